Source: an optimization exercise on an open RTL-to-GDS flow (aim: small area, a short achievable clock period and few clock cycles per item). Production flows keep margins and buffers that such runs may drop. RTL that was checked went through simulation tests only; none was proved equivalent to the original. The runs stand in the order in which they began. Some may have run side by side, so a run need not build on the results above it, and the first need not be the original design. Not every run is shown, and edits may drop behaviour that the tests do not exercise. Function not checked in runs 2, 3, 9 and 13 to 19: the RTL went through the layout flow alone.

==> flow/design.v <==
module dpcm2d_codec (
    input  wire        clk,
    input  wire        rst,           
    input  wire        cfg_valid,
    input  wire [31:0] cfg_mode,      
    input  wire [31:0] cfg_levels,    
    input  wire        start,
    input  wire [6:0]  width,         
    input  wire [7:0]  height,        
    input  wire        pix_valid,
    output wire        pix_ready,
    input  wire [7:0]  pix,
    output reg         out_valid,
    output reg  [10:0] out_q,         
    output reg  [7:0]  out_recon,     
    output reg         busy,
    output reg         done,
    output reg  [31:0] sse,           
    output reg         cfg_ok,
    output reg  [8:0]  step,
    output reg  [1:0]  err            
);
    localparam MAXW       = 64;     
    localparam ERR_NONE   = 2'd0;
    localparam ERR_CONFIG = 2'd1;
    localparam ERR_INPUT  = 2'd2;
    reg  [1:0] mode;
    wire       cfg_bad      = (cfg_mode > 32'd2) || $signed(cfg_levels) <= 0;
    wire [8:0] levels_small = cfg_levels[8:0];
    wire [9:0] step_num     = 10'd255 + {1'b0, levels_small};
    wire [8:0] step_calc    = (cfg_levels >= 32'd256) ? 9'd1
                                                      : step_num / {1'b0, levels_small};
    reg [6:0] fw;                  
    reg [7:0] fh;                  
    reg [6:0] col;
    reg [7:0] row;
    reg [7:0] orig_line  [0:MAXW-1];    
    reg [7:0] recon_line [0:MAXW-1];    
    reg [7:0] orig_left, orig_tl;       
    reg [7:0] recon_left, recon_tl;     
    assign pix_ready = busy;
    wire accept = busy && pix_valid;
    wire first_col = (col == 7'd0);
    wire first_row = (row == 8'd0);
    wire last_col  = (col == fw - 7'd1);
    wire last_row  = (row == fh - 8'd1);
    wire [7:0] o_l  = first_col              ? 8'd0 : orig_left;
    wire [7:0] o_t  = first_row              ? 8'd0 : orig_line[col[5:0]];
    wire [7:0] o_tl = (first_col | first_row) ? 8'd0 : orig_tl;
    wire [7:0] r_l  = first_col              ? 8'd0 : recon_left;
    wire [7:0] r_t  = first_row              ? 8'd0 : recon_line[col[5:0]];
    wire [7:0] r_tl = (first_col | first_row) ? 8'd0 : recon_tl;
    wire [8:0] o_sum = {1'b0, o_l} + {1'b0, o_t};
    wire [8:0] r_sum = {1'b0, r_l} + {1'b0, r_t};
    wire signed [10:0] p_enc = (mode == 2'd0) ? {3'b000, o_l} :
                               (mode == 2'd1) ? {2'b00, o_sum} - {3'b000, o_tl} :
                                                {3'b000, o_sum[8:1]};
    wire signed [10:0] p_dec = (mode == 2'd0) ? {3'b000, r_l} :
                               (mode == 2'd1) ? {2'b00, r_sum} - {3'b000, r_tl} :
                                                {3'b000, r_sum[8:1]};
    wire signed [11:0] e     = $signed({4'b0000, pix}) - p_enc;
    wire signed [12:0] num   = (e <<< 1) + $signed({4'b0000, step});
    wire        [9:0]  den   = {step, 1'b0};
    wire        [12:0] mag   = num[12] ? (-num + den - 13'd1) : num;
    wire        [12:0] qmag  = mag / den;
    wire signed [10:0] q     = num[12] ? -qmag[10:0] : qmag[10:0];
    wire signed [20:0] d     = q * $signed({1'b0, step});
    wire signed [21:0] v     = p_dec + d;
    wire        [7:0]  recon = (v < 0) ? 8'd0 : (v > 255) ? 8'd255 : v[7:0];
    wire signed [8:0]  diff  = $signed({1'b0, pix}) - $signed({1'b0, recon});
    wire        [15:0] sq    = diff * diff;
    always @(posedge clk) begin
        if (accept) begin
            orig_line[col[5:0]]  <= pix;
            recon_line[col[5:0]] <= recon;
        end
    end
    always @(posedge clk) begin
        if (rst) begin
            mode      <= 2'd0;
            cfg_ok    <= 1'b0;
            step      <= 9'd0;
            err       <= ERR_NONE;
            busy      <= 1'b0;
            done      <= 1'b0;
            sse       <= 32'd0;
            out_valid <= 1'b0;
            out_q     <= 11'd0;
            out_recon <= 8'd0;
            fw        <= 7'd0;
            fh        <= 8'd0;
            col       <= 7'd0;
            row       <= 8'd0;
            orig_left  <= 8'd0;
            orig_tl    <= 8'd0;
            recon_left <= 8'd0;
            recon_tl   <= 8'd0;
        end else begin
            done      <= 1'b0;
            out_valid <= 1'b0;
            if (!busy && cfg_valid) begin
                if (cfg_bad) begin
                    cfg_ok <= 1'b0;
                    mode   <= 2'd0;
                    step   <= 9'd0;
                    err    <= ERR_CONFIG;
                end else begin
                    cfg_ok <= 1'b1;
                    mode   <= cfg_mode[1:0];
                    step   <= step_calc;
                    err    <= ERR_NONE;
                end
            end else if (!busy && start) begin
                if (!cfg_ok) begin
                    err <= ERR_CONFIG;
                end else if (width == 7'd0 || width > MAXW || height == 8'd0) begin
                    err <= ERR_INPUT;
                end else begin
                    err  <= ERR_NONE;
                    busy <= 1'b1;
                    fw   <= width;
                    fh   <= height;
                    col  <= 7'd0;
                    row  <= 8'd0;
                    sse  <= 32'd0;
                end
            end
            if (accept) begin
                out_valid  <= 1'b1;
                out_q      <= q;
                out_recon  <= recon;
                sse        <= sse + {16'd0, sq};
                orig_tl    <= o_t;
                recon_tl   <= r_t;
                orig_left  <= pix;
                recon_left <= recon;
                if (last_col) begin
                    col <= 7'd0;
                    row <= row + 8'd1;
                    if (last_row) begin
                        busy <= 1'b0;
                        done <= 1'b1;
                    end
                end else begin
                    col <= col + 7'd1;
                end
            end
        end
    end
endmodule
==> flow/run.sh <==
#!/bin/bash
# synth_recipe.tcl (not shown) runs the flow's synth.tcl, then flattens the netlist and writes it again
# the make line also repeats each setting of config.mk as NAME=value (left out here)
make -C /OpenROAD-flow-scripts/flow DESIGN_CONFIG=/design/flow/config.mk WORK_HOME=/design/flow/orfs CLKGATE_MAP_FILE= SYNTH_SCRIPT=/design/flow/synth_recipe.tcl finish
==> flow/config.mk <==
export PLATFORM = sky130hd
export DESIGN_NAME = dpcm2d_codec
export DESIGN_NICKNAME = dpcm2d_codec
export VERILOG_FILES = /design/flow/design.v
export SDC_FILE = /design/flow/constraint.sdc
export NUM_CORES = 4
export LEC_CHECK = 0
export CAP_MARGIN = 20
export CORE_MARGIN = 2
export CORE_UTILIZATION = 40
export SLEW_MARGIN = 20
==> flow/constraint.sdc <==
create_clock -name core_clock -period 42.0 [get_ports {clk}]
set_input_delay 8.4000 -clock core_clock [delete_from_list [all_inputs] [get_ports {clk}]]
set_output_delay 8.4000 -clock core_clock [all_outputs]
set_load 0.01 [all_outputs]
==> impl_metrics.ini, run 1 <==
[routing]
vias = 38200
ant_nets = 0
drtIter0Drc = 3043
wirelength_um = 160000
wire_per_inst_um = 23.0
drc = 0
drt_pass1_iterations = 6
avgViaCountPerCell = 5.50

[clock_network]
cts_tree = built
cts_made_buffers = 116
postCtsHoldBufs = 0
cts_root_buf = clkbuf_16
cts.path.max_buffers = 3
clock_latency_ns = 0.77
cts_htree_levels = 3
path_clk_slew_ns = 0.06
clock_sinks = 1152

[place]
routabilityCongestion = 0.885
dp_slack_ns = -0.630
dpl.hpwl_um = 109000
portBuffers = 158

[critical_path]
cp-start-kind = primary input
cp-end-kind = register
crit_fanout = 7
crit_required_ns = 42.64
max_stage_delay_ns = 0.63
critPathKind = in2reg
cpMostUsedCell = ha_1
crit_slowest_cell = fa_2
arrival_ns = 41.19

[timing]
final.setup.tns_ns = 0
finClkSkew_ns = 0.0781
timing.final.crit_share = 0.965
finalWorstSetupSlack_ns = 1.46
hold_viol = 0
setup_viol = 0
layout_min_cycle_time_ns = 40.54
slew_headroom = 0.313
tightest_slew_ns = 1.03
max_freq_mhz = 24.7
hold_slack_ns = 0.452
drv_slew = 0

[floorplanning]
die_w_um = 396
row_count = 143
io_pins = 159
initial_core_util = 0.404
die_h_um = 396
die-area_sq_um = 157000
core-area_sq_um = 152000

[final_layout]
mostFrequentLayoutCell = edfxtp_1
final_cell_mix = edfxtp_1, inv_1, mux4_2, buf_4, ha_1
fin_util = 0.473
nNetsFinal = 5385
area_growth_pct = 17.2
drive_gt1_frac = 0.221
antennaDiodeCount = 0

[job]
cap_violations = 0

[global_route]
grt_max_degree = 89
antenna_found_initial = 9
grt_pass1_wl_um = 242000
grt_pass1_vias = 38600
overflow = 0
grtUsageTotal = 0.203

[logic_synthesis]
synth-seq-cells = 1152
synth_top_area_share = 0.500
yosysTopAreaCell = edfxtp_1
synth_area_leaders = edfxtp_1, mux4_2, ha_1
synth_comb_area_leader = multiplexers
ys_warn_count = 1
synthMuxAreaShare = 0.137
async_reset_ff_frac = 0
synth_compound_area_frac = 0.0697
synthSimpleGateAreaFrac = 0.0786
syn_area_sq_um = 61500
yosysUniqueCellTypes = 88
synth_edf_count = 1024
syn_area_per_cell_sq_um = 14.0
netlist_instances = 4398
ys_seq_area_frac = 0.542
synth-main-ff-cell = edfxtp_1
synth_xor_area_frac = 0.0248
synthAdderAreaFrac = 0.116

[min_path]
min_path_type = reg2reg

[run_status]
status = finished clean
[area by class of cell]
class | instances | area [sq um]
Clock buffer | 144 | 3040
Clock inverter | 71 | 747
Fill cell | 13200 | 80200
Inverter | 353 | 1340
Multi-Input combinational cell | 2725 | 27100
Sequential cell | 1152 | 33300
Tap cell | 2030 | 2540
Timing Repair Buffer | 474 | 3990
[sequential cells by signal, summed over array words and instances (netlist names), 7 cells and up, named ones only]
register	cells
orig_tl	8
recon_line	512
step	9
row	8
recon_tl	8
out_q	11
col	7
fw	7
sse	32
orig_line	512
orig_left	8
fh	8
out_recon	8
[what timing repair did]
item	CTS	global route
pin swaps	0	108
cloned	0	1
gates resized for setup	1	181
setup buffers	0	45
endpoints found under the setup margin	1	26
[worst max-delay path, delay by kind of cell]
kind	cells	cell delay (ns)
AND/OR/NAND/NOR	44	6.34
XOR/XNOR	6	0.98
buffers and inverters	15	1.50
multiplexers	4	0.88
AO/OA/AOI/OAI	69	12.55
adder cells (fa/ha/maj)	29	10.49
[cell families (layout without fill, tap and decap cells)]
group | after synthesis | count (layout)
flops | 1152 | 1152
simple gates | 1005 | 1005
compound gates | 659 | 659
buf+inv | 521 | 1042
fa+ha+maj | 471 | 471
mux | 415 | 415
xor+xnor | 174 | 174
other cells | 1 | 1
[through the flow]
| step | instance area (sq um) | instances |
|---|---|---|
| final | 72000 | 6949 |
| after CTS | 70900 | 6903 |
| after floorplan | 61600 | 4398 |
| after global routing | 72000 | 6949 |
| after global placement | 67100 | 6688 |
| after detailed placement | 67100 | 6688 |
[synthesized netlist by cell type (58+ instances only)]
library cell and instances:
edfxtp_1 1024, inv_1 351, mux4_2 336, ha_1 305, nor2_1 290, nand2_1 274, a21oi_1 196, fa_1 166
dfxtp_1 128, clkbuf_1 127, o21ai_0 127, xnor2_1 124, nor3_1 96, o21a_1 72, and2_1 70, a21o_1 58
[per-layer routing]
| metal | global-route usage | vias to the layer above | part of all wire |
|---|---|---|---|
| met5 | 0 | - | 0.000050 |
| met2 | 0.333 | 1060 | 0.48 |
| met1 | 0.284 | 19500 | 0.44 |
| met3 | 0.0304 | 218 | 0.058 |
| li1 | - | 17400 | - |
| met4 | 0.0499 | 2 | 0.023 |
[final timing paths]
check | start | to | slack, ns | cells past startpoint
setup / recovery | pix[0] | sse[28] | 1.46 | 167
setup reg to reg | register | sse[28] | 4.13 | 178
hold reg to reg | orig_left[2] | orig_left[2] | 0.45 | 2
hold / removal | orig_left[2] | orig_left[2] | 0.45 | 2
Testbench counts, summed over its fixed seeds: cycles 49,248, pixels 49,152.
Power of run 1 is not shown: default switching activity piles up to over one toggle a cycle in this logic, so the estimate is an artifact.
==> run 2: changes to the inputs <==
==> flow/design.v (replaced) <==
module dpcm2d_codec (
    input  wire        clk,
    input  wire        rst,           
    input  wire        cfg_valid,
    input  wire [31:0] cfg_mode,      
    input  wire [31:0] cfg_levels,    
    input  wire        start,
    input  wire [6:0]  width,         
    input  wire [7:0]  height,        
    input  wire        pix_valid,
    output wire        pix_ready,
    input  wire [7:0]  pix,
    output reg         out_valid,
    output reg  [10:0] out_q,         
    output wire [7:0]  out_recon,     
    output reg         busy,
    output reg         done,
    output reg  [31:0] sse,           
    output reg         cfg_ok,
    output reg  [8:0]  step,
    output reg  [1:0]  err            
);
    localparam ERR_NONE   = 2'd0;
    localparam ERR_CONFIG = 2'd1;
    localparam ERR_INPUT  = 2'd2;
    reg  [1:0] mode;
    wire cfg_bad = (|cfg_mode[31:2]) | (&cfg_mode[1:0]) |
                   cfg_levels[31] | ~(|cfg_levels[30:0]);
    wire lev_big = |cfg_levels[30:8];
    reg [8:0] step_lut;
    always @* begin
        case (cfg_levels[7:0])
            8'd1: step_lut = 9'd256;
            8'd2: step_lut = 9'd128;
            8'd3: step_lut = 9'd86;
            8'd4: step_lut = 9'd64;
            8'd5: step_lut = 9'd52;
            8'd6: step_lut = 9'd43;
            8'd7: step_lut = 9'd37;
            8'd8: step_lut = 9'd32;
            8'd9: step_lut = 9'd29;
            8'd10: step_lut = 9'd26;
            8'd11: step_lut = 9'd24;
            8'd12: step_lut = 9'd22;
            8'd13: step_lut = 9'd20;
            8'd14: step_lut = 9'd19;
            8'd15: step_lut = 9'd18;
            8'd16: step_lut = 9'd16;
            8'd17: step_lut = 9'd16;
            8'd18: step_lut = 9'd15;
            8'd19: step_lut = 9'd14;
            8'd20: step_lut = 9'd13;
            8'd21: step_lut = 9'd13;
            8'd22: step_lut = 9'd12;
            8'd23: step_lut = 9'd12;
            8'd24: step_lut = 9'd11;
            8'd25: step_lut = 9'd11;
            8'd26: step_lut = 9'd10;
            8'd27: step_lut = 9'd10;
            8'd28: step_lut = 9'd10;
            8'd29: step_lut = 9'd9;
            8'd30: step_lut = 9'd9;
            8'd31: step_lut = 9'd9;
            8'd32: step_lut = 9'd8;
            8'd33: step_lut = 9'd8;
            8'd34: step_lut = 9'd8;
            8'd35: step_lut = 9'd8;
            8'd36: step_lut = 9'd8;
            8'd37: step_lut = 9'd7;
            8'd38: step_lut = 9'd7;
            8'd39: step_lut = 9'd7;
            8'd40: step_lut = 9'd7;
            8'd41: step_lut = 9'd7;
            8'd42: step_lut = 9'd7;
            8'd43: step_lut = 9'd6;
            8'd44: step_lut = 9'd6;
            8'd45: step_lut = 9'd6;
            8'd46: step_lut = 9'd6;
            8'd47: step_lut = 9'd6;
            8'd48: step_lut = 9'd6;
            8'd49: step_lut = 9'd6;
            8'd50: step_lut = 9'd6;
            8'd51: step_lut = 9'd6;
            8'd52: step_lut = 9'd5;
            8'd53: step_lut = 9'd5;
            8'd54: step_lut = 9'd5;
            8'd55: step_lut = 9'd5;
            8'd56: step_lut = 9'd5;
            8'd57: step_lut = 9'd5;
            8'd58: step_lut = 9'd5;
            8'd59: step_lut = 9'd5;
            8'd60: step_lut = 9'd5;
            8'd61: step_lut = 9'd5;
            8'd62: step_lut = 9'd5;
            8'd63: step_lut = 9'd5;
            8'd64: step_lut = 9'd4;
            8'd65: step_lut = 9'd4;
            8'd66: step_lut = 9'd4;
            8'd67: step_lut = 9'd4;
            8'd68: step_lut = 9'd4;
            8'd69: step_lut = 9'd4;
            8'd70: step_lut = 9'd4;
            8'd71: step_lut = 9'd4;
            8'd72: step_lut = 9'd4;
            8'd73: step_lut = 9'd4;
            8'd74: step_lut = 9'd4;
            8'd75: step_lut = 9'd4;
            8'd76: step_lut = 9'd4;
            8'd77: step_lut = 9'd4;
            8'd78: step_lut = 9'd4;
            8'd79: step_lut = 9'd4;
            8'd80: step_lut = 9'd4;
            8'd81: step_lut = 9'd4;
            8'd82: step_lut = 9'd4;
            8'd83: step_lut = 9'd4;
            8'd84: step_lut = 9'd4;
            8'd85: step_lut = 9'd4;
            8'd86: step_lut = 9'd3;
            8'd87: step_lut = 9'd3;
            8'd88: step_lut = 9'd3;
            8'd89: step_lut = 9'd3;
            8'd90: step_lut = 9'd3;
            8'd91: step_lut = 9'd3;
            8'd92: step_lut = 9'd3;
            8'd93: step_lut = 9'd3;
            8'd94: step_lut = 9'd3;
            8'd95: step_lut = 9'd3;
            8'd96: step_lut = 9'd3;
            8'd97: step_lut = 9'd3;
            8'd98: step_lut = 9'd3;
            8'd99: step_lut = 9'd3;
            8'd100: step_lut = 9'd3;
            8'd101: step_lut = 9'd3;
            8'd102: step_lut = 9'd3;
            8'd103: step_lut = 9'd3;
            8'd104: step_lut = 9'd3;
            8'd105: step_lut = 9'd3;
            8'd106: step_lut = 9'd3;
            8'd107: step_lut = 9'd3;
            8'd108: step_lut = 9'd3;
            8'd109: step_lut = 9'd3;
            8'd110: step_lut = 9'd3;
            8'd111: step_lut = 9'd3;
            8'd112: step_lut = 9'd3;
            8'd113: step_lut = 9'd3;
            8'd114: step_lut = 9'd3;
            8'd115: step_lut = 9'd3;
            8'd116: step_lut = 9'd3;
            8'd117: step_lut = 9'd3;
            8'd118: step_lut = 9'd3;
            8'd119: step_lut = 9'd3;
            8'd120: step_lut = 9'd3;
            8'd121: step_lut = 9'd3;
            8'd122: step_lut = 9'd3;
            8'd123: step_lut = 9'd3;
            8'd124: step_lut = 9'd3;
            8'd125: step_lut = 9'd3;
            8'd126: step_lut = 9'd3;
            8'd127: step_lut = 9'd3;
            8'd128: step_lut = 9'd2;
            8'd129: step_lut = 9'd2;
            8'd130: step_lut = 9'd2;
            8'd131: step_lut = 9'd2;
            8'd132: step_lut = 9'd2;
            8'd133: step_lut = 9'd2;
            8'd134: step_lut = 9'd2;
            8'd135: step_lut = 9'd2;
            8'd136: step_lut = 9'd2;
            8'd137: step_lut = 9'd2;
            8'd138: step_lut = 9'd2;
            8'd139: step_lut = 9'd2;
            8'd140: step_lut = 9'd2;
            8'd141: step_lut = 9'd2;
            8'd142: step_lut = 9'd2;
            8'd143: step_lut = 9'd2;
            8'd144: step_lut = 9'd2;
            8'd145: step_lut = 9'd2;
            8'd146: step_lut = 9'd2;
            8'd147: step_lut = 9'd2;
            8'd148: step_lut = 9'd2;
            8'd149: step_lut = 9'd2;
            8'd150: step_lut = 9'd2;
            8'd151: step_lut = 9'd2;
            8'd152: step_lut = 9'd2;
            8'd153: step_lut = 9'd2;
            8'd154: step_lut = 9'd2;
            8'd155: step_lut = 9'd2;
            8'd156: step_lut = 9'd2;
            8'd157: step_lut = 9'd2;
            8'd158: step_lut = 9'd2;
            8'd159: step_lut = 9'd2;
            8'd160: step_lut = 9'd2;
            8'd161: step_lut = 9'd2;
            8'd162: step_lut = 9'd2;
            8'd163: step_lut = 9'd2;
            8'd164: step_lut = 9'd2;
            8'd165: step_lut = 9'd2;
            8'd166: step_lut = 9'd2;
            8'd167: step_lut = 9'd2;
            8'd168: step_lut = 9'd2;
            8'd169: step_lut = 9'd2;
            8'd170: step_lut = 9'd2;
            8'd171: step_lut = 9'd2;
            8'd172: step_lut = 9'd2;
            8'd173: step_lut = 9'd2;
            8'd174: step_lut = 9'd2;
            8'd175: step_lut = 9'd2;
            8'd176: step_lut = 9'd2;
            8'd177: step_lut = 9'd2;
            8'd178: step_lut = 9'd2;
            8'd179: step_lut = 9'd2;
            8'd180: step_lut = 9'd2;
            8'd181: step_lut = 9'd2;
            8'd182: step_lut = 9'd2;
            8'd183: step_lut = 9'd2;
            8'd184: step_lut = 9'd2;
            8'd185: step_lut = 9'd2;
            8'd186: step_lut = 9'd2;
            8'd187: step_lut = 9'd2;
            8'd188: step_lut = 9'd2;
            8'd189: step_lut = 9'd2;
            8'd190: step_lut = 9'd2;
            8'd191: step_lut = 9'd2;
            8'd192: step_lut = 9'd2;
            8'd193: step_lut = 9'd2;
            8'd194: step_lut = 9'd2;
            8'd195: step_lut = 9'd2;
            8'd196: step_lut = 9'd2;
            8'd197: step_lut = 9'd2;
            8'd198: step_lut = 9'd2;
            8'd199: step_lut = 9'd2;
            8'd200: step_lut = 9'd2;
            8'd201: step_lut = 9'd2;
            8'd202: step_lut = 9'd2;
            8'd203: step_lut = 9'd2;
            8'd204: step_lut = 9'd2;
            8'd205: step_lut = 9'd2;
            8'd206: step_lut = 9'd2;
            8'd207: step_lut = 9'd2;
            8'd208: step_lut = 9'd2;
            8'd209: step_lut = 9'd2;
            8'd210: step_lut = 9'd2;
            8'd211: step_lut = 9'd2;
            8'd212: step_lut = 9'd2;
            8'd213: step_lut = 9'd2;
            8'd214: step_lut = 9'd2;
            8'd215: step_lut = 9'd2;
            8'd216: step_lut = 9'd2;
            8'd217: step_lut = 9'd2;
            8'd218: step_lut = 9'd2;
            8'd219: step_lut = 9'd2;
            8'd220: step_lut = 9'd2;
            8'd221: step_lut = 9'd2;
            8'd222: step_lut = 9'd2;
            8'd223: step_lut = 9'd2;
            8'd224: step_lut = 9'd2;
            8'd225: step_lut = 9'd2;
            8'd226: step_lut = 9'd2;
            8'd227: step_lut = 9'd2;
            8'd228: step_lut = 9'd2;
            8'd229: step_lut = 9'd2;
            8'd230: step_lut = 9'd2;
            8'd231: step_lut = 9'd2;
            8'd232: step_lut = 9'd2;
            8'd233: step_lut = 9'd2;
            8'd234: step_lut = 9'd2;
            8'd235: step_lut = 9'd2;
            8'd236: step_lut = 9'd2;
            8'd237: step_lut = 9'd2;
            8'd238: step_lut = 9'd2;
            8'd239: step_lut = 9'd2;
            8'd240: step_lut = 9'd2;
            8'd241: step_lut = 9'd2;
            8'd242: step_lut = 9'd2;
            8'd243: step_lut = 9'd2;
            8'd244: step_lut = 9'd2;
            8'd245: step_lut = 9'd2;
            8'd246: step_lut = 9'd2;
            8'd247: step_lut = 9'd2;
            8'd248: step_lut = 9'd2;
            8'd249: step_lut = 9'd2;
            8'd250: step_lut = 9'd2;
            8'd251: step_lut = 9'd2;
            8'd252: step_lut = 9'd2;
            8'd253: step_lut = 9'd2;
            8'd254: step_lut = 9'd2;
            8'd255: step_lut = 9'd2;
            default: step_lut = 9'd1;
        endcase
    end
    wire [8:0] step_calc = lev_big ? 9'd1 : step_lut;
    reg  [5:0] fwm1;               
    reg  [7:0] fhm1;               
    reg  [5:0] col;
    reg  [7:0] row;
    reg  [5:0] wait_c;             
    reg        full;               
    reg  [7:0] xb;                 
    reg        fin;                
    wire aligned  = (wait_c == 6'd0);
    wire issue    = full & aligned;
    wire last_col = (col == fwm1);
    wire last_row = (row == fhm1);
    wire is_last  = last_col & last_row;
    wire first_col = (col == 6'd0);
    wire first_row = (row == 8'd0);
    assign pix_ready = busy & ~fin & (~full | (aligned & ~is_last));
    wire accept = pix_valid & pix_ready;
    wire start_ok = start & ~busy & ~cfg_valid & cfg_ok &
                    (|width) & ~(width[6] & (|width[5:0])) & (|height);
    reg [7:0] ro [0:63];           
    reg [7:0] rr [0:63];           
    reg [7:0] tl_o, tl_r;          
    wire [7:0] o_l  = first_col ? 8'd0 : ro[0];
    wire [7:0] o_t  = first_row ? 8'd0 : ro[63];
    wire [7:0] o_tl = (first_col | first_row) ? 8'd0 : tl_o;
    wire [8:0] o_sum = {1'b0, o_l} + {1'b0, o_t};
    wire signed [11:0] p_enc = (mode == 2'd0) ? {4'b0000, o_l} :
                               (mode == 2'd1) ? {3'b000, o_sum} - {4'b0000, o_tl} :
                                                {4'b0000, o_sum[8:1]};
    wire signed [11:0] np_e  = {4'b0000, xb} - p_enc + {4'b0000, step[8:1]};
    wire        neg_e = np_e[11];
    wire [9:0]  m_e   = neg_e ? ~np_e[9:0] : np_e[9:0];
    reg        v1, last1, fc1, fr1, neg1;
    reg [9:0]  m1;
    function [10:0] drow;    
        input [9:0] rem;
        input [8:0] s;
        input integer k;
        reg [19:0] sk;
        reg [19:0] t;
        begin
            sk = {11'd0, s} << k;
            t  = {10'd0, rem} - sk;
            if (t[19]) drow = {1'b0, rem};
            else       drow = {1'b1, t[9:0]};
        end
    endfunction
    localparam KSPLIT = 5;         
    reg [9:0]  rem_v [0:9];
    reg [8:0]  qv;
    integer k;
    always @* begin
        rem_v[9] = m1;
        qv = 9'd0;
        for (k = 8; k >= KSPLIT; k = k - 1) begin
            {qv[k], rem_v[k]} = drow(rem_v[k+1], step, k);
        end
    end
    reg        v2, last2, fc2, fr2, neg2;
    reg [9:0]  m2, rem2;
    reg [8:0]  q2;
    reg [9:0]  rem_d [0:9];
    reg [8:0]  qd;
    always @* begin
        rem_d[KSPLIT] = rem2;
        qd = q2;
        for (k = KSPLIT - 1; k >= 0; k = k - 1) begin
            {qd[k], rem_d[k]} = drow(rem_d[k+1], step, k);
        end
    end
    wire [9:0]  a_d   = m2 - rem_d[0];                      
    wire [10:0] b_d   = {1'b0, a_d} + (neg2 ? {2'b00, step} : 11'd0);
    wire [11:0] dq    = neg2 ? ~{1'b0, b_d} + 12'd1 : {1'b0, b_d};    
    wire [10:0] q_d   = neg2 ? ~{2'b00, qd} : {2'b00, qd};
    wire [7:0] r_l  = fc2 ? 8'd0 : rr[0];
    wire [7:0] r_t  = fr2 ? 8'd0 : rr[63];
    wire [7:0] r_tl = (fc2 | fr2) ? 8'd0 : tl_r;
    wire [8:0] r_sum = {1'b0, r_l} + {1'b0, r_t};
    wire signed [11:0] p_dec = (mode == 2'd0) ? {4'b0000, r_l} :
                               (mode == 2'd1) ? {3'b000, r_sum} - {4'b0000, r_tl} :
                                                {4'b0000, r_sum[8:1]};
    wire signed [11:0] v_d = p_dec + dq;
    wire [7:0] recon = v_d[11] ? 8'd0 : (|v_d[10:8]) ? 8'd255 : v_d[7:0];
    reg        last3, first3;
    assign out_recon = rr[0];
    wire signed [8:0] diff = $signed({1'b0, ro[2]}) - $signed({1'b0, rr[0]});
    wire [15:0] sq = diff * diff;
    integer i;
    always @(posedge clk) begin
        for (i = 1; i < 64; i = i + 1) begin
            ro[i] <= ro[i-1];
            rr[i] <= rr[i-1];
        end
        ro[0] <= issue ? xb : ro[63];
        rr[0] <= v2 ? recon : rr[63];
        if (issue) tl_o <= ro[63];
        if (v2)    tl_r <= rr[63];
        if (accept) xb <= pix;
        if (!busy) begin
            fwm1 <= width[5:0] - 6'd1;
            fhm1 <= height - 8'd1;
        end
        m1    <= m_e;
        neg1  <= neg_e;
        fc1   <= first_col;
        fr1   <= first_row;
        last1 <= is_last;
        m2    <= m1;
        rem2  <= rem_v[KSPLIT];
        q2    <= qv;
        neg2  <= neg1;
        fc2   <= fc1;
        fr2   <= fr1;
        last2 <= last1;
        out_q <= q_d;
        last3 <= last2;
        first3 <= fc2 & fr2;
        if (out_valid) sse <= (first3 ? 32'd0 : sse) + {16'd0, sq};
    end
    always @(posedge clk) begin
        if (rst) begin
            mode      <= 2'd0;
            cfg_ok    <= 1'b0;
            step      <= 9'd0;
            err       <= ERR_NONE;
            busy      <= 1'b0;
            done      <= 1'b0;
            out_valid <= 1'b0;
            full      <= 1'b0;
            fin       <= 1'b0;
            v1        <= 1'b0;
            v2        <= 1'b0;
        end else begin
            v1        <= issue;
            v2        <= v1;
            out_valid <= v2;
            done      <= out_valid & last3;
            if (out_valid & last3) busy <= 1'b0;
            if (!busy && cfg_valid) begin
                if (cfg_bad) begin
                    cfg_ok <= 1'b0;
                    mode   <= 2'd0;
                    step   <= 9'd0;
                    err    <= ERR_CONFIG;
                end else begin
                    cfg_ok <= 1'b1;
                    mode   <= cfg_mode[1:0];
                    step   <= step_calc;
                    err    <= ERR_NONE;
                end
            end else if (!busy && start) begin
                if (!cfg_ok) begin
                    err <= ERR_CONFIG;
                end else if (width == 7'd0 || width > 7'd64 || height == 8'd0) begin
                    err <= ERR_INPUT;
                end else begin
                    err  <= ERR_NONE;
                    busy <= 1'b1;
                    fin  <= 1'b0;
                end
            end
            if (start_ok) begin
                col    <= 6'd0;
                row    <= 8'd0;
                wait_c <= 6'd1;            
            end else if (busy) begin
                if (issue) begin
                    if (last_col) begin
                        col    <= 6'd0;
                        row    <= row + 8'd1;
                        wait_c <= ~fwm1;        
                    end else begin
                        col    <= col + 6'd1;
                    end
                    if (is_last) fin <= 1'b1;
                end else begin
                    wait_c <= wait_c - 6'd1;
                end
            end
            if (accept) full <= 1'b1;
            else if (issue) full <= 1'b0;
        end
    end
endmodule
==> run 2 against run 1 <==
Net effect: via count down 48%; synthesized area down 40%; clock skew down 0.031 ns; critical path depth down 103; utilization up 0.38 points; cell count down 36%; count of clock-buffer cells in the layout up 15; worst hold slack worse by 0.16 ns; worst setup slack better by 24 ns; first-iteration DRC count down 67%; global-route usage down 6.9 points; sequential cell count up 32.
==> impl_metrics.ini, run 2 <==
[place]
routabilityCongestion = 0.817
dpl.hpwl_um = 42500
portBuffers = 158

[logic_synthesis]
netlist_instances = 2913
synth-main-ff-cell = dfxtp_1
synth-seq-cells = 1184
yosysUniqueCellTypes = 82
synth_most_common_cell = dfxtp_1
synth_compound_area_frac = 0.0697
ys_seq_area_frac = 0.665
ys_warn_count = 5
synthAdderAreaFrac = 0.106
synth_top_cells_by_count = dfxtp_1, ha_1, inv_1
syn_area_sq_um = 37000
syn_area_per_cell_sq_um = 12.7
synth_comb_area_leader = adder cells
synth_edf_count = 90
synthMuxAreaShare = 0.0122
synth_area_leaders = dfxtp_1, edfxtp_1, ha_1
synth_top_area_share = 0.592
async_reset_ff_frac = 0
synthSimpleGateAreaFrac = 0.0806
synth_xor_area_frac = 0.0428
yosysTopAreaCell = dfxtp_1

[timing]
layout_min_cycle_time_ns = 16.91
max_freq_mhz = 59.2
tightest_slew_ns = 1.06
hold_slack_ns = 0.289
drv_slew = 0
timing.final.crit_share = 0.403
hold_viol = 0
finClkSkew_ns = 0.0474
setup_viol = 0
slew_headroom = 0.285
final.setup.tns_ns = 0
rsz0062_at_grt = no

[floorplanning]
io_pins = 159
die_w_um = 308
core-area_sq_um = 91700
die-area_sq_um = 95000
die_h_um = 308
initial_core_util = 0.404
row_count = 111

[clock_network]
cts_root_buf = clkbuf_16
clock_sinks = 1184
cts.path.max_buffers = 3
cts_made_buffers = 109
cts_tree = built
postCtsHoldBufs = 0
clock_latency_ns = 0.68
cts_htree_levels = 3
ctsResizeCount = 0
post_cts_buffers = 0
path_clk_slew_ns = 0.07

[global_route]
grt_pass1_wl_um = 103000
antenna_found_initial = 2
grt_pass1_vias = 20000
overflow = 0
grtUsageTotal = 0.134
grt_max_degree = 40

[routing]
vias = 20000
wire_per_inst_um = 14.1
drt_pass1_iterations = 5
drtIter0Drc = 1013
avgViaCountPerCell = 4.54
ant_nets = 0
drc = 0
wirelength_um = 62200

[critical_path]
crit_slowest_cell = dfxtp_1
cp-end-kind = register
max_stage_delay_ns = 0.74
cpMostUsedCell = ha_1
r2r_cells = 64
rrSetupSlack_ns = 25.09
crit_required_ns = 42.51
cp-start-kind = register
timing.rr.start = step[1]
r2r-end = rr[0][4]
arrival_ns = 17.42
critPathKind = reg2reg
crit_fanout = 16

[run_status]
status = finished clean

[final_layout]
multiInputGateArea_sq_um = 11500
regArea_sq_um = 24600
final_cell_mix = dfxtp_1, ha_1, inv_1, nor2_1, clkdlybuf4s50_1
drive_gt1_frac = 0.0727
n_fill_cell = 8166
mostFrequentLayoutCell = dfxtp_1
antennaDiodeCount = 0
area_growth_pct = 18.1
nNetsFinal = 3502

[min_path]
min_path_type = reg2reg
holdPathStages = 0
hp-start = ro[60][6]
min_to = ro[61][6]

[job]
cap_violations = 0
## run 2: stage by stage
stage	std cells	worst slack, ns	util	cell area [sq um]
2_1_floorplan	2913	27.55	-	37000
4_1_cts	4419	24.79	0.477	43700
5_1_grt	4419	23.35	0.477	43700
3_3_place_gp	4218	25.27	0.436	40000
6_report	4419	25.09	0.477	43700
3_5_place_dp	4218	24.94	0.436	40000
## run 2: logic make-up (layout without fill, tap and decap cells)
kind of cell | count (synthesis) | in the layout
adders and majority gates | 268 | 268
xor gates and xnor gates | 181 | 181
DFF | 1184 | 1184
AOI/OAI and AO/OA | 403 | 403
buffers and inverters | 233 | 553
and+or+nand+nor | 603 | 603
muxes | 41 | 41
## run 2: worst max path at each step
stage                     endpoint  depth (start not counted)  slack [ns]  startpoint
after floorplan           rr[0][2]                         62       27.55     step[1]
after global placement    rr[0][2]                         61       25.27     step[1]
after detailed placement  rr[0][4]                         61       24.94     step[1]
after CTS                 rr[0][4]                         61       24.79     step[1]
after global routing      rr[0][4]                         64       23.35     step[1]
final                     rr[0][4]                         64       25.09     step[1]
## run 2: critical path: cells and delay by family, from the launching register on
kind / cells / cell delay [ns]
compound gates: 26 / 7.23
xor+xnor: 4 / 0.54
fa+ha+maj: 9 / 2.72
buf+inv: 5 / 0.93
flops: 1 / 0.74
mux: 4 / 1.15
simple gates: 16 / 3.42
## run 2: cell type report
cell class	count	share of cell area
flip-flops and latches	1184	0.563
multi-input cells	1496	0.264
repair buffers	169	0.0381
inverters	183	0.0157
clock buffers	159	0.0750
clock inverters	42	0.0107
well taps	1186	0.0339
## run 2: routing by layer
metal | vias to the layer above | GRT usage | wire length (um)
li1 | 10200 | - | -
met1 | 9375 | 0.190 | 31000
met2 | 350 | 0.205 | 26700
met3 | 117 | 0.0272 | 2820
met4 | 0 | 0.0442 | 1660
met5 | - | 0 | 0
Power of run 2 is not shown: the default activity estimate is doubtful for this run.
==> run 3: changes to the inputs <==
--- a/flow/design.v
+++ b/flow/design.v
@@ -291,4 +291,4 @@
     wire [8:0] step_calc = lev_big ? 9'd1 : step_lut;
-    reg  [5:0] fwm1;               
-    reg  [7:0] fhm1;               
+    reg  [5:0] fw;                 
+    reg  [7:0] fh;                 
     reg  [5:0] col;
@@ -296,2 +296,3 @@
     reg  [5:0] wait_c;             
+    reg        go;                 
     reg        full;               
@@ -299,7 +300,7 @@
     reg        fin;                
-    wire aligned  = (wait_c == 6'd0);
-    wire issue    = full & aligned;
-    wire last_col = (col == fwm1);
-    wire last_row = (row == fhm1);
-    wire is_last  = last_col & last_row;
+    wire aligned   = (wait_c == 6'd0);
+    wire issue     = full & aligned;
+    wire last_col  = (col + 6'd1 == fw);
+    wire last_row  = (row + 8'd1 == fh);
+    wire is_last   = last_col & last_row;
     wire first_col = (col == 6'd0);
@@ -308,4 +309,5 @@
     wire accept = pix_valid & pix_ready;
-    wire start_ok = start & ~busy & ~cfg_valid & cfg_ok &
-                    (|width) & ~(width[6] & (|width[5:0])) & (|height);
+    wire cmd_cfg   = cfg_valid & ~busy;
+    wire cmd_start = start & ~busy & ~cfg_valid;
+    wire wh_bad    = ~(|width) | (width[6] & (|width[5:0])) | ~(|height);
     reg [7:0] ro [0:63];           
@@ -313,14 +315,2 @@
     reg [7:0] tl_o, tl_r;          
-    wire [7:0] o_l  = first_col ? 8'd0 : ro[0];
-    wire [7:0] o_t  = first_row ? 8'd0 : ro[63];
-    wire [7:0] o_tl = (first_col | first_row) ? 8'd0 : tl_o;
-    wire [8:0] o_sum = {1'b0, o_l} + {1'b0, o_t};
-    wire signed [11:0] p_enc = (mode == 2'd0) ? {4'b0000, o_l} :
-                               (mode == 2'd1) ? {3'b000, o_sum} - {4'b0000, o_tl} :
-                                                {4'b0000, o_sum[8:1]};
-    wire signed [11:0] np_e  = {4'b0000, xb} - p_enc + {4'b0000, step[8:1]};
-    wire        neg_e = np_e[11];
-    wire [9:0]  m_e   = neg_e ? ~np_e[9:0] : np_e[9:0];
-    reg        v1, last1, fc1, fr1, neg1;
-    reg [9:0]  m1;
     function [10:0] drow;    
@@ -338,29 +328,51 @@
     endfunction
-    localparam KSPLIT = 5;         
-    reg [9:0]  rem_v [0:9];
-    reg [8:0]  qv;
+    localparam KE = 8;             
+    localparam KV = 3;             
     integer k;
+    wire [7:0] o_l  = first_col ? 8'd0 : ro[0];
+    wire [7:0] o_t  = first_row ? 8'd0 : ro[63];
+    wire [7:0] o_tl = (first_col | first_row) ? 8'd0 : tl_o;
+    wire [8:0] o_sum = {1'b0, o_l} + {1'b0, o_t};
+    wire signed [11:0] p_enc = (mode == 2'd0) ? {4'b0000, o_l} :
+                               (mode == 2'd1) ? {3'b000, o_sum} - {4'b0000, o_tl} :
+                                                {4'b0000, o_sum[8:1]};
+    wire signed [11:0] np_e  = {4'b0000, xb} - p_enc + {4'b0000, step[8:1]};
+    wire        neg_e = np_e[11];
+    wire [9:0]  m_e   = neg_e ? ~np_e[9:0] : np_e[9:0];
+    reg [9:0]  rem_e [0:9];
+    reg [8:0]  q_e;
     always @* begin
-        rem_v[9] = m1;
-        qv = 9'd0;
-        for (k = 8; k >= KSPLIT; k = k - 1) begin
-            {qv[k], rem_v[k]} = drow(rem_v[k+1], step, k);
-        end
+        rem_e[9] = m_e;
+        q_e = 9'd0;
+        for (k = 8; k >= KE; k = k - 1)
+            {q_e[k], rem_e[k]} = drow(rem_e[k+1], step, k);
     end
+    reg        v1, last1, fc1, fr1, neg1;
+    reg [9:0]  m1, rem1;
+    reg [8:0]  q1;
+    reg [9:0]  rem_v [0:9];
+    reg [8:0]  q_v;
+    always @* begin
+        rem_v[KE] = rem1;
+        q_v = q1;
+        for (k = KE - 1; k >= KV; k = k - 1)
+            {q_v[k], rem_v[k]} = drow(rem_v[k+1], step, k);
+    end
+    wire [10:0] ms_v = {1'b0, m1} + (neg1 ? {2'b00, step} : 11'd0);
     reg        v2, last2, fc2, fr2, neg2;
-    reg [9:0]  m2, rem2;
+    reg [10:0] ms2;
+    reg [9:0]  rem2;
     reg [8:0]  q2;
     reg [9:0]  rem_d [0:9];
-    reg [8:0]  qd;
+    reg [8:0]  q_d;
     always @* begin
-        rem_d[KSPLIT] = rem2;
-        qd = q2;
-        for (k = KSPLIT - 1; k >= 0; k = k - 1) begin
-            {qd[k], rem_d[k]} = drow(rem_d[k+1], step, k);
-        end
+        rem_d[KV] = rem2;
+        q_d = q2;
+        for (k = KV - 1; k >= 0; k = k - 1)
+            {q_d[k], rem_d[k]} = drow(rem_d[k+1], step, k);
     end
-    wire [9:0]  a_d   = m2 - rem_d[0];                      
-    wire [10:0] b_d   = {1'b0, a_d} + (neg2 ? {2'b00, step} : 11'd0);
-    wire [11:0] dq    = neg2 ? ~{1'b0, b_d} + 12'd1 : {1'b0, b_d};    
-    wire [10:0] q_d   = neg2 ? ~{2'b00, qd} : {2'b00, qd};
+    wire [10:0] q_out = neg2 ? ~{2'b00, q_d} : {2'b00, q_d};
+    wire [10:0] rf    = {1'b0, rem_d[0]};
+    wire [10:0] dq_p  = neg2 ? rf : ms2;
+    wire [10:0] dq_n  = neg2 ? ms2 : rf;
     wire [7:0] r_l  = fc2 ? 8'd0 : rr[0];
@@ -368,8 +380,10 @@
     wire [7:0] r_tl = (fc2 | fr2) ? 8'd0 : tl_r;
-    wire [8:0] r_sum = {1'b0, r_l} + {1'b0, r_t};
-    wire signed [11:0] p_dec = (mode == 2'd0) ? {4'b0000, r_l} :
-                               (mode == 2'd1) ? {3'b000, r_sum} - {4'b0000, r_tl} :
-                                                {4'b0000, r_sum[8:1]};
-    wire signed [11:0] v_d = p_dec + dq;
-    wire [7:0] recon = v_d[11] ? 8'd0 : (|v_d[10:8]) ? 8'd255 : v_d[7:0];
+    wire [7:0] r_t2  = (mode == 2'd0) ? 8'd0 : r_t;
+    wire [7:0] r_tl2 = (mode == 2'd1) ? r_tl : 8'd0;
+    wire       dbl   = (mode == 2'd2);
+    wire signed [13:0] v_pre = $signed({6'd0, r_l}) + $signed({6'd0, r_t2}) - $signed({6'd0, r_tl2})
+                             + (dbl ? $signed({2'b00, dq_p, 1'b0}) : $signed({3'b000, dq_p}))
+                             - (dbl ? $signed({2'b00, dq_n, 1'b0}) : $signed({3'b000, dq_n}));
+    wire signed [13:0] v_d = dbl ? (v_pre >>> 1) : v_pre;
+    wire [7:0] recon = v_d[13] ? 8'd0 : (|v_d[12:8]) ? 8'd255 : v_d[7:0];
     reg        last3, first3;
@@ -390,6 +404,8 @@
         if (!busy) begin
-            fwm1 <= width[5:0] - 6'd1;
-            fhm1 <= height - 8'd1;
+            fw <= width[5:0];
+            fh <= height;
         end
         m1    <= m_e;
+        rem1  <= rem_e[KE];
+        q1    <= q_e;
         neg1  <= neg_e;
@@ -398,5 +414,5 @@
         last1 <= is_last;
-        m2    <= m1;
-        rem2  <= rem_v[KSPLIT];
-        q2    <= qv;
+        ms2   <= ms_v;
+        rem2  <= rem_v[KV];
+        q2    <= q_v;
         neg2  <= neg1;
@@ -405,3 +421,3 @@
         last2 <= last1;
-        out_q <= q_d;
+        out_q <= q_out;
         last3 <= last2;
@@ -409,2 +425,17 @@
         if (out_valid) sse <= (first3 ? 32'd0 : sse) + {16'd0, sq};
+        if (go) begin
+            col    <= 6'd0;
+            row    <= 8'd0;
+            wait_c <= 6'd0;
+        end else if (issue) begin
+            if (last_col) begin
+                col    <= 6'd0;
+                row    <= row + 8'd1;
+                wait_c <= 6'd0 - fw;       
+            end else begin
+                col    <= col + 6'd1;
+            end
+        end else begin
+            wait_c <= wait_c - 6'd1;
+        end
     end
@@ -417,2 +448,3 @@
             busy      <= 1'b0;
+            go        <= 1'b0;
             done      <= 1'b0;
@@ -428,4 +460,9 @@
             done      <= out_valid & last3;
-            if (out_valid & last3) busy <= 1'b0;
-            if (!busy && cfg_valid) begin
+            go        <= cmd_start & cfg_ok & ~wh_bad;
+            if (out_valid & last3) begin
+                busy <= 1'b0;
+                fin  <= 1'b0;
+            end
+            if (issue & is_last) fin <= 1'b1;
+            if (cmd_cfg) begin
                 if (cfg_bad) begin
@@ -441,6 +478,6 @@
                 end
-            end else if (!busy && start) begin
+            end else if (cmd_start) begin
                 if (!cfg_ok) begin
                     err <= ERR_CONFIG;
-                end else if (width == 7'd0 || width > 7'd64 || height == 8'd0) begin
+                end else if (wh_bad) begin
                     err <= ERR_INPUT;
@@ -449,21 +486,2 @@
                     busy <= 1'b1;
-                    fin  <= 1'b0;
-                end
-            end
-            if (start_ok) begin
-                col    <= 6'd0;
-                row    <= 8'd0;
-                wait_c <= 6'd1;            
-            end else if (busy) begin
-                if (issue) begin
-                    if (last_col) begin
-                        col    <= 6'd0;
-                        row    <= row + 8'd1;
-                        wait_c <= ~fwm1;        
-                    end else begin
-                        col    <= col + 6'd1;
-                    end
-                    if (is_last) fin <= 1'b1;
-                end else begin
-                    wait_c <= wait_c - 6'd1;
                 end
==> run 3 against run 2 <==
Net effect: register-to-register slack gained 6.5 ns; worst hold slack gained 0.013 ns; clock skew is 0.0092 ns lower; synthesized cell count up 0.65%; synthesized area is 0.86% higher; via count grew 0.44%; first-iteration DRC count decreased by 19%; highest routed layer unchanged.
==> impl_metrics.ini, run 3 <==
[critical_path]
arrival_ns = 3.69
crit_required_ns = 33.60
critPathKind = reg2out
cp-end-kind = output port
timing.rr.start = step[1]
r2r_cells = 35
cp-start-kind = register
rrSetupSlack_ns = 31.64
r2r-end = rr[0][6]
crit_fanout = 18

[global_route]
overflow = 0
grt_pass1_wl_um = 103000
grt_pass1_vias = 20100
grt_max_degree = 36
antenna_found_initial = 1
grtUsageTotal = 0.135

[clock_network]
cts_made_buffers = 111
path_clk_slew_ns = 0.07
clock_sinks = 1196
cts.path.max_buffers = 3
post_cts_buffers = 0
clock_latency_ns = 0.69
cts_htree_levels = 3
cts_root_buf = clkbuf_16
ctsResizeCount = 0
postCtsHoldBufs = 0
cts_tree = built

[floorplanning]
die_w_um = 309
initial_core_util = 0.402
row_count = 112
die-area_sq_um = 95800
die_h_um = 309
core-area_sq_um = 92900
io_pins = 159

[min_path]
min_to = rr[38][6]
holdPathStages = 0
min_path_type = reg2reg
hp-start = rr[37][6]

[final_layout]
regArea_sq_um = 24600
final_cell_mix = dfxtp_1, inv_1, ha_1, nor2_1, clkdlybuf4s50_1
final_cells = 4520
mostFrequentLayoutCell = dfxtp_1
n_fill_cell = 8225
nNetsFinal = 3527
multiInputGateArea_sq_um = 11700
antennaDiodeCount = 0
area_growth_pct = 19.1
drive_gt1_frac = 0.0842

[routing]
avgViaCountPerCell = 4.45
drt_pass1_iterations = 5
wire_per_inst_um = 13.9
ant_nets = 0
drc = 0
drtIter0Drc = 820
vias = 20100
wirelength_um = 63000

[timing]
hold_viol = 0
timing.final.crit_share = 0.288
setup_viol = 0
slew_headroom = 0.323
final.setup.tns_ns = 0
rsz0062_at_grt = no
max_freq_mhz = 82.7
tightest_slew_ns = 1.02
drv_slew = 0
finClkSkew_ns = 0.0382
layout_min_cycle_time_ns = 12.09

[logic_synthesis]
ys_warn_count = 6
synth-main-ff-cell = dfxtp_1
syn_area_sq_um = 37300
synth-seq-cells = 1196
yosysUniqueCellTypes = 88
yosysTopAreaCell = dfxtp_1
synth_most_common_cell = dfxtp_1
async_reset_ff_frac = 0
syn_area_per_cell_sq_um = 12.7
synth_top_cells_by_count = dfxtp_1, inv_1, ha_1
ys_seq_area_frac = 0.660
synth_edf_count = 70
netlist_instances = 2932
synth_top_area_share = 0.604
synth_area_leaders = dfxtp_1, ha_1, edfxtp_1

[job]
cap_violations = 0

[place]
dpl.hpwl_um = 42700
numPlacedInstances = 4310
portBuffers = 158
routabilityCongestion = 0.827

[run_status]
status = finished clean
==> run 3: critical path, stage by stage, from the launching register on <==
cell and delay (ns):
dfxtp_1 0.47, inv_1 0.08, ha_1 0.32, xor2_1 0.17, nor4_1 0.29, and3_1 0.61
o2111a_1 0.35, o21a_1 0.12, nor3_1 0.06, clkdlybuf4s50_1 0.55
==> run 3: layout make-up <==
type                    instances  share of cell area
clock inverters                64              0.0193
flip-flops and latches       1196               0.555
repair buffers                175              0.0385
multi-input cells            1481               0.263
clock buffers                 146              0.0717
inverters                     204              0.0172
well taps                    1254              0.0353
==> run 3: cells by family (layout without fill, tap and decap cells) <==
kind of cell | Yosys count | after routing | synth area share
compound gates | 397 | 397 | 0.0701
xor+xnor | 164 | 164 | 0.0389
fa+ha+maj | 267 | 267 | 0.108
buf+inv | 255 | 589 | 0.0263
flops | 1196 | 1196 | 0.660
mux | 74 | 74 | 0.0217
simple gates | 579 | 579 | 0.0748
==> run 3: how the worst max path moves through the flow <==
stage / start / to / slack, ns / cells after the start
finish: col[0] / pix_ready / 29.91 / 9
global route: col[0] / pix_ready / 29.68 / 9
CTS: col[0] / pix_ready / 29.86 / 9
detailed placement: col[0] / pix_ready / 30.63 / 9
global placement: col[0] / pix_ready / 30.65 / 9
floorplan: col[0] / pix_ready / 31.56 / 9
==> run 3: routing by layer <==
layer / GRT usage / vias to the layer above / wire length (um)
li1: - / 10200 / -
met1: 0.189 / 9518 / 31900
met2: 0.207 / 261 / 27000
met3: 0.0263 / 119 / 2260
met4: 0.0500 / 0 / 1900
met5: 0 / - / 0
==> run 3: metrics by stage <==
stage               setup slack, ns  instance area, sq um  hold slack, ns   util
floorplan                     31.56                 37300           0.310      -
global placement              30.65                 40400           0.310  0.435
detailed placement            30.63                 40400           0.312  0.435
CTS                           29.86                 44400           0.298  0.478
global route                  29.68                 44400           0.311  0.478
finish                        29.91                 44400           0.302  0.478
Power of run 3 is not shown: the default activity estimate is doubtful for this run.
==> run 4: changes to the inputs <==
--- a/flow/design.v
+++ b/flow/design.v
@@ -293,3 +293,3 @@
     reg  [7:0] fh;                 
-    reg  [5:0] col;
+    reg  [5:0] col;                
     reg  [7:0] row;
@@ -300,2 +300,5 @@
     reg        fin;                
+    reg        ready_r;            
+    reg        v1, v2, v3;         
+    reg        last4, first4;      
     wire aligned   = (wait_c == 6'd0);
@@ -307,4 +310,5 @@
     wire first_row = (row == 8'd0);
-    assign pix_ready = busy & ~fin & (~full | (aligned & ~is_last));
-    wire accept = pix_valid & pix_ready;
+    wire finish    = out_valid & last4;
+    assign pix_ready = ready_r;
+    wire accept = pix_valid & ready_r;
     wire cmd_cfg   = cfg_valid & ~busy;
@@ -312,2 +316,29 @@
     wire wh_bad    = ~(|width) | (width[6] & (|width[5:0])) | ~(|height);
+    wire start_ok  = cmd_start & cfg_ok & ~wh_bad;
+    reg  [5:0] col_n, wait_n;
+    reg  [7:0] row_n;
+    always @* begin
+        col_n  = col;
+        row_n  = row;
+        wait_n = wait_c - 6'd1;
+        if (go) begin
+            col_n  = 6'd0;
+            row_n  = 8'd0;
+            wait_n = 6'd1;                 
+        end else if (issue) begin
+            wait_n = 6'd0;
+            if (last_col) begin
+                col_n  = 6'd0;
+                row_n  = row + 8'd1;
+                wait_n = 6'd0 - fw;        
+            end else begin
+                col_n  = col + 6'd1;
+            end
+        end
+    end
+    wire fin_n     = fin | (issue & is_last);
+    wire last_n    = (col_n + 6'd1 == fw) & (row_n + 8'd1 == fh);
+    wire slot_n    = (wait_n == 6'd0) & ~last_n;    
+    wire hold_n    = full & ~issue;                 
+    wire ready_n   = busy & ~fin_n & (accept ? slot_n : (~hold_n | slot_n));
     reg [7:0] ro [0:63];           
@@ -329,3 +360,4 @@
     localparam KE = 8;             
-    localparam KV = 3;             
+    localparam K1 = 4;             
+    localparam K2 = 1;             
     integer k;
@@ -349,15 +381,15 @@
     end
-    reg        v1, last1, fc1, fr1, neg1;
+    reg        last1, fc1, fr1, neg1;
     reg [9:0]  m1, rem1;
     reg [8:0]  q1;
-    reg [9:0]  rem_v [0:9];
-    reg [8:0]  q_v;
+    reg [9:0]  rem_a [0:9];
+    reg [8:0]  q_a;
     always @* begin
-        rem_v[KE] = rem1;
-        q_v = q1;
-        for (k = KE - 1; k >= KV; k = k - 1)
-            {q_v[k], rem_v[k]} = drow(rem_v[k+1], step, k);
+        rem_a[KE] = rem1;
+        q_a = q1;
+        for (k = KE - 1; k >= K1; k = k - 1)
+            {q_a[k], rem_a[k]} = drow(rem_a[k+1], step, k);
     end
-    wire [10:0] ms_v = {1'b0, m1} + (neg1 ? {2'b00, step} : 11'd0);
-    reg        v2, last2, fc2, fr2, neg2;
+    wire [10:0] ms_a = {1'b0, m1} + (neg1 ? {2'b00, step} : 11'd0);
+    reg        last2, fc2, fr2, neg2;
     reg [10:0] ms2;
@@ -365,2 +397,14 @@
     reg [8:0]  q2;
+    reg [9:0]  rem_b [0:9];
+    reg [8:0]  q_b;
+    always @* begin
+        rem_b[K1] = rem2;
+        q_b = q2;
+        for (k = K1 - 1; k >= K2; k = k - 1)
+            {q_b[k], rem_b[k]} = drow(rem_b[k+1], step, k);
+    end
+    reg        last3, fc3, fr3, neg3;
+    reg [10:0] ms3;
+    reg [9:0]  rem3;
+    reg [8:0]  q3;
     reg [9:0]  rem_d [0:9];
@@ -368,14 +412,14 @@
     always @* begin
-        rem_d[KV] = rem2;
-        q_d = q2;
-        for (k = KV - 1; k >= 0; k = k - 1)
+        rem_d[K2] = rem3;
+        q_d = q3;
+        for (k = K2 - 1; k >= 0; k = k - 1)
             {q_d[k], rem_d[k]} = drow(rem_d[k+1], step, k);
     end
-    wire [10:0] q_out = neg2 ? ~{2'b00, q_d} : {2'b00, q_d};
+    wire [10:0] q_out = neg3 ? ~{2'b00, q_d} : {2'b00, q_d};
     wire [10:0] rf    = {1'b0, rem_d[0]};
-    wire [10:0] dq_p  = neg2 ? rf : ms2;
-    wire [10:0] dq_n  = neg2 ? ms2 : rf;
-    wire [7:0] r_l  = fc2 ? 8'd0 : rr[0];
-    wire [7:0] r_t  = fr2 ? 8'd0 : rr[63];
-    wire [7:0] r_tl = (fc2 | fr2) ? 8'd0 : tl_r;
+    wire [10:0] dq_p  = neg3 ? rf : ms3;
+    wire [10:0] dq_n  = neg3 ? ms3 : rf;
+    wire [7:0] r_l  = fc3 ? 8'd0 : rr[0];
+    wire [7:0] r_t  = fr3 ? 8'd0 : rr[63];
+    wire [7:0] r_tl = (fc3 | fr3) ? 8'd0 : tl_r;
     wire [7:0] r_t2  = (mode == 2'd0) ? 8'd0 : r_t;
@@ -388,6 +432,17 @@
     wire [7:0] recon = v_d[13] ? 8'd0 : (|v_d[12:8]) ? 8'd255 : v_d[7:0];
-    reg        last3, first3;
     assign out_recon = rr[0];
-    wire signed [8:0] diff = $signed({1'b0, ro[2]}) - $signed({1'b0, rr[0]});
-    wire [15:0] sq = diff * diff;
+    wire [8:0] diff = {1'b0, ro[3]} - {1'b0, rr[0]};
+    wire       dneg = diff[8] & out_valid;
+    wire [7:0] dm   = (diff[7:0] ^ {8{diff[8]}}) & {8{out_valid}};
+    reg  [15:0] sq;
+    integer a, b;
+    always @* begin
+        sq = 16'd0;
+        for (a = 0; a < 8; a = a + 1) begin
+            sq = sq + ({15'd0, dm[a]} << (2 * a));
+            for (b = a + 1; b < 8; b = b + 1)
+                sq = sq + ({15'd0, dm[a] & dm[b]} << (a + b + 1));
+        end
+    end
+    wire [31:0] acc = first4 ? 32'd0 : sse;
     integer i;
@@ -399,5 +454,5 @@
         ro[0] <= issue ? xb : ro[63];
-        rr[0] <= v2 ? recon : rr[63];
+        rr[0] <= v3 ? recon : rr[63];
         if (issue) tl_o <= ro[63];
-        if (v2)    tl_r <= rr[63];
+        if (v3)    tl_r <= rr[63];
         if (accept) xb <= pix;
@@ -407,2 +462,5 @@
         end
+        col    <= col_n;
+        row    <= row_n;
+        wait_c <= wait_n;
         m1    <= m_e;
@@ -414,5 +472,5 @@
         last1 <= is_last;
-        ms2   <= ms_v;
-        rem2  <= rem_v[KV];
-        q2    <= q_v;
+        ms2   <= ms_a;
+        rem2  <= rem_a[K1];
+        q2    <= q_a;
         neg2  <= neg1;
@@ -421,21 +479,13 @@
         last2 <= last1;
-        out_q <= q_out;
+        ms3   <= ms2;
+        rem3  <= rem_b[K2];
+        q3    <= q_b;
+        neg3  <= neg2;
+        fc3   <= fc2;
+        fr3   <= fr2;
         last3 <= last2;
-        first3 <= fc2 & fr2;
-        if (out_valid) sse <= (first3 ? 32'd0 : sse) + {16'd0, sq};
-        if (go) begin
-            col    <= 6'd0;
-            row    <= 8'd0;
-            wait_c <= 6'd0;
-        end else if (issue) begin
-            if (last_col) begin
-                col    <= 6'd0;
-                row    <= row + 8'd1;
-                wait_c <= 6'd0 - fw;       
-            end else begin
-                col    <= col + 6'd1;
-            end
-        end else begin
-            wait_c <= wait_c - 6'd1;
-        end
+        out_q <= q_out;
+        last4 <= last3;
+        first4 <= v3 & fc3 & fr3;
+        sse   <= acc + {16'd0, sq} + (dneg ? {23'd0, dm, 1'b1} : 32'd0);
     end
@@ -453,4 +503,6 @@
             fin       <= 1'b0;
+            ready_r   <= 1'b0;
             v1        <= 1'b0;
             v2        <= 1'b0;
+            v3        <= 1'b0;
         end else begin
@@ -458,10 +510,10 @@
             v2        <= v1;
-            out_valid <= v2;
-            done      <= out_valid & last3;
-            go        <= cmd_start & cfg_ok & ~wh_bad;
-            if (out_valid & last3) begin
-                busy <= 1'b0;
-                fin  <= 1'b0;
-            end
-            if (issue & is_last) fin <= 1'b1;
+            v3        <= v2;
+            out_valid <= v3;
+            done      <= finish;
+            go        <= start_ok;
+            ready_r   <= ready_n;
+            full      <= accept | (full & ~issue);
+            fin       <= fin_n & ~finish;
+            if (finish) busy <= 1'b0;
             if (cmd_cfg) begin
@@ -488,4 +540,2 @@
             end
-            if (accept) full <= 1'b1;
-            else if (issue) full <= 1'b0;
         end
==> run 4 against run 3 <==
Net effect: highest routed layer unchanged; global-route usage is 0.074 points lower; cell area rose by 0.53%; sequential cell count rose by 34; maximum frequency is 15% higher; register-to-register slack better by 1.8 ns; largest cell class unchanged; worst setup slack improved by 1.6 ns.
==> impl_metrics.ini, run 4 <==
[critical_path]
crit_required_ns = 42.62
rrSetupSlack_ns = 33.42
cp-start-kind = primary input
cp-end-kind = register
timing.rr.start = step[1]
r2r-end = rem3[9]
r2r_cells = 33
critPathKind = in2reg
crit_fanout = 6
arrival_ns = 11.15

[final_layout]
mostFrequentLayoutCell = dfxtp_1
drive_gt1_frac = 0.0843
final_cell_mix = dfxtp_1, inv_1, ha_1, clkdlybuf4s50_1, nand2_1
area_growth_pct = 19.1
nNetsFinal = 3577

[global_route]
antenna_found_initial = 2
overflow = 0
grt_max_degree = 45
grt_pass1_wl_um = 104000
grtUsageTotal = 0.134
grt_pass1_vias = 20200

[floorplanning]
initial_core_util = 0.403
core-area_sq_um = 93200
die_w_um = 310
die-area_sq_um = 96300
row_count = 112
die_h_um = 310
io_pins = 159

[routing]
drt_pass1_iterations = 4
drtIter0Drc = 915
wirelength_um = 63000
vias = 20500
avgViaCountPerCell = 4.46
drc = 0
ant_nets = 0
wire_per_inst_um = 13.7

[clock_network]
cts_made_buffers = 115
cts_htree_levels = 3
cts.path.max_buffers = 3
clock_sinks = 1230
ctsResizeCount = 0
clock_latency_ns = 0.70
cts_root_buf = clkbuf_16
cts_tree = built
path_clk_slew_ns = 0.06
post_cts_buffers = 0
postCtsHoldBufs = 0

[run_status]
status = finished clean

[logic_synthesis]
yosysUniqueCellTypes = 88
synth_edf_count = 38
synth-seq-cells = 1230
syn_area_per_cell_sq_um = 12.4
netlist_instances = 3016
synth_most_common_cell = dfxtp_1
yosysTopAreaCell = dfxtp_1
synth-main-ff-cell = dfxtp_1
synth_top_area_share = 0.636
async_reset_ff_frac = 0
synth_area_leaders = dfxtp_1, ha_1, fa_1
synth_top_cells_by_count = dfxtp_1, inv_1, ha_1
ys_warn_count = 7
syn_area_sq_um = 37500
ys_seq_area_frac = 0.666

[timing]
tightest_slew_ns = 1.03
finClkSkew_ns = 0.0421
setup_viol = 0
layout_min_cycle_time_ns = 10.53
hold_viol = 0
timing.final.crit_share = 0.251
rsz0062_at_grt = no
drv_slew = 0
final.setup.tns_ns = 0
slew_headroom = 0.307
max_freq_mhz = 95.0

[min_path]
min_to = ro[44][6]
hp-start = ro[43][6]
holdPathStages = 0
min_path_type = reg2reg

[place]
portBuffers = 158
routabilityCongestion = 0.792
dpl.hpwl_um = 42200

[job]
cap_violations = 0
## run 4: changes by cell type in the layout (fill, tap and decap cells not counted), moves of 12 or more
cell      delta
dfxtp_1     +67
nand3_1     +27
nor2_1      -41
o21ai_0     +36
fa_1        -33
edfxtp_1    -32
and3_1      +12
clkbuf_8    +12
## run 4: layout make-up
class                      instances  area, sq um
tap                             1254         1570
inverter                         197          739
multi-input combinational       1524        11500
clock buffer                     159         3380
clock inverter                    56          724
sequential                      1230        25000
fill                            8372        48500
antenna                            1         2.50
timing repair buffer             178         1730
## run 4: logic make-up after synthesis
logic type,after synthesis,synth area share
XOR/XNOR,176,0.0419
AO/OA/AOI/OAI,430,0.0727
buffers and inverters,262,0.0267
AND/OR/NAND/NOR,619,0.0837
multiplexers,59,0.0168
adder cells (fa/ha/maj),240,0.0918
flip-flops,1230,0.666
## run 4: worst max-delay path by stage
| stage | slack [ns] | start | endpoint |
|---|---|---|---|
| after CTS | 31.52 | step[7] | step[7] |
| final | 31.47 | cfg_mode[3] | step[8] |
| after floorplan | 31.64 | cfg_mode[11] | step[8] |
| after global routing | 31.32 | cfg_mode[3] | step[8] |
| after global placement | 30.85 | cfg_mode[3] | step[8] |
| after detailed placement | 30.82 | cfg_mode[11] | step[8] |
## run 4: per-stage QoR
stage	utilization	instance area (sq um)	setup WS, ns	hold slack [ns]	instances
3_5_place_dp	0.435	40600	30.82	0.312	4383
2_1_floorplan	-	37500	31.64	0.310	3016
6_report	0.479	44700	31.47	0.299	4599
3_3_place_gp	0.435	40600	30.85	0.310	4383
4_1_cts	0.479	44700	31.52	0.296	4598
5_1_grt	0.479	44700	31.32	0.319	4598
## run 4: worst max-delay path: stages
cell and delay (ns):
clkdlybuf4s50_1 0.40, nor4_1 0.34, nand4_1 0.14, a2111oi_0 0.37, nand4_1 0.14, a41o_1 0.26, nor2_1 0.36, nand3_1 0.21
nor3_1 0.33, a32o_1 0.21
## run 4: layer usage
| metal | routed length [um] | part of all wire | track usage |
|---|---|---|---|
| met1 | 31700 | 0.50 | 0.187 |
| met2 | 27500 | 0.44 | 0.208 |
| met3 | 2010 | 0.032 | 0.0243 |
| met4 | 1830 | 0.029 | 0.0506 |
| met5 | 0 | 0 | 0 |
Testbench counts for the RTL of run 4, summed over its fixed seeds: cycles 49,536, pixels 49,152.
Power of run 4 is not shown: the default activity estimate is doubtful for this run.
==> run 5: changes to the inputs <==
==> flow/flow/run.sh (new file) <==
#!/bin/bash
# Standard layout, with the port buffers made from buf_2 cells instead of the
# slow delay buffers buffer_ports picks by default.
set -e
cp standard.sh standard_sh.txt
echo 'export BUFFER_PORTS_ARGS = -buffer_cell sky130_fd_sc_hd__buf_2' >> config.mk
bash standard.sh > standard.log 2>&1
==> flow/standard.sh (new file) <==
#!/bin/bash
# synth_recipe.tcl (not shown) runs the flow's synth.tcl, then flattens the netlist and writes it again
# the make line also repeats each setting of config.mk as NAME=value (left out here)
make -C /OpenROAD-flow-scripts/flow DESIGN_CONFIG=/design/flow/config.mk WORK_HOME=/design/flow/orfs CLKGATE_MAP_FILE= SYNTH_SCRIPT=/design/flow/synth_recipe.tcl "${@:-finish}"
--- a/flow/config.mk
+++ b/flow/config.mk
@@ -11 +11,2 @@
 export SLEW_MARGIN = 20
+export BUFFER_PORTS_ARGS = -buffer_cell sky130_fd_sc_hd__buf_2
removed: flow/run.sh
==> run 5 against run 4 <==
Net effect: still clean; via count fell by 0.53%; maximum frequency rose by 3.1%; worst setup slack improved by 0.32 ns; count of clock-buffer cells in the layout fell by 6; register-to-register slack got worse by 0.22 ns; first-iteration DRC count fell by 4.6%; worst hold slack improved by 0.0073 ns; clock skew fell by 0.0079 ns; sequential cell count did not move; wire length fell by 0.86%; critical path type unchanged.
==> impl_metrics.ini, run 5 <==
[run_status]
status = finished clean

[clock_network]
path_clk_slew_ns = 0.06
clock_latency_ns = 0.69
cts.path.max_buffers = 3
clock_sinks = 1230
cts_tree = built
cts_made_buffers = 116
postCtsHoldBufs = 0
post_cts_buffers = 0
cts_root_buf = clkbuf_16
ctsResizeCount = 0
cts_htree_levels = 3

[final_layout]
drive_gt1_frac = 0.130
multiInputGateArea_sq_um = 11500
nNetsFinal = 3574
final_cell_mix = dfxtp_1, inv_1, ha_1, buf_2, nand2_1
n_fill_cell = 8355
regArea_sq_um = 25000
area_growth_pct = 17.0
mostFrequentLayoutCell = dfxtp_1

[floorplanning]
io_pins = 159
row_count = 112
die-area_sq_um = 96300
initial_core_util = 0.403
die_w_um = 310
core-area_sq_um = 93200
die_h_um = 310

[place]
dpl.hpwl_um = 41700
routabilityCongestion = 0.812
portBuffers = 158

[timing]
drv_slew = 0
slew_headroom = 0.301
finClkSkew_ns = 0.0342
rsz0062_at_grt = no
tightest_slew_ns = 1.04
final.setup.tns_ns = 0
hold_viol = 0
layout_min_cycle_time_ns = 10.21
hold_slack_ns = 0.306
timing.final.crit_share = 0.243
max_freq_mhz = 97.9
setup_viol = 0

[logic_synthesis]
netlist_instances = 3016
synth_area_leaders = dfxtp_1, ha_1, fa_1
syn_area_per_cell_sq_um = 12.4
synth_compound_area_frac = 0.0727
synth_edf_count = 38
synth_xor_area_frac = 0.0419
synth-seq-cells = 1230
synth_comb_area_leader = adder cells
ys_warn_count = 7
synthSimpleGateAreaFrac = 0.0837
synth_top_area_share = 0.636
synth_most_common_cell = dfxtp_1
synthAdderAreaFrac = 0.0918
ys_seq_area_frac = 0.666
synth-main-ff-cell = dfxtp_1
synth_top_cells_by_count = dfxtp_1, inv_1, ha_1
syn_area_sq_um = 37500
yosysTopAreaCell = dfxtp_1
async_reset_ff_frac = 0
synthMuxAreaShare = 0.0168
yosysUniqueCellTypes = 88

[critical_path]
critPathKind = in2reg
max_stage_delay_ns = 0.50
cp-end-kind = register
cp_cell_sequence = buf_2 -> or4_1 -> a2111oi_0 -> nand4_1 -> a41o_1 -> nor2_1 -> nand3_1 -> nor3_1 -> a32o_1
path_buf_inv = 1
path_delay_family = simple AND/OR/NAND/NOR gates
crit_fanout = 6
crit_slowest_cell = or4_1
arrival_ns = 10.82
crit_required_ns = 42.60
cp-start-kind = primary input

[global_route]
antenna_found_initial = 2
grt_pass1_vias = 20100
grtUsageTotal = 0.133
grt_pass1_wl_um = 103000
grt_max_degree = 45
overflow = 0

[routing]
avgViaCountPerCell = 4.44
drt_pass1_iterations = 5
wire_per_inst_um = 13.6
wirelength_um = 62500
drtIter0Drc = 873
vias = 20400
ant_nets = 0
drc = 0

[min_path]
min_path_type = reg2reg

[job]
cap_violations = 0
## run 5: layout make-up
class	instances	area share
clock buffer	153	0.0744
multi-input combinational	1524	0.263
tap	1254	0.0357
inverter	197	0.0168
clock inverter	63	0.0195
antenna	1	0.0000570
sequential	1230	0.570
timing repair buffer	174	0.0212
## run 5: cells by family (layout without fill, tap and decap cells)
family,count (synthesis),after routing
XOR/XNOR,176,176
AND/OR/NAND/NOR,619,619
flip-flops,1230,1230
other,0,1
multiplexers,59,59
adder cells (fa/ha/maj),240,240
buffers and inverters,262,587
AO/OA/AOI/OAI,430,430
## run 5: final timing paths
kind                startpoint  cells past startpoint        end  slack (ns)
setup / recovery  cfg_mode[11]                      9    step[8]       31.79
setup reg to reg       step[1]                     33    rem3[9]       33.20
hold / removal        rr[9][3]                      0  rr[10][3]        0.31
hold reg to reg       rr[9][3]                      0  rr[10][3]        0.31
## run 5: layer usage
metal  vias to the layer above  track usage  wire (um)
met2                       266        0.203      26900
li1                      10500            -          -
met3                       116       0.0268       2360
met4                         0       0.0490       1740
met5                         -            0          0
met1                      9517        0.187      31500
## run 5: metrics by stage
step           setup WS [ns]  utilization  cell area, sq um  instances
6_report               31.79        0.471             43900       4596
4_1_cts                31.82        0.471             43900       4594
5_1_grt                31.57        0.471             43900       4595
3_5_place_dp           31.15        0.426             39700       4378
3_3_place_gp           31.20        0.426             39700       4378
2_1_floorplan          31.64            -             37500       3016
Power of run 5 is not shown: the default activity estimate is doubtful for this run.
==> run 6: changes to the inputs <==
--- a/flow/design.v
+++ b/flow/design.v
@@ -14,3 +14,3 @@
     output reg  [10:0] out_q,         
-    output wire [7:0]  out_recon,     
+    output reg  [7:0]  out_recon,     
     output reg         busy,
@@ -22,2 +22,270 @@
 );
+    reg  [1:0] mode;
+    reg  [5:0] fw;                 
+    reg  [7:0] fh;                 
+    reg  [5:0] col;                
+    reg  [7:0] row;
+    reg  [5:0] wait_c;             
+    reg        go;                 
+    reg        full;               
+    reg  [7:0] xb;                 
+    reg        fin;                
+    reg        ready_r;            
+    reg        run;                
+    reg  [8:0] sdiv;               
+    reg        acc_v;              
+    reg        v1, v2, v3;         
+    reg        last4, first4;      
+    wire aligned   = (wait_c == 6'd0);
+    wire issue     = full & aligned;
+    wire last_col  = (col + 6'd1 == fw);
+    wire last_row  = (row + 8'd1 == fh);
+    wire is_last   = last_col & last_row;
+    wire first_col = (col == 6'd0);
+    wire first_row = (row == 8'd0);
+    wire finish    = out_valid & last4;
+    assign pix_ready = ready_r;
+    reg  [5:0] col_n, wait_n;
+    reg  [7:0] row_n;
+    always @* begin
+        col_n  = col;
+        row_n  = row;
+        wait_n = wait_c - 6'd1;
+        if (go) begin
+            col_n  = 6'd0;
+            row_n  = 8'd0;
+            wait_n = 6'd1;                 
+        end else if (issue) begin
+            wait_n = 6'd0;
+            if (last_col) begin
+                col_n  = 6'd0;
+                row_n  = row + 8'd1;
+                wait_n = 6'd0 - fw;        
+            end else begin
+                col_n  = col + 6'd1;
+            end
+        end
+    end
+    wire fin_n     = fin | (issue & is_last);
+    wire last_n    = (col_n + 6'd1 == fw) & (row_n + 8'd1 == fh);
+    wire slot_n    = (wait_n == 6'd0) & ~last_n;    
+    wire hold_n    = full & ~issue;                 
+    wire rdy_a     = run & ~fin_n & slot_n;                
+    wire rdy_b     = run & ~fin_n & (~hold_n | slot_n);    
+    wire [1:0] mode_n, err_n;
+    wire [8:0] step_n;
+    wire       cfg_ok_n, busy_n, run_n, go_n, ready_n, full_n;
+    dpcm2d_cmd u_cmd (
+        .rst(rst), .cfg_valid(cfg_valid), .cfg_mode(cfg_mode), .cfg_levels(cfg_levels),
+        .start(start), .width(width), .height(height),
+        .busy(busy), .run(run), .cfg_ok(cfg_ok), .mode(mode), .step(step), .err(err),
+        .finish(finish), .fin_n(fin_n),
+        .mode_n(mode_n), .cfg_ok_n(cfg_ok_n), .step_n(step_n), .err_n(err_n),
+        .busy_n(busy_n), .run_n(run_n), .go_n(go_n)
+    );
+    dpcm2d_hs u_hs (
+        .rst(rst), .pix_valid(pix_valid), .ready(ready_r), .full(full), .issue(issue),
+        .rdy_a(rdy_a), .rdy_b(rdy_b), .ready_n(ready_n), .full_n(full_n)
+    );
+    reg [7:0] ro [0:63];           
+    reg [7:0] rr [0:63];           
+    reg [7:0] tl_o, tl_r;          
+    function [10:0] drow;    
+        input [9:0] rem;
+        input [8:0] s;
+        input integer k;
+        reg [19:0] sk;
+        reg [19:0] t;
+        begin
+            sk = {11'd0, s} << k;
+            t  = {10'd0, rem} - sk;
+            if (t[19]) drow = {1'b0, rem};
+            else       drow = {1'b1, t[9:0]};
+        end
+    endfunction
+    localparam KE = 8;             
+    localparam K1 = 4;             
+    localparam K2 = 1;             
+    integer k;
+    wire [7:0] o_l  = first_col ? 8'd0 : ro[0];
+    wire [7:0] o_t  = first_row ? 8'd0 : ro[63];
+    wire [7:0] o_tl = (first_col | first_row) ? 8'd0 : tl_o;
+    wire [8:0] o_sum = {1'b0, o_l} + {1'b0, o_t};
+    wire signed [11:0] p_enc = (mode == 2'd0) ? {4'b0000, o_l} :
+                               (mode == 2'd1) ? {3'b000, o_sum} - {4'b0000, o_tl} :
+                                                {4'b0000, o_sum[8:1]};
+    wire signed [11:0] np_e  = {4'b0000, xb} - p_enc + {4'b0000, sdiv[8:1]};
+    wire        neg_e = np_e[11];
+    wire [9:0]  m_e   = neg_e ? ~np_e[9:0] : np_e[9:0];
+    reg [9:0]  rem_e [0:9];
+    reg [8:0]  q_e;
+    always @* begin
+        rem_e[9] = m_e;
+        q_e = 9'd0;
+        for (k = 8; k >= KE; k = k - 1)
+            {q_e[k], rem_e[k]} = drow(rem_e[k+1], sdiv, k);
+    end
+    reg        last1, fc1, fr1, neg1;
+    reg [9:0]  m1, rem1;
+    reg [8:0]  q1;
+    reg [9:0]  rem_a [0:9];
+    reg [8:0]  q_a;
+    always @* begin
+        rem_a[KE] = rem1;
+        q_a = q1;
+        for (k = KE - 1; k >= K1; k = k - 1)
+            {q_a[k], rem_a[k]} = drow(rem_a[k+1], sdiv, k);
+    end
+    wire [10:0] ms_a = {1'b0, m1} + (neg1 ? {2'b00, sdiv} : 11'd0);
+    reg        last2, fc2, fr2, neg2;
+    reg [10:0] ms2;
+    reg [9:0]  rem2;
+    reg [8:0]  q2;
+    reg [9:0]  rem_b [0:9];
+    reg [8:0]  q_b;
+    always @* begin
+        rem_b[K1] = rem2;
+        q_b = q2;
+        for (k = K1 - 1; k >= K2; k = k - 1)
+            {q_b[k], rem_b[k]} = drow(rem_b[k+1], sdiv, k);
+    end
+    reg        last3, fc3, fr3, neg3;
+    reg [10:0] ms3;
+    reg [9:0]  rem3;
+    reg [8:0]  q3;
+    reg [9:0]  rem_d [0:9];
+    reg [8:0]  q_d;
+    always @* begin
+        rem_d[K2] = rem3;
+        q_d = q3;
+        for (k = K2 - 1; k >= 0; k = k - 1)
+            {q_d[k], rem_d[k]} = drow(rem_d[k+1], sdiv, k);
+    end
+    wire [10:0] q_out = neg3 ? ~{2'b00, q_d} : {2'b00, q_d};
+    wire [10:0] rf    = {1'b0, rem_d[0]};
+    wire [10:0] dq_p  = neg3 ? rf : ms3;
+    wire [10:0] dq_n  = neg3 ? ms3 : rf;
+    wire [7:0] r_l  = fc3 ? 8'd0 : rr[0];
+    wire [7:0] r_t  = fr3 ? 8'd0 : rr[63];
+    wire [7:0] r_tl = (fc3 | fr3) ? 8'd0 : tl_r;
+    wire [7:0] r_t2  = (mode == 2'd0) ? 8'd0 : r_t;
+    wire [7:0] r_tl2 = (mode == 2'd1) ? r_tl : 8'd0;
+    wire       dbl   = (mode == 2'd2);
+    wire signed [13:0] v_pre = $signed({6'd0, r_l}) + $signed({6'd0, r_t2}) - $signed({6'd0, r_tl2})
+                             + (dbl ? $signed({2'b00, dq_p, 1'b0}) : $signed({3'b000, dq_p}))
+                             - (dbl ? $signed({2'b00, dq_n, 1'b0}) : $signed({3'b000, dq_n}));
+    wire signed [13:0] v_d = dbl ? (v_pre >>> 1) : v_pre;
+    wire [7:0] recon = v_d[13] ? 8'd0 : (|v_d[12:8]) ? 8'd255 : v_d[7:0];
+    wire [8:0] diff = {1'b0, ro[3]} - {1'b0, rr[0]};
+    wire       dneg = diff[8] & acc_v;
+    wire [7:0] dm   = (diff[7:0] ^ {8{diff[8]}}) & {8{acc_v}};
+    reg  [15:0] sq;
+    integer a, b;
+    always @* begin
+        sq = 16'd0;
+        for (a = 0; a < 8; a = a + 1) begin
+            sq = sq + ({15'd0, dm[a]} << (2 * a));
+            for (b = a + 1; b < 8; b = b + 1)
+                sq = sq + ({15'd0, dm[a] & dm[b]} << (a + b + 1));
+        end
+    end
+    wire [31:0] acc = first4 ? 32'd0 : sse;
+    integer i;
+    always @(posedge clk) begin
+        for (i = 1; i < 64; i = i + 1) begin
+            ro[i] <= ro[i-1];
+            rr[i] <= rr[i-1];
+        end
+        ro[0] <= issue ? xb : ro[63];
+        rr[0] <= v3 ? recon : rr[63];
+        if (issue) tl_o <= ro[63];
+        if (v3)    tl_r <= rr[63];
+        if (~full | aligned) xb <= pix;    
+        if (go) sdiv <= step;
+        acc_v <= v3;
+        if (!run) begin
+            fw <= width[5:0];
+            fh <= height;
+        end
+        col    <= col_n;
+        row    <= row_n;
+        wait_c <= wait_n;
+        m1    <= m_e;
+        rem1  <= rem_e[KE];
+        q1    <= q_e;
+        neg1  <= neg_e;
+        fc1   <= first_col;
+        fr1   <= first_row;
+        last1 <= is_last;
+        ms2   <= ms_a;
+        rem2  <= rem_a[K1];
+        q2    <= q_a;
+        neg2  <= neg1;
+        fc2   <= fc1;
+        fr2   <= fr1;
+        last2 <= last1;
+        ms3   <= ms2;
+        rem3  <= rem_b[K2];
+        q3    <= q_b;
+        neg3  <= neg2;
+        fc3   <= fc2;
+        fr3   <= fr2;
+        last3 <= last2;
+        out_q <= q_out;
+        out_recon <= recon;
+        last4 <= last3;
+        first4 <= v3 & fc3 & fr3;
+        sse   <= acc + {16'd0, sq} + (dneg ? {23'd0, dm, 1'b1} : 32'd0);
+    end
+    always @(posedge clk) begin
+        mode    <= mode_n;
+        cfg_ok  <= cfg_ok_n;
+        step    <= step_n;
+        err     <= err_n;
+        busy    <= busy_n;
+        run     <= run_n;
+        go      <= go_n;
+        ready_r <= ready_n;
+        full    <= full_n;
+        if (rst) begin
+            done      <= 1'b0;
+            out_valid <= 1'b0;
+            fin       <= 1'b0;
+            v1        <= 1'b0;
+            v2        <= 1'b0;
+            v3        <= 1'b0;
+        end else begin
+            v1        <= issue;
+            v2        <= v1;
+            v3        <= v2;
+            out_valid <= v3;
+            done      <= finish;
+            fin       <= fin_n & ~finish;
+        end
+    end
+endmodule
+module dpcm2d_cmd (
+    input  wire        rst,
+    input  wire        cfg_valid,
+    input  wire [31:0] cfg_mode,
+    input  wire [31:0] cfg_levels,
+    input  wire        start,
+    input  wire [6:0]  width,
+    input  wire [7:0]  height,
+    input  wire        busy,
+    input  wire        run,
+    input  wire        cfg_ok,
+    input  wire [1:0]  mode,
+    input  wire [8:0]  step,
+    input  wire [1:0]  err,
+    input  wire        finish,         
+    input  wire        fin_n,          
+    output reg  [1:0]  mode_n,
+    output reg         cfg_ok_n,
+    output reg  [8:0]  step_n,
+    output reg  [1:0]  err_n,
+    output wire        busy_n,
+    output wire        run_n,
+    output wire        go_n
+);
     localparam ERR_NONE   = 2'd0;
@@ -25,6 +293,5 @@
     localparam ERR_INPUT  = 2'd2;
-    reg  [1:0] mode;
-    wire cfg_bad = (|cfg_mode[31:2]) | (&cfg_mode[1:0]) |
-                   cfg_levels[31] | ~(|cfg_levels[30:0]);
-    wire lev_big = |cfg_levels[30:8];
+    wire bad = (|cfg_mode[31:2]) | (&cfg_mode[1:0]) |
+               cfg_levels[31] | ~(|cfg_levels[30:0]);
+    wire big = |cfg_levels[30:8];
     reg [8:0] step_lut;
@@ -290,25 +557,2 @@
     end
-    wire [8:0] step_calc = lev_big ? 9'd1 : step_lut;
-    reg  [5:0] fw;                 
-    reg  [7:0] fh;                 
-    reg  [5:0] col;                
-    reg  [7:0] row;
-    reg  [5:0] wait_c;             
-    reg        go;                 
-    reg        full;               
-    reg  [7:0] xb;                 
-    reg        fin;                
-    reg        ready_r;            
-    reg        v1, v2, v3;         
-    reg        last4, first4;      
-    wire aligned   = (wait_c == 6'd0);
-    wire issue     = full & aligned;
-    wire last_col  = (col + 6'd1 == fw);
-    wire last_row  = (row + 8'd1 == fh);
-    wire is_last   = last_col & last_row;
-    wire first_col = (col == 6'd0);
-    wire first_row = (row == 8'd0);
-    wire finish    = out_valid & last4;
-    assign pix_ready = ready_r;
-    wire accept = pix_valid & ready_r;
     wire cmd_cfg   = cfg_valid & ~busy;
@@ -317,227 +561,39 @@
     wire start_ok  = cmd_start & cfg_ok & ~wh_bad;
-    reg  [5:0] col_n, wait_n;
-    reg  [7:0] row_n;
     always @* begin
-        col_n  = col;
-        row_n  = row;
-        wait_n = wait_c - 6'd1;
-        if (go) begin
-            col_n  = 6'd0;
-            row_n  = 8'd0;
-            wait_n = 6'd1;                 
-        end else if (issue) begin
-            wait_n = 6'd0;
-            if (last_col) begin
-                col_n  = 6'd0;
-                row_n  = row + 8'd1;
-                wait_n = 6'd0 - fw;        
-            end else begin
-                col_n  = col + 6'd1;
-            end
-        end
-    end
-    wire fin_n     = fin | (issue & is_last);
-    wire last_n    = (col_n + 6'd1 == fw) & (row_n + 8'd1 == fh);
-    wire slot_n    = (wait_n == 6'd0) & ~last_n;    
-    wire hold_n    = full & ~issue;                 
-    wire ready_n   = busy & ~fin_n & (accept ? slot_n : (~hold_n | slot_n));
-    reg [7:0] ro [0:63];           
-    reg [7:0] rr [0:63];           
-    reg [7:0] tl_o, tl_r;          
-    function [10:0] drow;    
-        input [9:0] rem;
-        input [8:0] s;
-        input integer k;
-        reg [19:0] sk;
-        reg [19:0] t;
-        begin
-            sk = {11'd0, s} << k;
-            t  = {10'd0, rem} - sk;
-            if (t[19]) drow = {1'b0, rem};
-            else       drow = {1'b1, t[9:0]};
-        end
-    endfunction
-    localparam KE = 8;             
-    localparam K1 = 4;             
-    localparam K2 = 1;             
-    integer k;
-    wire [7:0] o_l  = first_col ? 8'd0 : ro[0];
-    wire [7:0] o_t  = first_row ? 8'd0 : ro[63];
-    wire [7:0] o_tl = (first_col | first_row) ? 8'd0 : tl_o;
-    wire [8:0] o_sum = {1'b0, o_l} + {1'b0, o_t};
-    wire signed [11:0] p_enc = (mode == 2'd0) ? {4'b0000, o_l} :
-                               (mode == 2'd1) ? {3'b000, o_sum} - {4'b0000, o_tl} :
-                                                {4'b0000, o_sum[8:1]};
-    wire signed [11:0] np_e  = {4'b0000, xb} - p_enc + {4'b0000, step[8:1]};
-    wire        neg_e = np_e[11];
-    wire [9:0]  m_e   = neg_e ? ~np_e[9:0] : np_e[9:0];
-    reg [9:0]  rem_e [0:9];
-    reg [8:0]  q_e;
-    always @* begin
-        rem_e[9] = m_e;
-        q_e = 9'd0;
-        for (k = 8; k >= KE; k = k - 1)
-            {q_e[k], rem_e[k]} = drow(rem_e[k+1], step, k);
-    end
-    reg        last1, fc1, fr1, neg1;
-    reg [9:0]  m1, rem1;
-    reg [8:0]  q1;
-    reg [9:0]  rem_a [0:9];
-    reg [8:0]  q_a;
-    always @* begin
-        rem_a[KE] = rem1;
-        q_a = q1;
-        for (k = KE - 1; k >= K1; k = k - 1)
-            {q_a[k], rem_a[k]} = drow(rem_a[k+1], step, k);
-    end
-    wire [10:0] ms_a = {1'b0, m1} + (neg1 ? {2'b00, step} : 11'd0);
-    reg        last2, fc2, fr2, neg2;
-    reg [10:0] ms2;
-    reg [9:0]  rem2;
-    reg [8:0]  q2;
-    reg [9:0]  rem_b [0:9];
-    reg [8:0]  q_b;
-    always @* begin
-        rem_b[K1] = rem2;
-        q_b = q2;
-        for (k = K1 - 1; k >= K2; k = k - 1)
-            {q_b[k], rem_b[k]} = drow(rem_b[k+1], step, k);
-    end
-    reg        last3, fc3, fr3, neg3;
-    reg [10:0] ms3;
-    reg [9:0]  rem3;
-    reg [8:0]  q3;
-    reg [9:0]  rem_d [0:9];
-    reg [8:0]  q_d;
-    always @* begin
-        rem_d[K2] = rem3;
-        q_d = q3;
-        for (k = K2 - 1; k >= 0; k = k - 1)
-            {q_d[k], rem_d[k]} = drow(rem_d[k+1], step, k);
-    end
-    wire [10:0] q_out = neg3 ? ~{2'b00, q_d} : {2'b00, q_d};
-    wire [10:0] rf    = {1'b0, rem_d[0]};
-    wire [10:0] dq_p  = neg3 ? rf : ms3;
-    wire [10:0] dq_n  = neg3 ? ms3 : rf;
-    wire [7:0] r_l  = fc3 ? 8'd0 : rr[0];
-    wire [7:0] r_t  = fr3 ? 8'd0 : rr[63];
-    wire [7:0] r_tl = (fc3 | fr3) ? 8'd0 : tl_r;
-    wire [7:0] r_t2  = (mode == 2'd0) ? 8'd0 : r_t;
-    wire [7:0] r_tl2 = (mode == 2'd1) ? r_tl : 8'd0;
-    wire       dbl   = (mode == 2'd2);
-    wire signed [13:0] v_pre = $signed({6'd0, r_l}) + $signed({6'd0, r_t2}) - $signed({6'd0, r_tl2})
-                             + (dbl ? $signed({2'b00, dq_p, 1'b0}) : $signed({3'b000, dq_p}))
-                             - (dbl ? $signed({2'b00, dq_n, 1'b0}) : $signed({3'b000, dq_n}));
-    wire signed [13:0] v_d = dbl ? (v_pre >>> 1) : v_pre;
-    wire [7:0] recon = v_d[13] ? 8'd0 : (|v_d[12:8]) ? 8'd255 : v_d[7:0];
-    assign out_recon = rr[0];
-    wire [8:0] diff = {1'b0, ro[3]} - {1'b0, rr[0]};
-    wire       dneg = diff[8] & out_valid;
-    wire [7:0] dm   = (diff[7:0] ^ {8{diff[8]}}) & {8{out_valid}};
-    reg  [15:0] sq;
-    integer a, b;
-    always @* begin
-        sq = 16'd0;
-        for (a = 0; a < 8; a = a + 1) begin
-            sq = sq + ({15'd0, dm[a]} << (2 * a));
-            for (b = a + 1; b < 8; b = b + 1)
-                sq = sq + ({15'd0, dm[a] & dm[b]} << (a + b + 1));
-        end
-    end
-    wire [31:0] acc = first4 ? 32'd0 : sse;
-    integer i;
-    always @(posedge clk) begin
-        for (i = 1; i < 64; i = i + 1) begin
-            ro[i] <= ro[i-1];
-            rr[i] <= rr[i-1];
-        end
-        ro[0] <= issue ? xb : ro[63];
-        rr[0] <= v3 ? recon : rr[63];
-        if (issue) tl_o <= ro[63];
-        if (v3)    tl_r <= rr[63];
-        if (accept) xb <= pix;
-        if (!busy) begin
-            fw <= width[5:0];
-            fh <= height;
-        end
-        col    <= col_n;
-        row    <= row_n;
-        wait_c <= wait_n;
-        m1    <= m_e;
-        rem1  <= rem_e[KE];
-        q1    <= q_e;
-        neg1  <= neg_e;
-        fc1   <= first_col;
-        fr1   <= first_row;
-        last1 <= is_last;
-        ms2   <= ms_a;
-        rem2  <= rem_a[K1];
-        q2    <= q_a;
-        neg2  <= neg1;
-        fc2   <= fc1;
-        fr2   <= fr1;
-        last2 <= last1;
-        ms3   <= ms2;
-        rem3  <= rem_b[K2];
-        q3    <= q_b;
-        neg3  <= neg2;
-        fc3   <= fc2;
-        fr3   <= fr2;
-        last3 <= last2;
-        out_q <= q_out;
-        last4 <= last3;
-        first4 <= v3 & fc3 & fr3;
-        sse   <= acc + {16'd0, sq} + (dneg ? {23'd0, dm, 1'b1} : 32'd0);
-    end
-    always @(posedge clk) begin
+        mode_n   = mode;
+        cfg_ok_n = cfg_ok;
+        step_n   = step;
+        err_n    = err;
         if (rst) begin
-            mode      <= 2'd0;
-            cfg_ok    <= 1'b0;
-            step      <= 9'd0;
-            err       <= ERR_NONE;
-            busy      <= 1'b0;
-            go        <= 1'b0;
-            done      <= 1'b0;
-            out_valid <= 1'b0;
-            full      <= 1'b0;
-            fin       <= 1'b0;
-            ready_r   <= 1'b0;
-            v1        <= 1'b0;
-            v2        <= 1'b0;
-            v3        <= 1'b0;
-        end else begin
-            v1        <= issue;
-            v2        <= v1;
-            v3        <= v2;
-            out_valid <= v3;
-            done      <= finish;
-            go        <= start_ok;
-            ready_r   <= ready_n;
-            full      <= accept | (full & ~issue);
-            fin       <= fin_n & ~finish;
-            if (finish) busy <= 1'b0;
-            if (cmd_cfg) begin
-                if (cfg_bad) begin
-                    cfg_ok <= 1'b0;
-                    mode   <= 2'd0;
-                    step   <= 9'd0;
-                    err    <= ERR_CONFIG;
-                end else begin
-                    cfg_ok <= 1'b1;
-                    mode   <= cfg_mode[1:0];
-                    step   <= step_calc;
-                    err    <= ERR_NONE;
-                end
-            end else if (cmd_start) begin
-                if (!cfg_ok) begin
-                    err <= ERR_CONFIG;
-                end else if (wh_bad) begin
-                    err <= ERR_INPUT;
-                end else begin
-                    err  <= ERR_NONE;
-                    busy <= 1'b1;
-                end
-            end
+            mode_n   = 2'd0;
+            cfg_ok_n = 1'b0;
+            step_n   = 9'd0;
+            err_n    = ERR_NONE;
+        end else if (cmd_cfg) begin
+            mode_n   = bad ? 2'd0 : cfg_mode[1:0];
+            cfg_ok_n = ~bad;
+            step_n   = bad ? 9'd0 : big ? 9'd1 : step_lut;
+            err_n    = bad ? ERR_CONFIG : ERR_NONE;
+        end else if (cmd_start) begin
+            err_n    = ~cfg_ok ? ERR_CONFIG : wh_bad ? ERR_INPUT : ERR_NONE;
         end
     end
+    assign busy_n = ~rst & (start_ok | (busy & ~finish));
+    assign run_n  = ~rst & (start_ok | (run & ~fin_n));
+    assign go_n   = ~rst & start_ok;
+endmodule
+module dpcm2d_hs (
+    input  wire rst,
+    input  wire pix_valid,
+    input  wire ready,
+    input  wire full,
+    input  wire issue,
+    input  wire rdy_a,                
+    input  wire rdy_b,                
+    output wire ready_n,
+    output wire full_n
+);
+    wire accept = pix_valid & ready;
+    assign ready_n = ~rst & (accept ? rdy_a : rdy_b);
+    assign full_n  = ~rst & (accept | (full & ~issue));
 endmodule
--- a/flow/config.mk
+++ b/flow/config.mk
@@ -11,2 +11,3 @@
 export SLEW_MARGIN = 20
+export SYNTH_HIERARCHICAL = 1
 export BUFFER_PORTS_ARGS = -buffer_cell sky130_fd_sc_hd__buf_2
==> run 6 against run 5 <==
Net effect: critical path type is now reg2out; synthesized area rose by 1.1%; critical path depth is 8 lower; count of clock-buffer cells in the layout is 2 lower; synthesized cell count stayed put; sequential cell count increased by 19; cell area up 0.60%; utilization rose by 0.072 points; non-clock buffer count down 8; wire length fell by 3.5%; still clean; cell count about the same; register-to-register slack better by 0.18 ns; maximum frequency is 5.2% higher.
==> impl_metrics.ini, run 6 <==
[global_route]
overflow = 0
antenna_found_initial = 4
grtUsageTotal = 0.126
grt_max_degree = 62
grt_pass1_vias = 20100
grt_pass1_wl_um = 101000

[floorplanning]
io_pins = 159
die-area_sq_um = 97300
die_w_um = 312
die_h_um = 312
core-area_sq_um = 93600
initial_core_util = 0.405
row_count = 112

[routing]
drt_pass1_iterations = 4
ant_nets = 0
avgViaCountPerCell = 4.39
vias = 20200
drtIter0Drc = 886
wire_per_inst_um = 13.1
wirelength_um = 60300
drc = 0

[logic_synthesis]
synth_most_common_cell = dfxtp_1
synth_top_cells_by_count = dfxtp_1, inv_1, ha_1
synthSimpleGateAreaFrac = 0.0871
synthMuxAreaShare = 0.0192
synth_comb_area_leader = adder cells
synth-main-ff-cell = dfxtp_1
syn_area_per_cell_sq_um = 12.6
synth_area_leaders = dfxtp_1, ha_1, edfxtp_1
ys_warn_count = 14
syn_area_sq_um = 37900
yosysUniqueCellTypes = 92
synth_edf_count = 47
netlist_instances = 3016
async_reset_ff_frac = 0
synth_compound_area_frac = 0.0646
synth_top_area_share = 0.634
yosysTopAreaCell = dfxtp_1
ys_seq_area_frac = 0.672
synthAdderAreaFrac = 0.0905
synth_xor_area_frac = 0.0410
synth-seq-cells = 1249

[critical_path]
cp-start-kind = register
crit_slowest_cell = dfxtp_1
r2r-end = rem3[5]
cp-end-kind = output port
cp_cell_sequence = buf_2
max_stage_delay_ns = 0.45
path_delay_family = flip-flops
crit_fanout = 5
r2r_cells = 34
arrival_ns = 1.31
path_buf_inv = 1
critPathKind = reg2out
crit_required_ns = 33.60
rrSetupSlack_ns = 33.38
timing.rr.start = sdiv[1]

[clock_network]
clock_latency_ns = 0.69
ctsResizeCount = 0
clock_sinks = 1249
cts_tree = built
cts.path.max_buffers = 3
cts_made_buffers = 114
post_cts_buffers = 0
path_clk_slew_ns = 0.07
postCtsHoldBufs = 0
cts_htree_levels = 3
cts_root_buf = clkbuf_16

[timing]
rsz0062_at_grt = no
setup_viol = 0
timing.final.crit_share = 0.231
drv_slew = 0
slew_headroom = 0.313
final.setup.tns_ns = 0
layout_min_cycle_time_ns = 9.71
finClkSkew_ns = 0.0407
max_freq_mhz = 103
tightest_slew_ns = 1.02
hold_viol = 0

[place]
dpl_cell_area_sq_um = 40100
routabilityCongestion = 0.810
portBuffers = 158
dpl.hpwl_um = 40400

[min_path]
min_path_type = reg2reg
hp-start = ro[13][2]
holdPathStages = 0
min_to = ro[14][2]

[final_layout]
fin_area_sq_um = 44200
final_cell_mix = dfxtp_1, inv_1, ha_1, nand2_1, buf_2
mostFrequentLayoutCell = dfxtp_1
nNetsFinal = 3569
area_growth_pct = 16.4
drive_gt1_frac = 0.132

[run_status]
status = finished clean

[job]
cap_violations = 0
==> run 6: Yosys stat by module (local to each module, per instance) <==
module | cell area (sq um) | flip-flops and latches
dpcm2d_cmd | 908 | 0
dpcm2d_hs | 38.8 | 0
dpcm2d_codec | 37000 | 1249
==> run 6: worst max path at each step <==
stage               slack [ns]    startpoint  endpoint  cells past startpoint
finish                   32.29          busy      busy                      1
global route             32.22       sdiv[1]   rem3[5]                     34
CTS                      32.25          busy      busy                      1
detailed placement       31.90  cfg_mode[28]   step[6]                      6
global placement         31.96  cfg_mode[28]   step[5]                      6
floorplan                32.26      width[1]      busy                      5
==> run 6: worst register-to-register path, delay by kind of cell, from the launching register on <==
family          cells  cell delay [ns]
simple gates        5             0.56
mux                 2             0.79
flops               1             0.75
compound gates     21             4.89
buf+inv             3             0.63
fa+ha+maj           3             0.88
==> run 6: final cells by class <==
| type | instances | area, sq um |
|---|---|---|
| fill | 8449 | 49400 |
| sequential | 1249 | 25500 |
| multi-input combinational | 1512 | 11500 |
| clock buffer | 151 | 3250 |
| tap | 1254 | 1570 |
| timing repair buffer | 166 | 851 |
| clock inverter | 64 | 808 |
| inverter | 195 | 737 |
| antenna | 3 | 7.51 |
==> run 6: layer usage <==
layer | GRT usage | part of all wire
met5 | 0 | 0
met4 | 0.0484 | 0.029
met3 | 0.0264 | 0.038
met2 | 0.193 | 0.43
met1 | 0.176 | 0.50
==> run 6: through the flow <==
| stage | cells | util | hold WS, ns | setup WS [ns] |
|---|---|---|---|---|
| 2_1_floorplan | 3016 | - | 0.310 | 32.26 |
| 3_3_place_gp | 4376 | 0.428 | 0.310 | 31.96 |
| 3_5_place_dp | 4376 | 0.428 | 0.312 | 31.90 |
| 4_1_cts | 4591 | 0.472 | 0.304 | 32.25 |
| 5_1_grt | 4594 | 0.472 | 0.303 | 32.22 |
| 6_report | 4594 | 0.472 | 0.302 | 32.29 |
==> run 6: cell families after synthesis <==
logic type                 count (synthesis)
DFF                                     1249
muxes                                     67
buffers and inverters                    255
xor gates and xnor gates                 176
and+or+nand+nor                          648
adders and majority gates                239
AOI/OAI and AO/OA                        382
Testbench counts for the RTL of run 6, summed over its fixed seeds: cycles 49,536, pixels 49,152.
Power of run 6 is not shown: the default activity estimate is doubtful for this run.
==> run 7: changes to the inputs <==
--- a/flow/config.mk
+++ b/flow/config.mk
@@ -10,2 +10,4 @@
 export CORE_UTILIZATION = 40
+export CTS_CLUSTER_DIAMETER = 60
+export CTS_CLUSTER_SIZE = 30
 export SLEW_MARGIN = 20
==> run 7 against run 6 <==
Net effect: register-to-register slack is essentially flat; die area unchanged; utilization fell by 1.2 points; critical endpoint unchanged; largest cell class unchanged.
==> impl_metrics.ini, run 7 <==
[routing]
drt_pass1_iterations = 4
top_layer_used = met4
avgViaCountPerCell = 4.40
drtIter0Drc = 887
vias = 19900
ant_nets = 0
wire_per_inst_um = 13.1
drc = 0
wl_met1_um = 30100
wirelength_um = 59200
route.met2.wl_um = 25300
met3_length_um = 2100

[timing]
rsz0062_at_grt = no
hold_viol = 0
drv_slew = 0
max_freq_mhz = 103
finClkSkew_ns = 0.0406
layout_min_cycle_time_ns = 9.70
slew_headroom = 0.316
final.setup.tns_ns = 0
setup_viol = 0
timing.final.crit_share = 0.231
tightest_slew_ns = 1.02

[critical_path]
crit_fanout = 5
r2r_cells = 34
timing.rr.start = sdiv[1]
path_buf_inv = 1
crit_required_ns = 33.60
arrival_ns = 1.30
cp_cell_sequence = buf_2
path_delay_family = flip-flops
cp.depth = 1
crit_slowest_cell = dfxtp_1
rrSetupSlack_ns = 33.39
cp-end-kind = output port
endpoint = busy
r2r-end = rem3[9]
critPathKind = reg2out
cp-startpoint = busy
cp-start-kind = register
max_stage_delay_ns = 0.46

[logic_synthesis]
yosysUniqueCellTypes = 92
synth-seq-cells = 1249
synth_top_cells_by_count = dfxtp_1, inv_1, ha_1
synth-main-ff-cell = dfxtp_1
synth_area_leaders = dfxtp_1, ha_1, edfxtp_1
synth_top_area_share = 0.634
ys_seq_area_frac = 0.672
netlist_instances = 3016
synth_most_common_cell = dfxtp_1
async_reset_ff_frac = 0
yosysTopAreaCell = dfxtp_1
syn_area_sq_um = 37900
syn_area_per_cell_sq_um = 12.6
synth_edf_count = 47
ys_warn_count = 14

[place]
dpl.hpwl_um = 40400
routabilityCongestion = 0.810
portBuffers = 158

[floorplanning]
die_h_um = 312
io_pins = 159
row_count = 112
die_w_um = 312
initial_core_util = 0.405
core-area_sq_um = 93600
die-area_sq_um = 97300

[final_layout]
final_cell_mix = dfxtp_1, inv_1, ha_1, nand2_1, buf_2
mostFrequentLayoutCell = dfxtp_1
drive_gt1_frac = 0.116
n_fill_cell = 8549
nNetsFinal = 3531
area_growth_pct = 13.4

[clock_network]
clock_sinks = 1249
cts_htree_levels = 3
cts.path.max_buffers = 3
clock_latency_ns = 0.66
cts_made_buffers = 76
path_clk_slew_ns = 0.10
ctsResizeCount = 0
postCtsHoldBufs = 0
post_cts_buffers = 0
cts_root_buf = clkbuf_16
cts_tree = built

[global_route]
overflow = 0
grt_pass1_wl_um = 99100
grt_max_degree = 62
antenna_found_initial = 4
grt_pass1_vias = 19600
grtUsageTotal = 0.124

[job]
cap_violations = 0

[min_path]
min_path_type = reg2reg

[run_status]
status = finished clean
[run 7: cell counts after synthesis]
Identical to the previous run, type by type.
[run 7: worst min path at each step]
stage                    from         to  slack [ns]  depth (start not counted)
floorplan                 fc1        fc2        0.31                          0
global placement    ro[57][2]  ro[58][2]        0.31                          0
detailed placement  ro[13][4]  ro[14][4]        0.31                          0
CTS                 rr[60][5]  rr[61][5]        0.29                          0
global route        rr[60][5]  rr[61][5]        0.29                          0
finish              rr[60][5]  rr[61][5]        0.30                          0
[run 7: logic make-up after synthesis]
family	count (synthesis)	synth area share
flip-flops	1249	0.672
AND/OR/NAND/NOR	648	0.0871
AO/OA/AOI/OAI	382	0.0646
buffers and inverters	255	0.0261
adder cells (fa/ha/maj)	239	0.0905
XOR/XNOR	176	0.0410
multiplexers	67	0.0192
[run 7: area by class of cell]
class	count	area (sq um)	area share
Antenna cell	3	7.51	0.000175
Clock buffer	81	1940	0.0452
Clock inverter	60	953	0.0222
Inverter	195	737	0.0171
Multi-Input combinational cell	1512	11500	0.267
Sequential cell	1249	25500	0.592
Tap cell	1254	1570	0.0365
Timing Repair Buffer	166	851	0.0198
[run 7: worst reg2reg max path: cells and delay by family (launching register included)]
family | cells | cell delay [ns]
mux | 2 | 0.80
flops | 1 | 0.75
buf+inv | 3 | 0.63
fa+ha+maj | 3 | 0.88
compound gates | 21 | 4.88
simple gates | 5 | 0.56
[run 7: routing by layer]
layer,track usage,vias up
li1,-,10300
met1,0.176,9245
met2,0.188,223
met3,0.0235,107
met4,0.0461,0
met5,0,-
[run 7: Yosys stat by module (local to each module, per instance)]
module	area [sq um]	flops+latches	times used
dpcm2d_cmd	908	0	1
dpcm2d_hs	38.8	0	1
dpcm2d_codec	37000	1249	1
[run 7: metrics by stage]
step,instance area (sq um),utilization,hold WS (ns),std cells,setup slack [ns]
2_1_floorplan,37900,-,0.310,3016,32.26
3_3_place_gp,40100,0.428,0.310,4376,31.96
3_5_place_dp,40100,0.428,0.312,4376,31.90
4_1_cts,43000,0.459,0.295,4517,32.25
5_1_grt,43000,0.459,0.290,4520,32.21
6_report,43000,0.459,0.302,4520,32.30
Power of run 7 is not shown: the default activity estimate is doubtful for this run.
==> run 8: changes to the inputs <==
--- a/flow/config.mk
+++ b/flow/config.mk
@@ -9,5 +9,4 @@
 export CORE_MARGIN = 2
-export CORE_UTILIZATION = 40
-export CTS_CLUSTER_DIAMETER = 60
-export CTS_CLUSTER_SIZE = 30
+export CORE_UTILIZATION = 65
+export PLACE_DENSITY = 0.75
 export SLEW_MARGIN = 20
==> run 8 against run 7 <==
Net effect: critical endpoint is now sse[21]; sequential share of layout area decreased by 0.26 points; critical path depth is the same; synthesized cell count stayed put.
==> impl_metrics.ini, run 8 <==
[timing]
max_freq_mhz = 103
drv_slew = 0
finClkSkew_ns = 0.0277
layout_min_cycle_time_ns = 9.69
timing.final.crit_share = 0.231
setup_viol = 0
final.setup.tns_ns = 0
slew_headroom = 0.396
rsz0062_at_grt = no
hold_viol = 0
tightest_slew_ns = 0.906

[critical_path]
cp_cell_sequence = buf_2
path_delay_family = flip-flops
crit_slowest_cell = dfxtp_1
cp.depth = 1
critPathKind = reg2out
cp-end-kind = output port
crit_fanout = 5
crit_required_ns = 33.60
path_buf_inv = 1
arrival_ns = 1.29
cp-start-kind = register
max_stage_delay_ns = 0.44
r2r_cells = 34

[floorplanning]
die_h_um = 246
io_pins = 159
core-area_sq_um = 57700
die-area_sq_um = 60300
row_count = 88
die_w_um = 246
initial_core_util = 0.657

[place]
portBuffers = 158
routabilityCongestion = 0.860
dpl.hpwl_um = 44200

[final_layout]
drive_gt1_frac = 0.127
nNetsFinal = 3558
mostFrequentLayoutCell = dfxtp_1
final_cell_mix = dfxtp_1, inv_1, ha_1, nand2_1, buf_2
fin_util = 0.749
n_fill_cell = 3520
area_growth_pct = 13.9

[logic_synthesis]
synth_top_cells_by_count = dfxtp_1, inv_1, ha_1
synth_top_area_share = 0.634
syn_area_sq_um = 37900
async_reset_ff_frac = 0
synth_edf_count = 47
netlist_instances = 3016
yosysUniqueCellTypes = 92
ys_warn_count = 14
yosysTopAreaCell = dfxtp_1
ys_seq_area_frac = 0.672
synth-main-ff-cell = dfxtp_1
syn_area_per_cell_sq_um = 12.6
synth_most_common_cell = dfxtp_1
synth-seq-cells = 1249
synth_area_leaders = dfxtp_1, ha_1, edfxtp_1

[clock_network]
clock_sinks = 1249
ctsResizeCount = 0
cts.path.max_buffers = 3
cts_htree_levels = 3
post_cts_buffers = 0
cts_tree = built
clock_latency_ns = 0.68
cts_root_buf = clkbuf_16
postCtsHoldBufs = 0
path_clk_slew_ns = 0.07
cts_made_buffers = 106

[routing]
vias = 21400
ant_nets = 0
wire_per_inst_um = 18.3
drtIter0Drc = 1115
avgViaCountPerCell = 5.23
wirelength_um = 75000
drt_pass1_iterations = 8
drc = 0

[job]
cap_violations = 0

[global_route]
grtUsageTotal = 0.255
grt_pass1_vias = 22600
grt_max_degree = 62
grt_pass1_wl_um = 120000
antenna_found_initial = 10
overflow = 0

[min_path]
holdPathStages = 0
min_path_type = reg2reg

[run_status]
status = finished clean
==> run 8: cell counts after synthesis <==
Identical to the previous run, type by type.
==> run 8: final timing paths <==
check               to  slack, ns      start
max            sse[21]      32.31    sse[21]
min reg2reg  ro[51][2]       0.31  ro[50][2]
min          ro[51][2]       0.31  ro[50][2]
max reg2reg    rem3[9]      33.46    sdiv[1]
==> run 8: per-module statistics from Yosys, one instance, submodules excluded <==
module,cell area (sq um),flip-flops and latches,copies in the design,cells inside
dpcm2d_codec,37000,1249,1,2853
dpcm2d_cmd,908,0,1,157
dpcm2d_hs,38.8,0,1,6
==> run 8: stage by stage <==
stage,std cells,hold WS [ns],setup WS (ns),instance area (sq um)
after detailed placement,3884,0.312,31.92,39500
after floorplan,3016,0.310,32.26,37900
after CTS,4082,0.311,32.27,43200
final,4089,0.311,32.31,43200
after global routing,4088,0.316,32.27,43200
after global placement,3884,0.310,31.98,39500
==> run 8: kinds of logic (layout without fill, tap and decap cells) <==
kind of cell	after synthesis	after routing	synth area share
multiplexers	67	67	0.0192
adder cells (fa/ha/maj)	239	239	0.0905
AO/OA/AOI/OAI	382	382	0.0646
buffers and inverters	255	556	0.0261
flip-flops	1249	1249	0.672
XOR/XNOR	176	176	0.0410
AND/OR/NAND/NOR	648	648	0.0871
other	0	7	0
==> run 8: layout make-up <==
class                   count  area, sq um  area share
inverters                 195          737      0.0171
well taps                 765          957      0.0222
clock buffers             145         3000      0.0694
flip-flops and latches   1249        25500       0.590
multi-input cells        1512        11500       0.266
repair buffers            163          828      0.0192
clock inverters            53          707      0.0164
diodes                      7         17.5    0.000405
==> run 8: metal layers <==
layer / share of wire / wire length (um) / up-vias / GRT usage
met3: 0.041 / 3070 / 171 / 0.0431
met5: 0 / 0 / - / 0
met1: 0.42 / 31700 / 10300 / 0.316
met2: 0.50 / 37800 / 532 / 0.445
li1: - / - / 10400 / -
met4: 0.032 / 2430 / 0 / 0.101
Power of run 8 is not shown: the default activity estimate is doubtful for this run.
==> run 9: changes to the inputs <==
--- a/flow/design.v
+++ b/flow/design.v
@@ -24,5 +24,5 @@
     reg  [5:0] fw;                 
-    reg  [7:0] fh;                 
     reg  [5:0] col;                
-    reg  [7:0] row;
+    reg  [7:0] rleft;              
+    reg        frow;               
     reg  [5:0] wait_c;             
@@ -31,3 +31,2 @@
     reg  [7:0] xb;                 
-    reg        fin;                
     reg        ready_r;            
@@ -41,6 +40,6 @@
     wire last_col  = (col + 6'd1 == fw);
-    wire last_row  = (row + 8'd1 == fh);
+    wire last_row  = (rleft == 8'd1);
     wire is_last   = last_col & last_row;
     wire first_col = (col == 6'd0);
-    wire first_row = (row == 8'd0);
+    wire first_row = frow;
     wire finish    = out_valid & last4;
@@ -48,6 +47,8 @@
     reg  [5:0] col_n, wait_n;
-    reg  [7:0] row_n;
+    reg  [7:0] rleft_n;
+    reg        frow_n;
     always @* begin
         col_n  = col;
-        row_n  = row;
+        rleft_n = rleft;
+        frow_n  = frow;
         wait_n = wait_c - 6'd1;
@@ -55,3 +56,3 @@
             col_n  = 6'd0;
-            row_n  = 8'd0;
+            frow_n = 1'b1;
             wait_n = 6'd1;                 
@@ -61,3 +62,4 @@
                 col_n  = 6'd0;
-                row_n  = row + 8'd1;
+                rleft_n = rleft - 8'd1;
+                frow_n  = 1'b0;
                 wait_n = 6'd0 - fw;        
@@ -68,4 +70,6 @@
     end
-    wire fin_n     = fin | (issue & is_last);
-    wire last_n    = (col_n + 6'd1 == fw) & (row_n + 8'd1 == fh);
+    wire [7:0] rleft_c = rleft_n;
+    wire [7:0] rleft_d = run ? rleft_n : height;    
+    wire fin_n     = issue & is_last;      
+    wire last_n    = (col_n + 6'd1 == fw) & (rleft_c == 8'd1);
     wire slot_n    = (wait_n == 6'd0) & ~last_n;    
@@ -128,3 +132,3 @@
     reg        last1, fc1, fr1, neg1;
-    reg [9:0]  m1, rem1;
+    reg [9:0]  rem1;
     reg [8:0]  q1;
@@ -138,3 +142,4 @@
     end
-    wire [10:0] ms_a = {1'b0, m1} + (neg1 ? {2'b00, sdiv} : 11'd0);
+    wire [10:0] ms_a = {1'b0, rem1} + (q1[8] ? {sdiv[2:0], 8'd0} : 11'd0)
+                     + (neg1 ? {2'b00, sdiv} : 11'd0);
     reg        last2, fc2, fr2, neg2;
@@ -207,8 +212,7 @@
             fw <= width[5:0];
-            fh <= height;
         end
         col    <= col_n;
-        row    <= row_n;
+        rleft  <= rleft_d;
+        frow   <= frow_n;
         wait_c <= wait_n;
-        m1    <= m_e;
         rem1  <= rem_e[KE];
@@ -252,3 +256,2 @@
             out_valid <= 1'b0;
-            fin       <= 1'b0;
             v1        <= 1'b0;
@@ -262,3 +265,2 @@
             done      <= finish;
-            fin       <= fin_n & ~finish;
         end
==> flow/flow/run.sh (replaced) <==
#!/bin/bash
# The standard layout (standard.sh, standard synthesis unchanged) with
# three changes to how the layout is made:
#  * port buffers are buf_2 cells instead of the slow delay buffers that
#    buffer_ports picks by default;
#  * after the placement resize step, the flip-flops that drive output ports
#    get drive strength 2 (flow/post_resize.tcl);
#  * clock tree synthesis without dummy loads, with larger sink clusters.
# Each tool's output is in standard.log (and ORFS's own logs under orfs/logs).
set -e
here=$(pwd)
cp standard.sh standard_sh.txt
cat >> config.mk <<EOC
export BUFFER_PORTS_ARGS = -buffer_cell sky130_fd_sc_hd__buf_2
export POST_RESIZE_TCL = $here/flow/post_resize.tcl
export CTS_ARGS = -sink_clustering_enable -repair_clock_nets -dont_use_dummy_load -sink_clustering_size 30 -sink_clustering_max_diameter 60
EOC
bash standard.sh > standard.log 2>&1
==> flow/flow/post_resize.tcl (new file) <==
# Upsize the flip-flops that drive output ports (through their port buffer)
# so that their clock-to-output delay depends less on their other loads.
set n_up 0
set block [ord::get_db_block]
foreach bterm [$block getBTerms] {
  if {[$bterm getIoType] != "OUTPUT"} { continue }
  set net [$bterm getNet]
  if {$net == "NULL"} { continue }
  foreach iterm [$net getITerms] {
    if {![$iterm isOutputSignal]} { continue }
    set buf [$iterm getInst]
    foreach bi [$buf getITerms] {
      if {![$bi isInputSignal]} { continue }
      set inet [$bi getNet]
      if {$inet == "NULL"} { continue }
      foreach di [$inet getITerms] {
        if {![$di isOutputSignal]} { continue }
        set drv [$di getInst]
        if {[[$drv getMaster] getName] == "sky130_fd_sc_hd__dfxtp_1"} {
          replace_cell [get_cells [$drv getName]] sky130_fd_sc_hd__dfxtp_2
          incr n_up
        }
      }
    }
  }
}
puts "post_resize: upsized $n_up output flip-flops"
--- a/flow/config.mk
+++ b/flow/config.mk
@@ -14 +14,3 @@
 export BUFFER_PORTS_ARGS = -buffer_cell sky130_fd_sc_hd__buf_2
+export POST_RESIZE_TCL = /design/flow/flow/post_resize.tcl
+export CTS_ARGS = -sink_clustering_enable -repair_clock_nets -dont_use_dummy_load -sink_clustering_size 30 -sink_clustering_max_diameter 60
==> run 9 against run 8 <==
Net effect: clock skew increased by 0.070 ns; still clean; cell area shrank 4.8%; utilization is 3.7 points lower; largest cell class unchanged; critical path type unchanged.
==> impl_metrics.ini, run 9 <==
[run_status]
status = finished clean

[critical_path]
path_buf_inv = 1
cp-end-kind = output port
path_delay_family = flip-flops
max_stage_delay_ns = 0.45
crit_required_ns = 33.60
cp_cell_sequence = buf_2
arrival_ns = 1.19
crit_fanout = 12
cp-start-kind = register
critPathKind = reg2out
crit_slowest_cell = dfxtp_2

[clock_network]
path_clk_slew_ns = 0.10
clock_latency_ns = 0.65
cts_htree_levels = 2
cts_made_buffers = 57
postCtsHoldBufs = 0
cts_tree = built
cts_root_buf = clkbuf_16
ctsResizeCount = 0
clock_sinks = 1239
cts.path.max_buffers = 3
post_cts_buffers = 0

[timing]
tightest_slew_ns = 1.02
layout_min_cycle_time_ns = 9.59
finClkSkew_ns = 0.0973
final.setup.tns_ns = 0
slew_headroom = 0.321
hold_viol = 0
max_freq_mhz = 104
drv_slew = 0
rsz0062_at_grt = no
finalWorstSetupSlack_ns = 32.41
setup_viol = 0
timing.final.crit_share = 0.228

[floorplanning]
die_w_um = 246
core-area_sq_um = 57800
row_count = 88
io_pins = 159
die-area_sq_um = 60400
die_h_um = 246
initial_core_util = 0.658

[logic_synthesis]
async_reset_ff_frac = 0
synth_top_area_share = 0.632
synth_top_cells_by_count = dfxtp_1, inv_1, ha_1
synth_edf_count = 39
syn_area_sq_um = 38000
synth-main-ff-cell = dfxtp_1
ys_warn_count = 14
syn_area_per_cell_sq_um = 12.4
synth-seq-cells = 1239
netlist_instances = 3061
synth_area_leaders = dfxtp_1, ha_1, fa_1
synth_most_common_cell = dfxtp_1
yosysUniqueCellTypes = 96
ys_seq_area_frac = 0.663
yosysTopAreaCell = dfxtp_1

[final_layout]
drive_gt1_frac = 0.110
fin_util = 0.711
nNetsFinal = 3567
area_growth_pct = 8.17
mostFrequentLayoutCell = dfxtp_1
final_cell_mix = dfxtp_1, inv_1, ha_1, nor2_1, buf_2
final_cells = 3993
n_fill_cell = 3953
regArea_sq_um = 25300
multiInputGateArea_sq_um = 11900

[routing]
drtIter0Drc = 1097
wire_per_inst_um = 17.0
avgViaCountPerCell = 5.31
met3_length_um = 2410
top_layer_used = met4
vias = 21200
ant_nets = 0
drc = 0
drt_pass1_iterations = 6
wirelength_um = 68000
route.met2.wl_um = 32800
wl_met1_um = 30900

[global_route]
grtUsageTotal = 0.230
overflow = 0
grt_max_degree = 35
antenna_found_initial = 2
grt_pass1_wl_um = 111000
grt_pass1_vias = 21500

[place]
portBuffers = 158
numPlacedInstances = 3933
dp_slack_ns = 31.84
dpl.hpwl_um = 46200
routabilityCongestion = 0.901

[min_path]
min_path_type = reg2reg

[job]
cap_violations = 0
-- run 9: changes by cell type after synthesis, sizes merged, moves of 11 or more --
cell    change
or3        +14
xor2       -14
o21a       +13
nor2       +30
a31oi      +14
a211oi     +15
mux2       -13
nand2b     -14
and2       -11
-- run 9: per-layer routing --
metal	vias up	GRT usage
li1	10500	-
met1	10100	0.307
met2	409	0.390
met3	116	0.0291
met4	0	0.0736
met5	-	0
-- run 9: cells by family after synthesis --
family / after synthesis / synth area share
buffers and inverters: 252 / 0.0256
flip-flops: 1239 / 0.663
XOR/XNOR: 153 / 0.0360
AO/OA/AOI/OAI: 452 / 0.0789
AND/OR/NAND/NOR: 661 / 0.0880
multiplexers: 57 / 0.0157
adder cells (fa/ha/maj): 247 / 0.0931
-- run 9: stage by stage --
step	cell area, sq um	hold slack [ns]
finish	41100	0.260
global route	41100	0.259
CTS	41100	0.252
detailed placement	39700	0.312
global placement	39600	0.310
floorplan	38000	0.310
-- run 9: final cells by class --
| type | instances | share of cell area |
|---|---|---|
| multi-input combinational | 1570 | 0.289 |
| tap | 765 | 0.0233 |
| clock buffer | 57 | 0.0347 |
| inverter | 190 | 0.0174 |
| antenna | 2 | 0.000122 |
| sequential | 1239 | 0.615 |
| timing repair buffer | 170 | 0.0214 |
-- run 9: final timing paths --
| kind | startpoint | to | slack [ns] | depth (start not counted) |
|---|---|---|---|---|
| worst min register to register | rr[16][1] | rr[17][1] | 0.26 | 0 |
| worst max register to register | ro[3][0] | sse[31] | 33.00 | 31 |
| worst min-delay path | rr[16][1] | rr[17][1] | 0.26 | 0 |
| worst max-delay path | sse[17] | sse[17] | 32.41 | 1 |
-- run 9: Yosys stat by module, one instance, submodules excluded --
module | cell area (sq um) | copies in the design
dpcm2d_hs | 38.8 | 1
dpcm2d_codec | 37100 | 1
dpcm2d_cmd | 865 | 1
-- run 9: worst reg2reg max path, delay by kind of cell, from the launching register on --
family / cells / cell delay [ns]
fa+ha+maj: 8 / 2.86
compound gates: 11 / 3.38
flops: 1 / 0.35
mux: 1 / 0.26
xor+xnor: 2 / 0.67
simple gates: 7 / 1.22
buf+inv: 2 / 0.09
Power of run 9 is not shown: the default activity estimate is doubtful for this run.
==> run 10: changes to the inputs <==
==> flow/design.v: back to that of run 6 <==
--- a/flow/config.mk
+++ b/flow/config.mk
@@ -9,4 +9,3 @@
 export CORE_MARGIN = 2
-export CORE_UTILIZATION = 65
-export PLACE_DENSITY = 0.75
+export CORE_UTILIZATION = 40
 export SLEW_MARGIN = 20
==> run 10 against run 9 <==
Net effect: still clean; register-to-register slack better by 0.43 ns; synthesized cell count down 1.5%; die area is 61% higher; first-iteration DRC count down 21%; worst hold slack better by 0.0012 ns; via count is 7.1% lower; synthesized area shrank 0.24%; critical endpoint is now sse[18]; largest cell class unchanged; highest routed layer unchanged.
==> impl_metrics.ini, run 10 <==
[routing]
drc = 0
drt_pass1_iterations = 5
drtIter0Drc = 866
vias = 19700
wirelength_um = 59200
ant_nets = 0
avgViaCountPerCell = 4.42
wire_per_inst_um = 13.3

[clock_network]
ctsResizeCount = 0
clock_sinks = 1249
postCtsHoldBufs = 0
post_cts_buffers = 0
clock_latency_ns = 0.66
cts_htree_levels = 3
path_clk_slew_ns = 0.09
cts_root_buf = clkbuf_16
cts.path.max_buffers = 3
cts_tree = built
cts_made_buffers = 77

[final_layout]
drive_gt1_frac = 0.120
mostFrequentLayoutCell = dfxtp_1
nNetsFinal = 3532
n_fill_cell = 8639
final_cell_mix = dfxtp_1, inv_1, ha_1, nand2_1, buf_2
area_growth_pct = 11.0

[logic_synthesis]
ys_seq_area_frac = 0.672
netlist_instances = 3016
async_reset_ff_frac = 0
syn_area_per_cell_sq_um = 12.6
syn_area_sq_um = 37900
synth-main-ff-cell = dfxtp_1
yosysUniqueCellTypes = 92
synth_top_area_share = 0.634
synth_most_common_cell = dfxtp_1
synth_area_leaders = dfxtp_1, ha_1, edfxtp_1
yosysTopAreaCell = dfxtp_1
synth_top_cells_by_count = dfxtp_1, inv_1, ha_1
ys_warn_count = 14
synth_edf_count = 47
synth-seq-cells = 1249

[critical_path]
max_stage_delay_ns = 0.37
endpoint = sse[18]
cp-startpoint = sse[18]
cp.depth = 1
critPathKind = reg2out
crit_required_ns = 33.60
cp-end-kind = output port
r2r_cells = 34
rrSetupSlack_ns = 33.43
crit_fanout = 4
crit_slowest_cell = dfxtp_2
path_buf_inv = 1
r2r-end = rem3[9]
timing.rr.start = sdiv[1]
cp_cell_sequence = buf_2
cp-start-kind = register
arrival_ns = 1.14
path_delay_family = flip-flops

[timing]
final.setup.tns_ns = 0
finClkSkew_ns = 0.0740
layout_min_cycle_time_ns = 9.54
max_freq_mhz = 105
tightest_slew_ns = 0.970
drv_slew = 0
hold_viol = 0
slew_headroom = 0.348
rsz0062_at_grt = no
timing.final.crit_share = 0.227
setup_viol = 0

[global_route]
grt_pass1_vias = 19300
grt_pass1_wl_um = 98400
overflow = 0
grt_max_degree = 62
antenna_found_initial = 3
grtUsageTotal = 0.124

[floorplanning]
io_pins = 159
die-area_sq_um = 97300
die_h_um = 312
row_count = 112
die_w_um = 312
initial_core_util = 0.405
core-area_sq_um = 93600

[job]
cap_violations = 0

[place]
portBuffers = 158
routabilityCongestion = 0.810
dpl.hpwl_um = 40400

[run_status]
status = finished clean

[min_path]
min_path_type = reg2reg
[run 10: cell types whose count changed after synthesis, sizes merged, moves of 14 or more]
| cell | before | now |
|---|---|---|
| a31oi | 23 | 9 |
| nor2 | 176 | 146 |
| xor2 | 60 | 74 |
| or3 | 24 | 10 |
| nand2b | 35 | 49 |
| a211oi | 20 | 5 |
[run 10: layout make-up]
type | count | area, sq um | area share
Timing Repair Buffer | 166 | 851 | 0.0202
Antenna cell | 3 | 7.51 | 0.000178
Sequential cell | 1249 | 25600 | 0.607
Clock buffer | 77 | 1930 | 0.0457
Tap cell | 1254 | 1570 | 0.0373
Inverter | 195 | 737 | 0.0175
Multi-Input combinational cell | 1512 | 11500 | 0.272
[run 10: metrics by stage]
| stage | setup WS [ns] | hold WS, ns | cells | cell area [sq um] | utilization |
|---|---|---|---|---|---|
| 2_1_floorplan | 32.26 | 0.310 | 3016 | 37900 | - |
| 3_5_place_dp | 31.90 | 0.312 | 4376 | 40200 | 0.429 |
| 6_report | 32.46 | 0.262 | 4456 | 42100 | 0.450 |
| 4_1_cts | 32.36 | 0.263 | 4453 | 42100 | 0.450 |
| 3_3_place_gp | 31.96 | 0.310 | 4376 | 40100 | 0.428 |
| 5_1_grt | 32.30 | 0.260 | 4456 | 42100 | 0.450 |
[run 10: worst min-delay path by stage]
stage	cells after the start	slack, ns	to	startpoint
floorplan	0	0.31	fc2	fc1
global placement	0	0.31	ro[58][2]	ro[57][2]
detailed placement	0	0.31	ro[10][2]	ro[9][2]
CTS	0	0.26	fc2	fc1
global route	0	0.26	rr[23][2]	rr[22][2]
finish	0	0.26	fc2	fc1
[run 10: modules after synthesis, one instance, submodules excluded]
module        cell area, sq um  cells  times used
dpcm2d_cmd                 908    157           1
dpcm2d_codec             37000   2853           1
dpcm2d_hs                 38.8      6           1
[run 10: per-layer routing]
metal / part of all wire / wire length (um) / vias up / global-route usage
li1: - / - / 10200 / -
met1: 0.51 / 30000 / 9148 / 0.175
met2: 0.43 / 25400 / 211 / 0.188
met3: 0.036 / 2150 / 95 / 0.0262
met4: 0.027 / 1600 / 0 / 0.0411
met5: 0 / 0 / - / 0
[run 10: kinds of logic (layout without fill, tap and decap cells)]
family	Yosys count	after routing	share of synthesized area
buffers and inverters	255	438	0.0261
XOR/XNOR	176	176	0.0410
multiplexers	67	67	0.0192
flip-flops	1249	1249	0.672
adder cells (fa/ha/maj)	239	239	0.0905
AO/OA/AOI/OAI	382	382	0.0646
AND/OR/NAND/NOR	648	648	0.0871
other	0	3	0
Testbench counts for the RTL of run 10, summed over its fixed seeds: cycles 49,536, pixels 49,152.
Power of run 10 is not shown: the default activity estimate is doubtful for this run.
==> run 11: changes to the inputs <==
--- a/flow/design.v
+++ b/flow/design.v
@@ -14,6 +14,6 @@
     output reg  [10:0] out_q,         
-    output reg  [7:0]  out_recon,     
+    output wire [7:0]  out_recon,     
     output reg         busy,
     output reg         done,
-    output reg  [31:0] sse,           
+    output wire [31:0] sse,           
     output reg         cfg_ok,
@@ -24,5 +24,5 @@
     reg  [5:0] fw;                 
-    reg  [7:0] fh;                 
     reg  [5:0] col;                
-    reg  [7:0] row;
+    reg  [7:0] rleft;              
+    reg        frow;               
     reg  [5:0] wait_c;             
@@ -31,3 +31,2 @@
     reg  [7:0] xb;                 
-    reg        fin;                
     reg        ready_r;            
@@ -37,3 +36,5 @@
     reg        v1, v2, v3;         
-    reg        last4, first4;      
+    reg        last4;              
+    reg [29:0] sse_r;
+    assign sse = {2'b00, sse_r};
     wire aligned   = (wait_c == 6'd0);
@@ -41,6 +42,6 @@
     wire last_col  = (col + 6'd1 == fw);
-    wire last_row  = (row + 8'd1 == fh);
+    wire last_row  = (rleft == 8'd1);
     wire is_last   = last_col & last_row;
     wire first_col = (col == 6'd0);
-    wire first_row = (row == 8'd0);
+    wire first_row = frow;
     wire finish    = out_valid & last4;
@@ -48,6 +49,8 @@
     reg  [5:0] col_n, wait_n;
-    reg  [7:0] row_n;
+    reg  [7:0] rleft_n;
+    reg        frow_n;
     always @* begin
         col_n  = col;
-        row_n  = row;
+        rleft_n = rleft;
+        frow_n  = frow;
         wait_n = wait_c - 6'd1;
@@ -55,3 +58,3 @@
             col_n  = 6'd0;
-            row_n  = 8'd0;
+            frow_n = 1'b1;
             wait_n = 6'd1;                 
@@ -61,3 +64,4 @@
                 col_n  = 6'd0;
-                row_n  = row + 8'd1;
+                rleft_n = rleft - 8'd1;
+                frow_n  = 1'b0;
                 wait_n = 6'd0 - fw;        
@@ -68,4 +72,6 @@
     end
-    wire fin_n     = fin | (issue & is_last);
-    wire last_n    = (col_n + 6'd1 == fw) & (row_n + 8'd1 == fh);
+    wire [7:0] rleft_c = rleft_n;
+    wire [7:0] rleft_d = run ? rleft_n : height;    
+    wire fin_n     = issue & is_last;      
+    wire last_n    = (col_n + 6'd1 == fw) & (rleft_c == 8'd1);
     wire slot_n    = (wait_n == 6'd0) & ~last_n;    
@@ -128,3 +134,3 @@
     reg        last1, fc1, fr1, neg1;
-    reg [9:0]  m1, rem1;
+    reg [9:0]  rem1;
     reg [8:0]  q1;
@@ -138,5 +144,6 @@
     end
-    wire [10:0] ms_a = {1'b0, m1} + (neg1 ? {2'b00, sdiv} : 11'd0);
+    wire [9:0]  ms_a = rem1 + (q1[8] ? {sdiv[1:0], 8'd0} : 10'd0)
+                     + (neg1 ? {1'b0, sdiv} : 10'd0);
     reg        last2, fc2, fr2, neg2;
-    reg [10:0] ms2;
+    reg [9:0]  ms2;
     reg [9:0]  rem2;
@@ -152,3 +159,3 @@
     reg        last3, fc3, fr3, neg3;
-    reg [10:0] ms3;
+    reg [9:0]  ms3;
     reg [9:0]  rem3;
@@ -165,4 +172,4 @@
     wire [10:0] rf    = {1'b0, rem_d[0]};
-    wire [10:0] dq_p  = neg3 ? rf : ms3;
-    wire [10:0] dq_n  = neg3 ? ms3 : rf;
+    wire [10:0] dq_p  = neg3 ? rf : {1'b0, ms3};
+    wire [10:0] dq_n  = neg3 ? {1'b0, ms3} : rf;
     wire [7:0] r_l  = fc3 ? 8'd0 : rr[0];
@@ -178,2 +185,3 @@
     wire [7:0] recon = v_d[13] ? 8'd0 : (|v_d[12:8]) ? 8'd255 : v_d[7:0];
+    assign out_recon = rr[0];
     wire [8:0] diff = {1'b0, ro[3]} - {1'b0, rr[0]};
@@ -191,3 +199,3 @@
     end
-    wire [31:0] acc = first4 ? 32'd0 : sse;
+    wire [29:0] acc = go ? 30'd0 : sse_r;      
     integer i;
@@ -203,3 +211,3 @@
         if (~full | aligned) xb <= pix;    
-        if (go) sdiv <= step;
+        sdiv  <= step;                   
         acc_v <= v3;
@@ -207,8 +215,7 @@
             fw <= width[5:0];
-            fh <= height;
         end
         col    <= col_n;
-        row    <= row_n;
+        rleft  <= rleft_d;
+        frow   <= frow_n;
         wait_c <= wait_n;
-        m1    <= m_e;
         rem1  <= rem_e[KE];
@@ -234,6 +241,4 @@
         out_q <= q_out;
-        out_recon <= recon;
         last4 <= last3;
-        first4 <= v3 & fc3 & fr3;
-        sse   <= acc + {16'd0, sq} + (dneg ? {23'd0, dm, 1'b1} : 32'd0);
+        sse_r <= acc + {14'd0, sq} + (dneg ? {21'd0, dm, 1'b1} : 30'd0);
     end
@@ -252,3 +257,2 @@
             out_valid <= 1'b0;
-            fin       <= 1'b0;
             v1        <= 1'b0;
@@ -262,3 +266,2 @@
             done      <= finish;
-            fin       <= fin_n & ~finish;
         end
--- a/flow/config.mk
+++ b/flow/config.mk
@@ -9,3 +9,4 @@
 export CORE_MARGIN = 2
-export CORE_UTILIZATION = 40
+export CORE_UTILIZATION = 65
+export PLACE_DENSITY = 0.75
 export SLEW_MARGIN = 20
==> run 11 against run 10 <==
Net effect: worst hold slack gained 0.0021 ns; global-route usage rose by 11 points; synthesized cell count shrank 1.1%; die area down 39%; still clean on timing, DRC and antenna; count of clock-buffer cells in the layout shrank 19; clock skew up 0.022 ns; sequential share of layout area grew 1.1 points.
==> impl_metrics.ini, run 11 <==
[run_status]
status = finished clean

[critical_path]
r2r-end = sse_r[29]
path_delay_family = flip-flops
max_stage_delay_ns = 0.42
timing.rr.start = rr[0][2]
cp-start-kind = register
arrival_ns = 1.24
crit_slowest_cell = dfxtp_2
crit_fanout = 4
r2r_cells = 29
crit_required_ns = 33.60
cp_cell_sequence = buf_2
cp-end-kind = output port
critPathKind = reg2out
rrSetupSlack_ns = 33.69
path_buf_inv = 1

[final_layout]
fin_util = 0.714
drive_gt1_frac = 0.113
nNetsFinal = 3488
final_cell_mix = dfxtp_1, ha_1, inv_1, buf_2, nor2_1
area_growth_pct = 8.40
mostFrequentLayoutCell = dfxtp_1
n_fill_cell = 3772

[routing]
avgViaCountPerCell = 5.24
wire_per_inst_um = 17.4
ant_nets = 0
drtIter0Drc = 1201
wirelength_um = 67900
drt_pass1_iterations = 5
drc = 0
vias = 20500

[min_path]
holdPathStages = 0
hp-start = rr[45][2]
min_to = rr[46][2]
min_path_type = reg2reg

[logic_synthesis]
yosysUniqueCellTypes = 85
netlist_instances = 2984
yosysTopAreaCell = dfxtp_1
ys_seq_area_frac = 0.667
synth-seq-cells = 1226
ys_warn_count = 14
synth_area_leaders = dfxtp_1, ha_1, fa_1
syn_area_sq_um = 37200
syn_area_per_cell_sq_um = 12.5
synth_top_cells_by_count = dfxtp_1, ha_1, inv_1
synth_most_common_cell = dfxtp_1
synth_top_area_share = 0.643
async_reset_ff_frac = 0
synth_edf_count = 30
synth-main-ff-cell = dfxtp_1

[clock_network]
post_cts_buffers = 0
cts_made_buffers = 58
path_clk_slew_ns = 0.11
clock_sinks = 1226
cts_htree_levels = 2
cts.path.max_buffers = 3
cts_tree = built
clock_latency_ns = 0.66
postCtsHoldBufs = 0
cts_root_buf = clkbuf_16
ctsResizeCount = 0

[global_route]
antenna_found_initial = 7
grt_max_degree = 58
overflow = 0
grtUsageTotal = 0.232
grt_pass1_vias = 21000
grt_pass1_wl_um = 110000

[timing]
slew_headroom = 0.311
layout_min_cycle_time_ns = 9.64
final.setup.tns_ns = 0
tightest_slew_ns = 1.03
rsz0062_at_grt = no
hold_viol = 0
finClkSkew_ns = 0.0962
finalWorstSetupSlack_ns = 32.36
setup_viol = 0
drv_slew = 0
max_freq_mhz = 104
timing.final.crit_share = 0.230

[job]
cap_violations = 0

[floorplanning]
initial_core_util = 0.659
core-area_sq_um = 56500
row_count = 87
die_h_um = 243
io_pins = 159
die-area_sq_um = 59200
die_w_um = 243

[place]
portBuffers = 156
dpl.hpwl_um = 43800
routabilityCongestion = 0.876
dp_slack_ns = 31.81
## run 11: final cells by class
cell class / instances / area (sq um) / area share
inverter: 180 / 676 / 0.0167
clock buffer: 58 / 1450 / 0.0360
antenna: 5 / 12.5 / 0.000310
multi-input combinational: 1517 / 11500 / 0.284
timing repair buffer: 170 / 886 / 0.0220
sequential: 1226 / 24900 / 0.618
tap: 756 / 946 / 0.0234
## run 11: metal layers
metal,share of wire,global-route usage,wire [um],vias up
li1,-,-,-,10200
met5,0,0,0,-
met1,0.45,0.313,30500,9776
met3,0.040,0.0295,2700,122
met2,0.49,0.395,33000,402
met4,0.024,0.0695,1640,0
## run 11: Yosys stat by module (local to each module, per instance)
module	flops+latches	cell area [sq um]	copies in the design
dpcm2d_cmd	0	865	1
dpcm2d_codec	1226	36300	1
dpcm2d_hs	0	38.8	1
## run 11: how the worst max path moves through the flow
stage,startpoint,to,slack (ns),depth (start not counted)
detailed placement,cfg_mode[5],step[7],31.81,6
CTS,rr[0][5],out_recon[5],32.30,1
finish,rr[0][4],out_recon[4],32.36,1
global route,rr[0][6],out_recon[6],32.29,1
floorplan,cfg_mode[5],step[0],32.10,5
global placement,cfg_mode[5],step[8],31.89,6
## run 11: logic make-up after synthesis
family	count (synthesis)	synth area share
compound gates	415	0.0700
xor+xnor	158	0.0372
fa+ha+maj	243	0.0936
buf+inv	242	0.0251
flops	1226	0.667
mux	64	0.0186
other cells	1	0.000101
simple gates	635	0.0881
## run 11: through the flow
stage | cell area (sq um) | cells | hold slack [ns]
final | 40400 | 3912 | 0.264
after global routing | 40400 | 3912 | 0.247
after CTS | 40300 | 3907 | 0.252
after detailed placement | 38900 | 3849 | 0.312
after global placement | 38800 | 3849 | 0.310
after floorplan | 37200 | 2985 | 0.310
Testbench counts for the RTL of run 11, summed over its fixed seeds: cycles 49,536, pixels 49,152.
Power of run 11 is not shown: the default activity estimate is doubtful for this run.
==> run 12: changes to the inputs <==
--- a/flow/flow/run.sh
+++ b/flow/flow/run.sh
@@ -15,3 +15,3 @@
 export POST_RESIZE_TCL = $here/flow/post_resize.tcl
-export CTS_ARGS = -sink_clustering_enable -repair_clock_nets -dont_use_dummy_load -sink_clustering_size 30 -sink_clustering_max_diameter 60
+export CTS_ARGS = -sink_clustering_enable -repair_clock_nets -dont_use_dummy_load -sink_clustering_size 36 -sink_clustering_max_diameter 45
 EOC
--- a/flow/config.mk
+++ b/flow/config.mk
@@ -15,2 +15,2 @@
 export POST_RESIZE_TCL = /design/flow/flow/post_resize.tcl
-export CTS_ARGS = -sink_clustering_enable -repair_clock_nets -dont_use_dummy_load -sink_clustering_size 30 -sink_clustering_max_diameter 60
+export CTS_ARGS = -sink_clustering_enable -repair_clock_nets -dont_use_dummy_load -sink_clustering_size 36 -sink_clustering_max_diameter 45
==> run 12 against run 11 <==
Net effect: maximum frequency fell by 0.40%; first-iteration DRC count up 8.7%; clock skew grew 0.0017 ns; sequential share of layout area down 1.2 points; via count rose by 2.5%; cell count is 0.82% higher; worst hold slack worse by 0.0052 ns; non-clock buffer count unchanged; synthesized area unchanged; critical endpoint unchanged; register-to-register slack barely moved.
==> impl_metrics.ini, run 12 <==
[global_route]
overflow = 0
grt_max_degree = 58
busiest_layer = met2
grtUsageTotal = 0.245
grt_pass1_wl_um = 116000
gr-usage-met3 = 0.0394
use_met2 = 0.414
antenna_found_initial = 8
grtUsageMet1 = 0.321
grt_pass1_vias = 21900

[logic_synthesis]
synth_top_area_share = 0.643
synth-main-ff-cell = dfxtp_1
netlist_instances = 2984
synth_most_common_cell = dfxtp_1
ys_seq_area_frac = 0.667
ys_warn_count = 14
yosysTopAreaCell = dfxtp_1
syn_area_per_cell_sq_um = 12.5
synth_edf_count = 30
syn_area_sq_um = 37200
yosysUniqueCellTypes = 85
async_reset_ff_frac = 0
synth-seq-cells = 1226
synth_top_cells_by_count = dfxtp_1, ha_1, inv_1
synth_area_leaders = dfxtp_1, ha_1, fa_1

[timing]
finClkSkew_ns = 0.0979
slew_headroom = 0.265
timing.final.crit_share = 0.230
final.setup.tns_ns = 0
layout_min_cycle_time_ns = 9.68
hold_viol = 0
finalWorstSetupSlack_ns = 32.32
setup_viol = 0
rsz0062_at_grt = no
tightest_slew_ns = 1.09
drv_slew = 0
max_freq_mhz = 103

[place]
dp_slack_ns = 31.81
dpl.hpwl_um = 43800
routabilityCongestion = 0.876
portBuffers = 156

[critical_path]
critPathKind = reg2out
rrSetupSlack_ns = 33.68
crit_fanout = 4
max_stage_delay_ns = 0.44
crit_slowest_cell = dfxtp_2
path_delay_family = flip-flops
cp_cell_sequence = buf_2
arrival_ns = 1.28
crit_required_ns = 33.60
cp-end-kind = output port
path_buf_inv = 1
cp-start-kind = register

[final_layout]
area_growth_pct = 10.6
mostFrequentLayoutCell = dfxtp_1
nNetsFinal = 3520
final_cell_mix = dfxtp_1, ha_1, inv_1, buf_2, nor2_1
drive_gt1_frac = 0.122
n_fill_cell = 3627

[clock_network]
clock_sinks = 1226
cts_tree = built
clock_latency_ns = 0.66
cts_made_buffers = 90
path_clk_slew_ns = 0.09
ctsResizeCount = 0
cts_root_buf = clkbuf_16
postCtsHoldBufs = 0
cts_htree_levels = 3
cts.path.max_buffers = 3
post_cts_buffers = 0

[floorplanning]
initial_core_util = 0.659
core-area_sq_um = 56500
io_pins = 159
die_w_um = 243
row_count = 87
die_h_um = 243
die-area_sq_um = 59200

[routing]
wirelength_um = 70700
drtIter0Drc = 1306
avgViaCountPerCell = 5.33
ant_nets = 0
drc = 0
vias = 21000
wire_per_inst_um = 17.9
drt_pass1_iterations = 5

[min_path]
min_path_type = reg2reg

[job]
cap_violations = 0

[run_status]
status = finished clean
-- run 12: cell types whose count changed in the layout (fill, tap and decap cells not counted) --
cell	before	now
clkbuf_16	58	90
-- run 12: per-module statistics from Yosys, one instance, submodules excluded --
module / area (sq um) / flops+latches
dpcm2d_codec: 36300 / 1226
dpcm2d_cmd: 865 / 0
dpcm2d_hs: 38.8 / 0
-- run 12: path summary, 6_finish.rpt --
check / start / end / cells after the start
max: rr[0][4] / out_recon[4] / 1
min: rr[45][2] / rr[46][2] / 0
max reg2reg: rr[0][2] / sse_r[29] / 29
min reg2reg: rr[45][2] / rr[46][2] / 0
-- run 12: final cells by class --
class                           instances  area, sq um  area share
Sequential cell                      1226        24900       0.606
Multi-Input combinational cell       1517        11500       0.278
Clock buffer                           90         2250      0.0547
Tap cell                              756          946      0.0230
Timing Repair Buffer                  170          886      0.0215
Inverter                              180          676      0.0164
Antenna cell                            5         12.5    0.000304
-- run 12: kinds of logic (layout without fill, tap and decap cells) --
group / after synthesis / after routing / share of synthesized area
other: 1 / 7 / 0.000101
buffers and inverters: 242 / 440 / 0.0251
adder cells (fa/ha/maj): 243 / 243 / 0.0936
AND/OR/NAND/NOR: 635 / 635 / 0.0881
AO/OA/AOI/OAI: 415 / 415 / 0.0700
XOR/XNOR: 158 / 158 / 0.0372
flip-flops: 1226 / 1226 / 0.667
multiplexers: 64 / 64 / 0.0186
-- run 12: through the flow --
step	hold WS, ns	instance area, sq um	instances	util
2_1_floorplan	0.310	37200	2985	-
3_3_place_gp	0.310	38800	3849	0.687
3_5_place_dp	0.312	38900	3849	0.688
4_1_cts	0.253	41100	3939	0.728
5_1_grt	0.258	41200	3944	0.728
6_report	0.259	41200	3944	0.728
-- run 12: layer usage --
| layer | routed length [um] | up-vias |
|---|---|---|
| met3 | 3060 | 164 |
| met2 | 34800 | 541 |
| met5 | 0 | - |
| met1 | 30700 | 10100 |
| li1 | - | 10300 |
| met4 | 2170 | 0 |
Power of run 12 is not shown: the default activity estimate is doubtful for this run.
==> run 13: changes to the inputs <==
--- a/flow/design.v
+++ b/flow/design.v
@@ -27,3 +27,3 @@
     reg        frow;               
-    reg  [5:0] wait_c;             
+    reg  [6:0] wait_c;             
     reg        go;                 
@@ -39,3 +39,3 @@
     assign sse = {2'b00, sse_r};
-    wire aligned   = (wait_c == 6'd0);
+    wire aligned   = (wait_c == 7'd0);
     wire issue     = full & aligned;
@@ -48,3 +48,4 @@
     assign pix_ready = ready_r;
-    reg  [5:0] col_n, wait_n;
+    reg  [5:0] col_n;
+    reg  [6:0] wait_n;
     reg  [7:0] rleft_n;
@@ -55,3 +56,3 @@
         frow_n  = frow;
-        wait_n = wait_c - 6'd1;
+        wait_n = aligned ? 7'd64 : wait_c - 7'd1;    
         if (go) begin
@@ -59,5 +60,5 @@
             frow_n = 1'b1;
-            wait_n = 6'd1;                 
+            wait_n = 7'd1;                 
         end else if (issue) begin
-            wait_n = 6'd0;
+            wait_n = 7'd0;
             if (last_col) begin
@@ -66,3 +67,3 @@
                 frow_n  = 1'b0;
-                wait_n = 6'd0 - fw;        
+                wait_n = {1'b0, 6'd0 - fw};    
             end else begin
@@ -76,3 +77,3 @@
     wire last_n    = (col_n + 6'd1 == fw) & (rleft_c == 8'd1);
-    wire slot_n    = (wait_n == 6'd0) & ~last_n;    
+    wire slot_n    = (wait_n == 7'd0) & ~last_n;    
     wire hold_n    = full & ~issue;                 
@@ -95,5 +96,4 @@
     );
-    reg [7:0] ro [0:63];           
-    reg [7:0] rr [0:63];           
-    reg [7:0] tl_o, tl_r;          
+    reg [7:0] ro [0:64];           
+    reg [7:0] rr [0:64];           
     function [10:0] drow;    
@@ -117,3 +117,3 @@
     wire [7:0] o_t  = first_row ? 8'd0 : ro[63];
-    wire [7:0] o_tl = (first_col | first_row) ? 8'd0 : tl_o;
+    wire [7:0] o_tl = (first_col | first_row) ? 8'd0 : ro[64];
     wire [8:0] o_sum = {1'b0, o_l} + {1'b0, o_t};
@@ -176,3 +176,3 @@
     wire [7:0] r_t  = fr3 ? 8'd0 : rr[63];
-    wire [7:0] r_tl = (fc3 | fr3) ? 8'd0 : tl_r;
+    wire [7:0] r_tl = (fc3 | fr3) ? 8'd0 : rr[64];
     wire [7:0] r_t2  = (mode == 2'd0) ? 8'd0 : r_t;
@@ -202,3 +202,3 @@
     always @(posedge clk) begin
-        for (i = 1; i < 64; i = i + 1) begin
+        for (i = 1; i < 65; i = i + 1) begin
             ro[i] <= ro[i-1];
@@ -206,6 +206,4 @@
         end
-        ro[0] <= issue ? xb : ro[63];
-        rr[0] <= v3 ? recon : rr[63];
-        if (issue) tl_o <= ro[63];
-        if (v3)    tl_r <= rr[63];
+        ro[0] <= issue ? xb : ro[64];
+        rr[0] <= v3 ? recon : rr[64];
         if (~full | aligned) xb <= pix;    
--- a/flow/flow/run.sh
+++ b/flow/flow/run.sh
@@ -15,3 +15,3 @@
 export POST_RESIZE_TCL = $here/flow/post_resize.tcl
-export CTS_ARGS = -sink_clustering_enable -repair_clock_nets -dont_use_dummy_load -sink_clustering_size 36 -sink_clustering_max_diameter 45
+export CTS_ARGS = -sink_clustering_enable -repair_clock_nets -dont_use_dummy_load -sink_clustering_size 30 -sink_clustering_max_diameter 60
 EOC
--- a/flow/config.mk
+++ b/flow/config.mk
@@ -15,2 +15,2 @@
 export POST_RESIZE_TCL = /design/flow/flow/post_resize.tcl
-export CTS_ARGS = -sink_clustering_enable -repair_clock_nets -dont_use_dummy_load -sink_clustering_size 36 -sink_clustering_max_diameter 45
+export CTS_ARGS = -sink_clustering_enable -repair_clock_nets -dont_use_dummy_load -sink_clustering_size 30 -sink_clustering_max_diameter 60
==> run 13 against run 12 <==
Net effect: cell count down 2.0%; synthesized cell count down 1.1%; global-route usage down 2.8 points; sequential cell count up 1; maximum frequency up 0.22%; register-to-register slack worse by 0.33 ns.
==> impl_metrics.ini, run 13 <==
[clock_network]
cts_htree_levels = 2
post_cts_buffers = 0
path_clk_slew_ns = 0.10
cts_tree = built
cts.path.max_buffers = 3
ctsResizeCount = 0
clock_sinks = 1227
cts_root_buf = clkbuf_16
clock_latency_ns = 0.64
postCtsHoldBufs = 0
cts_made_buffers = 58

[critical_path]
max_stage_delay_ns = 0.45
crit_slowest_cell = dfxtp_2
crit_fanout = 4
path_delay_family = flip-flops
path_buf_inv = 1
critPathKind = reg2out
crit_required_ns = 33.60
cp-end-kind = output port
arrival_ns = 1.26
cp_cell_sequence = buf_2
cp-start-kind = register

[place]
portBuffers = 156
routabilityCongestion = 0.893
dpl.hpwl_um = 42100
dp_slack_ns = 31.89
dpl_cell_area_sq_um = 38500

[timing]
hold_viol = 0
final.setup.tns_ns = 0
finClkSkew_ns = 0.0970
setup_viol = 0
hold_slack_ns = 0.291
timing.final.crit_share = 0.230
layout_min_cycle_time_ns = 9.66
finalWorstSetupSlack_ns = 32.34
slew_headroom = 0.289
rsz0062_at_grt = no
tightest_slew_ns = 1.06
max_freq_mhz = 104
drv_slew = 0

[routing]
wire_per_inst_um = 16.4
drtIter0Drc = 1074
wirelength_um = 63500
drc = 0
ant_nets = 0
vias = 20100
avgViaCountPerCell = 5.19
drt_pass1_iterations = 5

[global_route]
grt_max_degree = 40
grt_pass1_vias = 20400
grt_pass1_wl_um = 104000
grtUsageTotal = 0.217
antenna_found_initial = 4
overflow = 0

[floorplanning]
row_count = 87
core-area_sq_um = 56300
die_w_um = 242
die_h_um = 242
io_pins = 159
die-area_sq_um = 58700
initial_core_util = 0.656

[logic_synthesis]
yosysTopAreaCell = dfxtp_1
async_reset_ff_frac = 0
synth_area_leaders = dfxtp_1, ha_1, fa_1
synth_top_cells_by_count = dfxtp_1, ha_1, inv_1
syn_area_per_cell_sq_um = 12.5
ys_seq_area_frac = 0.669
synth_top_area_share = 0.658
yosysUniqueCellTypes = 90
synth-seq-cells = 1227
ys_warn_count = 14
synth_edf_count = 14
syn_area_sq_um = 36900
synth-main-ff-cell = dfxtp_1
synth_most_common_cell = dfxtp_1
netlist_instances = 2950

[final_layout]
final_cell_mix = dfxtp_1, ha_1, inv_1, buf_2, nor2_1
nNetsFinal = 3446
drive_gt1_frac = 0.113
fin_area_sq_um = 40000
area_growth_pct = 8.29
mostFrequentLayoutCell = dfxtp_1

[job]
cap_violations = 0

[run_status]
status = finished clean

[min_path]
min_path_type = reg2reg
-- run 13: cell count changes in the layout (fill, tap and decap cells not counted), sizes merged, moves of 8 or more --
cell    change
edfxtp     -16
a211oi      -8
nor4       +10
xor2        +9
xnor2      -10
nand2b      -8
a21oi      -16
nor3b       -8
dfxtp      +17
and2       -11
clkbuf     -32
-- run 13: area by class of cell --
cell class	instances	area (sq um)
Clock buffer	58	1450
Inverter	186	698
Multi-Input combinational cell	1474	11300
Timing Repair Buffer	163	833
Antenna cell	3	7.51
Fill cell	3801	16300
Tap cell	756	946
Sequential cell	1227	24800
-- run 13: per-stage QoR --
| step | utilization | std cells |
|---|---|---|
| 2_1_floorplan | - | 2951 |
| 3_3_place_gp | 0.683 | 3806 |
| 3_5_place_dp | 0.684 | 3806 |
| 4_1_cts | 0.710 | 3864 |
| 5_1_grt | 0.711 | 3867 |
| 6_report | 0.711 | 3867 |
-- run 13: kinds of logic (layout without fill, tap and decap cells) --
kind of cell / count (synthesis) / in the layout / synth area share
and+or+nand+nor: 599 / 599 / 0.0815
other: 1 / 5 / 0.000102
buffers and inverters: 250 / 407 / 0.0264
muxes: 68 / 68 / 0.0204
adders and majority gates: 244 / 244 / 0.0947
AOI/OAI and AO/OA: 404 / 404 / 0.0707
xor gates and xnor gates: 157 / 157 / 0.0374
DFF: 1227 / 1227 / 0.669
-- run 13: worst paths after layout --
kind	end	start	cells after the start	slack, ns
max	out_recon[6]	rr[0][6]	1	32.34
max reg2reg	rem3[8]	sdiv[1]	30	33.35
min reg2reg	ro[61][0]	ro[60][0]	0	0.29
min	ro[61][0]	ro[60][0]	0	0.29
-- run 13: modules after synthesis (local to each module, per instance) --
| module | times used | cell area [sq um] | flip-flops and latches |
|---|---|---|---|
| dpcm2d_cmd | 1 | 908 | 0 |
| dpcm2d_codec | 1 | 36000 | 1227 |
| dpcm2d_hs | 1 | 38.8 | 0 |
-- run 13: per-layer routing --
layer	wire (um)	vias up	global-route usage	share of wire
met1	29500	9540	0.299	0.46
li1	-	10100	-	-
met4	1620	0	0.0628	0.025
met3	2500	115	0.0285	0.039
met5	0	-	0	0
met2	29900	360	0.363	0.47
Power of run 13 is not shown: the default activity estimate is doubtful for this run.
==> run 14: changes to the inputs <==
--- a/flow/design.v
+++ b/flow/design.v
@@ -14,3 +14,3 @@
     output reg  [10:0] out_q,         
-    output wire [7:0]  out_recon,     
+    output reg  [7:0]  out_recon,     
     output reg         busy,
@@ -185,3 +185,2 @@
     wire [7:0] recon = v_d[13] ? 8'd0 : (|v_d[12:8]) ? 8'd255 : v_d[7:0];
-    assign out_recon = rr[0];
     wire [8:0] diff = {1'b0, ro[3]} - {1'b0, rr[0]};
@@ -239,2 +238,3 @@
         out_q <= q_out;
+        out_recon <= recon;                
         last4 <= last3;
==> run 14 against run 13 <==
Net effect: still clean; clock skew decreased by 0.031 ns; sequential cell count grew 8; die area up 0.74%; first-iteration DRC count down 5.1%.
==> impl_metrics.ini, run 14 <==
[place]
portBuffers = 156
dpl.hpwl_um = 45700
numPlacedInstances = 3850
dp_slack_ns = 31.34
routabilityCongestion = 0.868

[logic_synthesis]
synth_most_common_cell = dfxtp_1
syn_area_sq_um = 37200
netlist_instances = 2995
synth-main-ff-cell = dfxtp_1
synth_top_area_share = 0.657
synth_xor_area_frac = 0.0370
synth_top_cells_by_count = dfxtp_1, ha_1, inv_1
synthAdderAreaFrac = 0.0940
synth-seq-cells = 1235
synth_area_leaders = dfxtp_1, ha_1, fa_1
synthSimpleGateAreaFrac = 0.0861
ys_seq_area_frac = 0.668
yosysUniqueCellTypes = 96
synth_edf_count = 14
synth_compound_area_frac = 0.0760
synth_comb_area_leader = adder cells
synthMuxAreaShare = 0.0139
yosysTopAreaCell = dfxtp_1
syn_area_per_cell_sq_um = 12.4
ys_warn_count = 14
async_reset_ff_frac = 0

[final_layout]
final_cell_mix = dfxtp_1, ha_1, inv_1, nor2_1
final_cells = 3906
area_growth_pct = 7.88
nNetsFinal = 3486
mostFrequentLayoutCell = dfxtp_1
drive_gt1_frac = 0.111

[routing]
drt_pass1_iterations = 7
met3_length_um = 2810
wirelength_um = 65100
vias = 20400
avgViaCountPerCell = 5.22
wl_met1_um = 30800
drc = 0
route.met2.wl_um = 30100
drtIter0Drc = 1019
ant_nets = 0
top_layer_used = met4
wire_per_inst_um = 16.7

[clock_network]
clock_latency_ns = 0.64
postCtsHoldBufs = 0
cts.path.max_buffers = 3
cts_tree = built
post_cts_buffers = 0
clock_sinks = 1235
cts_root_buf = clkbuf_16
path_clk_slew_ns = 0.10
cts_htree_levels = 2
cts_made_buffers = 53
ctsResizeCount = 0

[timing]
drv_slew = 0
final.setup.tns_ns = 0
layout_min_cycle_time_ns = 10.02
tightest_slew_ns = 0.998
setup_viol = 0
timing.final.crit_share = 0.239
finalWorstSetupSlack_ns = 31.98
slew_headroom = 0.330
finClkSkew_ns = 0.0658
max_freq_mhz = 99.8
hold_slack_ns = 0.280
hold_viol = 0
rsz0062_at_grt = no

[global_route]
grt_pass1_vias = 20500
grtUsageTotal = 0.223
overflow = 0
antenna_found_initial = 5
grt_pass1_wl_um = 106000
grt_max_degree = 45

[floorplanning]
die_h_um = 243
io_pins = 159
die-area_sq_um = 59200
die_w_um = 243
row_count = 87
core-area_sq_um = 56500
initial_core_util = 0.659

[critical_path]
crit_slowest_cell = nor4_1
crit_fanout = 5
cp_cell_sequence = buf_2 -> nor4_1 -> nand4_1 -> nor4_1 -> nand4_1 -> o21ai_1
critPathKind = in2reg
crit_required_ns = 42.54
cp-start-kind = primary input
arrival_ns = 10.56
max_stage_delay_ns = 0.88
cp-end-kind = register

[job]
cap_violations = 0

[min_path]
min_path_type = reg2reg

[run_status]
status = finished clean
==> run 14: Yosys stat by module (local to each module, per instance) <==
| module | copies in the design | cell area, sq um | flip-flops and latches |
|---|---|---|---|
| dpcm2d_cmd | 1 | 908 | 0 |
| dpcm2d_codec | 1 | 36300 | 1235 |
| dpcm2d_hs | 1 | 38.8 | 0 |
==> run 14: layout make-up <==
class | count | area (sq um)
clock buffer | 53 | 1330
fill | 3934 | 16400
tap | 756 | 946
inverter | 176 | 661
timing repair buffer | 163 | 833
antenna | 2 | 5.00
multi-input combinational | 1521 | 11400
sequential | 1235 | 24900
==> run 14: path summary, 6_finish.rpt <==
kind / from / end / slack (ns) / depth (start not counted)
min reg2reg: ro[40][3] / ro[41][3] / 0.28 / 0
max: cfg_mode[10] / step[4] / 31.98 / 6
max reg2reg: rr[0][0] / sse_r[21] / 33.54 / 30
min: ro[40][3] / ro[41][3] / 0.28 / 0
==> run 14: metal layers <==
metal	up-vias	GRT usage
met1	9637	0.306
met2	403	0.372
met3	99	0.0311
met4	0	0.0613
met5	-	0
li1	10300	-
==> run 14: metrics by stage <==
| step | util | cell area [sq um] |
|---|---|---|
| after floorplan | - | 37200 |
| after global placement | 0.685 | 38700 |
| after detailed placement | 0.687 | 38800 |
| after CTS | 0.710 | 40100 |
| after global routing | 0.710 | 40100 |
| final | 0.711 | 40100 |
==> run 14: critical path: cells and delay by family <==
kind                   cells  cell delay, ns
AND/OR/NAND/NOR            4            1.81
buffers and inverters      1            0.12
AO/OA/AOI/OAI              1            0.23
==> run 14: cells by family (layout without fill, tap and decap cells) <==
kind of cell / count (synthesis) / after routing
simple gates: 638 / 638
other cells: 1 / 4
mux: 47 / 47
xor+xnor: 157 / 157
fa+ha+maj: 244 / 244
compound gates: 433 / 433
buf+inv: 240 / 392
flops: 1235 / 1235
Power of run 14 is not shown: the default activity estimate is doubtful for this run.
==> run 15: changes to the inputs <==
--- a/flow/config.mk
+++ b/flow/config.mk
@@ -9,4 +9,4 @@
 export CORE_MARGIN = 2
-export CORE_UTILIZATION = 65
-export PLACE_DENSITY = 0.75
+export CORE_UTILIZATION = 60
+export PLACE_DENSITY = 0.7
 export SLEW_MARGIN = 20
==> run 15 against run 14 <==
Net effect: cell area increased by 0.35%; largest cell class unchanged; count of clock-buffer cells in the layout rose by 3; cell count rose by 1.0%; worst setup slack worse by 0.086 ns; critical path type unchanged; maximum frequency decreased by 0.85%; non-clock buffer count is 2 higher; via count increased by 0.49%; utilization fell by 5.5 points; critical path depth unchanged; wire length up 0.27%; still clean.
==> impl_metrics.ini, run 15 <==
[routing]
wire_per_inst_um = 16.6
ant_nets = 0
drt_pass1_iterations = 5
vias = 20500
avgViaCountPerCell = 5.19
drc = 0
wirelength_um = 65300
drtIter0Drc = 935

[logic_synthesis]
syn_area_per_cell_sq_um = 12.4
synth_most_common_cell = dfxtp_1
synth_edf_count = 14
ys_seq_area_frac = 0.668
netlist_instances = 2995
synth-seq-cells = 1235
synth_area_leaders = dfxtp_1, ha_1, fa_1
syn_area_sq_um = 37200
ys_warn_count = 14
synth_top_area_share = 0.657
synth_top_cells_by_count = dfxtp_1, ha_1, inv_1
yosysUniqueCellTypes = 96
synth-main-ff-cell = dfxtp_1
async_reset_ff_frac = 0
yosysTopAreaCell = dfxtp_1

[min_path]
min_path_type = reg2reg
hp-start = ro[18][7]
min_to = ro[19][7]
holdPathStages = 0

[final_layout]
final_cell_mix = dfxtp_1, ha_1, inv_1, nor2_1
nNetsFinal = 3491
area_growth_pct = 8.26
fin_area_sq_um = 40300
n_fill_cell = 4639
mostFrequentLayoutCell = dfxtp_1
drive_gt1_frac = 0.113

[floorplanning]
core-area_sq_um = 61500
die_h_um = 253
row_count = 91
die_w_um = 253
io_pins = 159
die-area_sq_um = 64000
initial_core_util = 0.605

[critical_path]
r2r_cells = 30
crit_fanout = 5
rrSetupSlack_ns = 33.52
crit_required_ns = 42.55
arrival_ns = 10.65
r2r-end = sse_r[21]
critPathKind = in2reg
cp-end-kind = register
timing.rr.start = ro[3][0]
cp-startpoint = cfg_mode[11]
cp-start-kind = primary input

[place]
dpl.hpwl_um = 46700
dp_slack_ns = 31.44
portBuffers = 156
routabilityCongestion = 0.875
dpl_cell_area_sq_um = 38900

[global_route]
grt_pass1_vias = 20400
grt_pass1_wl_um = 104000
antenna_found_initial = 7
overflow = 0
grt_max_degree = 45
grtUsageTotal = 0.206

[timing]
final.setup.tns_ns = 0
tightest_slew_ns = 1.20
finalWorstSetupSlack_ns = 31.89
max_freq_mhz = 99.0
setup_viol = 0
drv_slew = 0
timing.final.crit_share = 0.241
hold_viol = 0
rsz0062_at_grt = no
layout_min_cycle_time_ns = 10.11
hold_slack_ns = 0.253
slew_headroom = 0.195
finClkSkew_ns = 0.0677

[clock_network]
clock_latency_ns = 0.64
ctsResizeCount = 0
cts_tree = built
post_cts_buffers = 0
path_clk_slew_ns = 0.10
clock_sinks = 1235
cts_made_buffers = 56
cts_root_buf = clkbuf_16
cts_htree_levels = 2
postCtsHoldBufs = 0
cts.path.max_buffers = 3

[run_status]
status = finished clean

[job]
cap_violations = 0
-- run 15: cell counts after synthesis --
Identical to the previous run, type by type.
-- run 15: how the worst max path moves through the flow --
stage	endpoint	slack (ns)	cells past startpoint
floorplan	busy	32.26	5
global placement	step[5]	31.47	6
detailed placement	step[7]	31.44	6
CTS	step[7]	32.11	6
global route	step[7]	31.84	6
finish	step[7]	31.89	6
-- run 15: cell families (layout without fill, tap and decap cells) --
logic type | after synthesis | in the layout | synth area share
DFF | 1235 | 1235 | 0.668
and+or+nand+nor | 638 | 638 | 0.0861
AOI/OAI and AO/OA | 433 | 433 | 0.0760
adders and majority gates | 244 | 244 | 0.0940
buffers and inverters | 240 | 397 | 0.0248
xor gates and xnor gates | 157 | 157 | 0.0370
muxes | 47 | 47 | 0.0139
other | 1 | 4 | 0.000101
-- run 15: per-module statistics from Yosys, one instance, submodules excluded --
module / times used / flip-flops and latches / cells inside
dpcm2d_codec: 1 / 1235 / 2832
dpcm2d_cmd: 1 / 0 / 157
dpcm2d_hs: 1 / 0 / 6
-- run 15: final cells by class --
type	instances	area [sq um]	area share
inverter	176	661	0.0164
sequential	1235	24900	0.619
timing repair buffer	165	848	0.0211
tap	790	988	0.0245
multi-input combinational	1521	11400	0.284
antenna	2	5.00	0.000124
clock buffer	56	1400	0.0348
-- run 15: layer usage --
layer,track usage,part of all wire,up-vias
met1,0.287,0.48,9745
met5,0,0,-
met2,0.335,0.45,386
li1,-,-,10300
met3,0.0305,0.042,103
met4,0.0598,0.024,0
-- run 15: metrics by stage --
step           std cells   util
2_1_floorplan       2996      -
3_3_place_gp        3887  0.631
3_5_place_dp        3887  0.632
4_1_cts             3943  0.655
5_1_grt             3945  0.655
6_report            3945  0.655
-- run 15: critical path: stages --
cell     delay (ns)
buf_2          0.10
nor4_1         0.26
nand4_1        0.25
nor4_1         1.05
nand4_1        0.36
o21ai_1        0.22
Power of run 15 is not shown: the default activity estimate is doubtful for this run.
==> run 16: changes to the inputs <==
--- a/flow/config.mk
+++ b/flow/config.mk
@@ -9,5 +9,5 @@
 export CORE_MARGIN = 2
-export CORE_UTILIZATION = 60
-export PLACE_DENSITY = 0.7
-export SLEW_MARGIN = 20
+export CORE_UTILIZATION = 65
+export PLACE_DENSITY = 0.75
+export SLEW_MARGIN = 75
 export SYNTH_HIERARCHICAL = 1
==> run 16 against run 15 <==
Net effect: still clean on timing, DRC and antenna; cell area increased by 1.4%; sequential cell count unchanged; cell count decreased by 0.35%; critical path depth is 2 higher; sequential share of layout area is 0.78 points lower; global-route usage rose by 2.2 points; register-to-register slack gained 0.30 ns; worst hold slack improved by 0.029 ns; critical path type unchanged; highest routed layer unchanged.
==> impl_metrics.ini, run 16 <==
[run_status]
status = finished clean

[final_layout]
multiInputGateArea_sq_um = 11900
drive_gt1_frac = 0.142
mostFrequentLayoutCell = dfxtp_1
nNetsFinal = 3513
regArea_sq_um = 25000
area_growth_pct = 9.74
n_fill_cell = 3824
final_cell_mix = dfxtp_1, ha_1, inv_1, buf_2
antennaDiodeCount = 0

[critical_path]
arrival_ns = 10.27
crit_fanout = 5
cp-end-kind = register
crit_required_ns = 42.48
cp-start-kind = primary input
critPathKind = in2reg

[logic_synthesis]
yosysTopAreaCell = dfxtp_1
synth-seq-cells = 1235
synthAdderAreaFrac = 0.0940
yosysUniqueCellTypes = 96
synth_edf_count = 14
async_reset_ff_frac = 0
syn_area_sq_um = 37200
synthSimpleGateAreaFrac = 0.0861
synth_compound_area_frac = 0.0760
synth_area_leaders = dfxtp_1, ha_1, fa_1
synth_most_common_cell = dfxtp_1
synthMuxAreaShare = 0.0139
synth_top_area_share = 0.657
syn_area_per_cell_sq_um = 12.4
ys_seq_area_frac = 0.668
ys_warn_count = 14
synth_comb_area_leader = adder cells
synth_top_cells_by_count = dfxtp_1, ha_1, inv_1
synth-main-ff-cell = dfxtp_1
synth_xor_area_frac = 0.0370
netlist_instances = 2995

[floorplanning]
io_pins = 159
die-area_sq_um = 59200
initial_core_util = 0.659
row_count = 87
die_h_um = 243
die_w_um = 243
core-area_sq_um = 56500

[timing]
drv_slew = 0
rsz0062_at_grt = no
setup_viol = 0
final.setup.tns_ns = 0
timing.final.crit_share = 0.233
layout_min_cycle_time_ns = 9.79
hold_viol = 0
finClkSkew_ns = 0.0631
max_freq_mhz = 102

[clock_network]
ctsResizeCount = 0
clock_sinks = 1235
clock_latency_ns = 0.62
path_clk_slew_ns = 0.10
cts_tree = built
cts_root_buf = clkbuf_16
cts_htree_levels = 2
cts_made_buffers = 54
postCtsHoldBufs = 0
post_cts_buffers = 0
cts.path.max_buffers = 3

[global_route]
grt_pass1_vias = 20900
overflow = 0
grt_max_degree = 45
antenna_found_initial = 5
grt_pass1_wl_um = 108000
grtUsageTotal = 0.228

[job]
cap_violations = 0

[routing]
avgViaCountPerCell = 5.25
wirelength_um = 66600
drt_pass1_iterations = 6
drtIter0Drc = 1150
drc = 0
wire_per_inst_um = 16.9
vias = 20700
ant_nets = 0

[place]
portBuffers = 156
routabilityCongestion = 0.868
dpl.hpwl_um = 46200

[min_path]
min_path_type = reg2reg
[run 16: cell counts after synthesis]
Identical to the previous run, type by type.
[run 16: cells by family after synthesis]
kind of cell,Yosys count
flip-flops,1235
AND/OR/NAND/NOR,638
AO/OA/AOI/OAI,433
adder cells (fa/ha/maj),244
buffers and inverters,240
XOR/XNOR,157
multiplexers,47
other,1
[run 16: metrics by stage]
| step | area (sq um) | cells | hold WS [ns] | utilization | worst slack (ns) |
|---|---|---|---|---|---|
| CTS | 40600 | 3925 | 0.290 | 0.719 | 32.27 |
| global placement | 38700 | 3850 | 0.309 | 0.685 | 31.45 |
| global route | 40800 | 3931 | 0.285 | 0.723 | 32.06 |
| finish | 40800 | 3931 | 0.283 | 0.723 | 32.21 |
| floorplan | 37200 | 2996 | 0.310 | - | 32.26 |
| detailed placement | 39200 | 3871 | 0.312 | 0.695 | 31.66 |
[run 16: Yosys stat by module, one instance, submodules excluded]
module | area [sq um] | cells | flops+latches | times used
dpcm2d_hs | 38.8 | 6 | 0 | 1
dpcm2d_codec | 36300 | 2832 | 1235 | 1
dpcm2d_cmd | 908 | 157 | 0 | 1
[run 16: routing by layer]
metal	part of all wire	global-route usage	vias up	routed length, um
met5	0	0	-	0
met3	0.046	0.0388	127	3090
met2	0.46	0.374	460	30700
met4	0.029	0.0669	0	1940
met1	0.46	0.311	9770	30900
li1	-	-	10300	-
[run 16: worst paths after layout]
kind / endpoint / slack (ns) / startpoint / cells after the start
hold / removal: ro[34][0] / 0.28 / ro[33][0] / 0
setup reg to reg: sse_r[21] / 33.82 / ro[3][0] / 32
setup / recovery: step[4] / 32.21 / cfg_mode[10] / 8
hold reg to reg: ro[34][0] / 0.28 / ro[33][0] / 0
[run 16: final cells by class]
cell class,instances,area share
Inverter,176,0.0164
Multi-Input combinational cell,1521,0.292
Tap cell,756,0.0232
Sequential cell,1235,0.611
Timing Repair Buffer,189,0.0240
Clock buffer,54,0.0331
[run 16: worst max-delay path, stage by stage]
cell and delay [ns]:
buf_2 0.12, nor4_1 0.30, nand4_1 0.28, nor4_2 0.40
buf_1 0.19, buf_1 0.19, nand4_1 0.20, o21ai_1 0.19
Power of run 16 is not shown: the default activity estimate is doubtful for this run.
==> run 17: changes to the inputs <==
--- a/flow/config.mk
+++ b/flow/config.mk
@@ -7,3 +7,3 @@
 export LEC_CHECK = 0
-export CAP_MARGIN = 20
+export CAP_MARGIN = 50
 export CORE_MARGIN = 2
@@ -11,3 +11,3 @@
 export PLACE_DENSITY = 0.75
-export SLEW_MARGIN = 75
+export SLEW_MARGIN = 60
 export SYNTH_HIERARCHICAL = 1
==> run 17 against run 16 <==
Net effect: non-clock buffer count down 24; critical path depth is 1 lower; die area stayed put; sequential cell count unchanged; register-to-register slack worse by 0.02 ns; cell area shrank 1.3%; via count shrank 1.1%; synthesized cell count unchanged; critical path type unchanged.
==> impl_metrics.ini, run 17 <==
[final_layout]
mostFrequentLayoutCell = dfxtp_1
final_cell_mix = dfxtp_1, ha_1, inv_1, buf_2, nor2_1
antennaDiodeCount = 0
n_fill_cell = 3874
drive_gt1_frac = 0.121
fin_util = 0.713
nNetsFinal = 3488
area_growth_pct = 8.27

[logic_synthesis]
synth-main-ff-cell = dfxtp_1
synth_top_area_share = 0.657
synth-seq-cells = 1235
synth_top_cells_by_count = dfxtp_1, ha_1, inv_1
synth_most_common_cell = dfxtp_1
syn_area_per_cell_sq_um = 12.4
ys_warn_count = 14
async_reset_ff_frac = 0
synth_area_leaders = dfxtp_1, ha_1, fa_1
yosysTopAreaCell = dfxtp_1
netlist_instances = 2995
ys_seq_area_frac = 0.668
synth_edf_count = 14
syn_area_sq_um = 37200
yosysUniqueCellTypes = 96

[timing]
slew_headroom = 0.620
max_freq_mhz = 103
timing.final.crit_share = 0.231
finClkSkew_ns = 0.0594
drv_slew = 0
rsz0062_at_grt = no
final.setup.tns_ns = 0
setup_viol = 0
layout_min_cycle_time_ns = 9.70
hold_viol = 0
tightest_slew_ns = 0.570

[routing]
vias = 20400
avgViaCountPerCell = 5.23
drc = 0
wire_per_inst_um = 16.7
drtIter0Drc = 1062
wirelength_um = 65200
drt_pass1_iterations = 6
ant_nets = 0

[critical_path]
crit_fanout = 5
max_stage_delay_ns = 0.38
cp-end-kind = register
arrival_ns = 10.25
crit_required_ns = 42.55
cp-start-kind = primary input
critPathKind = in2reg
rrSetupSlack_ns = 33.80
crit_slowest_cell = nor4_2
cpMostUsedCell = nand4_1
cp_cell_sequence = buf_2 -> nor4_1 -> nand4_1 -> nor4_2 -> clkdlybuf4s15_2 -> nand4_1 -> o21ai_1

[clock_network]
clock_sinks = 1235
clock_latency_ns = 0.63
postCtsHoldBufs = 0
path_clk_slew_ns = 0.11
cts_root_buf = clkbuf_16
cts_made_buffers = 53
post_cts_buffers = 0
cts_tree = built
cts.path.max_buffers = 3
ctsResizeCount = 0
cts_htree_levels = 2

[global_route]
grt_pass1_wl_um = 106000
grtUsageTotal = 0.224
grt_pass1_vias = 20800
grt_max_degree = 45
overflow = 0
antenna_found_initial = 7

[floorplanning]
die_w_um = 243
core-area_sq_um = 56500
die-area_sq_um = 59200
initial_core_util = 0.659
die_h_um = 243
io_pins = 159
row_count = 87

[min_path]
min_path_type = reg2reg

[place]
routabilityCongestion = 0.868
portBuffers = 156
dpl.hpwl_um = 45600

[run_status]
status = finished clean

[job]
cap_violations = 0
## run 17: cell counts after synthesis
Identical to the previous run, type by type.
## run 17: Yosys stat by module (local to each module, per instance)
module,cells,copies in the design
dpcm2d_cmd,157,1
dpcm2d_codec,2832,1
dpcm2d_hs,6,1
## run 17: logic make-up after synthesis
family	after synthesis	share of synthesized area
flops	1235	0.668
other cells	1	0.000101
buf+inv	240	0.0248
xor+xnor	157	0.0370
simple gates	638	0.0861
fa+ha+maj	244	0.0940
mux	47	0.0139
compound gates	433	0.0760
## run 17: final cells by class
class / instances / area, sq um / area share
flip-flops and latches: 1235 / 25000 / 0.619
well taps: 756 / 946 / 0.0235
clock buffers: 53 / 1330 / 0.0329
multi-input cells: 1521 / 11600 / 0.287
repair buffers: 165 / 850 / 0.0211
inverters: 176 / 661 / 0.0164
## run 17: final timing paths
| check | from | end | cells past startpoint |
|---|---|---|---|
| hold / removal | ro[40][3] | ro[41][3] | 0 |
| hold reg to reg | ro[40][3] | ro[41][3] | 0 |
| setup / recovery | cfg_mode[10] | step[7] | 7 |
| setup reg to reg | ro[3][0] | sse_r[21] | 30 |
## run 17: layer usage
metal,up-vias,GRT usage,share of wire
met5,-,0,0
met4,0,0.0722,0.028
met3,124,0.0306,0.041
met2,432,0.367,0.46
met1,9613,0.309,0.47
li1,10300,-,-
## run 17: per-stage QoR
stage	area (sq um)	std cells	setup WS [ns]	hold slack, ns
after floorplan	37200	2996	32.26	0.310
after global placement	38700	3850	31.45	0.309
after detailed placement	38900	3853	31.69	0.312
after CTS	40300	3906	32.35	0.265
after global routing	40300	3906	32.14	0.266
final	40300	3906	32.31	0.266
## run 17: worst max-delay path, delay by kind of cell
family / cells / cell delay (ns)
AOI/OAI and AO/OA: 1 / 0.24
buffers and inverters: 2 / 0.42
and+or+nand+nor: 4 / 1.18
Power of run 17 is not shown: the default activity estimate is doubtful for this run.
==> run 18: changes to the inputs <==
--- a/flow/design.v
+++ b/flow/design.v
@@ -14,3 +14,3 @@
     output reg  [10:0] out_q,         
-    output reg  [7:0]  out_recon,     
+    output wire [7:0]  out_recon,     
     output reg         busy,
@@ -185,2 +185,3 @@
     wire [7:0] recon = v_d[13] ? 8'd0 : (|v_d[12:8]) ? 8'd255 : v_d[7:0];
+    assign out_recon = rr[0];
     wire [8:0] diff = {1'b0, ro[3]} - {1'b0, rr[0]};
@@ -238,3 +239,2 @@
         out_q <= q_out;
-        out_recon <= recon;                
         last4 <= last3;
--- a/flow/flow/run.sh
+++ b/flow/flow/run.sh
@@ -15,3 +15,3 @@
 export POST_RESIZE_TCL = $here/flow/post_resize.tcl
-export CTS_ARGS = -sink_clustering_enable -repair_clock_nets -dont_use_dummy_load -sink_clustering_size 30 -sink_clustering_max_diameter 60
+export CTS_ARGS = -sink_clustering_enable -repair_clock_nets -dont_use_dummy_load -sink_clustering_size 30 -sink_clustering_max_diameter 80
 EOC
--- a/flow/config.mk
+++ b/flow/config.mk
@@ -7,3 +7,3 @@
 export LEC_CHECK = 0
-export CAP_MARGIN = 50
+export CAP_MARGIN = 20
 export CORE_MARGIN = 2
@@ -11,3 +11,3 @@
 export PLACE_DENSITY = 0.75
-export SLEW_MARGIN = 60
+export SLEW_MARGIN = 20
 export SYNTH_HIERARCHICAL = 1
@@ -15,2 +15,2 @@
 export POST_RESIZE_TCL = /design/flow/flow/post_resize.tcl
-export CTS_ARGS = -sink_clustering_enable -repair_clock_nets -dont_use_dummy_load -sink_clustering_size 30 -sink_clustering_max_diameter 60
+export CTS_ARGS = -sink_clustering_enable -repair_clock_nets -dont_use_dummy_load -sink_clustering_size 30 -sink_clustering_max_diameter 80
==> run 18 against run 17 <==
Net effect: global-route usage shrank 0.48 points; utilization fell by 0.50 points; first-iteration DRC count shrank 8.9%; worst setup slack improved by 0.060 ns; wire length is 2.2% lower; cell count down 1.1%; count of clock-buffer cells in the layout decreased by 1; synthesized area fell by 0.75%; clock skew is 0.0035 ns higher; cell area down 1.1%; via count is 1.5% lower; worst hold slack gained 0.043 ns; critical endpoint is now out_recon[6]; largest cell class unchanged; highest routed layer unchanged.
==> impl_metrics.ini, run 18 <==
[critical_path]
cp-start-kind = register
crit_slowest_cell = dfxtp_2
crit_fanout = 4
max_stage_delay_ns = 0.45
path_buf_inv = 1
cp_cell_sequence = buf_2
rrSetupSlack_ns = 33.26
path_delay_family = flip-flops
critPathKind = reg2out
crit_required_ns = 33.60
cp-end-kind = output port
arrival_ns = 1.24

[timing]
timing.final.crit_share = 0.229
layout_min_cycle_time_ns = 9.63
setup_viol = 0
drv_slew = 0
slew_headroom = 0.287
rsz0062_at_grt = no
finClkSkew_ns = 0.0629
max_freq_mhz = 104
final.setup.tns_ns = 0
tightest_slew_ns = 1.07
hold_viol = 0

[routing]
avgViaCountPerCell = 5.21
drtIter0Drc = 967
drc = 0
wirelength_um = 63700
vias = 20100
ant_nets = 0
wire_per_inst_um = 16.5
drt_pass1_iterations = 5

[logic_synthesis]
synth_top_cells_by_count = dfxtp_1, ha_1, inv_1
synth_area_leaders = dfxtp_1, ha_1, fa_1
synth-seq-cells = 1227
ys_seq_area_frac = 0.669
syn_area_sq_um = 36900
synth_edf_count = 14
synth_most_common_cell = dfxtp_1
synth-main-ff-cell = dfxtp_1
yosysUniqueCellTypes = 90
yosysTopAreaCell = dfxtp_1
netlist_instances = 2950
ys_warn_count = 14
syn_area_per_cell_sq_um = 12.5
synth_top_area_share = 0.658
async_reset_ff_frac = 0

[global_route]
gr-usage-met3 = 0.0276
antenna_found_initial = 4
use_met2 = 0.365
busiest_layer = met2
grtUsageTotal = 0.219
overflow = 0
grtUsageMet1 = 0.302
grt_pass1_wl_um = 105000
grt_max_degree = 40
grt_pass1_vias = 20400

[clock_network]
path_clk_slew_ns = 0.11
post_cts_buffers = 0
cts.path.max_buffers = 3
clock_sinks = 1227
cts_made_buffers = 52
clock_latency_ns = 0.61
postCtsHoldBufs = 0
cts_tree = built
cts_htree_levels = 2
cts_root_buf = clkbuf_16
ctsResizeCount = 0

[place]
dpl.hpwl_um = 42100
portBuffers = 156
numPlacedInstances = 3806
routabilityCongestion = 0.893

[floorplanning]
row_count = 87
initial_core_util = 0.656
die-area_sq_um = 58700
core-area_sq_um = 56300
die_h_um = 242
io_pins = 159
die_w_um = 242

[final_layout]
nNetsFinal = 3440
final_cell_mix = dfxtp_1, ha_1, inv_1, buf_2, nor2_1
fin_util = 0.708
final_cells = 3863
area_growth_pct = 7.89
drive_gt1_frac = 0.111
mostFrequentLayoutCell = dfxtp_1

[run_status]
status = finished clean

[min_path]
min_path_type = reg2reg

[job]
cap_violations = 0
-- run 18: cell count changes after synthesis, sizes merged, moves of 8 or more --
cell,delta
inv,+9
nand2,-9
a21o,+14
mux2i,+18
nand3,-25
a311oi,-11
o31a,-8
o21ai,-17
dfxtp,-8
and3,+10
o22ai,+11
nor2b,-8
nand2b,+11
and2,-8
-- run 18: cells by family (layout without fill, tap and decap cells) --
family,after synthesis,count (layout),share of synthesized area
flops,1227,1227,0.669
simple gates,599,599,0.0815
compound gates,404,404,0.0707
buf+inv,250,401,0.0264
fa+ha+maj,244,244,0.0947
xor+xnor,157,157,0.0374
mux,68,68,0.0204
other cells,1,7,0.000102
-- run 18: layout make-up --
cell class	count	area, sq um
Tap cell	756	946
Inverter	186	698
Clock buffer	52	1300
Antenna cell	5	12.5
Sequential cell	1227	24800
Timing Repair Buffer	163	833
Fill cell	3821	16400
Multi-Input combinational cell	1474	11300
-- run 18: path summary, 6_finish.rpt --
check,startpoint,cells after the start,endpoint
min reg2reg,rr[3][3],0,rr[4][3]
min,rr[3][3],0,rr[4][3]
max reg2reg,sdiv[1],30,rem3[3]
max,rr[0][6],1,out_recon[6]
-- run 18: metrics by stage --
step	instance area [sq um]	worst slack, ns	hold WS (ns)
after detailed placement	38500	31.89	0.312
final	39800	32.37	0.308
after global placement	38400	31.96	0.310
after CTS	39800	32.32	0.308
after floorplan	36900	32.26	0.310
after global routing	39800	32.27	0.301
-- run 18: metal layers --
layer,vias up,part of all wire
met2,389,0.47
met5,-,0
li1,10000,-
met1,9583,0.46
met4,0,0.024
met3,102,0.038
-- run 18: per-module statistics from Yosys (local to each module, per instance) --
module	cells	flip-flops and latches
dpcm2d_codec	2787	1227
dpcm2d_hs	6	0
dpcm2d_cmd	157	0
Power of run 18 is not shown: the default activity estimate is doubtful for this run.
==> run 19: changes to the inputs <==
--- a/flow/flow/run.sh
+++ b/flow/flow/run.sh
@@ -15,3 +15,3 @@
 export POST_RESIZE_TCL = $here/flow/post_resize.tcl
-export CTS_ARGS = -sink_clustering_enable -repair_clock_nets -dont_use_dummy_load -sink_clustering_size 30 -sink_clustering_max_diameter 80
+export CTS_ARGS = -sink_clustering_enable -repair_clock_nets -dont_use_dummy_load -sink_clustering_size 20 -sink_clustering_max_diameter 50 -sink_clustering_buffer sky130_fd_sc_hd__clkbuf_8
 EOC
--- a/flow/config.mk
+++ b/flow/config.mk
@@ -15,2 +15,2 @@
 export POST_RESIZE_TCL = /design/flow/flow/post_resize.tcl
-export CTS_ARGS = -sink_clustering_enable -repair_clock_nets -dont_use_dummy_load -sink_clustering_size 30 -sink_clustering_max_diameter 80
+export CTS_ARGS = -sink_clustering_enable -repair_clock_nets -dont_use_dummy_load -sink_clustering_size 20 -sink_clustering_max_diameter 50 -sink_clustering_buffer sky130_fd_sc_hd__clkbuf_8
==> run 19 against run 18 <==
Net effect: synthesized cell count unchanged; worst hold slack worse by 0.035 ns; highest routed layer unchanged; sequential share of layout area up 0.051 points; still clean; critical path depth unchanged.
==> impl_metrics.ini, run 19 <==
[logic_synthesis]
synth_area_leaders = dfxtp_1, ha_1, fa_1
synth_top_cells_by_count = dfxtp_1, ha_1, inv_1
synth_most_common_cell = dfxtp_1
yosysUniqueCellTypes = 90
syn_area_sq_um = 36900
syn_area_per_cell_sq_um = 12.5
yosysTopAreaCell = dfxtp_1
async_reset_ff_frac = 0
ys_seq_area_frac = 0.669
ys_warn_count = 14
synth-main-ff-cell = dfxtp_1
synth-seq-cells = 1227
synth_top_area_share = 0.658
synth_edf_count = 14
netlist_instances = 2950

[final_layout]
nNetsFinal = 3473
final_cell_mix = dfxtp_1, ha_1, inv_1, buf_2, nor2_1
mostFrequentLayoutCell = dfxtp_1
area_growth_pct = 7.81
drive_gt1_frac = 0.121
fin_area_sq_um = 39800
n_fill_cell = 3859

[timing]
drv_slew = 0
final.setup.tns_ns = 0
hold_viol = 0
max_freq_mhz = 104
slew_headroom = 0.276
tightest_slew_ns = 1.08
timing.final.crit_share = 0.230
setup_viol = 0
layout_min_cycle_time_ns = 9.66
finClkSkew_ns = 0.0989
rsz0062_at_grt = no
hold_slack_ns = 0.274

[critical_path]
crit_required_ns = 33.60
r2r_cells = 30
rrSetupSlack_ns = 33.33
timing.rr.start = sdiv[1]
path_buf_inv = 1
r2r-end = rem3[3]
cp.depth = 1
cp-start-kind = register
crit_fanout = 4
critPathKind = reg2out
cp-end-kind = output port
crit_slowest_cell = dfxtp_2
arrival_ns = 1.26
max_stage_delay_ns = 0.46
cp_cell_sequence = buf_2
path_delay_family = flip-flops

[routing]
wire_per_inst_um = 15.8
drtIter0Drc = 903
vias = 20200
ant_nets = 0
avgViaCountPerCell = 5.18
wirelength_um = 61400
drt_pass1_iterations = 5
drc = 0

[clock_network]
clock_sinks = 1227
cts_root_buf = clkbuf_16
postCtsHoldBufs = 0
cts.path.max_buffers = 3
path_clk_slew_ns = 0.11
cts_made_buffers = 85
ctsResizeCount = 0
cts_tree = built
clock_latency_ns = 0.62
cts_htree_levels = 3
post_cts_buffers = 0

[run_status]
status = finished clean

[floorplanning]
die_h_um = 242
die_w_um = 242
row_count = 87
initial_core_util = 0.656
core-area_sq_um = 56300
die-area_sq_um = 58700
io_pins = 159

[global_route]
grt_pass1_wl_um = 102000
grtUsageTotal = 0.212
antenna_found_initial = 4
grt_max_degree = 40
overflow = 0
grt_pass1_vias = 20400

[min_path]
min_to = ms3[6]
min_path_type = reg2reg
hp-start = ms2[6]
holdPathStages = 0

[place]
dpl.hpwl_um = 42100
portBuffers = 156
routabilityCongestion = 0.893
dpl_cell_area_sq_um = 38500

[job]
cap_violations = 0
==> run 19: cell counts after synthesis <==
Identical to the previous run, type by type.
==> run 19: worst max path at each step <==
stage / to / from / slack, ns
after floorplan: busy / width[1] / 32.26
after global placement: step[4] / cfg_mode[11] / 31.96
after detailed placement: step[5] / cfg_mode[11] / 31.89
after CTS: out_recon[6] / rr[0][6] / 32.29
after global routing: step[4] / cfg_mode[16] / 32.28
final: out_recon[6] / rr[0][6] / 32.34
==> run 19: cell type report <==
cell class                      instances  area (sq um)  area share
Tap cell                              756           946      0.0238
Sequential cell                      1227         24800       0.622
Antenna cell                            4          10.0    0.000251
Timing Repair Buffer                  163           833      0.0209
Multi-Input combinational cell       1474         11300       0.283
Inverter                              186           698      0.0175
Clock buffer                           85          1270      0.0319
==> run 19: routing by layer <==
layer	vias up	routed length, um	part of all wire	global-route usage
met2	398	28000	0.46	0.341
met5	-	0	0	0
met4	0	1700	0.028	0.0683
li1	10100	-	-	-
met1	9532	28900	0.47	0.293
met3	124	2710	0.044	0.0390
==> run 19: per-stage QoR <==
step | cells | worst slack (ns) | utilization
final | 3895 | 32.34 | 0.707
after CTS | 3891 | 32.29 | 0.707
after detailed placement | 3806 | 31.89 | 0.684
after global placement | 3806 | 31.96 | 0.683
after floorplan | 2951 | 32.26 | -
after global routing | 3894 | 32.28 | 0.707
==> run 19: cells by family (layout without fill, tap and decap cells) <==
logic type      Yosys count  after routing  synth area share
compound gates          404            404            0.0707
xor+xnor                157            157            0.0374
fa+ha+maj               244            244            0.0947
buf+inv                 250            434            0.0264
flops                  1227           1227             0.669
mux                      68             68            0.0204
other cells               1              6          0.000102
simple gates            599            599            0.0815
==> run 19: worst register-to-register path: cells and delay by family, from the launching register on <==
| kind | cells | cell delay [ns] |
|---|---|---|
| AO/OA/AOI/OAI | 17 | 4.44 |
| multiplexers | 3 | 1.33 |
| adder cells (fa/ha/maj) | 3 | 0.86 |
| flip-flops | 1 | 0.77 |
| buffers and inverters | 3 | 0.66 |
| AND/OR/NAND/NOR | 4 | 0.50 |
==> run 19: Yosys stat by module (local to each module, per instance) <==
module / flip-flops and latches / times used
dpcm2d_codec: 1227 / 1
dpcm2d_hs: 0 / 1
dpcm2d_cmd: 0 / 1
Power of run 19 is not shown: the default activity estimate is doubtful for this run.
==> run 20: changes to the inputs <==
--- a/flow/design.v
+++ b/flow/design.v
@@ -189,13 +189,93 @@
     wire [7:0] dm   = (diff[7:0] ^ {8{diff[8]}}) & {8{acc_v}};
-    reg  [15:0] sq;
-    integer a, b;
-    always @* begin
-        sq = 16'd0;
-        for (a = 0; a < 8; a = a + 1) begin
-            sq = sq + ({15'd0, dm[a]} << (2 * a));
-            for (b = a + 1; b < 8; b = b + 1)
-                sq = sq + ({15'd0, dm[a] & dm[b]} << (a + b + 1));
-        end
-    end
     wire [29:0] acc = go ? 30'd0 : sse_r;      
+    wire cs_1 = dneg ^ dm[0] ^ acc[0];
+    wire cs_2 = (dneg & dm[0]) | (dneg & acc[0]) | (dm[0] & acc[0]);
+    wire cs_3 = (dm[0] & dm[1]) ^ dm[1] ^ (dneg & dm[1]);
+    wire cs_4 = ((dm[0] & dm[1]) & dm[1]) | ((dm[0] & dm[1]) & (dneg & dm[1])) | (dm[1] & (dneg & dm[1]));
+    wire cs_5 = (dm[0] & dm[2]) ^ (dneg & dm[2]) ^ acc[3];
+    wire cs_6 = ((dm[0] & dm[2]) & (dneg & dm[2])) | ((dm[0] & dm[2]) & acc[3]) | ((dneg & dm[2]) & acc[3]);
+    wire cs_7 = (dm[0] & dm[3]) ^ (dm[1] & dm[2]) ^ dm[2];
+    wire cs_8 = ((dm[0] & dm[3]) & (dm[1] & dm[2])) | ((dm[0] & dm[3]) & dm[2]) | ((dm[1] & dm[2]) & dm[2]);
+    wire cs_9 = (dneg & dm[3]) ^ acc[4];
+    wire cs_10 = (dneg & dm[3]) & acc[4];
+    wire cs_11 = (dm[0] & dm[4]) ^ (dm[1] & dm[3]) ^ (dneg & dm[4]);
+    wire cs_12 = ((dm[0] & dm[4]) & (dm[1] & dm[3])) | ((dm[0] & dm[4]) & (dneg & dm[4])) | ((dm[1] & dm[3]) & (dneg & dm[4]));
+    wire cs_13 = (dm[0] & dm[5]) ^ (dm[1] & dm[4]) ^ (dm[2] & dm[3]);
+    wire cs_14 = ((dm[0] & dm[5]) & (dm[1] & dm[4])) | ((dm[0] & dm[5]) & (dm[2] & dm[3])) | ((dm[1] & dm[4]) & (dm[2] & dm[3]));
+    wire cs_15 = dm[3] ^ (dneg & dm[5]) ^ acc[6];
+    wire cs_16 = (dm[3] & (dneg & dm[5])) | (dm[3] & acc[6]) | ((dneg & dm[5]) & acc[6]);
+    wire cs_17 = (dm[0] & dm[6]) ^ (dm[1] & dm[5]) ^ (dm[2] & dm[4]);
+    wire cs_18 = ((dm[0] & dm[6]) & (dm[1] & dm[5])) | ((dm[0] & dm[6]) & (dm[2] & dm[4])) | ((dm[1] & dm[5]) & (dm[2] & dm[4]));
+    wire cs_19 = (dneg & dm[6]) ^ acc[7];
+    wire cs_20 = (dneg & dm[6]) & acc[7];
+    wire cs_21 = (dm[0] & dm[7]) ^ (dm[1] & dm[6]) ^ (dm[2] & dm[5]);
+    wire cs_22 = ((dm[0] & dm[7]) & (dm[1] & dm[6])) | ((dm[0] & dm[7]) & (dm[2] & dm[5])) | ((dm[1] & dm[6]) & (dm[2] & dm[5]));
+    wire cs_23 = (dm[3] & dm[4]) ^ dm[4] ^ (dneg & dm[7]);
+    wire cs_24 = ((dm[3] & dm[4]) & dm[4]) | ((dm[3] & dm[4]) & (dneg & dm[7])) | (dm[4] & (dneg & dm[7]));
+    wire cs_25 = (dm[1] & dm[7]) ^ (dm[2] & dm[6]) ^ (dm[3] & dm[5]);
+    wire cs_26 = ((dm[1] & dm[7]) & (dm[2] & dm[6])) | ((dm[1] & dm[7]) & (dm[3] & dm[5])) | ((dm[2] & dm[6]) & (dm[3] & dm[5]));
+    wire cs_27 = (dm[2] & dm[7]) ^ (dm[3] & dm[6]) ^ (dm[4] & dm[5]);
+    wire cs_28 = ((dm[2] & dm[7]) & (dm[3] & dm[6])) | ((dm[2] & dm[7]) & (dm[4] & dm[5])) | ((dm[3] & dm[6]) & (dm[4] & dm[5]));
+    wire cs_29 = dm[5] ^ acc[10];
+    wire cs_30 = dm[5] & acc[10];
+    wire cs_31 = (dm[3] & dm[7]) ^ (dm[4] & dm[6]) ^ acc[11];
+    wire cs_32 = ((dm[3] & dm[7]) & (dm[4] & dm[6])) | ((dm[3] & dm[7]) & acc[11]) | ((dm[4] & dm[6]) & acc[11]);
+    wire cs_33 = (dm[4] & dm[7]) ^ (dm[5] & dm[6]) ^ dm[6];
+    wire cs_34 = ((dm[4] & dm[7]) & (dm[5] & dm[6])) | ((dm[4] & dm[7]) & dm[6]) | ((dm[5] & dm[6]) & dm[6]);
+    wire cs_35 = (dm[6] & dm[7]) ^ dm[7] ^ acc[14];
+    wire cs_36 = ((dm[6] & dm[7]) & dm[7]) | ((dm[6] & dm[7]) & acc[14]) | (dm[7] & acc[14]);
+    wire cs_37 = cs_2 ^ (dneg & dm[0]) ^ acc[1];
+    wire cs_38 = (cs_2 & (dneg & dm[0])) | (cs_2 & acc[1]) | ((dneg & dm[0]) & acc[1]);
+    wire cs_39 = cs_6 ^ cs_7 ^ cs_9;
+    wire cs_40 = (cs_6 & cs_7) | (cs_6 & cs_9) | (cs_7 & cs_9);
+    wire cs_41 = cs_8 ^ cs_10 ^ cs_11;
+    wire cs_42 = (cs_8 & cs_10) | (cs_8 & cs_11) | (cs_10 & cs_11);
+    wire cs_43 = cs_12 ^ cs_13 ^ cs_15;
+    wire cs_44 = (cs_12 & cs_13) | (cs_12 & cs_15) | (cs_13 & cs_15);
+    wire cs_45 = cs_14 ^ cs_16 ^ cs_17;
+    wire cs_46 = (cs_14 & cs_16) | (cs_14 & cs_17) | (cs_16 & cs_17);
+    wire cs_47 = cs_18 ^ cs_20 ^ cs_21;
+    wire cs_48 = (cs_18 & cs_20) | (cs_18 & cs_21) | (cs_20 & cs_21);
+    wire cs_49 = cs_23 ^ acc[8];
+    wire cs_50 = cs_23 & acc[8];
+    wire cs_51 = cs_22 ^ cs_24 ^ cs_25;
+    wire cs_52 = (cs_22 & cs_24) | (cs_22 & cs_25) | (cs_24 & cs_25);
+    wire cs_53 = cs_26 ^ cs_27 ^ cs_29;
+    wire cs_54 = (cs_26 & cs_27) | (cs_26 & cs_29) | (cs_27 & cs_29);
+    wire cs_55 = cs_28 ^ cs_30 ^ cs_31;
+    wire cs_56 = (cs_28 & cs_30) | (cs_28 & cs_31) | (cs_30 & cs_31);
+    wire cs_57 = cs_32 ^ cs_33 ^ acc[12];
+    wire cs_58 = (cs_32 & cs_33) | (cs_32 & acc[12]) | (cs_33 & acc[12]);
+    wire cs_59 = cs_34 ^ (dm[5] & dm[7]) ^ acc[13];
+    wire cs_60 = (cs_34 & (dm[5] & dm[7])) | (cs_34 & acc[13]) | ((dm[5] & dm[7]) & acc[13]);
+    wire cs_61 = cs_38 ^ cs_3 ^ acc[2];
+    wire cs_62 = (cs_38 & cs_3) | (cs_38 & acc[2]) | (cs_3 & acc[2]);
+    wire cs_63 = cs_40 ^ cs_41 ^ acc[5];
+    wire cs_64 = (cs_40 & cs_41) | (cs_40 & acc[5]) | (cs_41 & acc[5]);
+    wire cs_65 = cs_44 ^ cs_45 ^ cs_19;
+    wire cs_66 = (cs_44 & cs_45) | (cs_44 & cs_19) | (cs_45 & cs_19);
+    wire cs_67 = cs_46 ^ cs_47 ^ cs_49;
+    wire cs_68 = (cs_46 & cs_47) | (cs_46 & cs_49) | (cs_47 & cs_49);
+    wire cs_69 = cs_48 ^ cs_50 ^ cs_51;
+    wire cs_70 = (cs_48 & cs_50) | (cs_48 & cs_51) | (cs_50 & cs_51);
+    wire cs_71 = cs_62 ^ cs_4 ^ cs_5;
+    wire cs_72 = (cs_62 & cs_4) | (cs_62 & cs_5) | (cs_4 & cs_5);
+    wire cs_73 = cs_64 ^ cs_42 ^ cs_43;
+    wire cs_74 = (cs_64 & cs_42) | (cs_64 & cs_43) | (cs_42 & cs_43);
+    wire cs_75 = cs_68 ^ cs_69 ^ acc[9];
+    wire cs_76 = (cs_68 & cs_69) | (cs_68 & acc[9]) | (cs_69 & acc[9]);
+    wire cs_77 = cs_70 ^ cs_52 ^ cs_53;
+    wire cs_78 = (cs_70 & cs_52) | (cs_70 & cs_53) | (cs_52 & cs_53);
+    wire cs_79 = cs_78 ^ cs_54 ^ cs_55;
+    wire cs_80 = (cs_78 & cs_54) | (cs_78 & cs_55) | (cs_54 & cs_55);
+    wire cs_81 = cs_80 ^ cs_56 ^ cs_57;
+    wire cs_82 = (cs_80 & cs_56) | (cs_80 & cs_57) | (cs_56 & cs_57);
+    wire cs_83 = cs_82 ^ cs_58 ^ cs_59;
+    wire cs_84 = (cs_82 & cs_58) | (cs_82 & cs_59) | (cs_58 & cs_59);
+    wire cs_85 = cs_84 ^ cs_60 ^ cs_35;
+    wire cs_86 = (cs_84 & cs_60) | (cs_84 & cs_35) | (cs_60 & cs_35);
+    wire cs_87 = cs_86 ^ cs_36 ^ acc[15];
+    wire cs_88 = (cs_86 & cs_36) | (cs_86 & acc[15]) | (cs_36 & acc[15]);
+    wire [29:0] csa_a = {acc[29], acc[28], acc[27], acc[26], acc[25], acc[24], acc[23], acc[22], acc[21], acc[20], acc[19], acc[18], acc[17], cs_88, cs_87, cs_85, cs_83, cs_81, cs_79, cs_76, cs_75, cs_66, cs_74, cs_73, cs_63, cs_72, cs_71, cs_61, cs_37, cs_1};
+    wire [29:0] csa_b = {1'b0, 1'b0, 1'b0, 1'b0, 1'b0, 1'b0, 1'b0, 1'b0, 1'b0, 1'b0, 1'b0, 1'b0, 1'b0, acc[16], 1'b0, 1'b0, 1'b0, 1'b0, 1'b0, cs_77, 1'b0, cs_67, cs_65, 1'b0, 1'b0, cs_39, 1'b0, 1'b0, 1'b0, 1'b0};
     integer i;
@@ -240,3 +320,3 @@
         last4 <= last3;
-        sse_r <= acc + {14'd0, sq} + (dneg ? {21'd0, dm, 1'b1} : 30'd0);
+        sse_r <= csa_a + csa_b;
     end
==> run 20 against run 19 <==
Net effect: still clean on timing, DRC and antenna; cell count decreased by 2.4%; first-iteration DRC count rose by 25%; global-route usage up 0.56 points; worst setup slack got worse by 0.015 ns; worst hold slack gained 0.019 ns; non-clock buffer count down 2.
==> impl_metrics.ini, run 20 <==
[global_route]
grt_pass1_wl_um = 100000
grt_max_degree = 54
grtUsageTotal = 0.218
overflow = 0
antenna_found_initial = 1
grt_pass1_vias = 19600

[timing]
setup_viol = 0
hold_viol = 0
finClkSkew_ns = 0.0852
layout_min_cycle_time_ns = 9.67
rsz0062_at_grt = no
drv_slew = 0
max_freq_mhz = 103
final.setup.tns_ns = 0
tightest_slew_ns = 1.03
slew_headroom = 0.305
timing.final.crit_share = 0.230

[critical_path]
arrival_ns = 1.27
cp-start-kind = register
max_stage_delay_ns = 0.48
crit_fanout = 5
cp_cell_sequence = buf_2
crit_required_ns = 33.60
path_delay_family = flip-flops
crit_slowest_cell = dfxtp_2
critPathKind = reg2out
path_buf_inv = 1
cp-end-kind = output port

[routing]
ant_nets = 0
avgViaCountPerCell = 5.14
wirelength_um = 61900
wire_per_inst_um = 16.3
drc = 0
drtIter0Drc = 1127
drt_pass1_iterations = 5
vias = 19500

[job]
cap_violations = 0

[logic_synthesis]
synth_most_common_cell = dfxtp_1
async_reset_ff_frac = 0
synth_edf_count = 14
synth-main-ff-cell = dfxtp_1
synth_top_area_share = 0.667
syn_area_sq_um = 36400
netlist_instances = 2867
synth-seq-cells = 1227
synth_top_cells_by_count = dfxtp_1, nor2_1, inv_1
ys_warn_count = 14
syn_area_per_cell_sq_um = 12.7
ys_seq_area_frac = 0.678
yosysTopAreaCell = dfxtp_1
synth_area_leaders = dfxtp_1, ha_1, fa_1
yosysUniqueCellTypes = 95

[final_layout]
drive_gt1_frac = 0.128
mostFrequentLayoutCell = dfxtp_1
final_cell_mix = dfxtp_1, nor2_1, inv_1, buf_2, nand2_1
nNetsFinal = 3366
antennaDiodeCount = 0
fin_util = 0.712
area_growth_pct = 7.92

[floorplanning]
initial_core_util = 0.660
die_h_um = 241
core-area_sq_um = 55200
row_count = 86
die_w_um = 241
die-area_sq_um = 57900
io_pins = 159

[clock_network]
clock_latency_ns = 0.62
cts_htree_levels = 3
clock_sinks = 1227
cts.path.max_buffers = 3
cts_made_buffers = 88
path_clk_slew_ns = 0.11
post_cts_buffers = 0
ctsResizeCount = 0
postCtsHoldBufs = 0
cts_tree = built
cts_root_buf = clkbuf_16

[place]
dpl.hpwl_um = 41400
portBuffers = 156
routabilityCongestion = 0.872

[run_status]
status = finished clean

[min_path]
min_path_type = reg2reg
run 20: changes by cell type after synthesis, moves of 8 or more:
cell      change
and3_1       -10
a211oi_1      +8
and2_1       +11
mux2_2       +10
fa_1         +14
inv_1        -23
nand2b_1      -9
nor2_1        +8
ha_1         -41
o22ai_1      -10
xnor2_1      -11
run 20: cell type report:
cell class                 instances  area, sq um
timing repair buffer             161          818
multi-input combinational       1416        10800
tap                              748          936
fill                            3695        15900
inverter                         163          612
clock buffer                      88         1310
sequential                      1227        24800
run 20: path summary, 6_finish.rpt:
check            start           end  slack [ns]  cells past startpoint
max reg2reg   rr[0][2]     sse_r[29]       33.56                     26
min          ro[54][7]     ro[55][7]        0.29                      0
max           rr[0][1]  out_recon[1]       32.33                      1
min reg2reg  ro[54][7]     ro[55][7]        0.29                      0
run 20: kinds of logic (layout without fill, tap and decap cells):
logic type	count (synthesis)	count (layout)	synth area share
flip-flops	1227	1227	0.678
AND/OR/NAND/NOR	592	592	0.0814
AO/OA/AOI/OAI	384	384	0.0685
buffers and inverters	225	412	0.0242
adder cells (fa/ha/maj)	217	217	0.0896
XOR/XNOR	147	147	0.0359
multiplexers	74	74	0.0220
other	1	2	0.000103
run 20: Yosys stat by module, one instance, submodules excluded:
module	cells	flops+latches	area (sq um)	copies in the design
dpcm2d_hs	6	0	38.8	1
dpcm2d_codec	2704	1227	35500	1
dpcm2d_cmd	157	0	908	1
run 20: layer usage:
metal / wire [um] / track usage
met1: 29400 / 0.303
met5: 0 / 0
met2: 28400 / 0.352
met3: 2870 / 0.0422
met4: 1300 / 0.0591
run 20: stage by stage:
step | area, sq um | setup WS (ns) | std cells | hold WS, ns
2_1_floorplan | 36400 | 32.26 | 2868 | 0.310
4_1_cts | 39300 | 32.29 | 3803 | 0.292
3_5_place_dp | 38000 | 31.83 | 3715 | 0.312
6_report | 39300 | 32.33 | 3803 | 0.293
5_1_grt | 39300 | 32.22 | 3803 | 0.285
3_3_place_gp | 37900 | 31.89 | 3715 | 0.310
Testbench counts for the RTL of run 20, summed over its fixed seeds: cycles 49,536, pixels 49,152.
Power of run 20 is not shown: the default activity estimate is doubtful for this run.
==> run 21: changes to the inputs <==
--- a/flow/flow/run.sh
+++ b/flow/flow/run.sh
@@ -15,3 +15,3 @@
 export POST_RESIZE_TCL = $here/flow/post_resize.tcl
-export CTS_ARGS = -sink_clustering_enable -repair_clock_nets -dont_use_dummy_load -sink_clustering_size 20 -sink_clustering_max_diameter 50 -sink_clustering_buffer sky130_fd_sc_hd__clkbuf_8
+export CTS_ARGS = -sink_clustering_enable -repair_clock_nets -dont_use_dummy_load -sink_clustering_size 30 -sink_clustering_max_diameter 80
 EOC
--- a/flow/config.mk
+++ b/flow/config.mk
@@ -15,2 +15,2 @@
 export POST_RESIZE_TCL = /design/flow/flow/post_resize.tcl
-export CTS_ARGS = -sink_clustering_enable -repair_clock_nets -dont_use_dummy_load -sink_clustering_size 20 -sink_clustering_max_diameter 50 -sink_clustering_buffer sky130_fd_sc_hd__clkbuf_8
+export CTS_ARGS = -sink_clustering_enable -repair_clock_nets -dont_use_dummy_load -sink_clustering_size 30 -sink_clustering_max_diameter 80
==> run 21 against run 20 <==
Net effect: worst hold slack lost 0.0023 ns; cell count decreased by 0.95%; sequential cell count unchanged; count of clock-buffer cells in the layout shrank 36; clock skew down 0.0033 ns; worst setup slack got worse by 0.035 ns; critical endpoint unchanged; synthesized area stayed put; via count barely moved; utilization barely moved; cell area hardly changed; maximum frequency down 0.36%; first-iteration DRC count fell by 0.62%.
==> impl_metrics.ini, run 21 <==
[critical_path]
arrival_ns = 1.31
rrSetupSlack_ns = 33.44
cp-start-kind = register
crit_slowest_cell = dfxtp_2
path_delay_family = flip-flops
path_buf_inv = 1
cp_cell_sequence = buf_2
max_stage_delay_ns = 0.49
crit_required_ns = 33.60
cp-end-kind = output port
crit_fanout = 5
critPathKind = reg2out

[logic_synthesis]
syn_area_per_cell_sq_um = 12.7
synth_most_common_cell = dfxtp_1
async_reset_ff_frac = 0
synth_edf_count = 14
synth_top_area_share = 0.667
yosysTopAreaCell = dfxtp_1
syn_area_sq_um = 36400
synth-main-ff-cell = dfxtp_1
synth-seq-cells = 1227
synth_top_cells_by_count = dfxtp_1, nor2_1, inv_1
synth_area_leaders = dfxtp_1, ha_1, fa_1
netlist_instances = 2867
yosysUniqueCellTypes = 95
ys_seq_area_frac = 0.678
ys_warn_count = 14

[final_layout]
nNetsFinal = 3330
final_cell_mix = dfxtp_1, nor2_1, inv_1, buf_2, nand2_1
antennaDiodeCount = 0
mostFrequentLayoutCell = dfxtp_1
final_cells = 3767
area_growth_pct = 7.89
drive_gt1_frac = 0.117
n_fill_cell = 3696

[global_route]
overflow = 0
grtUsageTotal = 0.226
grt_max_degree = 54
antenna_found_initial = 1
grt_pass1_vias = 19700
grt_pass1_wl_um = 104000

[routing]
wire_per_inst_um = 17.1
vias = 19500
wirelength_um = 64300
ant_nets = 0
avgViaCountPerCell = 5.18
drt_pass1_iterations = 5
drtIter0Drc = 1120
drc = 0

[floorplanning]
die-area_sq_um = 57900
io_pins = 159
die_h_um = 241
core-area_sq_um = 55200
row_count = 86
initial_core_util = 0.660
die_w_um = 241

[run_status]
status = finished clean

[place]
portBuffers = 156
numPlacedInstances = 3715
dpl.hpwl_um = 41400
routabilityCongestion = 0.872
dp_slack_ns = 31.83

[timing]
layout_min_cycle_time_ns = 9.71
setup_viol = 0
slew_headroom = 0.290
finClkSkew_ns = 0.0819
rsz0062_at_grt = no
finalWorstSetupSlack_ns = 32.29
timing.final.crit_share = 0.231
final.setup.tns_ns = 0
drv_slew = 0
tightest_slew_ns = 1.06
max_freq_mhz = 103
hold_viol = 0

[clock_network]
cts_made_buffers = 52
path_clk_slew_ns = 0.11
cts_htree_levels = 2
clock_sinks = 1227
post_cts_buffers = 0
ctsResizeCount = 0
postCtsHoldBufs = 0
cts_root_buf = clkbuf_16
cts_tree = built
clock_latency_ns = 0.63
cts.path.max_buffers = 3

[job]
cap_violations = 0

[min_path]
min_path_type = reg2reg
[run 21: Yosys stat by module, one instance, submodules excluded]
module	flip-flops and latches	cells inside	copies in the design
dpcm2d_cmd	0	157	1
dpcm2d_codec	1227	2704	1
dpcm2d_hs	0	6	1
[run 21: metrics by stage]
stage	area, sq um	hold WS, ns	utilization
2_1_floorplan	36400	0.310	-
3_3_place_gp	37900	0.310	0.687
3_5_place_dp	38000	0.312	0.688
4_1_cts	39300	0.295	0.712
5_1_grt	39300	0.300	0.712
6_report	39300	0.290	0.712
[run 21: final timing paths]
check / start / endpoint / depth (start not counted)
hold / removal: rr[16][0] / rr[17][0] / 0
hold reg to reg: rr[16][0] / rr[17][0] / 0
setup / recovery: rr[0][1] / out_recon[1] / 1
setup reg to reg: rr[0][2] / sse_r[29] / 26
[run 21: per-layer routing]
| layer | global-route usage | vias up | share of wire |
|---|---|---|---|
| li1 | - | 9692 | - |
| met4 | 0.0600 | 0 | 0.023 |
| met3 | 0.0297 | 98 | 0.042 |
| met1 | 0.312 | 9322 | 0.47 |
| met2 | 0.378 | 407 | 0.47 |
| met5 | 0 | - | 0 |
[run 21: area by class of cell]
| cell class | instances | area (sq um) | share of cell area |
|---|---|---|---|
| Sequential cell | 1227 | 24800 | 0.631 |
| Multi-Input combinational cell | 1416 | 10800 | 0.276 |
| Clock buffer | 52 | 1300 | 0.0331 |
| Tap cell | 748 | 936 | 0.0238 |
| Timing Repair Buffer | 161 | 818 | 0.0208 |
| Inverter | 163 | 612 | 0.0156 |
[run 21: cell families after synthesis]
kind of cell / count (synthesis) / share of synthesized area
AO/OA/AOI/OAI: 384 / 0.0685
XOR/XNOR: 147 / 0.0359
adder cells (fa/ha/maj): 217 / 0.0896
buffers and inverters: 225 / 0.0242
flip-flops: 1227 / 0.678
multiplexers: 74 / 0.0220
other: 1 / 0.000103
AND/OR/NAND/NOR: 592 / 0.0814
Power of run 21 is not shown: the default activity estimate is doubtful for this run.
==> run 22: changes to the inputs <==
--- a/flow/flow/run.sh
+++ b/flow/flow/run.sh
@@ -6,3 +6,4 @@
 #  * after the placement resize step, the flip-flops that drive output ports
-#    get drive strength 2 (flow/post_resize.tcl);
+#    and the 3/4-input gates of the configuration decode are sized up
+#    (flow/post_resize.tcl);
 #  * clock tree synthesis without dummy loads, with larger sink clusters.
==> flow/flow/post_resize.tcl (replaced) <==
set db [ord::get_db]
set block [ord::get_db_block]

proc is_seq {inst} {
  set m [[$inst getMaster] getName]
  return [regexp {__(dfxtp|dfxbp|edfxtp|dfrtp|dfstp|sdf)} $m]
}
proc try_size {inst size} {
  global db
  set m [[$inst getMaster] getName]
  if {![regexp {^(sky130_fd_sc_hd__[a-z0-9]+)_([0-9]+)$} $m -> base cur]} { return 0 }
  if {$cur >= $size} { return 0 }
  set new "${base}_$size"
  if {[$db findMaster $new] == "NULL"} { return 0 }
  replace_cell [get_cells [$inst getName]] $new
  return 1
}

# output flip-flops
set n_out 0
foreach bterm [$block getBTerms] {
  if {[$bterm getIoType] != "OUTPUT"} { continue }
  set net [$bterm getNet]
  if {$net == "NULL"} { continue }
  foreach iterm [$net getITerms] {
    if {![$iterm isOutputSignal]} { continue }
    set buf [$iterm getInst]
    foreach bi [$buf getITerms] {
      if {![$bi isInputSignal]} { continue }
      set inet [$bi getNet]
      if {$inet == "NULL"} { continue }
      foreach di [$inet getITerms] {
        if {![$di isOutputSignal]} { continue }
        set drv [$di getInst]
        if {![is_seq $drv]} { continue }
        set loads [expr {[llength [$inet getITerms]] - 1}]
        set size [expr {$loads > 4 ? 4 : 2}]
        incr n_out [try_size $drv $size]
      }
    }
  }
}

# input cones
set seen [dict create]
set front {}
foreach bterm [$block getBTerms] {
  if {[$bterm getIoType] != "INPUT"} { continue }
  # the configuration command decode (the longest logic from any input)
  if {![regexp {^(cfg_mode|cfg_levels|cfg_valid)} [$bterm getName]]} { continue }
  set net [$bterm getNet]
  if {$net != "NULL"} { lappend front $net }
}
set cone {}
while {[llength $front] > 0} {
  set net [lindex $front 0]
  set front [lrange $front 1 end]
  foreach it [$net getITerms] {
    if {![$it isInputSignal]} { continue }
    set inst [$it getInst]
    set name [$inst getName]
    if {[dict exists $seen $name]} { continue }
    dict set seen $name 1
    if {[is_seq $inst]} { continue }
    lappend cone $inst
    foreach ot [$inst getITerms] {
      if {[$ot isOutputSignal] && [$ot getNet] != "NULL"} { lappend front [$ot getNet] }
    }
  }
}
set n_in 0
foreach inst $cone {
  set m [[$inst getMaster] getName]
  # only the gates with three or four inputs in series (slow when weak)
  if {![regexp {__(nor|nand|or|and)[34]b?_|__[ao][0-9]{3,}} $m]} { continue }
  incr n_in [try_size $inst 2]
}
puts "post_resize: upsized $n_out output flip-flops and $n_in of [llength $cone] input-cone cells"
==> run 22 against run 21 <==
Net effect: the flow now stops in placement repair; synthesized cell count unchanged; synthesized area unchanged.
==> impl_metrics.ini, run 22 <==
[logic_synthesis]
syn_area_sq_um = 36400
netlist_instances = 2867
yosysTopAreaCell = dfxtp_1
syn_area_per_cell_sq_um = 12.7
ys_warn_count = 14
yosysUniqueCellTypes = 95
synth_top_cells_by_count = dfxtp_1, nor2_1, inv_1
synth-main-ff-cell = dfxtp_1
synth-seq-cells = 1227
async_reset_ff_frac = 0
synth_most_common_cell = dfxtp_1
synth_edf_count = 14
synth_top_area_share = 0.667
synth_area_leaders = dfxtp_1, ha_1, fa_1
ys_seq_area_frac = 0.678

[run_status]
haltStage = placement repair
tool.error = Error: resize.tcl, 39 can't read "db": no such variable
status = did not finish

[floorplanning]
initial_core_util = 0.660
io_pins = 159
row_count = 86
die_w_um = 241
die_h_um = 241

[place]
portBuffers = 156
routabilityCongestion = 0.872
run 22: cell counts after synthesis:
Identical to the previous run, type by type.
run 22: Yosys stat by module (local to each module, per instance):
module        copies in the design  flops+latches
dpcm2d_cmd                       1              0
dpcm2d_hs                        1              0
dpcm2d_codec                     1           1227
run 22: cells by family after synthesis:
logic type	after synthesis	share of synthesized area
DFF	1227	0.678
and+or+nand+nor	592	0.0814
AOI/OAI and AO/OA	384	0.0685
buffers and inverters	225	0.0242
adders and majority gates	217	0.0896
xor gates and xnor gates	147	0.0359
muxes	74	0.0220
other	1	0.000103
run 22: how the worst min path moves through the flow:
stage / startpoint / to / slack (ns)
after floorplan: fc1 / fc2 / 0.31
after global placement: q2[6] / q3[6] / 0.31
run 22: metrics by stage:
step	instances	worst slack, ns	cell area, sq um	hold slack, ns
2_1_floorplan	2868	32.26	36400	0.310
3_3_place_gp	3715	31.89	37900	0.310
==> run 23: changes to the inputs <==
--- a/flow/flow/post_resize.tcl
+++ b/flow/flow/post_resize.tcl
@@ -8,3 +8,3 @@
 proc try_size {inst size} {
-  global db
+  set db [ord::get_db]
   set m [[$inst getMaster] getName]
==> run 23 against run 22 <==
Net effect: synthesized area unchanged; now clean on timing, DRC and antenna; synthesized cell count unchanged.
==> impl_metrics.ini, run 23 <==
[run_status]
status = finished clean

[routing]
drt_pass1_iterations = 7
wire_per_inst_um = 16.8
vias = 19500
drc = 0
ant_nets = 0
wirelength_um = 63500
avgViaCountPerCell = 5.17
drtIter0Drc = 1083

[global_route]
grt_max_degree = 54
antenna_found_initial = 2
overflow = 0
grt_pass1_vias = 19700
grt_pass1_wl_um = 103000
grtUsageTotal = 0.224

[critical_path]
crit_fanout = 4
critPathKind = reg2out
path_buf_inv = 1
cp_cell_sequence = buf_2
crit_slowest_cell = dfxtp_2
max_stage_delay_ns = 0.47
path_delay_family = flip-flops
cp-end-kind = output port
timing.rr.start = rr[0][2]
arrival_ns = 1.27
cp-start-kind = register
cp-startpoint = rr[0][6]
crit_required_ns = 33.60

[logic_synthesis]
ys_warn_count = 14
yosysTopAreaCell = dfxtp_1
synth_edf_count = 14
synth_top_cells_by_count = dfxtp_1, nor2_1, inv_1
ys_seq_area_frac = 0.678
synth-seq-cells = 1227
syn_area_per_cell_sq_um = 12.7
synth_most_common_cell = dfxtp_1
synth-main-ff-cell = dfxtp_1
async_reset_ff_frac = 0
yosysUniqueCellTypes = 95
synth_top_area_share = 0.667
synth_area_leaders = dfxtp_1, ha_1, fa_1
syn_area_sq_um = 36400
netlist_instances = 2867

[min_path]
hp-start = neg2
min_path_type = reg2reg

[floorplanning]
die-area_sq_um = 57900
die_w_um = 241
initial_core_util = 0.660
die_h_um = 241
io_pins = 159
core-area_sq_um = 55200
row_count = 86

[final_layout]
area_growth_pct = 8.63
drive_gt1_frac = 0.131
nNetsFinal = 3331
mostFrequentLayoutCell = dfxtp_1
final_cells = 3771
final_cell_mix = dfxtp_1, nor2_1, inv_1, buf_2, nand2_1

[clock_network]
cts.path.max_buffers = 3
cts_root_buf = clkbuf_16
clock_latency_ns = 0.63
cts_tree = built
postCtsHoldBufs = 0
clock_sinks = 1227
cts_htree_levels = 2
post_cts_buffers = 0
ctsResizeCount = 0
path_clk_slew_ns = 0.11
cts_made_buffers = 53

[place]
routabilityCongestion = 0.872
portBuffers = 156
numPlacedInstances = 3715
dpl.hpwl_um = 41500

[timing]
slew_headroom = 0.287
timing.final.crit_share = 0.230
layout_min_cycle_time_ns = 9.67
finClkSkew_ns = 0.0733
setup_viol = 0
max_freq_mhz = 103
hold_viol = 0
drv_slew = 0
hold_slack_ns = 0.293
tightest_slew_ns = 1.06
rsz0062_at_grt = no
final.setup.tns_ns = 0

[job]
cap_violations = 0
## run 23: cell type report
class / instances / area [sq um]
Clock buffer: 53 / 1330
Inverter: 163 / 612
Timing Repair Buffer: 161 / 818
Sequential cell: 1227 / 24800
Fill cell: 3691 / 15600
Antenna cell: 3 / 7.51
Tap cell: 748 / 936
Multi-Input combinational cell: 1416 / 11100
## run 23: kinds of logic (layout without fill, tap and decap cells)
family                   count (synthesis)  in the layout  share of synthesized area
adder cells (fa/ha/maj)                217            217                     0.0896
buffers and inverters                  225            377                     0.0242
AND/OR/NAND/NOR                        592            592                     0.0814
flip-flops                            1227           1227                      0.678
AO/OA/AOI/OAI                          384            384                     0.0685
XOR/XNOR                               147            147                     0.0359
other                                    1              5                   0.000103
multiplexers                            74             74                     0.0220
## run 23: final timing paths
path | endpoint | slack (ns) | cells past startpoint
min reg2reg | neg3 | 0.29 | 0
max reg2reg | sse_r[29] | 33.51 | 26
min | neg3 | 0.29 | 0
max | out_recon[6] | 32.33 | 1
## run 23: routing by layer
| metal | up-vias | global-route usage | routed length (um) |
|---|---|---|---|
| met1 | 9309 | 0.310 | 29500 |
| met3 | 94 | 0.0278 | 2490 |
| met5 | - | 0 | 0 |
| met2 | 363 | 0.373 | 29900 |
| met4 | 0 | 0.0661 | 1560 |
| li1 | 9719 | - | - |
## run 23: stage by stage
stage,util,cell area (sq um),setup slack (ns)
4_1_cts,0.717,39600,32.29
5_1_grt,0.717,39600,32.29
3_5_place_dp,0.692,38200,31.91
6_report,0.717,39600,32.33
3_3_place_gp,0.687,37900,31.89
2_1_floorplan,-,36400,32.26
## run 23: Yosys stat by module (local to each module, per instance)
module	times used	cells
dpcm2d_cmd	1	157
dpcm2d_hs	1	6
dpcm2d_codec	1	2704
## run 23: worst reg2reg max path, delay by kind of cell, from the launching register on
kind            cells  cell delay [ns]
flops               1             0.42
simple gates        7             1.74
xor+xnor            1             0.42
compound gates      7             1.60
buf+inv             2             0.14
fa+ha+maj           9             4.11
Power of run 23 is not shown: the default activity estimate is doubtful for this run.
==> run 24: changes to the inputs <==
--- a/flow/flow/post_resize.tcl
+++ b/flow/flow/post_resize.tcl
@@ -36,3 +36,3 @@
         set loads [expr {[llength [$inet getITerms]] - 1}]
-        set size [expr {$loads > 4 ? 4 : 2}]
+        set size [expr {$loads > 2 ? 4 : 2}]
         incr n_out [try_size $drv $size]
==> run 24 against run 23 <==
Net effect: maximum frequency increased by 0.65%; count of clock-buffer cells in the layout unchanged; clock skew decreased by 0.0046 ns; worst setup slack improved by 0.062 ns; critical endpoint unchanged.
==> impl_metrics.ini, run 24 <==
[routing]
drt_pass1_iterations = 7
vias = 19300
drc = 0
wirelength_um = 63900
avgViaCountPerCell = 5.13
drtIter0Drc = 1158
ant_nets = 0
wire_per_inst_um = 17.0

[final_layout]
drive_gt1_frac = 0.131
nNetsFinal = 3331
area_growth_pct = 8.80
mostFrequentLayoutCell = dfxtp_1
final_cell_mix = dfxtp_1, nor2_1, inv_1, buf_2, nand2_1
antennaDiodeCount = 0

[place]
dpl.hpwl_um = 41500
portBuffers = 156
routabilityCongestion = 0.872

[logic_synthesis]
synth_edf_count = 14
synth-main-ff-cell = dfxtp_1
synth_top_area_share = 0.667
synth-seq-cells = 1227
synth_area_leaders = dfxtp_1, ha_1, fa_1
synth_most_common_cell = dfxtp_1
yosysTopAreaCell = dfxtp_1
async_reset_ff_frac = 0
netlist_instances = 2867
ys_warn_count = 14
yosysUniqueCellTypes = 95
synth_top_cells_by_count = dfxtp_1, nor2_1, inv_1
syn_area_per_cell_sq_um = 12.7
syn_area_sq_um = 36400
ys_seq_area_frac = 0.678

[clock_network]
cts_root_buf = clkbuf_16
cts_made_buffers = 53
clock_sinks = 1227
path_clk_slew_ns = 0.11
post_cts_buffers = 0
clock_latency_ns = 0.63
cts_htree_levels = 2
postCtsHoldBufs = 0
ctsResizeCount = 0
cts_tree = built
cts.path.max_buffers = 3

[critical_path]
r2r_cells = 26
max_stage_delay_ns = 0.43
r2r-end = sse_r[23]
cp-end-kind = output port
timing.rr.start = rr[0][2]
crit_required_ns = 33.60
path_delay_family = flip-flops
cp.depth = 1
critPathKind = reg2out
cp_cell_sequence = buf_2
cp-start-kind = register
crit_fanout = 4
crit_slowest_cell = dfxtp_4
path_buf_inv = 1
arrival_ns = 1.21
rrSetupSlack_ns = 33.58

[global_route]
antenna_found_initial = 2
grt_max_degree = 54
grt_pass1_vias = 19800
grt_pass1_wl_um = 104000
grtUsageTotal = 0.227
overflow = 0

[run_status]
status = finished clean

[timing]
drv_slew = 0
slew_headroom = 0.260
final.setup.tns_ns = 0
hold_viol = 0
rsz0062_at_grt = no
finClkSkew_ns = 0.0687
setup_viol = 0
max_freq_mhz = 104
tightest_slew_ns = 1.10
layout_min_cycle_time_ns = 9.61
timing.final.crit_share = 0.229

[floorplanning]
die_w_um = 241
die_h_um = 241
row_count = 86
initial_core_util = 0.660
core-area_sq_um = 55200
io_pins = 159
die-area_sq_um = 57900

[min_path]
holdPathStages = 0
min_path_type = reg2reg
hp-start = rr[9][0]
min_to = rr[10][0]

[job]
cap_violations = 0
==> run 24: cell types whose count changed in the layout (fill, tap and decap cells not counted) <==
cell	before	now
dfxtp_2	57	30
dfxtp_4	8	35
diode_2	3	0
==> run 24: final cells by class <==
cell class              instances  area, sq um
fillers                      3693        15600
inverters                     163          612
well taps                     748          936
clock buffers                  53         1330
repair buffers                161          818
multi-input cells            1416        11100
flip-flops and latches       1227        24900
==> run 24: how the worst max path moves through the flow <==
stage | end | startpoint | slack (ns)
2_1_floorplan | busy | width[1] | 32.26
3_3_place_gp | step[8] | cfg_mode[24] | 31.89
3_5_place_dp | err[0] | cfg_levels[3] | 31.92
4_1_cts | out_recon[6] | rr[0][6] | 32.35
5_1_grt | out_recon[1] | rr[0][1] | 32.35
6_report | out_recon[6] | rr[0][6] | 32.39
==> run 24: per-module statistics from Yosys (local to each module, per instance) <==
module        cells  times used  flops+latches  area, sq um
dpcm2d_codec   2704           1           1227        35500
dpcm2d_cmd      157           1              0          908
dpcm2d_hs         6           1              0         38.8
==> run 24: per-stage QoR <==
step,utilization,hold WS (ns),worst slack [ns],std cells,cell area [sq um]
after floorplan,-,0.310,32.26,2868,36400
after global placement,0.687,0.310,31.89,3715,37900
after detailed placement,0.694,0.312,31.92,3715,38300
after CTS,0.718,0.304,32.35,3768,39600
after global routing,0.718,0.311,32.35,3768,39600
final,0.718,0.304,32.39,3768,39600
==> run 24: routing by layer <==
metal,GRT usage,part of all wire,wire (um),vias up
met5,0,0,0,-
met4,0.0647,0.023,1470,0
met3,0.0301,0.040,2590,91
met2,0.377,0.47,30000,370
met1,0.313,0.47,29800,9170
li1,-,-,-,9710
==> run 24: cell families (layout without fill, tap and decap cells) <==
kind of cell,count (synthesis),in the layout,synth area share
AO/OA/AOI/OAI,384,384,0.0685
XOR/XNOR,147,147,0.0359
adder cells (fa/ha/maj),217,217,0.0896
buffers and inverters,225,377,0.0242
flip-flops,1227,1227,0.678
multiplexers,74,74,0.0220
other,1,2,0.000103
AND/OR/NAND/NOR,592,592,0.0814
Power of run 24 is not shown: the default activity estimate is doubtful for this run.
==> run 25: changes to the inputs <==
--- a/flow/config.mk
+++ b/flow/config.mk
@@ -9,4 +9,4 @@
 export CORE_MARGIN = 2
-export CORE_UTILIZATION = 65
-export PLACE_DENSITY = 0.75
+export CORE_UTILIZATION = 72
+export PLACE_DENSITY = 0.82
 export SLEW_MARGIN = 20
==> run 25 against run 24 <==
Net effect: non-clock buffer count stayed put; maximum frequency is 0.83% lower; die area is 9.6% lower; via count is 15% higher; register-to-register slack worse by 1.2 ns; global-route usage is 13 points higher; utilization is 7.1 points higher; clock skew is 0.025 ns higher; critical path type unchanged; largest cell class unchanged.
==> impl_metrics.ini, run 25 <==
[timing]
setup_viol = 0
finClkSkew_ns = 0.0942
final.setup.tns_ns = 0
drv_slew = 0
slew_headroom = 0.224
rsz0062_at_grt = no
tightest_slew_ns = 1.16
max_freq_mhz = 103
hold_viol = 0
layout_min_cycle_time_ns = 9.69
timing.final.crit_share = 0.231
hold_slack_ns = 0.289

[clock_network]
cts_tree = built
clock_latency_ns = 0.66
cts_htree_levels = 2
path_clk_slew_ns = 0.12
cts_made_buffers = 50
post_cts_buffers = 0
clock_sinks = 1227
cts_root_buf = clkbuf_16
cts.path.max_buffers = 3
postCtsHoldBufs = 0
ctsResizeCount = 0

[logic_synthesis]
yosysUniqueCellTypes = 95
yosysTopAreaCell = dfxtp_1
synth_most_common_cell = dfxtp_1
synth_top_area_share = 0.667
async_reset_ff_frac = 0
ys_warn_count = 14
synth-main-ff-cell = dfxtp_1
syn_area_sq_um = 36400
synth_edf_count = 14
synth-seq-cells = 1227
synth_top_cells_by_count = dfxtp_1, nor2_1, inv_1
netlist_instances = 2867
ys_seq_area_frac = 0.678
syn_area_per_cell_sq_um = 12.7
synth_area_leaders = dfxtp_1, ha_1, fa_1

[critical_path]
arrival_ns = 1.29
path_delay_family = flip-flops
crit_required_ns = 33.60
max_stage_delay_ns = 0.46
critPathKind = reg2out
cp-start-kind = register
cp-end-kind = output port
cp_cell_sequence = buf_2
path_buf_inv = 1
crit_slowest_cell = dfxtp_4
crit_fanout = 4

[global_route]
busiest_layer = met2
grt_pass1_vias = 23500
grt_max_degree = 54
use_met2 = 0.593
antenna_found_initial = 9
overflow = 0
grt_pass1_wl_um = 141000
grtUsageTotal = 0.355
grtUsageMet1 = 0.404
gr-usage-met3 = 0.0921

[floorplanning]
initial_core_util = 0.727
die-area_sq_um = 52400
io_pins = 159
row_count = 82
core-area_sq_um = 50100
die_w_um = 229
die_h_um = 229

[run_status]
status = finished clean

[final_layout]
final_cell_mix = dfxtp_1, nor2_1, inv_1, buf_2, nand2_1
mostFrequentLayoutCell = dfxtp_1
drive_gt1_frac = 0.131
multiInputGateArea_sq_um = 11100
area_growth_pct = 8.39
n_fill_cell = 2667
nNetsFinal = 3328
fin_area_sq_um = 39500
final_cells = 3694
regArea_sq_um = 24900

[routing]
avgViaCountPerCell = 6.02
drc = 0
ant_nets = 0
wire_per_inst_um = 24.9
drt_pass1_iterations = 8
vias = 22200
drtIter0Drc = 2429
wirelength_um = 91800

[place]
dpl_cell_area_sq_um = 38200
dpl.hpwl_um = 57900
numPlacedInstances = 3638
routabilityCongestion = 0.896
portBuffers = 156

[min_path]
min_path_type = reg2reg

[job]
cap_violations = 0
## run 25: Yosys stat by module, one instance, submodules excluded
| module | times used | cells inside | flops+latches | area, sq um |
|---|---|---|---|---|
| dpcm2d_hs | 1 | 6 | 0 | 38.8 |
| dpcm2d_cmd | 1 | 157 | 0 | 908 |
| dpcm2d_codec | 1 | 2704 | 1227 | 35500 |
## run 25: cell type report
type | instances | area share
flip-flops and latches | 1227 | 0.630
multi-input cells | 1416 | 0.280
clock buffers | 50 | 0.0317
well taps | 672 | 0.0213
repair buffers | 161 | 0.0207
inverters | 163 | 0.0155
diodes | 5 | 0.000317
## run 25: routing by layer
layer	wire, um	vias to the layer above
met5	34	-
met4	7140	6
met3	7350	602
met2	44600	1427
met1	32700	10500
li1	-	9714
## run 25: cells by family (layout without fill, tap and decap cells)
kind of cell | Yosys count | count (layout) | share of synthesized area
flip-flops | 1227 | 1227 | 0.678
AND/OR/NAND/NOR | 592 | 592 | 0.0814
AO/OA/AOI/OAI | 384 | 384 | 0.0685
buffers and inverters | 225 | 374 | 0.0242
adder cells (fa/ha/maj) | 217 | 217 | 0.0896
XOR/XNOR | 147 | 147 | 0.0359
multiplexers | 74 | 74 | 0.0220
other | 1 | 7 | 0.000103
## run 25: path summary, 6_finish.rpt
| path | from | to | slack [ns] | cells past startpoint |
|---|---|---|---|---|
| setup / recovery | rr[0][6] | out_recon[6] | 32.31 | 1 |
| hold / removal | ro[62][7] | ro[63][7] | 0.29 | 0 |
| setup reg to reg | rr[0][0] | sse_r[23] | 32.39 | 26 |
| hold reg to reg | ro[62][7] | ro[63][7] | 0.29 | 0 |
## run 25: metrics by stage
step	setup slack (ns)	util
4_1_cts	32.33	0.788
6_report	32.31	0.788
3_3_place_gp	31.81	0.755
2_1_floorplan	32.26	-
3_5_place_dp	31.88	0.763
5_1_grt	32.21	0.788
Power of run 25 is not shown: the default activity estimate is doubtful for this run.

-- separate check: timing with driven ports --
The results above use ideal ports. As a check the final layouts listed here were re-extracted and re-timed, cells and wires unchanged. Step 1 assumes that a clkbuf_16 drives the clock port and a buf_2 every other input. Step 2 times the ports against the registers' clock, not the clock port: input delays grow and output delays shrink by t, the midpoint of the rising clock arrivals with the driver on. Three values: ideal ports, drivers, drivers and shift; two values: the first two.
run	t, ns	slack for setup (ns)	worst setup path at the end	cell pins on the clock port's net
run 1	0.805	1.456 / 1.495 / 0.690	input to register	1
run 2	0.716	25.095 / 25.095 / 25.095	register to register	1
run 3	0.736	29.914 / 29.852 / 30.588	register to output	1
run 4	0.738	31.470 / 31.505 / 30.767	input to register	1
run 5	0.740	31.785 / 31.832 / 31.092	input to register	1
run 6	0.731	32.292 / 32.233 / 31.882	input to register	1
run 7	0.703	32.301 / 32.241 / 31.873	input to register	1
run 8	0.734	32.309 / 32.243 / 31.839	input to register	1
run 9	0.671	32.414 / 32.352 / 31.788	input to register	1
run 10	0.678	32.458 / 32.397 / 31.851	input to register	1
run 11	0.671	32.359 / 32.297 / 31.786	input to register	1
run 12	0.677	32.320 / 32.259 / 31.798	input to register	1
run 13	0.657	32.341 / 32.282 / 31.759	input to register	1
run 14	0.665	31.980 / 32.021 / 31.356	input to register	1
run 15	0.677	31.894 / 31.938 / 31.261	input to register	1
run 16	0.654	32.215 / 32.253 / 31.599	input to register	1
run 17	0.666	32.305 / 32.321 / 31.675	input to register	1
run 18	0.652	32.365 / 32.304 / 31.799	input to register	1
run 19	0.625	32.344 / 32.285 / 31.792	input to register	1
run 20	0.637	32.329 / 32.268 / 31.744	input to register	1
run 21	0.654	32.294 / 32.231 / 31.736	input to register	1
run 23	0.659	32.332 / 32.273 / 31.852	input to register	1
run 24	0.661	32.395 / 32.332 / 31.854	input to register	1
run 25	0.678	32.314 / 32.253 / 31.824	input to register	1
After both steps every run listed still meets setup and hold. The setup slack of run 1, which loses most, moves by +0.039 ns with the drivers and by -0.766 ns with both steps.
